Background: an optimization exercise with open tools, aiming at small area, a short achievable clock period and few clock cycles. Do not read the settings as production practice. Where RTL was checked, it was by simulation tests only, not by an equivalence proof against the original. Order is by start time. A run may have started before the one above it ended, and the first run may already hold edits. Not every run is shown, and edits may drop behaviour that the tests do not exercise. The RTL of runs 3 to 8, 15, 19 and 20 was laid out without a check of its function.

--- design/flow/config.mk ---
export PLATFORM = sky130hd
export DESIGN_NAME = crc_memchk
export DESIGN_NICKNAME = crc_memchk
export VERILOG_FILES = /design/flow/design.v
export SDC_FILE = /design/flow/constraint.sdc
export NUM_CORES = 4
export LEC_CHECK = 0
export CAP_MARGIN = 20
export CORE_MARGIN = 2
export CORE_UTILIZATION = 40
export PLACE_DENSITY = 0.6
export SLEW_MARGIN = 20
--- design/flow/design.v ---
module crc_memchk (
    input  wire        clk,
    input  wire        rst,            
    input  wire        cmd_valid,
    output wire        cmd_ready,
    input  wire [31:0] cmd_word,
    input  wire [31:0] cmd_addr,
    input  wire [31:0] cmd_len,
    input  wire [31:0] cmd_ref,
    output wire        mem_req,
    output wire        mem_space,      
    output wire [31:0] mem_addr,
    input  wire        mem_gnt,
    input  wire        mem_rvalid,
    input  wire [15:0] mem_rdata,
    output reg         rsp_valid,
    output reg         rsp_err,
    output reg         rsp_mismatch,
    output reg  [31:0] rsp_result,
    output reg         crc_fault
);
    localparam [32:0] CODE_SIZE = 33'h0_0000_8000;
    localparam [32:0] NVD_SIZE  = 33'h0_0000_0800;
    localparam [2:0] S_IDLE   = 3'd0,
                     S_REQ    = 3'd1,
                     S_WAIT   = 3'd2,
                     S_BYTE0  = 3'd3,
                     S_BYTE1  = 3'd4,
                     S_FINISH = 3'd5;
    reg  [2:0]  state;
    reg         sp;           
    reg         w32;          
    reg         chk;          
    reg  [31:0] addr;
    reg  [31:0] remain;
    reg  [31:0] ref_val;
    reg  [31:0] crc;
    reg  [15:0] data;
    wire [7:0]  op       = cmd_word[7:0];
    wire        op_known = (op == 8'h01) || (op == 8'h02) ||
                           (op == 8'h11) || (op == 8'h12);
    wire        word_ok  = op_known && (cmd_word[31:9] == 23'd0);
    wire        cmd_sp   = cmd_word[8];
    wire [32:0] cmd_end  = {1'b0, cmd_addr} + {1'b0, cmd_len};
    wire        range_ok = cmd_sp ? (cmd_end <= NVD_SIZE)
                                  : (!cmd_addr[0] && !cmd_len[0] && (cmd_end <= CODE_SIZE));
    wire        cmd_ok   = word_ok && range_ok;
    assign cmd_ready = (state == S_IDLE);
    wire   cmd_fire  = cmd_valid && cmd_ready;
    reg  [7:0]  crc_in;
    reg  [31:0] crc_next;
    integer     i;
    always @* begin
        crc_in = (state == S_BYTE1) ? data[15:8] : data[7:0];
        if (w32) begin
            crc_next = crc ^ {24'd0, crc_in};
            for (i = 0; i < 8; i = i + 1)
                crc_next = crc_next[0] ? ((crc_next >> 1) ^ 32'hEDB88320) : (crc_next >> 1);
        end else begin
            crc_next = {16'd0, crc[15:0] ^ {crc_in, 8'd0}};
            for (i = 0; i < 8; i = i + 1)
                crc_next = crc_next[15] ? {16'd0, crc_next[14:0], 1'b0} ^ 32'h00001021
                                        : {16'd0, crc_next[14:0], 1'b0};
        end
    end
    wire [31:0] crc_final = w32 ? ~crc : {16'd0, crc[15:0]};
    assign mem_req   = (state == S_REQ);
    assign mem_space = sp;
    assign mem_addr  = addr;
    always @(posedge clk) begin
        if (rst) begin
            state        <= S_IDLE;
            rsp_valid    <= 1'b0;
            rsp_err      <= 1'b0;
            rsp_mismatch <= 1'b0;
            rsp_result   <= 32'd0;
            crc_fault    <= 1'b0;
        end else begin
            rsp_valid <= 1'b0;
            case (state)
                S_IDLE: begin
                    if (cmd_fire) begin
                        if (!cmd_ok) begin
                            rsp_valid    <= 1'b1;
                            rsp_err      <= 1'b1;
                            rsp_mismatch <= 1'b0;
                            rsp_result   <= 32'd0;
                        end else begin
                            sp      <= cmd_sp;
                            w32     <= op[1];
                            chk     <= op[4];
                            addr    <= cmd_addr;
                            remain  <= cmd_len;
                            ref_val <= cmd_ref;
                            crc     <= op[1] ? 32'hFFFFFFFF : 32'h00000000;
                            state   <= (cmd_len == 32'd0) ? S_FINISH : S_REQ;
                        end
                    end
                end
                S_REQ: begin
                    if (mem_gnt)
                        state <= S_WAIT;
                end
                S_WAIT: begin
                    if (mem_rvalid) begin
                        data  <= mem_rdata;
                        state <= S_BYTE0;
                    end
                end
                S_BYTE0: begin
                    crc    <= crc_next;
                    remain <= remain - 32'd1;
                    if (sp) begin
                        addr  <= addr + 32'd1;
                        state <= (remain == 32'd1) ? S_FINISH : S_REQ;
                    end else begin
                        state <= S_BYTE1;
                    end
                end
                S_BYTE1: begin
                    crc    <= crc_next;
                    remain <= remain - 32'd1;
                    addr   <= addr + 32'd2;
                    state  <= (remain == 32'd1) ? S_FINISH : S_REQ;
                end
                S_FINISH: begin
                    rsp_valid    <= 1'b1;
                    rsp_err      <= 1'b0;
                    rsp_result   <= crc_final;
                    rsp_mismatch <= chk && (crc_final != ref_val);
                    if (chk && (crc_final != ref_val))
                        crc_fault <= 1'b1;
                    state        <= S_IDLE;
                end
                default: state <= S_IDLE;
            endcase
        end
    end
endmodule
--- design/flow/run.sh ---
#!/bin/bash
# synth_recipe.tcl (not shown) runs the flow's synth.tcl, then flattens the netlist and writes it again
# the make line also repeats each setting of config.mk as NAME=value (left out here)
make -C /OpenROAD-flow-scripts/flow DESIGN_CONFIG=/design/flow/config.mk WORK_HOME=/design/flow/orfs CLKGATE_MAP_FILE= SYNTH_SCRIPT=/design/flow/synth_recipe.tcl finish
--- design/flow/constraint.sdc ---
create_clock -name core_clock -period 6.0 [get_ports {clk}]
set_input_delay 1.2000 -clock core_clock [delete_from_list [all_inputs] [get_ports {clk}]]
set_output_delay 1.2000 -clock core_clock [all_outputs]
set_load 0.01 [all_outputs]
==> impl_metrics.json, run 1 <==
{
  "status": "timing/DRC/antenna clean",
  "post_cts_resized": 0,
  "whs_endpoint": "rsp_err$_SDFFE_PP0P_",
  "die_y_um": 183,
  "r2r-end": "crc[23]$_DFFE_PP_",
  "dpl_cell_area_um2": 15700,
  "insertion_delay_ns": 0.45,
  "rows": 65,
  "async_reset_ff_share_pct": 0,
  "wl_per_cell_um": 21.5,
  "slew_headroom_pct": 39.8,
  "viasPerCell": 5.92,
  "start_kind": "input port",
  "cts_sinks": 186,
  "dp_hpwl_um": 34700,
  "cts_tree": "done",
  "h-tree-depth": 4,
  "maxCapViolCount": 0,
  "cts.clk_slew.worst_paths_ns": 0.07,
  "max_freq_mhz": 177,
  "fin_crit_ns": 5.66,
  "grt_pass1_vias": 11900,
  "drv_slew": 0,
  "die_x_um": 183,
  "initial_core_util_pct": 40.6,
  "core_um2": 31500,
  "die-area_um2": 33400,
  "synth_edf_count": 147,
  "n_antenna_cell": 0,
  "fin_nets": 1834,
  "tns_ns": 0,
  "cts_buffer_depth": 2,
  "worstHoldStart": "rsp_err$_SDFFE_PP0P_",
  "drtIter0Drc": 1158,
  "hp-class": "reg2reg",
  "cts_hold_buffers": 0,
  "io_buffer_count": 219,
  "num_io_pins": 220,
  "ys_seq_elements": 186,
  "finalSetupViolations": 0,
  "crit_required_ns": 6.14,
  "skew_ns": 0.0136,
  "critical_path_class": "in2reg",
  "wl_um": 44400,
  "end_kind": "flop",
  "hold_path_depth": 2,
  "numCtsBuffers": 17,
  "synthFlopType": "edfxtp_1",
  "layout_common_cells": "219 x clkdlybuf4s50_1, 175 x nand2_1, 147 x edfxtp_1",
  "worst_slew_pin_slew_ns": 0.903,
  "place_congestion": 0.921,
  "antenna_left": 0,
  "post-route-period-util_pct": 94.4,
  "layout_commonest_cell": "clkdlybuf4s50_1",
  "syn_inst": 1427,
  "grt_usage_pct": 26.8,
  "antenna_found_initial": 0,
  "grt_max_degree": 60,
  "firstDrtPassIters": 6,
  "drive_above_1_share_pct": 6.51,
  "reg2reg_from": "state[1]$_SDFFE_PP0P_",
  "final_util_pct": 51.7,
  "grt_pass1_wl_um": 68600,
  "synth_cell_types": 73,
  "drcViolationCount": 0,
  "rsz0062_at_grt": "no",
  "reg2regPathDepth": 10,
  "cp_max_fo": 30,
  "crit_arrival_ns": 5.80,
  "r2r_setup_slack_ns": 2.02,
  "ys_warn_count": 1,
  "area_growth_pct": 27.6,
  "final_cell_area_um2": 16300,
  "synth_area_per_cell_um2": 8.95,
  "n_fill_cell": 2906,
  "synth-seq-area-share_pct": 40.7,
  "overflow": 0,
  "cts_setup_buffers": 0,
  "hold_violations": 0,
  "dr_total_vias": 12200,
  "cts-root-buf": "clkbuf_16",
  "syn_area_um2": 12800
}
[kinds of logic after synthesis]
family,share of synthesized area (%)
AND/OR/NAND/NOR,18.7
AO/OA/AOI/OAI,19.7
flip-flops,40.7
XOR/XNOR,12.5
buffers and inverters,3.48
adder cells (fa/ha/maj),3.78
multiplexers,1.10
[synth_stat cells, types with 4 or more instances]
cell | n | area share [%]
a31oi_1 | 10 | 0.49
a22oi_1 | 16 | 0.94
a21oi_1 | 88 | 3.5
o21ai_0 | 121 | 4.7
nor3_1 | 41 | 1.6
clkbuf_1 | 64 | 1.9
a21o_1 | 13 | 0.76
o21bai_1 | 6 | 0.35
o221ai_1 | 7 | 0.48
ha_1 | 37 | 3.6
nor3b_1 | 5 | 0.29
edfxtp_1 | 147 | 35
o21ai_1 | 5 | 0.20
nand2b_1 | 4 | 0.20
and3_1 | 12 | 0.59
nor2_1 | 98 | 2.9
o22ai_1 | 49 | 2.4
dfxtp_1 | 39 | 6.1
xor2_1 | 47 | 3.2
or3_1 | 10 | 0.49
a2111oi_0 | 7 | 0.48
buf_2 | 7 | 0.27
a221o_1 | 13 | 1.0
nand3_1 | 31 | 1.2
nor4_1 | 39 | 1.9
and4_1 | 10 | 0.69
buf_1 | 5 | 0.15
nor2b_1 | 5 | 0.25
mux2i_1 | 14 | 1.1
and2_1 | 8 | 0.39
xnor2_1 | 132 | 9.1
inv_1 | 38 | 1.1
a221oi_1 | 6 | 0.41
o211ai_1 | 6 | 0.35
o21a_1 | 5 | 0.29
nand2_1 | 175 | 5.1
a211oi_1 | 10 | 0.59
or4_1 | 7 | 0.41
nand4_1 | 35 | 1.7
[worst max-delay path by stage]
stage | start | endpoint | slack, ns | cells after the start
after floorplan | cmd_addr[0] | crc[0]$_DFFE_PP_ | 0.08 | 14
after global routing | cmd_len[0] | ref_val[3]$_DFFE_PP_ | 0.19 | 17
final | cmd_len[0] | ref_val[23]$_DFFE_PP_ | 0.34 | 17
after global placement | cmd_len[0] | ref_val[27]$_DFFE_PP_ | -0.06 | 17
after CTS | cmd_addr[0] | ref_val[13]$_DFFE_PP_ | 0.37 | 17
after detailed placement | cmd_addr[0] | ref_val[23]$_DFFE_PP_ | -0.09 | 17
[stage by stage]
stage,hold slack (ns),cells,setup WS (ns)
floorplan,0.449,1427,0.0843
global placement,0.438,2030,-0.0593
detailed placement,0.444,2030,-0.0912
CTS,0.460,2062,0.367
global route,0.478,2062,0.188
finish,0.455,2062,0.336
[cell type report]
class	count	area, µm²	area share, %
well taps	402	503	3.09
repair buffers	278	2690	16.5
clock inverters	15	159	0.976
clock buffers	17	425	2.61
flip-flops and latches	186	5190	31.9
multi-input cells	1126	7170	44.1
inverters	38	143	0.876
[metal layers]
metal / up-vias / share of wire (%) / global-route usage (%)
met4: 0 / 3.8 / 10.7
met3: 87 / 6.8 / 4.33
li1: 5769 / - / -
met2: 505 / 47 / 43.6
met5: - / 0 / 0
met1: 5844 / 43 / 35.8
[registers in the layout, indices dropped and copies added, names as in the netlist]
| signal | flops |
|---|---|
| addr | 32 |
| crc | 32 |
| state | 3 |
| crc_fault | 1 |
| chk | 1 |
| data | 16 |
| sp | 1 |
| rsp_mismatch | 1 |
| ref_val | 32 |
| rsp_result | 32 |
| rsp_err | 1 |
| remain | 32 |
| rsp_valid | 1 |
| w32 | 1 |
[critical path, cell delays in order]
cell	delay, ns
clkdlybuf4s50_1	0.58
ha_1	0.21
inv_1	0.06
fa_1	0.38
nand2b_1	0.21
a211oi_4	0.27
o21ai_2	0.10
a2111o_1	0.40
a211oi_2	0.22
a311oi_1	0.08
or4_1	0.54
a2111o_1	0.42
or3b_1	0.43
buf_4	0.19
buf_4	0.14
nor2_4	0.13
buf_12	0.20
Testbench counts, summed over its fixed seeds: cycles 169,691.
Power of run 1 is not shown: the default activity estimate is doubtful for this run.
==> run 2: changes to the inputs <==
==> design/flow/design.v (replaced) <==
module crc_memchk (
    input  wire        clk,
    input  wire        rst,            
    input  wire        cmd_valid,
    output wire        cmd_ready,
    input  wire [31:0] cmd_word,
    input  wire [31:0] cmd_addr,
    input  wire [31:0] cmd_len,
    input  wire [31:0] cmd_ref,
    output wire        mem_req,
    output wire        mem_space,      
    output wire [31:0] mem_addr,
    input  wire        mem_gnt,
    input  wire        mem_rvalid,
    input  wire [15:0] mem_rdata,
    output reg         rsp_valid,
    output reg         rsp_err,
    output reg         rsp_mismatch,
    output wire [31:0] rsp_result,
    output reg         crc_fault
);
    function [31:0] crc32_8;            
        input [31:0] r;
        input [7:0]  b;
        integer k;
        begin
            crc32_8 = r ^ {24'd0, b};
            for (k = 0; k < 8; k = k + 1)
                crc32_8 = crc32_8[0] ? ((crc32_8 >> 1) ^ 32'hEDB88320) : (crc32_8 >> 1);
        end
    endfunction
    function [15:0] crc16_8;            
        input [15:0] r;
        input [7:0]  b;
        integer k;
        begin
            crc16_8 = r ^ {b, 8'd0};
            for (k = 0; k < 8; k = k + 1)
                crc16_8 = crc16_8[15] ? ({crc16_8[14:0], 1'b0} ^ 16'h1021)
                                      : {crc16_8[14:0], 1'b0};
        end
    endfunction
    reg         idle;         
    reg         chk_ph;       
    reg         rd;           
    reg         req;
    reg  [1:0]  infl;         
    reg         fin;          
    reg  [15:0] a;            
    reg  [15:0] n;            
    reg  [31:0] ref_val;
    reg         sp, w32, chk;
    reg         hdr_ok;       
    reg  [15:0] d;            
    reg         dv, dlast;
    reg  [31:0] q;            
    assign cmd_ready  = idle;
    assign mem_req    = req;
    assign mem_space  = sp;
    assign mem_addr   = {16'd0, a};
    assign rsp_result = q;
    wire [7:0] op       = cmd_word[7:0];
    wire       op_known = (op == 8'h01) || (op == 8'h02) ||
                          (op == 8'h11) || (op == 8'h12);
    wire       in_ok    = op_known && (cmd_word[31:9] == 23'd0) &&
                          (cmd_addr[31:16] == 16'd0) && (cmd_len[31:16] == 16'd0);
    wire [16:0] c_end    = {1'b0, a} + {1'b0, n};
    wire        range_ok = sp ? (c_end <= 17'h00800)
                              : (!a[0] && !n[0] && (c_end <= 17'h08000));
    wire        cmd_ok   = hdr_ok && range_ok;
    wire [15:0] words    = sp ? n : {1'b0, n[15:1]};
    wire        nonempty = (n != 16'd0);
    wire       grant   = req && mem_gnt;
    wire       n_one   = (n == 16'd1);
    wire       rd_next = chk_ph ? (cmd_ok && nonempty) : (rd && !(grant && n_one));
    wire [1:0] infl_next = infl + {1'b0, grant} - {1'b0, mem_rvalid};
    reg [31:0] q_next;
    always @* begin
        if (w32)
            q_next = sp ? ~crc32_8(~q, d[7:0]) : ~crc32_8(crc32_8(~q, d[7:0]), d[15:8]);
        else
            q_next = {16'd0, sp ? crc16_8(q[15:0], d[7:0])
                                : crc16_8(crc16_8(q[15:0], d[7:0]), d[15:8])};
    end
    wire mismatch = chk && (q != ref_val);
    always @(posedge clk) begin
        d <= mem_rdata;
        if (idle) begin
            a       <= cmd_addr[15:0];
            n       <= cmd_len[15:0];
            ref_val <= cmd_ref;
            sp      <= cmd_word[8];
            w32     <= cmd_word[1];
            chk     <= cmd_word[4];
            hdr_ok  <= in_ok;
        end else if (chk_ph) begin
            n <= words;
        end else if (grant) begin
            a <= a + (sp ? 16'd1 : 16'd2);
            n <= n - 16'd1;
        end
        if (chk_ph)
            q <= 32'd0;
        else if (dv)
            q <= q_next;
        if (rst) begin
            idle         <= 1'b1;
            chk_ph       <= 1'b0;
            rd           <= 1'b0;
            req          <= 1'b0;
            infl         <= 2'd0;
            fin          <= 1'b0;
            dv           <= 1'b0;
            dlast        <= 1'b0;
            rsp_valid    <= 1'b0;
            rsp_err      <= 1'b0;
            rsp_mismatch <= 1'b0;
            crc_fault    <= 1'b0;
        end else begin
            dv    <= mem_rvalid;
            dlast <= mem_rvalid && !rd && (infl == 2'd1);
            rd    <= rd_next;
            req   <= (req && !mem_gnt) || (rd_next && (infl_next != 2'd3));
            infl  <= infl_next;
            chk_ph <= idle && cmd_valid;
            fin   <= (chk_ph && cmd_ok && !nonempty) || (dv && dlast);
            rsp_valid <= fin || (chk_ph && !cmd_ok);
            rsp_err   <= !fin;
            rsp_mismatch <= mismatch;
            if (fin && mismatch)
                crc_fault <= 1'b1;
            if (idle)
                idle <= !cmd_valid;
            else if ((chk_ph && (!cmd_ok || !nonempty)) || (dv && dlast))
                idle <= 1'b1;
        end
    end
endmodule
==> run 2 against run 1 <==
Critical endpoint is now idle$_SDFF_PP1_. Setup slack gained 1.6 ns. Final cell count shrank 31%. Die area shrank 28%. Non-clock buffer count shrank 68. Sequential share of layout area shrank 4.5 points. Routed wire length shrank 37%. Highest routed layer unchanged. First-iteration DRC count shrank 54%.
==> impl_metrics.json, run 2 <==
{
  "status": "timing/DRC/antenna clean",
  "n_antenna_cell": 0,
  "reg_top3": "q (32), ref_val (32)",
  "rsz0062_at_grt": "no",
  "grt_max_degree": 81,
  "start_kind": "flop",
  "firstDrtPassIters": 5,
  "skew_ns": 0.0127,
  "grt_usage_pct": 23.6,
  "die-area_um2": 23900,
  "cts_setup_buffers": 0,
  "finalSetupViolations": 0,
  "hp-class": "reg2reg",
  "cts_sinks": 129,
  "synth_top_area_share_pct": 22.5,
  "n_fill_cell": 2076,
  "drcViolationCount": 0,
  "cts.clk_slew.worst_paths_ns": 0.07,
  "slew_headroom_pct": 31.7,
  "crit_end": "idle$_SDFF_PP1_",
  "antenna_left": 0,
  "maxCapViolCount": 0,
  "worst_slew_pin_slew_ns": 1.02,
  "wl_per_cell_um": 19.7,
  "cts_tree": "done",
  "grt_pass1_wl_um": 43000,
  "area_growth_pct": 31.2,
  "rows": 55,
  "initial_core_util_pct": 40.5,
  "setup.worst_path.start": "n[0]$_DFFE_PP_",
  "fin_crit_ns": 4.04,
  "max_freq_mhz": 248,
  "synth_cell_types": 63,
  "viasPerCell": 5.33,
  "synth_most_common_cell": "xnor2_1",
  "antenna_found_initial": 0,
  "synth_edf_count": 68,
  "hold_violations": 0,
  "crit_required_ns": 6.30,
  "io_buffer_count": 203,
  "crit_arrival_ns": 4.34,
  "die_y_um": 155,
  "r2r-end": "idle$_SDFF_PP1_",
  "cts_hold_buffers": 0,
  "place_congestion": 0.895,
  "layout_commonest_cell": "clkdlybuf4s50_1",
  "critical_path_class": "reg2reg",
  "overflow": 0,
  "insertion_delay_ns": 0.43,
  "cts-root-buf": "clkbuf_16",
  "cp_max_fo": 5,
  "async_reset_ff_share_pct": 0,
  "synth_area_per_cell_um2": 9.78,
  "ys_seq_elements": 129,
  "layout_common_cells": "203 x clkdlybuf4s50_1, 155 x xnor2_1, 78 x nor2_1",
  "core_um2": 22400,
  "die_x_um": 155,
  "tns_ns": 0,
  "drtIter0Drc": 531,
  "end_kind": "flop",
  "num_io_pins": 220,
  "post-route-period-util_pct": 67.3,
  "synth-seq-area-share_pct": 35.9,
  "post_cts_resized": 0,
  "yosys.area.top_type": "edfxtp_1",
  "numCtsBuffers": 17,
  "dr_total_vias": 7565,
  "reg2regPathDepth": 11,
  "drive_above_1_share_pct": 6.27,
  "h-tree-depth": 4,
  "reg2reg_from": "n[0]$_DFFE_PP_",
  "grt_pass1_vias": 7464,
  "synthFlopType": "edfxtp_1",
  "synth_area_leaders": "edfxtp_1 22%, xnor2_1 15%, dfxtp_1 13%",
  "syn_inst": 929,
  "synthTopCellsByCount": "155 x xnor2_1, 78 x nor2_1, 68 x edfxtp_1",
  "syn_area_um2": 9080,
  "dp_hpwl_um": 21300,
  "ys_warn_count": 1,
  "drv_slew": 0,
  "wl_um": 28000,
  "fin_nets": 1294,
  "r2r_setup_slack_ns": 1.96,
  "cts_buffer_depth": 2
}
run 2: area by class of cell:
class,count,area (µm²),area share [%]
clock inverters,14,154,1.29
repair buffers,210,2080,17.5
clock buffers,18,439,3.69
well taps,285,357,2.99
flip-flops and latches,129,3270,27.4
inverters,18,67.6,0.567
multi-input cells,744,5550,46.6
run 2: metal layers:
layer  GRT usage [%]  vias up  share of wire (%)
met1            30.1     3566                 43
met5               0        -                  0
met3            4.88       61                5.5
met2            39.0      280                 48
met4            9.52        0                3.6
li1                -     3658                  -
run 2: per-stage QoR:
| stage | std cells | setup slack (ns) | hold WS (ns) | utilization [%] | instance area, µm² |
|---|---|---|---|---|---|
| after global placement | 1386 | 2.13 | 0.462 | 50.5 | 11300 |
| after global routing | 1418 | 1.57 | 0.503 | 53.1 | 11900 |
| after CTS | 1418 | 2.04 | 0.477 | 53.1 | 11900 |
| after detailed placement | 1386 | 2.07 | 0.464 | 50.5 | 11300 |
| final | 1418 | 1.96 | 0.468 | 53.1 | 11900 |
| after floorplan | 944 | 2.58 | 0.413 | - | 9140 |
run 2: worst min path at each step:
stage                                       from                endpoint  slack (ns)  cells past startpoint
after floorplan                   fin$_SDFF_PP0_      rsp_err$_SDFF_PP0_        0.41                      1
after global placement    crc_fault$_SDFFE_PP0P_  crc_fault$_SDFFE_PP0P_        0.46                      2
after detailed placement  crc_fault$_SDFFE_PP0P_  crc_fault$_SDFFE_PP0P_        0.46                      2
after CTS                 crc_fault$_SDFFE_PP0P_  crc_fault$_SDFFE_PP0P_        0.48                      2
after global routing              fin$_SDFF_PP0_    rsp_valid$_SDFF_PP0_        0.50                      2
final                     crc_fault$_SDFFE_PP0P_  crc_fault$_SDFFE_PP0P_        0.47                      2
run 2: worst max-delay path: stages (launching register included):
cell and delay (ns):
edfxtp_1 0.45, ha_1 0.26, fa_1 0.44, a211o_1 0.35, a2111oi_0 0.74, o311ai_0 0.32
a211oi_1 0.31, a41oi_1 0.06, o21ai_0 0.12, nor4bb_1 0.56, or3_1 0.22, a31oi_1 0.08
run 2: cell families after synthesis:
group | count (synthesis) | share of synthesized area, %
AO/OA/AOI/OAI | 196 | 13.5
multiplexers | 10 | 1.28
other | 1 | 0.0413
adder cells (fa/ha/maj) | 25 | 3.61
buffers and inverters | 71 | 3.61
flip-flops | 129 | 35.9
AND/OR/NAND/NOR | 241 | 12.4
XOR/XNOR | 256 | 29.5
Testbench counts for the RTL of run 2, summed over its fixed seeds: cycles 51,823.
Power of run 2 is not shown: the default activity estimate is doubtful for this run.
==> run 3: changes to the inputs <==
--- a/design/flow/design.v
+++ b/design/flow/design.v
@@ -19,27 +19,28 @@
     output wire [31:0] rsp_result,
     output reg         crc_fault
 );
-    function [31:0] crc32_8;            
+    function [31:0] crc32_16;           
         input [31:0] r;
-        input [7:0]  b;
+        input [15:0] w;
         integer k;
         begin
-            crc32_8 = r ^ {24'd0, b};
-            for (k = 0; k < 8; k = k + 1)
-                crc32_8 = crc32_8[0] ? ((crc32_8 >> 1) ^ 32'hEDB88320) : (crc32_8 >> 1);
+            crc32_16 = r ^ {16'd0, w};
+            for (k = 0; k < 16; k = k + 1)
+                crc32_16 = crc32_16[0] ? ((crc32_16 >> 1) ^ 32'hEDB88320) : (crc32_16 >> 1);
         end
     endfunction
-    function [15:0] crc16_8;            
+    function [15:0] crc16_16;           
         input [15:0] r;
-        input [7:0]  b;
+        input [15:0] w;
         integer k;
         begin
-            crc16_8 = r ^ {b, 8'd0};
-            for (k = 0; k < 8; k = k + 1)
-                crc16_8 = crc16_8[15] ? ({crc16_8[14:0], 1'b0} ^ 16'h1021)
-                                      : {crc16_8[14:0], 1'b0};
+            crc16_16 = r ^ w;
+            for (k = 0; k < 16; k = k + 1)
+                crc16_16 = crc16_16[15] ? ({crc16_16[14:0], 1'b0} ^ 16'h1021)
+                                        : {crc16_16[14:0], 1'b0};
         end
     endfunction
+    localparam [31:0] Q32_ODD = ~32'hF0958FD9;
     reg         idle;         
     reg         chk_ph;       
     reg         rd;           
@@ -51,7 +52,8 @@
     reg  [31:0] ref_val;
     reg         sp, w32, chk;
     reg         hdr_ok;       
-    reg  [15:0] d;            
+    reg  [7:0]  d_hi, d_lo;   
+    reg         ph;           
     reg         dv, dlast;
     reg  [31:0] q;            
     assign cmd_ready  = idle;
@@ -77,14 +79,18 @@
     reg [31:0] q_next;
     always @* begin
         if (w32)
-            q_next = sp ? ~crc32_8(~q, d[7:0]) : ~crc32_8(crc32_8(~q, d[7:0]), d[15:8]);
+            q_next = ~crc32_16(~q, {d_hi, d_lo});
         else
-            q_next = {16'd0, sp ? crc16_8(q[15:0], d[7:0])
-                                : crc16_8(crc16_8(q[15:0], d[7:0]), d[15:8])};
+            q_next = {16'd0, crc16_16(q[15:0], {d_lo, d_hi})};
     end
     wire mismatch = chk && (q != ref_val);
     always @(posedge clk) begin
-        d <= mem_rdata;
+        if (chk_ph) begin
+            d_hi <= 8'd0;
+        end else if (mem_rvalid) begin
+            d_hi <= sp ? mem_rdata[7:0] : mem_rdata[15:8];
+            d_lo <= sp ? d_hi : mem_rdata[7:0];
+        end
         if (idle) begin
             a       <= cmd_addr[15:0];
             n       <= cmd_len[15:0];
@@ -100,7 +106,7 @@
             n <= n - 16'd1;
         end
         if (chk_ph)
-            q <= 32'd0;
+            q <= (w32 && sp && n[0]) ? Q32_ODD : 32'd0;
         else if (dv)
             q <= q_next;
         if (rst) begin
@@ -109,6 +115,7 @@
             rd           <= 1'b0;
             req          <= 1'b0;
             infl         <= 2'd0;
+            ph           <= 1'b0;
             fin          <= 1'b0;
             dv           <= 1'b0;
             dlast        <= 1'b0;
@@ -117,7 +124,8 @@
             rsp_mismatch <= 1'b0;
             crc_fault    <= 1'b0;
         end else begin
-            dv    <= mem_rvalid;
+            dv    <= mem_rvalid && (ph || !sp);
+            ph    <= chk_ph ? n[0] : (ph ^ mem_rvalid);
             dlast <= mem_rvalid && !rd && (infl == 2'd1);
             rd    <= rd_next;
             req   <= (req && !mem_gnt) || (rd_next && (infl_next != 2'd3));
--- a/design/flow/config.mk
+++ b/design/flow/config.mk
@@ -9,4 +9,5 @@
 export CORE_MARGIN = 2
 export CORE_UTILIZATION = 40
 export PLACE_DENSITY = 0.6
+export SETUP_SLACK_MARGIN = 3.6
 export SLEW_MARGIN = 20
==> run 3 against run 2 <==
First-iteration DRC count down 5.6%. Non-clock buffer count is 186 higher. Clock skew is 0.0022 ns lower. Highest routed layer unchanged. Sequential cell count rose by 1. Routed wire length grew 17%. Core utilization rose by 12 points.
==> impl_metrics.json, run 3 <==
{
  "tns_ns": 0,
  "yosys.area.top_type": "edfxtp_1",
  "cts-root-buf": "clkbuf_16",
  "cts_hold_buffers": 0,
  "status": "timing/DRC/antenna clean",
  "initial_core_util_pct": 40.5,
  "drtIter0Drc": 501,
  "worstHoldStart": "rd$_SDFF_PP0_",
  "hold_violations": 0,
  "layout_common_cells": "147 x clkdlybuf4s50_1, 128 x buf_4, 123 x xnor2_1",
  "h-tree-depth": 4,
  "finalSetupViolations": 0,
  "end_kind": "flop",
  "insertion_delay_ns": 0.43,
  "rows": 55,
  "start_kind": "flop",
  "cts_buffer_depth": 2,
  "ys_warn_count": 1,
  "worst_slew_pin_slew_ns": 0.868,
  "setup.worst_path.start": "a[3]$_DFFE_PP_",
  "post-route-period-util_pct": 50.5,
  "dr_total_vias": 8092,
  "maxCapViolCount": 0,
  "syn_inst": 847,
  "synth_edf_count": 108,
  "firstDrtPassIters": 5,
  "drive_above_1_share_pct": 32.4,
  "synthFlopType": "edfxtp_1",
  "layout_commonest_cell": "clkdlybuf4s50_1",
  "overflow": 0,
  "viasPerCell": 5.28,
  "synth_cell_types": 61,
  "num_io_pins": 220,
  "fin_nets": 1408,
  "slew_headroom_pct": 42.2,
  "critical_path_class": "reg2reg",
  "synth_top_area_share_pct": 35.6,
  "die_x_um": 155,
  "cp_max_fo": 6,
  "max_freq_mhz": 330,
  "numCtsBuffers": 17,
  "place_ws_ns": 2.29,
  "die-area_um2": 24000,
  "place_congestion": 0.849,
  "core_um2": 22500,
  "async_reset_ff_share_pct": 0,
  "antenna_found_initial": 1,
  "reg_top3": "q (32), ref_val (32)",
  "ys_seq_elements": 130,
  "drcViolationCount": 0,
  "fin_crit_ns": 3.03,
  "dpl_cell_area_um2": 11600,
  "grt_max_degree": 72,
  "wl_um": 32600,
  "grt_pass1_vias": 7821,
  "dp_hpwl_um": 20500,
  "syn_area_um2": 9110,
  "synth_area_leaders": "edfxtp_1 36%, xnor2_1 17%, dfxtp_1 4.8%",
  "cts_sinks": 130,
  "skew_ns": 0.0105,
  "cts.clk_slew.worst_paths_ns": 0.07,
  "synth-seq-area-share_pct": 40.4,
  "cts_tree": "done",
  "synth_most_common_cell": "xnor2_1",
  "rsz0062_at_grt": "yes",
  "fin_ws_ns": 2.97,
  "synthTopCellsByCount": "179 x xnor2_1, 108 x edfxtp_1, 55 x nor2_1",
  "final_cell_area_um2": 14800,
  "hp-class": "reg2reg",
  "crit_required_ns": 6.28,
  "reg2reg_from": "a[3]$_DFFE_PP_",
  "synth_area_per_cell_um2": 10.8,
  "die_y_um": 155,
  "drv_slew": 0,
  "area_growth_pct": 62.0,
  "grt_pass1_wl_um": 45800,
  "grt_usage_pct": 25.5,
  "antenna_left": 0,
  "io_buffer_count": 203,
  "crit_arrival_ns": 3.31,
  "wl_per_cell_um": 21.3
}
==> run 3: cell types whose count changed after synthesis, sizes merged, moves of 23 or more <==
cell,change
a21oi,-25
dfxtp,-39
edfxtp,+40
nor2,-23
xnor2,+34
xor2,-24
==> run 3: layout make-up <==
cell class              count  area, µm²
clock buffers              17        425
well taps                 285        357
clock inverters            15        203
repair buffers            396       3700
fillers                  1713       7740
flip-flops and latches    130       3690
diodes                      1       2.50
inverters                  13       52.6
multi-input cells         676       6340
==> run 3: kinds of logic (layout without fill, tap and decap cells) <==
group / after synthesis / after routing / synth area share, %
AO/OA/AOI/OAI: 149 / 149 / 10.2
XOR/XNOR: 255 / 255 / 28.7
adder cells (fa/ha/maj): 25 / 25 / 3.60
buffers and inverters: 56 / 441 / 2.97
flip-flops: 130 / 130 / 40.4
multiplexers: 24 / 24 / 2.80
other: 1 / 17 / 0.0412
AND/OR/NAND/NOR: 207 / 207 / 11.2
==> run 3: stage by stage <==
step | hold WS [ns] | instances | utilization (%)
finish | 0.437 | 1533 | 65.6
global route | 0.459 | 1532 | 65.6
global placement | 0.421 | 1312 | 51.4
detailed placement | 0.428 | 1312 | 51.4
floorplan | 0.398 | 862 | -
CTS | 0.443 | 1484 | 61.4
==> run 3: metal layers <==
metal,routed length [µm],global-route usage [%],up-vias
met4,1230,8.73,0
met1,13400,32.6,3896
met3,2480,6.94,73
li1,-,-,3772
met2,15500,42.0,351
met5,0,0,-
==> run 3: timing repair <==
action,in CTS,in global routing
cloned,1,0
hold endpoints to repair,0,0
pin swaps,48,65
gates resized for setup,208,123
setup endpoints to repair,125,70
setup buffers,139,48
==> run 3: path summary, 6_finish.rpt <==
check	endpoint	slack, ns	cells after the start
worst max-delay path	rsp_valid$_SDFF_PP0_	2.97	9
worst min-delay path	dlast$_SDFF_PP0_	0.44	1
worst max register to register	rsp_valid$_SDFF_PP0_	2.97	9
worst min register to register	dlast$_SDFF_PP0_	0.44	1
==> run 3: worst max-delay path: stages, from the launching register on <==
cell	delay, ns
edfxtp_1	0.46
ha_1	0.42
a21o_1	0.20
a22o_1	0.29
o211a_1	0.24
nor4_1	0.28
nand4_1	0.25
a2111oi_4	0.38
o31a_1	0.25
o31ai_1	0.11
Power of run 3 is not shown: default switching activity piles up to over one toggle a cycle in this logic, so the estimate is an artifact.
==> run 4: changes to the inputs <==
--- a/design/flow/config.mk
+++ b/design/flow/config.mk
@@ -9,5 +9,5 @@
 export CORE_MARGIN = 2
 export CORE_UTILIZATION = 40
 export PLACE_DENSITY = 0.6
-export SETUP_SLACK_MARGIN = 3.6
+export SETUP_SLACK_MARGIN = 3.0
 export SLEW_MARGIN = 20
==> run 4 against run 3 <==
Highest routed layer unchanged. Synthesized area unchanged. Maximum frequency decreased by 0.82%. Sequential share of layout area increased by 5.0 points.
==> impl_metrics.json, run 4 <==
{
  "layout_commonest_cell": "clkdlybuf4s50_1",
  "crit_arrival_ns": 3.42,
  "num_io_pins": 220,
  "cts_buffer_depth": 2,
  "insertion_delay_ns": 0.42,
  "drcViolationCount": 0,
  "die_y_um": 155,
  "die-area_um2": 24000,
  "cts_tree": "done",
  "synth_most_common_cell": "xnor2_1",
  "drv_slew": 0,
  "synth_cell_types": 61,
  "grt_pass1_wl_um": 41400,
  "drive_above_1_share_pct": 11.1,
  "start_kind": "flop",
  "reg2reg_from": "a[5]$_DFFE_PP_",
  "fin_nets": 1246,
  "fin_crit_ns": 3.06,
  "rows": 55,
  "skew_ns": 0.00852,
  "maxCapViolCount": 0,
  "finalSetupViolations": 0,
  "h-tree-depth": 4,
  "synthTopCellsByCount": "179 x xnor2_1, 108 x edfxtp_1, 55 x nor2_1",
  "end_kind": "flop",
  "synth-seq-area-share_pct": 40.4,
  "hold_path_depth": 1,
  "rsz0062_at_grt": "yes",
  "holdWs_ns": 0.428,
  "dpl_cell_area_um2": 11400,
  "ys_seq_elements": 130,
  "hp-class": "reg2reg",
  "max_freq_mhz": 327,
  "dr_total_vias": 7005,
  "syn_inst": 847,
  "tns_ns": 0,
  "status": "timing/DRC/antenna clean",
  "worstHoldStart": "rd$_SDFF_PP0_",
  "ys_warn_count": 1,
  "synth_edf_count": 108,
  "layout_common_cells": "202 x clkdlybuf4s50_1, 175 x xnor2_1, 108 x edfxtp_1",
  "cts-root-buf": "clkbuf_16",
  "final_cell_area_um2": 12300,
  "synth_top_area_share_pct": 35.6,
  "syn_area_um2": 9110,
  "grt_usage_pct": 22.8,
  "antenna_left": 0,
  "synth_area_per_cell_um2": 10.8,
  "io_buffer_count": 203,
  "cts_sinks": 130,
  "whs_endpoint": "dlast$_SDFF_PP0_",
  "grt_pass1_vias": 7261,
  "yosys.area.top_type": "edfxtp_1",
  "async_reset_ff_share_pct": 0,
  "cp_max_fo": 9,
  "slew_headroom_pct": 32.5,
  "cts.clk_slew.worst_paths_ns": 0.06,
  "core_um2": 22500,
  "worst_slew_pin_slew_ns": 1.01,
  "viasPerCell": 5.11,
  "wl_um": 26800,
  "area_growth_pct": 34.8,
  "post-route-period-util_pct": 50.9,
  "grt_max_degree": 93,
  "dp_hpwl_um": 20000,
  "r2r-end": "rd$_SDFF_PP0_",
  "synthFlopType": "edfxtp_1",
  "reg_top3": "q (32), ref_val (32)",
  "wl_per_cell_um": 19.6,
  "n_antenna_cell": 0,
  "place_congestion": 0.895,
  "numCtsBuffers": 17,
  "die_x_um": 155,
  "initial_core_util_pct": 40.5,
  "antenna_found_initial": 0,
  "critical_path_class": "reg2reg",
  "firstDrtPassIters": 5,
  "reg2regPathDepth": 10,
  "hold_violations": 0,
  "r2r_setup_slack_ns": 2.94,
  "crit_required_ns": 6.37,
  "drtIter0Drc": 517,
  "synth_area_leaders": "edfxtp_1 36%, xnor2_1 17%, dfxtp_1 4.8%",
  "overflow": 0
}
## run 4: changes by cell type in the layout (fill, tap and decap cells not counted), moves of 8 or more
cell / delta
buf_2: -12
buf_4: -98
buf_6: -62
clkdlybuf4s50_1: +55
dlygate4sd2_1: -29
xnor2_1: +52
xnor2_2: -24
xnor2_4: -28
xor2_1: +8
## run 4: per-layer routing
metal / up-vias / wire length [µm] / track usage (%)
met2: 223 / 12500 / 36.2
met4: 0 / 229 / 6.00
met1: 3312 / 12500 / 32.0
met3: 16 / 1630 / 4.21
met5: - / 0 / 0
li1: 3454 / - / -
## run 4: layout make-up
type | instances | area (µm²)
timing repair buffer | 234 | 2270
inverter | 13 | 48.8
clock inverter | 6 | 32.5
fill | 1984 | 10200
multi-input combinational | 676 | 5410
tap | 285 | 357
clock buffer | 26 | 479
sequential | 130 | 3690
## run 4: worst max path at each step
stage	to	start	slack, ns	cells past startpoint
6_report	rd$_SDFF_PP0_	a[5]$_DFFE_PP_	2.94	10
5_1_grt	rsp_valid$_SDFF_PP0_	a[0]$_DFFE_PP_	2.78	10
4_1_cts	rsp_valid$_SDFF_PP0_	a[0]$_DFFE_PP_	2.95	10
3_5_place_dp	req$_SDFF_PP0_	mem_rvalid	2.20	10
3_3_place_gp	req$_SDFF_PP0_	mem_rvalid	2.26	10
2_1_floorplan	rd$_SDFF_PP0_	a[0]$_DFFE_PP_	3.04	10
## run 4: critical path, cell delays in order, from the launching register on
cell and delay [ns]:
edfxtp_1 0.49, ha_1 0.44, a211oi_1 0.26, o21ai_1 0.16, a221oi_4 0.40, mux2i_1 0.24, o211ai_1 0.11, buf_4 0.16
nor4_2 0.29, o31a_1 0.28, a31o_2 0.18
## run 4: logic make-up after synthesis
| kind of cell | count (synthesis) | synth area share, % |
|---|---|---|
| flip-flops | 130 | 40.4 |
| adder cells (fa/ha/maj) | 25 | 3.60 |
| buffers and inverters | 56 | 2.97 |
| multiplexers | 24 | 2.80 |
| other | 1 | 0.0412 |
| XOR/XNOR | 255 | 28.7 |
| AND/OR/NAND/NOR | 207 | 11.2 |
| AO/OA/AOI/OAI | 149 | 10.2 |
## run 4: what timing repair did
action                                  CTS  global route
hold buffers                              0             0
pin swaps                                11             9
endpoints found under the setup margin   17            20
setup buffers                            16            10
gates resized for setup                  21            11
## run 4: stage by stage
stage	std cells	setup slack, ns	utilization (%)
floorplan	862	3.04	-
global placement	1312	2.26	50.6
detailed placement	1312	2.20	50.6
CTS	1360	2.95	54.0
global route	1370	2.78	54.6
finish	1370	2.94	54.6
Power of run 4 is left out for the same reason.
==> run 5: changes to the inputs <==
--- a/design/flow/design.v
+++ b/design/flow/design.v
@@ -19,30 +19,12 @@
     output wire [31:0] rsp_result,
     output reg         crc_fault
 );
-    function [31:0] crc32_16;           
-        input [31:0] r;
-        input [15:0] w;
-        integer k;
-        begin
-            crc32_16 = r ^ {16'd0, w};
-            for (k = 0; k < 16; k = k + 1)
-                crc32_16 = crc32_16[0] ? ((crc32_16 >> 1) ^ 32'hEDB88320) : (crc32_16 >> 1);
-        end
-    endfunction
-    function [15:0] crc16_16;           
-        input [15:0] r;
-        input [15:0] w;
-        integer k;
-        begin
-            crc16_16 = r ^ w;
-            for (k = 0; k < 16; k = k + 1)
-                crc16_16 = crc16_16[15] ? ({crc16_16[14:0], 1'b0} ^ 16'h1021)
-                                        : {crc16_16[14:0], 1'b0};
-        end
-    endfunction
     localparam [31:0] Q32_ODD = ~32'hF0958FD9;
     reg         idle;         
     reg         chk_ph;       
+    reg         go_ph;        
+    reg         ok_q;         
+    reg         ne_q;         
     reg         rd;           
     reg         req;
     reg  [1:0]  infl;         
@@ -74,15 +56,248 @@
     wire        nonempty = (n != 16'd0);
     wire       grant   = req && mem_gnt;
     wire       n_one   = (n == 16'd1);
-    wire       rd_next = chk_ph ? (cmd_ok && nonempty) : (rd && !(grant && n_one));
+    wire       rd_next = go_ph ? (ok_q && ne_q) : (rd && !(grant && n_one));
     wire [1:0] infl_next = infl + {1'b0, grant} - {1'b0, mem_rvalid};
-    reg [31:0] q_next;
-    always @* begin
-        if (w32)
-            q_next = ~crc32_16(~q, {d_hi, d_lo});
-        else
-            q_next = {16'd0, crc16_16(q[15:0], {d_lo, d_hi})};
-    end
+    wire [15:0] w32in = {d_hi, d_lo};
+    wire [15:0] w16in = {d_lo, d_hi};
+    wire [31:0] c32_raw;
+    wire [15:0] c16_raw;
+    wire c32_t0 = q[6] ^ w32in[6];
+    wire c32_t1 = q[7] ^ w32in[7];
+    wire c32_t2 = q[8] ^ w32in[8];
+    wire c32_t3 = q[9] ^ w32in[9];
+    wire c32_t4 = q[10] ^ w32in[10];
+    wire c32_t5 = q[11] ^ w32in[11];
+    wire c32_t6 = q[12] ^ w32in[12];
+    wire c32_t7 = q[13] ^ w32in[13];
+    wire c32_t8 = q[14] ^ w32in[14];
+    wire c32_t9 = q[15] ^ w32in[15];
+    wire c32_t10 = q[0] ^ w32in[0];
+    wire c32_t11 = q[1] ^ w32in[1];
+    wire c32_t12 = q[2] ^ w32in[2];
+    wire c32_t13 = q[3] ^ w32in[3];
+    wire c32_t14 = q[4] ^ w32in[4];
+    wire c32_t15 = q[5] ^ w32in[5];
+    wire c32_t16 = c32_t0 ^ c32_t12;
+    wire c32_t17 = c32_t1 ^ c32_t10;
+    wire c32_t18 = c32_t11 ^ c32_t2;
+    wire c32_t19 = c32_t3 ^ c32_t7;
+    wire c32_t20 = c32_t13 ^ c32_t9;
+    wire c32_t21 = c32_t4 ^ c32_t5;
+    wire c32_t22 = c32_t15 ^ c32_t6;
+    wire c32_t23 = c32_t14 ^ c32_t8;
+    wire c32_t24 = c32_t14 ^ c32_t17;
+    wire c32_t25 = c32_t18 ^ c32_t19;
+    wire c32_t26 = c32_t16 ^ c32_t8;
+    wire c32_t27 = c32_t1 ^ c32_t5;
+    wire c32_t28 = c32_t2 ^ c32_t3;
+    wire c32_t29 = c32_t5 ^ c32_t6;
+    wire c32_t30 = c32_t21 ^ c32_t23;
+    wire c32_t31 = c32_t22 ^ c32_t8;
+    wire c32_t32 = c32_t3 ^ c32_t9;
+    wire c32_t33 = c32_t6 ^ c32_t7;
+    wire c32_t34 = c32_t0 ^ c32_t11;
+    wire c32_t35 = c32_t0 ^ c32_t13;
+    wire c32_t36 = c32_t2 ^ c32_t6;
+    wire c32_t37 = c32_t11 ^ c32_t4;
+    wire c32_t38 = c32_t15 ^ c32_t18;
+    wire c32_t39 = c32_t16 ^ c32_t28;
+    wire c32_t40 = c32_t20 ^ c32_t34;
+    wire c32_t41 = c32_t12 ^ c32_t21;
+    wire c32_t42 = c32_t19 ^ c32_t20;
+    wire c32_t43 = c32_t20 ^ c32_t23;
+    wire c32_t44 = c32_t24 ^ c32_t29;
+    wire c32_t45 = c32_t1 ^ c32_t25;
+    wire c32_t46 = q[16] ^ c32_t4;
+    wire c32_t47 = c32_t0 ^ c32_t46;
+    wire c32_t48 = c32_t24 ^ c32_t47;
+    wire c32_t49 = q[17] ^ c32_t27;
+    wire c32_t50 = c32_t38 ^ c32_t49;
+    wire c32_t51 = q[18] ^ c32_t6;
+    wire c32_t52 = c32_t51 ^ c32_t39;
+    wire c32_t53 = q[19] ^ c32_t4;
+    wire c32_t54 = c32_t13 ^ c32_t1;
+    wire c32_t55 = c32_t19 ^ c32_t53;
+    wire c32_t56 = c32_t54 ^ c32_t55;
+    wire c32_t57 = q[20] ^ c32_t2;
+    wire c32_t58 = c32_t57 ^ c32_t30;
+    wire c32_t59 = q[21] ^ c32_t5;
+    wire c32_t60 = c32_t32 ^ c32_t22;
+    wire c32_t61 = c32_t59 ^ c32_t60;
+    wire c32_t62 = q[22] ^ c32_t33;
+    wire c32_t63 = c32_t24 ^ c32_t62;
+    wire c32_t64 = q[23] ^ c32_t7;
+    wire c32_t65 = c32_t8 ^ c32_t64;
+    wire c32_t66 = c32_t38 ^ c32_t65;
+    wire c32_t67 = q[24] ^ c32_t10;
+    wire c32_t68 = c32_t32 ^ c32_t67;
+    wire c32_t69 = c32_t26 ^ c32_t68;
+    wire c32_t70 = q[25] ^ c32_t14;
+    wire c32_t71 = c32_t70 ^ c32_t40;
+    wire c32_t72 = q[26] ^ c32_t4;
+    wire c32_t73 = c32_t15 ^ c32_t16;
+    wire c32_t74 = c32_t72 ^ c32_t73;
+    wire c32_t75 = q[27] ^ c32_t35;
+    wire c32_t76 = c32_t27 ^ c32_t75;
+    wire c32_t77 = q[28] ^ c32_t36;
+    wire c32_t78 = c32_t24 ^ c32_t77;
+    wire c32_t79 = q[29] ^ c32_t10;
+    wire c32_t80 = c32_t15 ^ c32_t79;
+    wire c32_t81 = c32_t25 ^ c32_t80;
+    wire c32_t82 = q[30] ^ c32_t3;
+    wire c32_t83 = c32_t37 ^ c32_t82;
+    wire c32_t84 = c32_t26 ^ c32_t83;
+    wire c32_t85 = q[31] ^ c32_t1;
+    wire c32_t86 = c32_t20 ^ c32_t85;
+    wire c32_t87 = c32_t41 ^ c32_t86;
+    wire c32_t88 = c32_t36 ^ c32_t21;
+    wire c32_t89 = c32_t17 ^ c32_t35;
+    wire c32_t90 = c32_t88 ^ c32_t89;
+    wire c32_t91 = c32_t25 ^ c32_t44;
+    wire c32_t92 = c32_t4 ^ c32_t12;
+    wire c32_t93 = c32_t92 ^ c32_t31;
+    wire c32_t94 = c32_t25 ^ c32_t93;
+    wire c32_t95 = c32_t10 ^ c32_t21;
+    wire c32_t96 = c32_t42 ^ c32_t26;
+    wire c32_t97 = c32_t95 ^ c32_t96;
+    wire c32_t98 = c32_t10 ^ c32_t8;
+    wire c32_t99 = c32_t29 ^ c32_t98;
+    wire c32_t100 = c32_t40 ^ c32_t99;
+    wire c32_t101 = c32_t9 ^ c32_t37;
+    wire c32_t102 = c32_t33 ^ c32_t16;
+    wire c32_t103 = c32_t101 ^ c32_t102;
+    wire c32_t104 = c32_t7 ^ c32_t13;
+    wire c32_t105 = c32_t16 ^ c32_t104;
+    wire c32_t106 = c32_t30 ^ c32_t105;
+    wire c32_t107 = c32_t22 ^ c32_t27;
+    wire c32_t108 = c32_t43 ^ c32_t107;
+    wire c32_t109 = c32_t4 ^ c32_t7;
+    wire c32_t110 = c32_t9 ^ c32_t2;
+    wire c32_t111 = c32_t22 ^ c32_t17;
+    wire c32_t112 = c32_t109 ^ c32_t110;
+    wire c32_t113 = c32_t111 ^ c32_t112;
+    wire c32_t114 = c32_t30 ^ c32_t45;
+    wire c32_t115 = c32_t9 ^ c32_t28;
+    wire c32_t116 = c32_t31 ^ c32_t41;
+    wire c32_t117 = c32_t115 ^ c32_t116;
+    wire c32_t118 = c32_t42 ^ c32_t44;
+    wire c32_t119 = c32_t7 ^ c32_t0;
+    wire c32_t120 = c32_t17 ^ c32_t18;
+    wire c32_t121 = c32_t119 ^ c32_t31;
+    wire c32_t122 = c32_t120 ^ c32_t121;
+    wire c32_t123 = c32_t9 ^ c32_t26;
+    wire c32_t124 = c32_t45 ^ c32_t123;
+    wire c32_t125 = c32_t43 ^ c32_t39;
+    wire c32_t126 = c32_t3 ^ c32_t15;
+    wire c32_t127 = c32_t0 ^ c32_t20;
+    wire c32_t128 = c32_t126 ^ c32_t127;
+    assign c32_raw[0] = c32_t48;
+    assign c32_raw[1] = c32_t50;
+    assign c32_raw[2] = c32_t52;
+    assign c32_raw[3] = c32_t56;
+    assign c32_raw[4] = c32_t58;
+    assign c32_raw[5] = c32_t61;
+    assign c32_raw[6] = c32_t63;
+    assign c32_raw[7] = c32_t66;
+    assign c32_raw[8] = c32_t69;
+    assign c32_raw[9] = c32_t71;
+    assign c32_raw[10] = c32_t74;
+    assign c32_raw[11] = c32_t76;
+    assign c32_raw[12] = c32_t78;
+    assign c32_raw[13] = c32_t81;
+    assign c32_raw[14] = c32_t84;
+    assign c32_raw[15] = c32_t87;
+    assign c32_raw[16] = c32_t90;
+    assign c32_raw[17] = c32_t91;
+    assign c32_raw[18] = c32_t94;
+    assign c32_raw[19] = c32_t97;
+    assign c32_raw[20] = c32_t100;
+    assign c32_raw[21] = c32_t103;
+    assign c32_raw[22] = c32_t106;
+    assign c32_raw[23] = c32_t108;
+    assign c32_raw[24] = c32_t113;
+    assign c32_raw[25] = c32_t114;
+    assign c32_raw[26] = c32_t117;
+    assign c32_raw[27] = c32_t118;
+    assign c32_raw[28] = c32_t122;
+    assign c32_raw[29] = c32_t124;
+    assign c32_raw[30] = c32_t125;
+    assign c32_raw[31] = c32_t128;
+    wire c16_t0 = q[11] ^ w16in[11];
+    wire c16_t1 = q[12] ^ w16in[12];
+    wire c16_t2 = q[8] ^ w16in[8];
+    wire c16_t3 = q[13] ^ w16in[13];
+    wire c16_t4 = q[9] ^ w16in[9];
+    wire c16_t5 = q[10] ^ w16in[10];
+    wire c16_t6 = q[14] ^ w16in[14];
+    wire c16_t7 = q[15] ^ w16in[15];
+    wire c16_t8 = q[4] ^ w16in[4];
+    wire c16_t9 = q[5] ^ w16in[5];
+    wire c16_t10 = q[6] ^ w16in[6];
+    wire c16_t11 = q[7] ^ w16in[7];
+    wire c16_t12 = c16_t1 ^ c16_t2;
+    wire c16_t13 = c16_t3 ^ c16_t4;
+    wire c16_t14 = c16_t10 ^ c16_t5;
+    wire c16_t15 = c16_t0 ^ c16_t11;
+    wire c16_t16 = c16_t6 ^ c16_t7;
+    wire c16_t17 = q[0] ^ w16in[0];
+    wire c16_t18 = q[1] ^ w16in[1];
+    wire c16_t19 = q[2] ^ w16in[2];
+    wire c16_t20 = q[3] ^ w16in[3];
+    wire c16_t21 = c16_t17 ^ c16_t8;
+    wire c16_t22 = c16_t18 ^ c16_t9;
+    wire c16_t23 = c16_t15 ^ c16_t16;
+    wire c16_t24 = c16_t19 ^ c16_t3;
+    wire c16_t25 = c16_t7 ^ c16_t8;
+    wire c16_t26 = c16_t12 ^ c16_t21;
+    wire c16_t27 = c16_t13 ^ c16_t22;
+    wire c16_t28 = c16_t14 ^ c16_t24;
+    wire c16_t29 = c16_t12 ^ c16_t25;
+    wire c16_t30 = c16_t0 ^ c16_t26;
+    wire c16_t31 = c16_t1 ^ c16_t27;
+    wire c16_t32 = c16_t6 ^ c16_t28;
+    wire c16_t33 = c16_t20 ^ c16_t23;
+    wire c16_t34 = c16_t0 ^ c16_t9;
+    wire c16_t35 = c16_t13 ^ c16_t34;
+    wire c16_t36 = c16_t26 ^ c16_t35;
+    wire c16_t37 = c16_t1 ^ c16_t6;
+    wire c16_t38 = c16_t14 ^ c16_t37;
+    wire c16_t39 = c16_t27 ^ c16_t38;
+    wire c16_t40 = c16_t23 ^ c16_t28;
+    wire c16_t41 = c16_t20 ^ c16_t12;
+    wire c16_t42 = c16_t23 ^ c16_t41;
+    wire c16_t43 = c16_t13 ^ c16_t29;
+    wire c16_t44 = c16_t6 ^ c16_t9;
+    wire c16_t45 = c16_t5 ^ c16_t13;
+    wire c16_t46 = c16_t44 ^ c16_t45;
+    wire c16_t47 = c16_t0 ^ c16_t16;
+    wire c16_t48 = c16_t14 ^ c16_t47;
+    wire c16_t49 = c16_t2 ^ c16_t11;
+    wire c16_t50 = c16_t7 ^ c16_t21;
+    wire c16_t51 = c16_t49 ^ c16_t50;
+    wire c16_t52 = c16_t4 ^ c16_t2;
+    wire c16_t53 = c16_t22 ^ c16_t52;
+    wire c16_t54 = c16_t4 ^ c16_t19;
+    wire c16_t55 = c16_t14 ^ c16_t54;
+    wire c16_t56 = c16_t20 ^ c16_t5;
+    wire c16_t57 = c16_t15 ^ c16_t56;
+    assign c16_raw[0] = c16_t30;
+    assign c16_raw[1] = c16_t31;
+    assign c16_raw[2] = c16_t32;
+    assign c16_raw[3] = c16_t33;
+    assign c16_raw[4] = c16_t29;
+    assign c16_raw[5] = c16_t36;
+    assign c16_raw[6] = c16_t39;
+    assign c16_raw[7] = c16_t40;
+    assign c16_raw[8] = c16_t42;
+    assign c16_raw[9] = c16_t43;
+    assign c16_raw[10] = c16_t46;
+    assign c16_raw[11] = c16_t48;
+    assign c16_raw[12] = c16_t51;
+    assign c16_raw[13] = c16_t53;
+    assign c16_raw[14] = c16_t55;
+    assign c16_raw[15] = c16_t57;
+    wire [31:0] q_next = w32 ? (c32_raw ^ 32'h41D912FF) : {16'd0, c16_raw};
     wire mismatch = chk && (q != ref_val);
     always @(posedge clk) begin
         if (chk_ph) begin
@@ -101,6 +316,8 @@
             hdr_ok  <= in_ok;
         end else if (chk_ph) begin
             n <= words;
+            ok_q <= cmd_ok;
+            ne_q <= nonempty;
         end else if (grant) begin
             a <= a + (sp ? 16'd1 : 16'd2);
             n <= n - 16'd1;
@@ -112,6 +329,7 @@
         if (rst) begin
             idle         <= 1'b1;
             chk_ph       <= 1'b0;
+            go_ph        <= 1'b0;
             rd           <= 1'b0;
             req          <= 1'b0;
             infl         <= 2'd0;
@@ -131,15 +349,16 @@
             req   <= (req && !mem_gnt) || (rd_next && (infl_next != 2'd3));
             infl  <= infl_next;
             chk_ph <= idle && cmd_valid;
-            fin   <= (chk_ph && cmd_ok && !nonempty) || (dv && dlast);
-            rsp_valid <= fin || (chk_ph && !cmd_ok);
+            go_ph <= chk_ph;
+            fin   <= (go_ph && ok_q && !ne_q) || (dv && dlast);
+            rsp_valid <= fin || (go_ph && !ok_q);
             rsp_err   <= !fin;
             rsp_mismatch <= mismatch;
             if (fin && mismatch)
                 crc_fault <= 1'b1;
             if (idle)
                 idle <= !cmd_valid;
-            else if ((chk_ph && (!cmd_ok || !nonempty)) || (dv && dlast))
+            else if ((go_ph && !(ok_q && ne_q)) || (dv && dlast))
                 idle <= 1'b1;
         end
     end
==> run 5 against run 4 <==
Global-route usage fell by 1.6 points. Worst hold slack got worse by 0.0014 ns. Final cell count fell by 0.22%. Die area fell by 0.25%. Routed wire length fell by 6.4%. Sequential cell count rose by 3. Synthesized cell count rose by 2.2%. Register-to-register slack improved by 0.13 ns. Critical path depth fell by 1. First-iteration DRC count fell by 4.4%. Synthesized area fell by 0.25%. Still clean on timing, DRC and antenna. Maximum frequency rose by 4.6%.
==> impl_metrics.json, run 5 <==
{
  "status": "timing/DRC/antenna clean",
  "drtIter0Drc": 494,
  "grt_usage_pct": 21.2,
  "end_kind": "flop",
  "antenna_found_initial": 0,
  "drive_above_1_share_pct": 7.76,
  "skew_ns": 0.0125,
  "wl_um": 25100,
  "start_kind": "flop",
  "cts_hold_buffers": 0,
  "dp_hpwl_um": 19300,
  "crit_required_ns": 6.25,
  "synthTopCellsByCount": "170 x xnor2_1, 110 x edfxtp_1, 70 x nor2_1",
  "cts.clk_slew.worst_paths_ns": 0.06,
  "synth_top_area_share_pct": 36.3,
  "cts-root-buf": "clkbuf_16",
  "core_um2": 22500,
  "dr_total_vias": 7089,
  "async_reset_ff_share_pct": 0,
  "critical_path_class": "reg2reg",
  "synth_area_leaders": "edfxtp_1 36%, xnor2_1 16%, dfxtp_1 5.1%",
  "die_x_um": 155,
  "overflow": 0,
  "synth-seq-area-share_pct": 41.4,
  "finalSetupViolations": 0,
  "slew_headroom_pct": 31.6,
  "numCtsBuffers": 17,
  "synth_area_per_cell_um2": 10.5,
  "hp-class": "reg2reg",
  "viasPerCell": 5.19,
  "reg_top3": "q (32), ref_val (32)",
  "post-route-period-util_pct": 48.7,
  "area_growth_pct": 31.6,
  "rsz0062_at_grt": "yes",
  "num_io_pins": 220,
  "tns_ns": 0,
  "maxCapViolCount": 0,
  "n_fill_cell": 2073,
  "synth_edf_count": 110,
  "worst_slew_pin_slew_ns": 1.02,
  "cts_sinks": 133,
  "rows": 55,
  "multi_input_area_um2": 5100,
  "fin_nets": 1243,
  "die_y_um": 155,
  "insertion_delay_ns": 0.42,
  "n_antenna_cell": 0,
  "syn_inst": 866,
  "antenna_left": 0,
  "layout_common_cells": "202 x clkdlybuf4s50_1, 170 x xnor2_1, 110 x edfxtp_1",
  "crit_arrival_ns": 3.18,
  "yosys.area.top_type": "edfxtp_1",
  "ys_seq_elements": 133,
  "die-area_um2": 23900,
  "syn_area_um2": 9090,
  "drv_slew": 0,
  "layout_commonest_cell": "clkdlybuf4s50_1",
  "ys_warn_count": 1,
  "cp_max_fo": 4,
  "grt_pass1_wl_um": 39100,
  "grt_pass1_vias": 6964,
  "hold_path_depth": 1,
  "cts_tree": "done",
  "cts_buffer_depth": 2,
  "initial_core_util_pct": 40.4,
  "max_freq_mhz": 342,
  "reg2regPathDepth": 9,
  "drcViolationCount": 0,
  "place_congestion": 0.864,
  "synthFlopType": "edfxtp_1",
  "h-tree-depth": 4,
  "hold_violations": 0,
  "grt_max_degree": 48,
  "synth_most_common_cell": "xnor2_1",
  "io_buffer_count": 203,
  "synth_cell_types": 53,
  "fin_crit_ns": 2.92,
  "firstDrtPassIters": 5,
  "wl_per_cell_um": 18.4,
  "seqCellArea_um2": 3770
}
run 5: changes by cell type in the layout (fill, tap and decap cells not counted), moves of 7 or more:
cell	delta
nor2_1	+15
o21ai_0	+14
buf_4	-23
xor2_1	+8
clkbuf_1	-7
inv_6	+7
nand2_1	+11
o21ai_1	-14
run 5: worst max-delay path: stages, from the launching register on:
cell and delay, ns:
edfxtp_1 0.45, ha_1 0.27, fa_1 0.43, a211oi_1 0.34, o211ai_1 0.19, a31oi_1 0.26
o221ai_1 0.14, a211oi_1 0.35, o211ai_1 0.14, a21oi_1 0.18
run 5: cells by family after synthesis:
family | count (synthesis) | synth area share [%]
XOR/XNOR | 247 | 26.8
AND/OR/NAND/NOR | 227 | 12.3
AO/OA/AOI/OAI | 150 | 10.0
flip-flops | 133 | 41.4
buffers and inverters | 59 | 3.11
adder cells (fa/ha/maj) | 25 | 3.61
multiplexers | 24 | 2.78
other | 1 | 0.0413
run 5: layout make-up:
cell class                 instances  area share (%)
sequential                       133            31.5
clock buffer                      19            3.73
multi-input combinational        689            42.6
tap                              285            2.98
timing repair buffer             212            17.7
clock inverter                    13           0.931
inverter                          16           0.502
run 5: repair_timing:
item | 4_1_cts | 5_1_grt
gates resized for setup | 0 | 1
setup buffers | 1 | 3
endpoints found under the setup margin | 1 | 3
pin swaps | 0 | 0
run 5: per-layer routing:
metal	GRT usage (%)	routed length (µm)
met1	29.7	11500
met2	33.8	11700
met4	6.31	501
met3	3.56	1480
met5	0	0
run 5: worst paths after layout:
check,from,endpoint,slack [ns]
max,a[0]$_DFFE_PP_,ok_q$_DFFE_PP_,3.08
min,rd$_SDFF_PP0_,dlast$_SDFF_PP0_,0.43
max reg2reg,a[0]$_DFFE_PP_,ok_q$_DFFE_PP_,3.08
min reg2reg,rd$_SDFF_PP0_,dlast$_SDFF_PP0_,0.43
run 5: stage by stage:
step / std cells / setup slack, ns / hold slack, ns / cell area, µm² / utilization, %
3_5_place_dp: 1330 / 2.57 / 0.416 / 11300 / 50.4
5_1_grt: 1367 / 2.93 / 0.449 / 12000 / 53.2
3_3_place_gp: 1330 / 2.62 / 0.414 / 11300 / 50.4
2_1_floorplan: 881 / 3.09 / 0.399 / 9150 / -
6_report: 1367 / 3.08 / 0.426 / 12000 / 53.2
4_1_cts: 1363 / 3.00 / 0.427 / 11900 / 53.0
Power of run 5 is not shown: the default activity estimate is doubtful for this run.
==> run 6: changes to the inputs <==
--- a/design/flow/config.mk
+++ b/design/flow/config.mk
@@ -9,5 +9,5 @@
 export CORE_MARGIN = 2
 export CORE_UTILIZATION = 40
 export PLACE_DENSITY = 0.6
-export SETUP_SLACK_MARGIN = 3.0
+export SETUP_SLACK_MARGIN = 3.6
 export SLEW_MARGIN = 20
==> run 6 against run 5 <==
Sequential share of layout area decreased by 2.3 points. Global-route usage is 1.5 points higher. Critical path depth is the same. Non-clock buffer count is 83 higher. Critical endpoint unchanged.
==> impl_metrics.json, run 6 <==
{
  "area_growth_pct": 42.0,
  "grt_pass1_vias": 7345,
  "synth_edf_count": 110,
  "grt_pass1_wl_um": 41300,
  "numCtsBuffers": 17,
  "syn_inst": 866,
  "skew_ns": 0.00879,
  "die_x_um": 155,
  "cts-root-buf": "clkbuf_16",
  "layout_commonest_cell": "xnor2_1",
  "wl_um": 27600,
  "core_um2": 22500,
  "grt_usage_pct": 22.7,
  "rsz0062_at_grt": "yes",
  "overflow": 0,
  "num_io_pins": 220,
  "die-area_um2": 23900,
  "status": "timing/DRC/antenna clean",
  "max_freq_mhz": 387,
  "synth_top_area_share_pct": 36.3,
  "synth-seq-area-share_pct": 41.4,
  "reg_top3": "q (32), ref_val (32)",
  "n_antenna_cell": 0,
  "rows": 55,
  "drtIter0Drc": 428,
  "synth_most_common_cell": "xnor2_1",
  "ys_seq_elements": 133,
  "n_fill_cell": 2019,
  "crit_arrival_ns": 2.86,
  "drv_slew": 0,
  "layout_common_cells": "155 x xnor2_1, 146 x clkdlybuf4s50_1, 110 x edfxtp_1",
  "hp-class": "reg2reg",
  "insertion_delay_ns": 0.43,
  "worst_slew_pin_slew_ns": 0.826,
  "viasPerCell": 5.17,
  "fin_crit_ns": 2.58,
  "syn_area_um2": 9090,
  "async_reset_ff_share_pct": 0,
  "io_buffer_count": 203,
  "dr_total_vias": 7496,
  "synth_cell_types": 53,
  "cts_sinks": 133,
  "cts_buffer_depth": 2,
  "wl_per_cell_um": 19.0,
  "hold_violations": 0,
  "h-tree-depth": 4,
  "dp.cells": 1330,
  "place_congestion": 0.859,
  "synthTopCellsByCount": "170 x xnor2_1, 110 x edfxtp_1, 70 x nor2_1",
  "grt_max_degree": 48,
  "finalSetupViolations": 0,
  "post-route-period-util_pct": 43.1,
  "antenna_left": 0,
  "start_kind": "flop",
  "slew_headroom_pct": 44.9,
  "synth_area_leaders": "edfxtp_1 36%, xnor2_1 16%, dfxtp_1 5.1%",
  "cts_tree": "done",
  "cp_max_fo": 3,
  "crit_required_ns": 6.28,
  "maxCapViolCount": 0,
  "cts.clk_slew.worst_paths_ns": 0.06,
  "critical_path_class": "reg2reg",
  "cts_hold_buffers": 0,
  "drive_above_1_share_pct": 18.5,
  "die_y_um": 155,
  "dp_hpwl_um": 19400,
  "fin_nets": 1326,
  "antenna_found_initial": 0,
  "firstDrtPassIters": 5,
  "drcViolationCount": 0,
  "final_cells": 1450,
  "synthFlopType": "edfxtp_1",
  "synth_area_per_cell_um2": 10.5,
  "yosys.area.top_type": "edfxtp_1",
  "end_kind": "flop",
  "ys_warn_count": 1,
  "tns_ns": 0,
  "initial_core_util_pct": 40.4
}
run 6: cell types whose count changed in the layout (fill, tap and decap cells not counted), moves of 4 or more:
cell,previous run,this run
a211oi_1,21,17
a211oi_2,0,4
buf_4,7,88
clkdlybuf4s50_1,202,146
dlygate4sd2_1,0,47
ha_1,23,18
ha_2,0,5
inv_6,7,2
or3_1,9,5
or3_4,0,4
xnor2_1,170,155
xnor2_2,17,21
xnor2_4,4,15
run 6: repair_timing:
item                                    CTS  global route
gates resized for setup                  91            49
hold endpoints to repair                  0             0
setup buffers                            67            21
pin swaps                                 3             8
endpoints found under the setup margin  101            46
run 6: logic make-up after synthesis:
kind of cell             Yosys count  share of synthesized area (%)
multiplexers                      24                           2.78
buffers and inverters             59                           3.11
flip-flops                       133                           41.4
XOR/XNOR                         247                           26.8
AND/OR/NAND/NOR                  227                           12.3
other                              1                         0.0413
adder cells (fa/ha/maj)           25                           3.61
AO/OA/AOI/OAI                    150                           10.0
run 6: worst paths after layout:
path	start	endpoint	slack, ns	cells after the start
max	a[0]$_DFFE_PP_	ok_q$_DFFE_PP_	3.42	9
min reg2reg	rd$_SDFF_PP0_	dlast$_SDFF_PP0_	0.44	1
min	rd$_SDFF_PP0_	dlast$_SDFF_PP0_	0.44	1
max reg2reg	a[0]$_DFFE_PP_	ok_q$_DFFE_PP_	3.42	9
run 6: area by class of cell:
| class | count | area, µm² | area share, % |
|---|---|---|---|
| Clock buffer | 22 | 485 | 3.76 |
| Sequential cell | 133 | 3770 | 29.2 |
| Timing Repair Buffer | 295 | 2670 | 20.7 |
| Multi-Input combinational cell | 689 | 5500 | 42.6 |
| Tap cell | 285 | 357 | 2.76 |
| Inverter | 16 | 60.1 | 0.465 |
| Clock inverter | 10 | 71.3 | 0.553 |
run 6: stage by stage:
stage          hold slack, ns  area [µm²]  worst slack, ns  util [%]
2_1_floorplan           0.399        9180             3.56         -
3_3_place_gp            0.419       11400             2.60      50.5
3_5_place_dp            0.421       11400             2.58      50.5
4_1_cts                 0.432       12500             3.40      55.7
5_1_grt                 0.459       12900             3.24      57.3
6_report                0.435       12900             3.42      57.3
run 6: per-layer routing:
| layer | vias to the layer above | part of all wire [%] | GRT usage [%] |
|---|---|---|---|
| met5 | - | 0 | 0 |
| met1 | 3567 | 45 | 31.1 |
| met2 | 266 | 47 | 36.7 |
| li1 | 3630 | - | - |
| met4 | 0 | 2.0 | 6.83 |
| met3 | 33 | 5.8 | 4.31 |
run 6: worst max-delay path: stages (launching register included):
cell,delay [ns]
edfxtp_1,0.42
ha_2,0.23
fa_2,0.38
a211oi_2,0.28
o211ai_1,0.17
a31oi_1,0.25
o221ai_1,0.16
a211oi_2,0.28
a31oi_1,0.13
a21oi_1,0.15
Power of run 6 is not shown: the default activity estimate is doubtful for this run.
==> run 7: changes to the inputs <==
==> design/flow/flow/run.sh (new file) <==
#!/bin/bash
# The standard layout, with every port buffered by the smallest buffer
# (sky130_fd_sc_hd__buf_1) instead of the delay cell the default picks;
# the repair steps resize these buffers where timing needs it.
set -euo pipefail
export BUFFER_PORTS_ARGS="-buffer_cell sky130_fd_sc_hd__buf_1"
bash standard.sh > standard.log 2>&1
==> design/flow/standard.sh (new file) <==
#!/bin/bash
# synth_recipe.tcl (not shown) runs the flow's synth.tcl, then flattens the netlist and writes it again
# the make line also repeats each setting of config.mk as NAME=value (left out here)
make -C /OpenROAD-flow-scripts/flow DESIGN_CONFIG=/design/flow/config.mk WORK_HOME=/design/flow/orfs CLKGATE_MAP_FILE= SYNTH_SCRIPT=/design/flow/synth_recipe.tcl "${@:-finish}"
--- a/design/flow/config.mk
+++ b/design/flow/config.mk
@@ -9,5 +9,5 @@
 export CORE_MARGIN = 2
 export CORE_UTILIZATION = 40
 export PLACE_DENSITY = 0.6
-export SETUP_SLACK_MARGIN = 3.6
+export SETUP_SLACK_MARGIN = 3.0
 export SLEW_MARGIN = 20
removed: design/flow/run.sh
==> run 7 against run 6 <==
Still clean. Worst hold slack got worse by 0.0083 ns. Maximum frequency decreased by 8.1%. Critical path depth unchanged. Setup slack got worse by 0.23 ns. Clock skew increased by 0.0037 ns. Critical path type unchanged. Largest cell class unchanged.
==> impl_metrics.json, run 7 <==
{
  "grt_pass1_wl_um": 37600,
  "place_congestion": 0.886,
  "grt_usage_pct": 20.4,
  "n_fill_cell": 2104,
  "finalSetupViolations": 0,
  "yosys.area.top_type": "edfxtp_1",
  "die-area_um2": 23900,
  "ys_warn_count": 1,
  "rows": 55,
  "reg_top3": "q (32), ref_val (32)",
  "gr-usage-met3_pct": 4.43,
  "numCtsBuffers": 17,
  "viasPerCell": 5.16,
  "synthTopCellsByCount": "170 x xnor2_1, 110 x edfxtp_1, 70 x nor2_1",
  "drv_slew": 0,
  "synth_most_common_cell": "xnor2_1",
  "die_x_um": 155,
  "die_y_um": 155,
  "slew_headroom_pct": 41.5,
  "met2_usage_pct": 33.1,
  "ys_seq_elements": 133,
  "synth_top_area_share_pct": 36.3,
  "n_antenna_cell": 0,
  "layout_common_cells": "203 x buf_1, 170 x xnor2_1, 110 x edfxtp_1",
  "cts.clk_slew.worst_paths_ns": 0.06,
  "end_kind": "flop",
  "synth-seq-area-share_pct": 41.4,
  "synth_cell_types": 53,
  "dp_hpwl_um": 18600,
  "drcViolationCount": 0,
  "wl_per_cell_um": 17.7,
  "max_freq_mhz": 356,
  "insertion_delay_ns": 0.43,
  "grtUsageMet1_pct": 28.2,
  "fin_nets": 1240,
  "cts_sinks": 133,
  "drive_above_1_share_pct": 7.69,
  "critical_path_class": "reg2reg",
  "dpl_cell_area_um2": 10100,
  "area_growth_pct": 17.6,
  "overflow": 0,
  "fin_crit_ns": 2.81,
  "grt-busiest-layer": "met2",
  "syn_inst": 866,
  "num_io_pins": 220,
  "h-tree-depth": 4,
  "tns_ns": 0,
  "rsz0062_at_grt": "no",
  "initial_core_util_pct": 40.4,
  "io_buffer_count": 203,
  "cp_max_fo": 4,
  "cts_buffer_depth": 2,
  "grt_max_degree": 72,
  "core_um2": 22500,
  "synthFlopType": "edfxtp_1",
  "hold_violations": 0,
  "cts-root-buf": "clkbuf_16",
  "cts_hold_buffers": 0,
  "cts_tree": "done",
  "hp-class": "reg2reg",
  "grt_pass1_vias": 6743,
  "final_cell_area_um2": 10700,
  "async_reset_ff_share_pct": 0,
  "synth_edf_count": 110,
  "maxCapViolCount": 0,
  "wl_um": 24100,
  "firstDrtPassIters": 5,
  "layout_commonest_cell": "buf_1",
  "crit_required_ns": 6.28,
  "dr_total_vias": 7035,
  "start_kind": "flop",
  "worst_slew_pin_slew_ns": 0.870,
  "status": "timing/DRC/antenna clean",
  "synth_area_per_cell_um2": 10.5,
  "drtIter0Drc": 419,
  "skew_ns": 0.0125,
  "antenna_left": 0,
  "syn_area_um2": 9090,
  "synth_area_leaders": "edfxtp_1 36%, xnor2_1 16%, dfxtp_1 5.1%",
  "crit_arrival_ns": 3.09,
  "antenna_found_initial": 0,
  "post-route-period-util_pct": 46.8
}
## run 7: cell counts after synthesis
Identical to the previous run, type by type.
## run 7: timing repair
action                                  CTS  global route
endpoints found under the setup margin    4             1
cloned                                    0             0
setup buffers                             2             0
pin swaps                                 0             0
resized for setup                         0             3
hold endpoints to repair                  0             0
## run 7: per-layer routing
layer,part of all wire (%),vias up
met2,47,198
met4,1.1,0
li1,-,3462
met3,5.3,17
met1,47,3358
met5,0,-
## run 7: final cells by class
class                           count  area [µm²]  area share, %
Clock buffer                       18         439           4.11
Clock inverter                     14         136           1.28
Inverter                           16        60.1          0.562
Multi-Input combinational cell    689        5110           47.8
Sequential cell                   133        3770           35.2
Tap cell                          285         357           3.34
Timing Repair Buffer              209         818           7.66
## run 7: cells by family (layout without fill, tap and decap cells)
logic type               after synthesis  count (layout)  synth area share [%]
XOR/XNOR                             247             247                  26.8
AND/OR/NAND/NOR                      227             227                  12.3
AO/OA/AOI/OAI                        150             150                  10.0
flip-flops                           133             133                  41.4
buffers and inverters                 59             257                  3.11
adder cells (fa/ha/maj)               25              25                  3.61
multiplexers                          24              24                  2.78
other                                  1              16                0.0413
## run 7: final timing paths
check	startpoint	end	slack, ns	depth (start not counted)
min	rd$_SDFF_PP0_	dlast$_SDFF_PP0_	0.43	1
max reg2reg	a[0]$_DFFE_PP_	ok_q$_DFFE_PP_	3.19	9
min reg2reg	rd$_SDFF_PP0_	dlast$_SDFF_PP0_	0.43	1
max	a[0]$_DFFE_PP_	ok_q$_DFFE_PP_	3.19	9
## run 7: worst max-delay path, stage by stage (launching register included)
cell	delay [ns]
edfxtp_1	0.45
ha_1	0.28
fa_1	0.44
xor2_1	0.17
nor3_1	0.15
o2111ai_1	0.13
or3_1	0.37
nor4_1	0.36
o211ai_1	0.14
a21oi_1	0.16
## run 7: through the flow
step                utilization [%]  hold slack, ns  cells  setup WS, ns
floorplan                         -           0.399    881          3.09
global placement               44.7           0.410   1329          2.95
detailed placement             44.7           0.416   1329          2.91
CTS                            47.4           0.427   1363          3.08
global route                   47.5           0.454   1364          3.03
finish                         47.5           0.427   1364          3.19
Power of run 7 is not shown: the default activity estimate is doubtful for this run.
==> run 8: changes to the inputs <==
--- a/design/flow/config.mk
+++ b/design/flow/config.mk
@@ -9,5 +9,5 @@
 export CORE_MARGIN = 2
 export CORE_UTILIZATION = 40
 export PLACE_DENSITY = 0.6
-export SETUP_SLACK_MARGIN = 3.0
+export SETUP_SLACK_MARGIN = 3.6
 export SLEW_MARGIN = 20
==> run 8 against run 7 <==
Setup slack better by 0.21 ns. Critical endpoint unchanged. Via count rose by 2.7%. Sequential share of layout area fell by 1.9 points. Die area stayed put. Maximum frequency rose by 8.1%. Sequential cell count unchanged.
==> impl_metrics.json, run 8 <==
{
  "worst_slew_pin_slew_ns": 0.774,
  "cts_hold_buffers": 0,
  "syn_inst": 866,
  "layout_commonest_cell": "buf_1",
  "grt_usage_pct": 20.0,
  "rsz0062_at_grt": "yes",
  "crit_arrival_ns": 2.88,
  "initial_core_util_pct": 40.4,
  "die_x_um": 155,
  "die-area_um2": 23900,
  "ys_warn_count": 1,
  "die_y_um": 155,
  "end_kind": "flop",
  "reg_top3": "q (32), ref_val (32)",
  "antenna_left": 0,
  "ys_seq_elements": 133,
  "skew_ns": 0.00905,
  "yosys.area.top_type": "edfxtp_1",
  "synth_area_leaders": "edfxtp_1 36%, xnor2_1 16%, dfxtp_1 5.1%",
  "drv_slew": 0,
  "post-route-period-util_pct": 43.3,
  "cts.clk_slew.worst_paths_ns": 0.06,
  "hold_violations": 0,
  "finalSetupViolations": 0,
  "holdWs_ns": 0.424,
  "maxCapViolCount": 0,
  "core_um2": 22500,
  "fin_crit_ns": 2.60,
  "rows": 55,
  "firstDrtPassIters": 4,
  "cts_buffer_depth": 2,
  "status": "timing/DRC/antenna clean",
  "dr_total_vias": 7223,
  "slew_headroom_pct": 48.4,
  "hp-class": "reg2reg",
  "start_kind": "flop",
  "synth_most_common_cell": "xnor2_1",
  "drcViolationCount": 0,
  "synth_area_per_cell_um2": 10.5,
  "dp_hpwl_um": 18000,
  "grt_pass1_wl_um": 36500,
  "grt_pass1_vias": 6760,
  "grt-busiest-layer": "met2",
  "viasPerCell": 5.13,
  "cts-root-buf": "clkbuf_16",
  "grt_max_degree": 70,
  "critical_path_class": "reg2reg",
  "grtUsageMet1_pct": 27.3,
  "drtIter0Drc": 363,
  "drive_above_1_share_pct": 13.5,
  "gr-usage-met3_pct": 4.17,
  "wl_um": 24400,
  "synth-seq-area-share_pct": 41.4,
  "area_growth_pct": 24.2,
  "h-tree-depth": 4,
  "wl_per_cell_um": 17.3,
  "insertion_delay_ns": 0.43,
  "crit_required_ns": 6.28,
  "overflow": 0,
  "async_reset_ff_share_pct": 0,
  "synthTopCellsByCount": "170 x xnor2_1, 110 x edfxtp_1, 70 x nor2_1",
  "cts_tree": "done",
  "cts_sinks": 133,
  "place_congestion": 0.901,
  "synth_top_area_share_pct": 36.3,
  "io_buffer_count": 203,
  "met2_usage_pct": 30.9,
  "fin_nets": 1284,
  "final_util_pct": 50.2,
  "syn_area_um2": 9090,
  "layout_common_cells": "202 x buf_1, 158 x xnor2_1, 110 x edfxtp_1",
  "antenna_found_initial": 0,
  "synth_cell_types": 53,
  "synth_edf_count": 110,
  "num_io_pins": 220,
  "n_antenna_cell": 0,
  "synthFlopType": "edfxtp_1",
  "cp_max_fo": 3,
  "tns_ns": 0,
  "numCtsBuffers": 17,
  "max_freq_mhz": 385
}
-- run 8: routing by layer --
metal / up-vias / share of wire [%]
met3: 36 / 5.5
li1: 3547 / -
met2: 275 / 46
met4: 0 / 2.7
met1: 3365 / 46
met5: - / 0
-- run 8: layout make-up --
cell class / instances / area [µm²]
repair buffers: 253 / 1150
flip-flops and latches: 133 / 3770
well taps: 285 / 357
inverters: 16 / 60.1
multi-input cells: 689 / 5380
clock buffers: 19 / 443
fillers: 2077 / 11200
clock inverters: 13 / 131
-- run 8: final timing paths --
check / from / to / slack [ns] / cells past startpoint
worst min register to register: rd$_SDFF_PP0_ / dlast$_SDFF_PP0_ / 0.42 / 1
worst min-delay path: rd$_SDFF_PP0_ / dlast$_SDFF_PP0_ / 0.42 / 1
worst max-delay path: a[0]$_DFFE_PP_ / ok_q$_DFFE_PP_ / 3.40 / 9
worst max register to register: a[0]$_DFFE_PP_ / ok_q$_DFFE_PP_ / 3.40 / 9
-- run 8: through the flow --
step	cells	instance area, µm²	setup WS, ns
global route	1408	11300	3.30
finish	1408	11300	3.40
CTS	1375	10900	3.44
detailed placement	1329	10100	2.85
global placement	1329	10100	2.93
floorplan	881	9180	3.56
-- run 8: logic make-up (layout without fill, tap and decap cells) --
group                      Yosys count  after routing  share of synthesized area (%)
other                                1             16                         0.0413
xor gates and xnor gates           247            247                           26.8
DFF                                133            133                           41.4
muxes                               24             24                           2.78
AOI/OAI and AO/OA                  150            150                           10.0
buffers and inverters               59            301                           3.11
adders and majority gates           25             25                           3.61
and+or+nand+nor                    227            227                           12.3
-- run 8: what timing repair did --
| action | CTS | global route |
|---|---|---|
| setup endpoints to repair | 28 | 37 |
| gates resized for setup | 20 | 21 |
| setup buffers | 14 | 33 |
| pin swaps | 4 | 5 |
-- run 8: critical path: stages, from the launching register on --
cell	delay, ns
edfxtp_1	0.43
ha_2	0.23
fa_2	0.37
a211oi_2	0.24
o211ai_1	0.18
a31oi_1	0.29
o221ai_1	0.17
a211oi_2	0.26
a31oi_1	0.11
a21oi_1	0.16
Power of run 8 is not shown: the default activity estimate is doubtful for this run.
==> run 9: changes to the inputs <==
--- a/design/flow/design.v
+++ b/design/flow/design.v
@@ -48,14 +48,47 @@
                           (op == 8'h11) || (op == 8'h12);
     wire       in_ok    = op_known && (cmd_word[31:9] == 23'd0) &&
                           (cmd_addr[31:16] == 16'd0) && (cmd_len[31:16] == 16'd0);
-    wire [16:0] c_end    = {1'b0, a} + {1'b0, n};
-    wire        range_ok = sp ? (c_end <= 17'h00800)
-                              : (!a[0] && !n[0] && (c_end <= 17'h08000));
+    wire [15:0] rg = a & n;             
+    wire [15:0] rp = a | n;             
+    wire [15:0] rx = a ^ n;
+    wire [15:0] zb = rx ^ {rp[14:0], 1'b0};    
+    wire [3:0]  grp_g, grp_p;
+    genvar gi;
+    generate
+        for (gi = 0; gi < 4; gi = gi + 1) begin : g_grp
+            assign grp_g[gi] = rg[4*gi+3] | (rp[4*gi+3] & rg[4*gi+2]) |
+                               (rp[4*gi+3] & rp[4*gi+2] & rg[4*gi+1]) |
+                               (rp[4*gi+3] & rp[4*gi+2] & rp[4*gi+1] & rg[4*gi]);
+            assign grp_p[gi] = &rp[4*gi+3:4*gi];
+        end
+    endgenerate
+    wire        c8     = grp_g[1] | (grp_p[1] & grp_g[0]);
+    wire        c11    = rg[10] | (rp[10] & rg[9]) | (rp[10] & rp[9] & rg[8]) |
+                         (rp[10] & rp[9] & rp[8] & c8);
+    wire        c12    = grp_g[2] | (grp_p[2] & c8);
+    wire        c15    = rg[14] | (rp[14] & rg[13]) | (rp[14] & rp[13] & rg[12]) |
+                         (rp[14] & rp[13] & rp[12] & c12);
+    wire        nvd_ok  = !(|a[15:12]) && !(|n[15:12]) &&
+                          ((!a[11] && !n[11] && (!c11 || !(|zb[10:0]))) ||
+                           ((a[11] ^ n[11]) && !(|rp[10:0])));
+    wire        code_ok = ((!a[15] && !n[15] && (!c15 || !(|zb[14:0]))) ||
+                           ((a[15] ^ n[15]) && !(|rp[14:0]))) && !a[0] && !n[0];
+    wire        range_ok = sp ? nvd_ok : code_ok;
     wire        cmd_ok   = hdr_ok && range_ok;
     wire [15:0] words    = sp ? n : {1'b0, n[15:1]};
     wire        nonempty = (n != 16'd0);
     wire       grant   = req && mem_gnt;
     wire       n_one   = (n == 16'd1);
+    reg  [15:0] a_inc, n_dec;
+    integer     bi;
+    always @* begin
+        a_inc[0] = a[0] ^ sp;
+        n_dec[0] = !n[0];
+        for (bi = 1; bi < 16; bi = bi + 1) begin
+            a_inc[bi] = a[bi] ^ ((&(a[14:0] | ({15{1'b1}} << bi) | 15'd1)) && (!sp || a[0]));
+            n_dec[bi] = n[bi] ^ !(|(n[14:0] & ~({15{1'b1}} << bi)));
+        end
+    end
     wire       rd_next = go_ph ? (ok_q && ne_q) : (rd && !(grant && n_one));
     wire [1:0] infl_next = infl + {1'b0, grant} - {1'b0, mem_rvalid};
     wire [15:0] w32in = {d_hi, d_lo};
@@ -319,8 +352,8 @@
             ok_q <= cmd_ok;
             ne_q <= nonempty;
         end else if (grant) begin
-            a <= a + (sp ? 16'd1 : 16'd2);
-            n <= n - 16'd1;
+            a <= a_inc;
+            n <= n_dec;
         end
         if (chk_ph)
             q <= (w32 && sp && n[0]) ? Q32_ODD : 32'd0;
--- a/design/flow/config.mk
+++ b/design/flow/config.mk
@@ -9,5 +9,5 @@
 export CORE_MARGIN = 2
 export CORE_UTILIZATION = 40
 export PLACE_DENSITY = 0.6
-export SETUP_SLACK_MARGIN = 3.6
+export SETUP_SLACK_MARGIN = 3.9
 export SLEW_MARGIN = 20
==> run 9 against run 8 <==
Still clean on timing, DRC and antenna. Via count rose by 4.5%. Routed wire length up 23%. Core utilization rose by 12 points. Design area is 20% higher. Clock skew rose by 0.0040 ns.
==> impl_metrics.json, run 9 <==
{
  "status": "timing/DRC/antenna clean",
  "area_growth_pct": 51.6,
  "viasPerCell": 5.12,
  "syn_area_um2": 8900,
  "synth_area_leaders": "edfxtp_1 37%, xnor2_1 16%, xor2_1 5.8%",
  "synth_edf_count": 110,
  "insertion_delay_ns": 0.43,
  "initial_core_util_pct": 40.8,
  "numCtsBuffers": 17,
  "path_cells": "buf_1",
  "crit_arrival_ns": 1.18,
  "wl_per_cell_um": 20.3,
  "grt_max_degree": 56,
  "die_x_um": 153,
  "grt_pass1_wl_um": 40900,
  "critical_path_class": "reg2out",
  "drv_slew": 0,
  "io_buffer_count": 203,
  "yosys.area.top_type": "edfxtp_1",
  "antenna_left": 0,
  "n_antenna_cell": 0,
  "core_um2": 21800,
  "die_y_um": 153,
  "reg2regPathDepth": 8,
  "synth_most_common_cell": "xnor2_1",
  "cts_sinks": 133,
  "syn_inst": 803,
  "synthTopCellsByCount": "160 x xnor2_1, 110 x edfxtp_1, 59 x xor2_1",
  "synth_top_area_share_pct": 37.1,
  "reg_top3": "q (32), ref_val (32)",
  "max_freq_mhz": 421,
  "dp_hpwl_um": 18100,
  "maxCapViolCount": 0,
  "hold_violations": 0,
  "overflow": 0,
  "worst_path_max_delay_cell": "edfxtp_1",
  "cts.clk_slew.worst_paths_ns": 0.06,
  "ys_warn_count": 1,
  "tns_ns": 0,
  "reg2reg_from": "q[12]$_DFFE_PP_",
  "synth_cell_types": 53,
  "dr_total_vias": 7551,
  "die-area_um2": 23500,
  "drive_above_1_share_pct": 36.3,
  "rsz0062_at_grt": "yes",
  "rows": 54,
  "grt_usage_pct": 23.0,
  "drcViolationCount": 0,
  "fin_nets": 1372,
  "skew_ns": 0.0131,
  "start_kind": "flop",
  "grt_pass1_vias": 7339,
  "n_fill_cell": 1691,
  "layout_commonest_cell": "buf_1",
  "cts_tree": "done",
  "fin_crit_ns": 2.38,
  "cpPeakStageDelay_ns": 0.56,
  "worst_slew_pin_slew_ns": 0.929,
  "drtIter0Drc": 470,
  "slew_headroom_pct": 38.1,
  "r2r_setup_slack_ns": 3.69,
  "async_reset_ff_share_pct": 0,
  "num_io_pins": 220,
  "ys_seq_elements": 133,
  "path_depth": 1,
  "finalSetupViolations": 0,
  "r2r-end": "q[16]$_SDFFCE_PP0P_",
  "cts-root-buf": "clkbuf_16",
  "setup.worst_path.start": "q[5]$_DFFE_PP_",
  "post-route-period-util_pct": 39.6,
  "worstHoldStart": "rd$_SDFF_PP0_",
  "end_kind": "output pin",
  "hp-class": "reg2reg",
  "cp_max_fo": 4,
  "crit_required_ns": 4.80,
  "crit_buf_inv": 1,
  "wl_um": 29900,
  "synthFlopType": "edfxtp_1",
  "place_congestion": 0.888,
  "synth_area_per_cell_um2": 11.1,
  "h-tree-depth": 4,
  "layout_common_cells": "162 x buf_1, 132 x buf_4, 110 x edfxtp_1",
  "critPathTopFamily": "flip-flops",
  "cts_buffer_depth": 2,
  "synth-seq-area-share_pct": 42.3,
  "firstDrtPassIters": 5,
  "antenna_found_initial": 0,
  "crit_end": "rsp_result[5]"
}
==> run 9: layout make-up <==
class / count / area, µm² / area share [%]
tap: 280 / 350 / 2.60
multi-input combinational: 600 / 6020 / 44.6
inverter: 46 / 184 / 1.36
clock buffer: 17 / 425 / 3.15
clock inverter: 15 / 145 / 1.08
timing repair buffer: 385 / 2600 / 19.3
sequential: 133 / 3780 / 28.0
==> run 9: repair_timing <==
item	4_1_cts	5_1_grt
gates cloned	1	1
hold buffers	0	0
pin swaps	48	79
gates resized for setup	121	162
setup buffers	120	57
endpoints found under the setup margin	150	103
==> run 9: cell families after synthesis <==
| group | synth area share [%] |
|---|---|
| XOR/XNOR | 28.4 |
| adder cells (fa/ha/maj) | 5.62 |
| flip-flops | 42.3 |
| buffers and inverters | 4.30 |
| multiplexers | 2.88 |
| AO/OA/AOI/OAI | 7.28 |
| AND/OR/NAND/NOR | 9.25 |
| other | 0.0421 |
==> run 9: stage by stage <==
stage | cell area (µm²) | std cells | worst slack (ns) | hold slack, ns | utilization, %
2_1_floorplan | 9070 | 818 | 3.61 | 0.399 | -
3_3_place_gp | 9990 | 1265 | 2.86 | 0.431 | 45.8
4_1_cts | 12300 | 1418 | 3.60 | 0.453 | 56.3
5_1_grt | 13500 | 1476 | 3.60 | 0.474 | 61.9
3_5_place_dp | 9990 | 1265 | 2.82 | 0.433 | 45.8
6_report | 13500 | 1476 | 3.62 | 0.454 | 61.9
==> run 9: metal layers <==
metal  up-vias  track usage, %  part of all wire (%)
met1      3586            28.0                    38
li1       3543               -                     -
met4         0            9.61                   4.4
met5         -               0                     0
met3        68            4.59                   5.9
met2       354            39.7                    51
==> run 9: worst min path at each step <==
| stage | cells past startpoint | slack (ns) | endpoint |
|---|---|---|---|
| 3_3_place_gp | 1 | 0.43 | dlast$_SDFF_PP0_ |
| 6_report | 1 | 0.45 | dlast$_SDFF_PP0_ |
| 5_1_grt | 1 | 0.47 | dlast$_SDFF_PP0_ |
| 4_1_cts | 1 | 0.45 | dlast$_SDFF_PP0_ |
| 2_1_floorplan | 1 | 0.40 | dlast$_SDFF_PP0_ |
| 3_5_place_dp | 1 | 0.43 | dlast$_SDFF_PP0_ |
Testbench counts for the RTL of run 9, summed over its fixed seeds: cycles 52,207.
Power of run 9 is not shown: the default activity estimate is doubtful for this run.
==> run 10: changes to the inputs <==
--- a/design/flow/config.mk
+++ b/design/flow/config.mk
@@ -9,5 +9,5 @@
 export CORE_MARGIN = 2
 export CORE_UTILIZATION = 40
 export PLACE_DENSITY = 0.6
-export SETUP_SLACK_MARGIN = 3.9
+export SETUP_SLACK_MARGIN = 3.6
 export SLEW_MARGIN = 20
==> run 10 against run 9 <==
Synthesized area stayed put. Synthesized cell count stayed put. Sequential cell count stayed put. Via count decreased by 11%. Setup slack about the same. Critical path depth stayed put. Largest cell class unchanged.
==> impl_metrics.json, run 10 <==
{
  "die_x_um": 153,
  "layout_commonest_cell": "buf_1",
  "tns_ns": 0,
  "core_um2": 21800,
  "reg_top3": "q (32), ref_val (32)",
  "die_y_um": 153,
  "reg2regPathDepth": 7,
  "dp_hpwl_um": 18200,
  "syn_area_um2": 8900,
  "hold_path_depth": 1,
  "drv_slew": 0,
  "async_reset_ff_share_pct": 0,
  "post-route-period-util_pct": 39.6,
  "rsz0062_at_grt": "yes",
  "max_freq_mhz": 421,
  "io_buffer_count": 203,
  "synth_top_area_share_pct": 37.1,
  "whs_endpoint": "dlast$_SDFF_PP0_",
  "cts_buffer_depth": 2,
  "initial_core_util_pct": 40.8,
  "firstDrtPassIters": 5,
  "reg2reg_from": "q[7]$_SDFFCE_PP0P_",
  "wl_per_cell_um": 18.2,
  "drive_above_1_share_pct": 13.2,
  "crit_required_ns": 4.80,
  "layout_common_cells": "201 x buf_1, 155 x xnor2_1, 110 x edfxtp_1",
  "critPathTopFamily": "flip-flops",
  "hp-class": "reg2reg",
  "skew_ns": 0.00867,
  "maxCapViolCount": 0,
  "status": "timing/DRC/antenna clean",
  "place_congestion": 0.893,
  "cp_max_fo": 4,
  "num_io_pins": 220,
  "syn_inst": 803,
  "hold_violations": 0,
  "start_kind": "flop",
  "end_kind": "output pin",
  "grtUsageMet1_pct": 25.1,
  "numCtsBuffers": 17,
  "path_cells": "buf_1",
  "cts-root-buf": "clkbuf_16",
  "worst_slew_pin_slew_ns": 0.808,
  "fin_ws_ns": 3.62,
  "viasPerCell": 5.04,
  "cts_sinks": 133,
  "grt_pass1_vias": 6636,
  "rows": 54,
  "synth-seq-area-share_pct": 42.3,
  "area_growth_pct": 24.0,
  "h-tree-depth": 4,
  "synth_cell_types": 53,
  "cts.clk_slew.worst_paths_ns": 0.06,
  "r2r_setup_slack_ns": 3.66,
  "fin_crit_ns": 2.38,
  "overflow": 0,
  "grt_max_degree": 55,
  "cts_tree": "done",
  "fin_nets": 1230,
  "grt_pass1_wl_um": 36200,
  "ys_seq_elements": 133,
  "place_ws_ns": 2.82,
  "wl_um": 24300,
  "antenna_found_initial": 0,
  "synth_most_common_cell": "xnor2_1",
  "yosys.area.top_type": "edfxtp_1",
  "cpPeakStageDelay_ns": 0.57,
  "dr_total_vias": 6729,
  "n_antenna_cell": 0,
  "met2_usage_pct": 35.6,
  "die-area_um2": 23500,
  "critical_path_class": "reg2out",
  "synthTopCellsByCount": "160 x xnor2_1, 110 x edfxtp_1, 59 x xor2_1",
  "synth_area_leaders": "edfxtp_1 37%, xnor2_1 16%, xor2_1 5.8%",
  "ys_warn_count": 1,
  "worstHoldStart": "rd$_SDFF_PP0_",
  "drtIter0Drc": 364,
  "cts_hold_buffers": 0,
  "synth_edf_count": 110,
  "crit_arrival_ns": 1.18,
  "drcViolationCount": 0,
  "grt-busiest-layer": "met2",
  "synth_area_per_cell_um2": 11.1,
  "antenna_left": 0,
  "insertion_delay_ns": 0.42,
  "grt_usage_pct": 20.4,
  "synthFlopType": "edfxtp_1",
  "gr-usage-met3_pct": 4.00,
  "worst_path_max_delay_cell": "edfxtp_1",
  "finalSetupViolations": 0,
  "crit_buf_inv": 1,
  "r2r-end": "q[1]$_DFFE_PP_",
  "slew_headroom_pct": 46.1
}
run 10: changes by cell type in the layout (fill, tap and decap cells not counted), moves of 8 or more:
cell	before	now
xor2_1	47	56
buf_1	162	201
buf_6	41	0
xnor2_2	48	18
o21ai_1	15	2
inv_1	37	45
buf_4	132	36
o21ai_0	27	41
xnor2_4	28	10
clkbuf_2	30	0
buf_12	12	2
nor4_1	21	30
xnor2_1	107	155
run 10: kinds of logic (layout without fill, tap and decap cells):
family                   count (synthesis)  count (layout)  synth area share, %
adder cells (fa/ha/maj)                 40              40                 5.62
AND/OR/NAND/NOR                        166             166                 9.25
AO/OA/AOI/OAI                          105             105                 7.28
buffers and inverters                   85             321                 4.30
multiplexers                            24              24                 2.88
flip-flops                             133             133                 42.3
other                                    1              16               0.0421
XOR/XNOR                               249             249                 28.4
run 10: layout make-up:
cell class | instances | area [µm²]
fill | 2026 | 10800
multi-input combinational | 600 | 5030
inverter | 46 | 173
clock buffer | 20 | 447
tap | 280 | 350
clock inverter | 12 | 154
timing repair buffer | 243 | 1120
sequential | 133 | 3770
run 10: repair_timing:
action | in CTS | in global routing
setup buffers | 12 | 25
endpoints found under the setup margin | 53 | 53
gates resized for setup | 16 | 16
pin swaps | 3 | 3
cloned | 0 | 1
run 10: metrics by stage:
step	cells	hold slack, ns	util, %	area [µm²]
floorplan	818	0.399	-	9010
global placement	1264	0.418	45.5	9940
detailed placement	1264	0.423	45.5	9940
CTS	1308	0.428	49.1	10700
global route	1334	0.442	50.6	11000
finish	1334	0.435	50.6	11000
run 10: routing by layer:
layer	routed length [µm]	part of all wire (%)	up-vias
li1	-	-	3255
met1	9990	41	3201
met2	12400	51	237
met3	1300	5.4	36
met4	597	2.5	0
met5	0	0	-
run 10: worst max-delay path by stage:
stage                          to           startpoint  slack [ns]  cells past startpoint
3_3_place_gp       req$_SDFF_PP0_           mem_rvalid        2.86                      8
2_1_floorplan      req$_SDFF_PP0_              mem_gnt        3.60                      8
6_report            rsp_result[8]   q[8]$_SDFFCE_PP0P_        3.62                      1
4_1_cts             rsp_result[9]   q[9]$_SDFFCE_PP0P_        3.57                      1
5_1_grt        q[4]$_SDFFCE_PP0P_  q[11]$_SDFFCE_PP0P_        3.58                      6
3_5_place_dp       req$_SDFF_PP0_           mem_rvalid        2.82                      8
Power of run 10 is not shown: the default activity estimate is doubtful for this run.
==> run 11: changes to the inputs <==
--- a/design/flow/config.mk
+++ b/design/flow/config.mk
@@ -8,6 +8,7 @@
 export CAP_MARGIN = 20
 export CORE_MARGIN = 2
 export CORE_UTILIZATION = 40
+export CTS_BUF_LIST = sky130_fd_sc_hd__clkbuf_8
 export PLACE_DENSITY = 0.6
 export SETUP_SLACK_MARGIN = 3.6
 export SLEW_MARGIN = 20
==> run 11 against run 10 <==
Maximum frequency decreased by 1.1%. Sequential share of layout area increased by 0.49 points. Die area unchanged. Synthesized area unchanged. Register-to-register slack got worse by 0.06 ns. Routed wire length increased by 0.93%. Highest routed layer is now met5. Count of clock-buffer cells in the layout decreased by 2. Clock skew increased by 0.0054 ns. Global-route usage increased by 0.62 points. Design area decreased by 1.4%. First-iteration DRC count increased by 0.82%. Non-clock buffer count increased by 2. Still clean.
==> impl_metrics.json, run 11 <==
{
  "fin_ws_ns": 3.60,
  "finalSetupViolations": 0,
  "io_buffer_count": 203,
  "hold_violations": 0,
  "cts.clk_slew.worst_paths_ns": 0.08,
  "slew_headroom_pct": 44.8,
  "worst_slew_pin_slew_ns": 0.828,
  "crit_end": "crc_fault$_SDFFE_PP0P_",
  "syn_inst": 803,
  "core_um2": 21800,
  "cts_tree": "done",
  "status": "timing/DRC/antenna clean",
  "layout_commonest_cell": "buf_1",
  "grt_pass1_vias": 6738,
  "syn_area_um2": 8900,
  "drive_above_1_share_pct": 13.4,
  "grt_max_degree": 55,
  "viasPerCell": 5.00,
  "r2r_setup_slack_ns": 3.60,
  "end_kind": "flop",
  "cp_max_fo": 4,
  "critical_path_class": "reg2reg",
  "yosys.area.top_type": "edfxtp_1",
  "die_y_um": 153,
  "drcViolationCount": 0,
  "reg_top3": "q (32), ref_val (32)",
  "die_x_um": 153,
  "layout_common_cells": "199 x buf_1, 156 x xnor2_1, 110 x edfxtp_1",
  "crit_arrival_ns": 2.76,
  "num_io_pins": 220,
  "synth_top_area_share_pct": 37.1,
  "synthFlopType": "edfxtp_1",
  "wl_um": 24500,
  "initial_core_util_pct": 40.8,
  "multi_input_area_um2": 5040,
  "crit_required_ns": 6.35,
  "maxCapViolCount": 0,
  "n_fill_cell": 2054,
  "antenna_left": 0,
  "ys_warn_count": 1,
  "start_kind": "flop",
  "wl_per_cell_um": 18.3,
  "synth_edf_count": 110,
  "setup.worst_path.start": "q[10]$_SDFFCE_PP0P_",
  "firstDrtPassIters": 6,
  "cts_buffer_depth": 2,
  "async_reset_ff_share_pct": 0,
  "insertion_delay_ns": 0.46,
  "n_antenna_cell": 0,
  "dr_total_vias": 6683,
  "area_growth_pct": 22.2,
  "drv_slew": 0,
  "cts_sinks": 133,
  "r2r-end": "crc_fault$_SDFFE_PP0P_",
  "synth-seq-area-share_pct": 42.3,
  "drtIter0Drc": 367,
  "synth_cell_types": 53,
  "grt_usage_pct": 21.0,
  "ys_seq_elements": 133,
  "reg2regPathDepth": 6,
  "antenna_found_initial": 1,
  "rsz0062_at_grt": "yes",
  "overflow": 0,
  "die-area_um2": 23500,
  "synth_area_per_cell_um2": 11.1,
  "seqCellArea_um2": 3770,
  "synth_area_leaders": "edfxtp_1 37%, xnor2_1 16%, xor2_1 5.8%",
  "cts-root-buf": "clkbuf_8",
  "h-tree-depth": 4,
  "fin_crit_ns": 2.40,
  "fin_nets": 1232,
  "synthTopCellsByCount": "160 x xnor2_1, 110 x edfxtp_1, 59 x xor2_1",
  "dp_hpwl_um": 18200,
  "synth_most_common_cell": "xnor2_1",
  "place_ws_ns": 2.82,
  "place_congestion": 0.893,
  "post-route-period-util_pct": 40.1,
  "max_freq_mhz": 416,
  "hp-class": "reg2reg",
  "numCtsBuffers": 17,
  "tns_ns": 0,
  "skew_ns": 0.0141,
  "rows": 54,
  "grt_pass1_wl_um": 37200,
  "reg2reg_from": "q[10]$_SDFFCE_PP0P_"
}
## run 11: final cells by class
type	instances	area share, %
Multi-Input combinational cell	600	46.3
Sequential cell	133	34.6
Timing Repair Buffer	245	10.5
Tap cell	280	3.22
Clock buffer	18	2.28
Inverter	46	1.59
Clock inverter	14	1.48
## run 11: what timing repair did
action                     CTS  global route
cloned                       1             0
setup endpoints to repair   64            29
hold buffers                 0             0
pin swaps                    3             2
setup buffers               33             6
hold endpoints to repair     0             0
resized for setup           16            21
## run 11: how the worst min path moves through the flow
stage | endpoint | slack, ns | startpoint | depth (start not counted)
finish | dlast$_SDFF_PP0_ | 0.43 | rd$_SDFF_PP0_ | 1
global route | dlast$_SDFF_PP0_ | 0.45 | rd$_SDFF_PP0_ | 1
CTS | dlast$_SDFF_PP0_ | 0.43 | rd$_SDFF_PP0_ | 1
detailed placement | dlast$_SDFF_PP0_ | 0.42 | rd$_SDFF_PP0_ | 1
global placement | dlast$_SDFF_PP0_ | 0.42 | rd$_SDFF_PP0_ | 1
floorplan | dlast$_SDFF_PP0_ | 0.40 | rd$_SDFF_PP0_ | 1
## run 11: metrics by stage
stage	cells	util (%)	cell area, µm²	hold WS [ns]
finish	1336	49.9	10900	0.435
global route	1336	49.9	10900	0.446
CTS	1330	49.1	10700	0.431
detailed placement	1264	45.5	9940	0.423
global placement	1264	45.5	9940	0.418
floorplan	818	-	9010	0.399
## run 11: cell families after synthesis
| family | after synthesis | synth area share [%] |
|---|---|---|
| DFF | 133 | 42.3 |
| and+or+nand+nor | 166 | 9.25 |
| xor gates and xnor gates | 249 | 28.4 |
| buffers and inverters | 85 | 4.30 |
| adders and majority gates | 40 | 5.62 |
| AOI/OAI and AO/OA | 105 | 7.28 |
| other | 1 | 0.0421 |
| muxes | 24 | 2.88 |
## run 11: critical path, stage by stage, from the launching register on
cell	delay (ns)
edfxtp_1	0.51
buf_4	0.19
xor2_1	0.16
nor4_1	0.57
nand4_1	0.38
o211a_1	0.33
a22o_1	0.17
## run 11: metal layers
layer  global-route usage, %  share of wire (%)  vias up
li1                        -                  -     3255
met1                    25.7                 42     3163
met2                    36.6                 50      226
met3                    3.86                5.2       37
met4                    8.16                3.0        2
met5                       0              0.053        -
Power of run 11 is not shown: the default activity estimate is doubtful for this run.
==> run 12: changes to the inputs <==
--- a/design/flow/design.v
+++ b/design/flow/design.v
@@ -75,21 +75,20 @@
                            ((a[15] ^ n[15]) && !(|rp[14:0]))) && !a[0] && !n[0];
     wire        range_ok = sp ? nvd_ok : code_ok;
     wire        cmd_ok   = hdr_ok && range_ok;
-    wire [15:0] words    = sp ? n : {1'b0, n[15:1]};
     wire        nonempty = (n != 16'd0);
     wire       grant   = req && mem_gnt;
-    wire       n_one   = (n == 16'd1);
+    wire       n_last  = !(|n[15:2]) && (sp ? (!n[1] && n[0]) : n[1]);
     reg  [15:0] a_inc, n_dec;
     integer     bi;
     always @* begin
         a_inc[0] = a[0] ^ sp;
-        n_dec[0] = !n[0];
+        n_dec[0] = n[0] ^ sp;
         for (bi = 1; bi < 16; bi = bi + 1) begin
             a_inc[bi] = a[bi] ^ ((&(a[14:0] | ({15{1'b1}} << bi) | 15'd1)) && (!sp || a[0]));
-            n_dec[bi] = n[bi] ^ !(|(n[14:0] & ~({15{1'b1}} << bi)));
+            n_dec[bi] = n[bi] ^ (!(|(n[14:0] & ~({15{1'b1}} << bi) & ~15'd1)) && (!sp || !n[0]));
         end
     end
-    wire       rd_next = go_ph ? (ok_q && ne_q) : (rd && !(grant && n_one));
+    wire       rd_next = go_ph ? (ok_q && ne_q) : (rd && !(grant && n_last));
     wire [1:0] infl_next = infl + {1'b0, grant} - {1'b0, mem_rvalid};
     wire [15:0] w32in = {d_hi, d_lo};
     wire [15:0] w16in = {d_lo, d_hi};
@@ -348,7 +347,6 @@
             chk     <= cmd_word[4];
             hdr_ok  <= in_ok;
         end else if (chk_ph) begin
-            n <= words;
             ok_q <= cmd_ok;
             ne_q <= nonempty;
         end else if (grant) begin
==> run 12 against run 11 <==
Die area fell by 2.4%. Maximum frequency fell by 1.4%. Largest cell class unchanged. Synthesized area fell by 2.4%. First-iteration DRC count rose by 2.7%. Register-to-register slack improved by 0.08 ns. Sequential share of layout area rose by 0.33 points. Highest routed layer is now met4. Synthesized cell count fell by 1.2%. Worst hold slack improved by 0.0026 ns. Design area fell by 1.0%.
==> impl_metrics.json, run 12 <==
{
  "status": "timing/DRC/antenna clean",
  "dp_hpwl_um": 17800,
  "max_freq_mhz": 410,
  "drive_above_1_share_pct": 13.6,
  "cpPeakStageDelay_ns": 0.50,
  "die_y_um": 151,
  "die-area_um2": 22900,
  "end_kind": "output pin",
  "async_reset_ff_share_pct": 0,
  "fin_nets": 1227,
  "wl_um": 24100,
  "antenna_found_initial": 0,
  "dr_total_vias": 6633,
  "layout_commonest_cell": "buf_1",
  "h-tree-depth": 4,
  "reg_top3": "q (32), ref_val (32)",
  "core_um2": 21200,
  "n_antenna_cell": 0,
  "synthTopCellsByCount": "166 x xnor2_1, 110 x edfxtp_1, 70 x xor2_1",
  "dpl_cell_area_um2": 9740,
  "yosys.area.top_type": "edfxtp_1",
  "ys_warn_count": 1,
  "viasPerCell": 4.99,
  "hp-class": "reg2reg",
  "cts.clk_slew.worst_paths_ns": 0.08,
  "rsz0062_at_grt": "yes",
  "drtIter0Drc": 377,
  "post-route-period-util_pct": 40.7,
  "io_buffer_count": 203,
  "crit_buf_inv": 2,
  "final_cell_area_um2": 10800,
  "grt_pass1_vias": 6485,
  "rows": 53,
  "start_kind": "flop",
  "cts_tree": "done",
  "finalSetupViolations": 0,
  "r2r_setup_slack_ns": 3.68,
  "layout_common_cells": "197 x buf_1, 154 x xnor2_1, 110 x edfxtp_1",
  "initial_core_util_pct": 41.1,
  "grt_pass1_wl_um": 35800,
  "cts_buffer_depth": 2,
  "cts_sinks": 133,
  "top_layer_used": "met4",
  "overflow": 0,
  "crit_arrival_ns": 1.24,
  "synthFlopType": "edfxtp_1",
  "path_cells": "buf_12, buf_6",
  "synth_cell_types": 54,
  "worst_slew_pin_slew_ns": 0.980,
  "maxCapViolCount": 0,
  "syn_inst": 793,
  "fin_crit_ns": 2.44,
  "wl_per_cell_um": 18.1,
  "ys_seq_elements": 133,
  "firstDrtPassIters": 5,
  "grt_usage_pct": 21.1,
  "met2_length_um": 11600,
  "drv_slew": 0,
  "antenna_left": 0,
  "num_io_pins": 220,
  "synth_top_area_share_pct": 38.0,
  "drcViolationCount": 0,
  "worst_path_max_delay_cell": "edfxtp_1",
  "hold_violations": 0,
  "synth_area_leaders": "edfxtp_1 38%, xnor2_1 17%, xor2_1 7.1%",
  "skew_ns": 0.0166,
  "numCtsBuffers": 17,
  "critPathTopFamily": "flip-flops",
  "synth-seq-area-share_pct": 43.3,
  "insertion_delay_ns": 0.46,
  "synth_most_common_cell": "xnor2_1",
  "grt_max_degree": 59,
  "synth_area_per_cell_um2": 11.0,
  "place_congestion": 0.918,
  "wl_met1_um": 10800,
  "synth_edf_count": 110,
  "met3WireLength_um": 1290,
  "cts-root-buf": "clkbuf_8",
  "die_x_um": 151,
  "area_growth_pct": 24.0,
  "tns_ns": 0,
  "crit_required_ns": 4.80,
  "critical_path_class": "reg2out",
  "syn_area_um2": 8690,
  "cp_max_fo": 5,
  "slew_headroom_pct": 34.5
}
run 12: path summary, 6_finish.rpt:
kind | start | depth (start not counted) | to
max | sp$_DFFE_PP_ | 2 | mem_space
min | rd$_SDFF_PP0_ | 1 | dlast$_SDFF_PP0_
max reg2reg | q[0]$_SDFFCE_PP0P_ | 7 | crc_fault$_SDFFE_PP0P_
min reg2reg | rd$_SDFF_PP0_ | 1 | dlast$_SDFF_PP0_
run 12: layer usage:
metal,global-route usage [%],vias up
li1,-,3228
met1,28.1,3150
met2,34.9,230
met3,3.89,25
met4,6.73,0
met5,0,-
run 12: kinds of logic (layout without fill, tap and decap cells):
| group | Yosys count | count (layout) | share of synthesized area [%] |
|---|---|---|---|
| XOR/XNOR | 255 | 255 | 27.9 |
| buffers and inverters | 79 | 325 | 4.10 |
| multiplexers | 19 | 19 | 2.35 |
| other | 1 | 16 | 0.0432 |
| adder cells (fa/ha/maj) | 37 | 37 | 5.33 |
| AND/OR/NAND/NOR | 174 | 174 | 10.1 |
| flip-flops | 133 | 133 | 43.3 |
| AO/OA/AOI/OAI | 95 | 95 | 6.85 |
run 12: final cells by class:
class	count	area, µm²
Fill cell	1930	10400
Multi-Input combinational cell	596	4900
Sequential cell	133	3770
Timing Repair Buffer	250	1210
Tap cell	275	344
Clock buffer	18	248
Inverter	43	161
Clock inverter	14	146
run 12: through the flow:
stage	std cells	utilization [%]	setup slack [ns]	hold WS (ns)
2_1_floorplan	808	-	3.61	0.399
6_report	1329	50.9	3.56	0.437
3_3_place_gp	1253	46.1	2.96	0.420
5_1_grt	1329	50.9	3.49	0.438
3_5_place_dp	1253	46.1	2.93	0.423
4_1_cts	1302	49.4	3.49	0.435
run 12: timing repair:
action | in CTS | in global routing
pin swaps | 0 | 4
gates resized for setup | 22 | 25
setup buffers | 16 | 27
gates cloned | 1 | 0
hold buffers | 0 | 0
endpoints found under the setup margin | 39 | 30
run 12: worst reg2reg max path, cell delays in order, from the launching register on:
cell      delay (ns)
edfxtp_1        0.47
buf_4           0.20
buf_4           0.14
xor2_1          0.15
nor4_1          0.45
nand4_1         0.32
o211a_1         0.31
a22o_1          0.18
Testbench counts for the RTL of run 12, summed over its fixed seeds: cycles 52,207.
Power of run 12 is not shown: the default activity estimate is doubtful for this run.
==> run 13: changes to the inputs <==
--- a/design/flow/config.mk
+++ b/design/flow/config.mk
@@ -7,8 +7,8 @@
 export LEC_CHECK = 0
 export CAP_MARGIN = 20
 export CORE_MARGIN = 2
-export CORE_UTILIZATION = 40
+export CORE_UTILIZATION = 75
 export CTS_BUF_LIST = sky130_fd_sc_hd__clkbuf_8
-export PLACE_DENSITY = 0.6
+export PLACE_DENSITY = 0.85
 export SETUP_SLACK_MARGIN = 3.6
 export SLEW_MARGIN = 20
==> run 13 against run 12 <==
The run now fails in global routing (5_1_grt). Synthesized area did not move. Synthesized cell count is the same.
==> impl_metrics.json, run 13 <==
{
  "synth_cell_types": 54,
  "cts_hold_buffers": 0,
  "synthTopCellsByCount": "166 x xnor2_1, 110 x edfxtp_1, 70 x xor2_1",
  "h-tree-depth": 4,
  "cts_sinks": 133,
  "io_buffer_count": 203,
  "die_x_um": 112,
  "dp_hpwl_um": 17600,
  "antenna_found_initial": 3,
  "synth_area_leaders": "edfxtp_1 38%, xnor2_1 17%, xor2_1 7.1%",
  "haltStage": "global routing (5_1_grt)",
  "cts-root-buf": "clkbuf_8",
  "syn_inst": 793,
  "crit_endpoint": "q[5]$_DFFE_PP_/D",
  "grt_usage_pct": 70.2,
  "async_reset_ff_share_pct": 0,
  "synthFlopType": "edfxtp_1",
  "ys_seq_elements": 133,
  "status": "aborted with a tool error",
  "ys_warn_count": 1,
  "synth-seq-area-share_pct": 43.3,
  "yosys.area.top_type": "edfxtp_1",
  "error_message": "[ERROR GRT-0232] Routing congestion too high. Check the congestion heatmap in the GUI.",
  "worstEpCategory": "register data pin",
  "place_congestion": 0.967,
  "synth_area_per_cell_um2": 11.0,
  "die_y_um": 112,
  "num_io_pins": 220,
  "syn_area_um2": 8690,
  "numCtsBuffers": 17,
  "synth_top_area_share_pct": 38.0,
  "grt_max_degree": 82,
  "rows": 39,
  "initial_core_util_pct": 76.4,
  "synth_most_common_cell": "xnor2_1",
  "overflow": 5,
  "cts_buffer_depth": 2,
  "synth_edf_count": 110
}
-- run 13: worst max path at each step --
stage	to	startpoint	cells after the start
after floorplan	req$_SDFF_PP0_	mem_gnt	8
after global placement	req$_SDFF_PP0_	mem_rvalid	8
after detailed placement	req$_SDFF_PP0_	mem_rvalid	8
after CTS	q[18]$_SDFFCE_PP0P_	q[8]$_SDFFCE_PP0P_	6
-- run 13: kinds of logic after synthesis --
| kind of cell | after synthesis | synth area share, % |
|---|---|---|
| multiplexers | 19 | 2.35 |
| XOR/XNOR | 255 | 27.9 |
| buffers and inverters | 79 | 4.10 |
| AND/OR/NAND/NOR | 174 | 10.1 |
| AO/OA/AOI/OAI | 95 | 6.85 |
| flip-flops | 133 | 43.3 |
| adder cells (fa/ha/maj) | 37 | 5.33 |
| other | 1 | 0.0432 |
-- run 13: stage by stage --
step                instance area [µm²]  setup WS [ns]  utilization [%]  instances  hold WS (ns)
floorplan                          8810           3.61                -        808         0.399
global placement                   9570           3.00             84.2       1120         0.415
detailed placement                 9570           2.93             84.2       1120         0.445
CTS                               10200           3.49             90.1       1162         0.461
-- run 13: metal layers --
metal	overflow	GRT usage (%)
met1	0	69.1
met2	0	93.3
met3	0	46.3
met4	5	75.2
met5	0	6.67
-- run 13: timing repair --
action	CTS
pin swaps	1
gates resized for setup	20
endpoints found under the setup margin	41
gates cloned	0
setup buffers	10
==> run 14: changes to the inputs <==
--- a/design/flow/config.mk
+++ b/design/flow/config.mk
@@ -7,8 +7,10 @@
 export LEC_CHECK = 0
 export CAP_MARGIN = 20
 export CORE_MARGIN = 2
-export CORE_UTILIZATION = 75
+export CORE_UTILIZATION = 60
 export CTS_BUF_LIST = sky130_fd_sc_hd__clkbuf_8
-export PLACE_DENSITY = 0.85
+export CTS_CLUSTER_DIAMETER = 150
+export CTS_CLUSTER_SIZE = 50
+export PLACE_DENSITY = 0.75
 export SETUP_SLACK_MARGIN = 3.6
 export SLEW_MARGIN = 20
==> run 14 against run 13 <==
The run now finishes clean. Synthesized area is the same. Synthesized cell count did not move.
==> impl_metrics.json, run 14 <==
{
  "drtIter0Drc": 508,
  "cts_hold_buffers": 0,
  "whs_endpoint": "dlast$_SDFF_PP0_",
  "firstDrtPassIters": 7,
  "syn_area_um2": 8690,
  "worst_path_max_delay_cell": "edfxtp_1",
  "grt_max_degree": 75,
  "worstHoldStart": "rd$_SDFF_PP0_",
  "dr_total_vias": 6812,
  "cpPeakStageDelay_ns": 0.57,
  "numCtsBuffers": 17,
  "initial_core_util_pct": 62.1,
  "slew_headroom_pct": 36.6,
  "grt_pass1_wl_um": 33600,
  "drv_slew": 0,
  "wl_per_cell_um": 18.1,
  "max_freq_mhz": 412,
  "final_cell_area_um2": 10500,
  "grt_usage_pct": 28.0,
  "end_kind": "output pin",
  "layout_commonest_cell": "buf_1",
  "r2r_setup_slack_ns": 3.62,
  "synth_area_leaders": "edfxtp_1 38%, xnor2_1 17%, xor2_1 7.1%",
  "ys_warn_count": 1,
  "hp-class": "reg2reg",
  "synth_cell_types": 54,
  "synth_area_per_cell_um2": 11.0,
  "path_cells": "buf_1",
  "status": "timing/DRC/antenna clean",
  "place_congestion": 0.945,
  "crit_arrival_ns": 1.22,
  "h-tree-depth": 4,
  "num_io_pins": 220,
  "fin_crit_ns": 2.42,
  "worst_slew_pin_slew_ns": 0.948,
  "skew_ns": 0.0123,
  "n_antenna_cell": 0,
  "reg2reg_from": "sp$_DFFE_PP_",
  "r2r-end": "n[13]$_DFFE_PP_",
  "synth_most_common_cell": "xnor2_1",
  "dp_hpwl_um": 16400,
  "yosys.area.top_type": "edfxtp_1",
  "rsz0062_at_grt": "yes",
  "wl_um": 22300,
  "io_buffer_count": 203,
  "cts_sinks": 133,
  "synth_edf_count": 110,
  "insertion_delay_ns": 0.47,
  "syn_inst": 793,
  "reg2regPathDepth": 9,
  "cts_buffer_depth": 2,
  "viasPerCell": 5.51,
  "cts_tree": "done",
  "overflow": 0,
  "die_y_um": 124,
  "die-area_um2": 15500,
  "rows": 43,
  "hold_path_depth": 1,
  "area_growth_pct": 21.4,
  "synth_top_area_share_pct": 38.0,
  "crit_required_ns": 4.80,
  "finalSetupViolations": 0,
  "synth-seq-area-share_pct": 43.3,
  "dpl_cell_area_um2": 9620,
  "cts-root-buf": "clkbuf_8",
  "layout_common_cells": "201 x buf_1, 157 x xnor2_1, 110 x edfxtp_1",
  "maxCapViolCount": 0,
  "async_reset_ff_share_pct": 0,
  "post-route-period-util_pct": 40.4,
  "die_x_um": 124,
  "fin_nets": 1230,
  "start_kind": "flop",
  "hold_violations": 0,
  "synthTopCellsByCount": "166 x xnor2_1, 110 x edfxtp_1, 70 x xor2_1",
  "reg_top3": "q (32), ref_val (32)",
  "drcViolationCount": 0,
  "cp_max_fo": 4,
  "synthFlopType": "edfxtp_1",
  "crit_buf_inv": 1,
  "antenna_left": 0,
  "cts.clk_slew.worst_paths_ns": 0.08,
  "drive_above_1_share_pct": 12.9,
  "core_um2": 14000,
  "tns_ns": 0,
  "antenna_found_initial": 0,
  "grt_pass1_vias": 6286,
  "critPathTopFamily": "flip-flops",
  "critical_path_class": "reg2out",
  "ys_seq_elements": 133
}
## run 14: cell counts after synthesis
No cell type changed its count.
## run 14: final cells by class
cell class / instances / area, µm²
clock inverter: 12 / 85.1
multi-input combinational: 596 / 4880
inverter: 43 / 161
timing repair buffer: 253 / 1150
clock buffer: 20 / 275
fill: 981 / 3440
sequential: 133 / 3770
tap: 180 / 225
## run 14: worst max-delay path by stage
stage	from	cells after the start	end
finish	q[7]$_SDFFCE_PP0P_	1	rsp_result[7]
global placement	mem_rvalid	8	req$_SDFF_PP0_
floorplan	mem_gnt	8	req$_SDFF_PP0_
CTS	q[7]$_SDFFCE_PP0P_	1	rsp_result[7]
detailed placement	mem_rvalid	8	req$_SDFF_PP0_
global route	q[1]$_DFFE_PP_	6	q[18]$_SDFFCE_PP0P_
## run 14: cells by family (layout without fill, tap and decap cells)
| kind of cell | Yosys count | in the layout | synth area share, % |
|---|---|---|---|
| AO/OA/AOI/OAI | 95 | 95 | 6.85 |
| XOR/XNOR | 255 | 255 | 27.9 |
| adder cells (fa/ha/maj) | 37 | 37 | 5.33 |
| buffers and inverters | 79 | 328 | 4.10 |
| flip-flops | 133 | 133 | 43.3 |
| multiplexers | 19 | 19 | 2.35 |
| other | 1 | 16 | 0.0432 |
| AND/OR/NAND/NOR | 174 | 174 | 10.1 |
## run 14: repair_timing
item | in CTS | in global routing
cloned | 0 | 0
endpoints found under the setup margin | 37 | 29
gates resized for setup | 16 | 14
pin swaps | 0 | 5
setup buffers | 9 | 39
## run 14: metal layers
| metal | track usage [%] | wire, µm |
|---|---|---|
| met5 | 0 | 0 |
| met3 | 5.37 | 1710 |
| met4 | 8.39 | 306 |
| met1 | 38.1 | 9520 |
| met2 | 45.9 | 10800 |
## run 14: per-stage QoR
| stage | util, % | setup slack [ns] | hold slack [ns] | instances |
|---|---|---|---|---|
| floorplan | - | 3.61 | 0.399 | 808 |
| global placement | 68.7 | 3.01 | 0.415 | 1157 |
| detailed placement | 68.7 | 2.91 | 0.423 | 1157 |
| CTS | 72.5 | 3.55 | 0.440 | 1198 |
| global route | 75.4 | 3.52 | 0.475 | 1237 |
| finish | 75.4 | 3.58 | 0.437 | 1237 |
Power of run 14 is not shown: the default activity estimate is doubtful for this run.
==> run 15: changes to the inputs <==
--- a/design/flow/design.v
+++ b/design/flow/design.v
@@ -22,9 +22,6 @@
     localparam [31:0] Q32_ODD = ~32'hF0958FD9;
     reg         idle;         
     reg         chk_ph;       
-    reg         go_ph;        
-    reg         ok_q;         
-    reg         ne_q;         
     reg         rd;           
     reg         req;
     reg  [1:0]  infl;         
@@ -88,7 +85,7 @@
             n_dec[bi] = n[bi] ^ (!(|(n[14:0] & ~({15{1'b1}} << bi) & ~15'd1)) && (!sp || !n[0]));
         end
     end
-    wire       rd_next = go_ph ? (ok_q && ne_q) : (rd && !(grant && n_last));
+    wire       rd_next = chk_ph ? (cmd_ok && nonempty) : (rd && !(grant && n_last));
     wire [1:0] infl_next = infl + {1'b0, grant} - {1'b0, mem_rvalid};
     wire [15:0] w32in = {d_hi, d_lo};
     wire [15:0] w16in = {d_lo, d_hi};
@@ -346,9 +343,6 @@
             w32     <= cmd_word[1];
             chk     <= cmd_word[4];
             hdr_ok  <= in_ok;
-        end else if (chk_ph) begin
-            ok_q <= cmd_ok;
-            ne_q <= nonempty;
         end else if (grant) begin
             a <= a_inc;
             n <= n_dec;
@@ -360,7 +354,6 @@
         if (rst) begin
             idle         <= 1'b1;
             chk_ph       <= 1'b0;
-            go_ph        <= 1'b0;
             rd           <= 1'b0;
             req          <= 1'b0;
             infl         <= 2'd0;
@@ -380,16 +373,15 @@
             req   <= (req && !mem_gnt) || (rd_next && (infl_next != 2'd3));
             infl  <= infl_next;
             chk_ph <= idle && cmd_valid;
-            go_ph <= chk_ph;
-            fin   <= (go_ph && ok_q && !ne_q) || (dv && dlast);
-            rsp_valid <= fin || (go_ph && !ok_q);
+            fin   <= (chk_ph && cmd_ok && !nonempty) || (dv && dlast);
+            rsp_valid <= fin || (chk_ph && !cmd_ok);
             rsp_err   <= !fin;
             rsp_mismatch <= mismatch;
             if (fin && mismatch)
                 crc_fault <= 1'b1;
             if (idle)
                 idle <= !cmd_valid;
-            else if ((go_ph && !(ok_q && ne_q)) || (dv && dlast))
+            else if ((chk_ph && !(cmd_ok && nonempty)) || (dv && dlast))
                 idle <= 1'b1;
         end
     end
--- a/design/flow/config.mk
+++ b/design/flow/config.mk
@@ -9,8 +9,6 @@
 export CORE_MARGIN = 2
 export CORE_UTILIZATION = 60
 export CTS_BUF_LIST = sky130_fd_sc_hd__clkbuf_8
-export CTS_CLUSTER_DIAMETER = 150
-export CTS_CLUSTER_SIZE = 50
 export PLACE_DENSITY = 0.75
 export SETUP_SLACK_MARGIN = 3.6
 export SLEW_MARGIN = 20
==> run 15 against run 14 <==
Still clean on timing, DRC and antenna. Sequential share of layout area decreased by 2.8 points. Sequential cell count decreased by 3. Critical path depth increased by 8.
==> impl_metrics.json, run 15 <==
{
  "start_kind": "flop",
  "firstDrtPassIters": 5,
  "viasPerCell": 5.49,
  "antenna_left": 0,
  "cts_hold_buffers": 0,
  "max_freq_mhz": 398,
  "hold_violations": 0,
  "insertion_delay_ns": 0.47,
  "cts_tree": "done",
  "drv_slew": 0,
  "ys_warn_count": 1,
  "maxCapViolCount": 0,
  "wl_um": 24600,
  "grt_pass1_vias": 6896,
  "final_util_pct": 80.2,
  "synthFlopType": "edfxtp_1",
  "initial_core_util_pct": 62.1,
  "synth_most_common_cell": "xnor2_1",
  "grt_usage_pct": 30.5,
  "crit_required_ns": 6.40,
  "hp-class": "reg2reg",
  "die_x_um": 124,
  "dr_total_vias": 7041,
  "core_um2": 14000,
  "h-tree-depth": 4,
  "grt_pass1_wl_um": 36800,
  "drive_above_1_share_pct": 20.3,
  "num_io_pins": 220,
  "synth_area_leaders": "edfxtp_1 37%, xnor2_1 18%, ha_1 5.3%",
  "status": "timing/DRC/antenna clean",
  "synth_area_per_cell_um2": 10.8,
  "die_y_um": 124,
  "drcViolationCount": 0,
  "end_kind": "flop",
  "cts-root-buf": "clkbuf_8",
  "io_buffer_count": 203,
  "skew_ns": 0.00747,
  "cts_buffer_depth": 2,
  "synth_edf_count": 108,
  "grt_max_degree": 79,
  "fin_crit_ns": 2.51,
  "synth_top_area_share_pct": 37.3,
  "synth_cell_types": 50,
  "n_antenna_cell": 0,
  "die-area_um2": 15500,
  "post-route-period-util_pct": 41.9,
  "synth-seq-area-share_pct": 42.4,
  "area_growth_pct": 29.1,
  "reg_top3": "q (32), ref_val (32)",
  "wl_per_cell_um": 19.2,
  "syn_inst": 803,
  "finalSetupViolations": 0,
  "async_reset_ff_share_pct": 0,
  "place_congestion": 0.937,
  "crit_arrival_ns": 2.91,
  "fin_nets": 1275,
  "numCtsBuffers": 17,
  "overflow": 0,
  "worst_slew_pin_slew_ns": 0.865,
  "cts.clk_slew.worst_paths_ns": 0.08,
  "synthTopCellsByCount": "183 x xnor2_1, 108 x edfxtp_1, 48 x nand2_1, 48 x o21ai_0, 46 x inv_1",
  "ys_seq_elements": 130,
  "rsz0062_at_grt": "yes",
  "critical_path_class": "reg2reg",
  "drtIter0Drc": 625,
  "dp_hpwl_um": 16900,
  "tns_ns": 0,
  "syn_area_um2": 8680,
  "cts_sinks": 130,
  "layout_commonest_cell": "buf_1",
  "yosys.area.top_type": "edfxtp_1",
  "cp_max_fo": 5,
  "antenna_found_initial": 0,
  "rows": 43,
  "slew_headroom_pct": 42.3,
  "n_fill_cell": 867,
  "layout_common_cells": "196 x buf_1, 170 x xnor2_1, 108 x edfxtp_1"
}
-- run 15: cell types whose count changed in the layout (fill, tap and decap cells not counted), sizes merged, moves of 5 or more --
| cell | delta |
|---|---|
| buf | +30 |
| nand2 | +5 |
| nand4 | +6 |
| nor2 | +6 |
| nor4 | -10 |
| o21ai | +10 |
| xnor2 | +25 |
| xor2 | -26 |
-- run 15: what timing repair did --
item                                    CTS  global route
endpoints found under the setup margin   35            47
setup buffers                            33            48
endpoints found under the hold margin     0             0
cloned                                    1             0
gates resized for setup                  44            68
pin swaps                                 6            15
-- run 15: metrics by stage --
| stage | cells | hold WS (ns) | cell area [µm²] | setup WS, ns |
|---|---|---|---|---|
| 6_report | 1282 | 0.412 | 11200 | 3.49 |
| 5_1_grt | 1282 | 0.435 | 11200 | 3.39 |
| 4_1_cts | 1234 | 0.420 | 10500 | 3.50 |
| 3_5_place_dp | 1168 | 0.408 | 9620 | 2.81 |
| 3_3_place_gp | 1168 | 0.398 | 9620 | 2.85 |
| 2_1_floorplan | 818 | 0.392 | 8800 | 3.56 |
-- run 15: kinds of logic after synthesis --
family                     share of synthesized area, %
other                                            0.0432
adders and majority gates                          5.33
DFF                                                42.4
AOI/OAI and AO/OA                                  6.93
and+or+nand+nor                                    10.4
xor gates and xnor gates                           28.2
buffers and inverters                              4.24
muxes                                              2.35
-- run 15: path summary, 6_finish.rpt --
check,start,end,slack (ns),cells past startpoint
worst max-delay path,a[1]$_DFFE_PP_,rd$_SDFF_PP0_,3.49,9
worst min-delay path,rd$_SDFF_PP0_,dlast$_SDFF_PP0_,0.41,1
worst max register to register,a[1]$_DFFE_PP_,rd$_SDFF_PP0_,3.49,9
worst min register to register,rd$_SDFF_PP0_,dlast$_SDFF_PP0_,0.41,1
-- run 15: per-layer routing --
metal / vias to the layer above / GRT usage, % / part of all wire, %
li1: 3343 / - / -
met1: 3361 / 37.7 / 39
met2: 273 / 54.1 / 53
met3: 64 / 4.98 / 4.8
met4: 0 / 10.5 / 3.4
met5: - / 0 / 0
-- run 15: worst max-delay path: stages, from the launching register on --
cell	delay, ns
edfxtp_1	0.47
inv_1	0.11
ha_1	0.32
xnor2_1	0.15
or4_4	0.42
nor3_2	0.19
a211o_1	0.20
nor3_2	0.06
or3_4	0.40
a21oi_2	0.11
-- run 15: final cells by class --
| cell class | instances | area [µm²] | share of cell area [%] |
|---|---|---|---|
| tap | 180 | 225 | 2.01 |
| sequential | 130 | 3690 | 32.9 |
| timing repair buffer | 288 | 1500 | 13.4 |
| inverter | 46 | 173 | 1.54 |
| clock inverter | 15 | 168 | 1.50 |
| multi-input combinational | 606 | 5220 | 46.6 |
| clock buffer | 17 | 234 | 2.09 |
Power of run 15 is not shown: the default activity estimate is doubtful for this run.
==> run 16: changes to the inputs <==
--- a/design/flow/design.v
+++ b/design/flow/design.v
@@ -22,6 +22,9 @@
     localparam [31:0] Q32_ODD = ~32'hF0958FD9;
     reg         idle;         
     reg         chk_ph;       
+    reg         go_ph;        
+    reg         ok_q;         
+    reg         ne_q;         
     reg         rd;           
     reg         req;
     reg  [1:0]  infl;         
@@ -85,7 +88,7 @@
             n_dec[bi] = n[bi] ^ (!(|(n[14:0] & ~({15{1'b1}} << bi) & ~15'd1)) && (!sp || !n[0]));
         end
     end
-    wire       rd_next = chk_ph ? (cmd_ok && nonempty) : (rd && !(grant && n_last));
+    wire       rd_next = go_ph ? (ok_q && ne_q) : (rd && !(grant && n_last));
     wire [1:0] infl_next = infl + {1'b0, grant} - {1'b0, mem_rvalid};
     wire [15:0] w32in = {d_hi, d_lo};
     wire [15:0] w16in = {d_lo, d_hi};
@@ -343,6 +346,9 @@
             w32     <= cmd_word[1];
             chk     <= cmd_word[4];
             hdr_ok  <= in_ok;
+        end else if (chk_ph) begin
+            ok_q <= cmd_ok;
+            ne_q <= nonempty;
         end else if (grant) begin
             a <= a_inc;
             n <= n_dec;
@@ -354,6 +360,7 @@
         if (rst) begin
             idle         <= 1'b1;
             chk_ph       <= 1'b0;
+            go_ph        <= 1'b0;
             rd           <= 1'b0;
             req          <= 1'b0;
             infl         <= 2'd0;
@@ -373,15 +380,16 @@
             req   <= (req && !mem_gnt) || (rd_next && (infl_next != 2'd3));
             infl  <= infl_next;
             chk_ph <= idle && cmd_valid;
-            fin   <= (chk_ph && cmd_ok && !nonempty) || (dv && dlast);
-            rsp_valid <= fin || (chk_ph && !cmd_ok);
+            go_ph <= chk_ph;
+            fin   <= (go_ph && ok_q && !ne_q) || (dv && dlast);
+            rsp_valid <= fin || (go_ph && !ok_q);
             rsp_err   <= !fin;
             rsp_mismatch <= mismatch;
             if (fin && mismatch)
                 crc_fault <= 1'b1;
             if (idle)
                 idle <= !cmd_valid;
-            else if ((chk_ph && !(cmd_ok && nonempty)) || (dv && dlast))
+            else if ((go_ph && !(ok_q && ne_q)) || (dv && dlast))
                 idle <= 1'b1;
         end
     end
==> run 16 against run 15 <==
Global-route usage down 2.4 points. Critical path type is now reg2out. Critical path depth down 8. Design area down 6.0%. Die area about the same. Via count down 3.3%. Sequential cell count up 3.
==> impl_metrics.json, run 16 <==
{
  "wl_per_cell_um": 18.1,
  "grt_pass1_wl_um": 33600,
  "cp_max_fo": 4,
  "die_x_um": 124,
  "rows": 43,
  "num_io_pins": 220,
  "layout_commonest_cell": "buf_1",
  "insertion_delay_ns": 0.47,
  "overflow": 0,
  "r2r_setup_slack_ns": 3.62,
  "start_kind": "flop",
  "reg_top3": "q (32), ref_val (32)",
  "max_freq_mhz": 412,
  "path_depth": 1,
  "reg2reg_from": "sp$_DFFE_PP_",
  "firstDrtPassIters": 7,
  "place_congestion": 0.945,
  "skew_ns": 0.0123,
  "cts_buffer_depth": 2,
  "core_um2": 14000,
  "fin_crit_ns": 2.42,
  "critPathTopFamily": "flip-flops",
  "dr_total_vias": 6812,
  "ys_seq_elements": 133,
  "synth_edf_count": 110,
  "yosys.area.top_type": "edfxtp_1",
  "worst_slew_pin_slew_ns": 0.948,
  "drtIter0Drc": 508,
  "crit_arrival_ns": 1.22,
  "fin_nets": 1230,
  "grt_max_degree": 75,
  "cpPeakStageDelay_ns": 0.57,
  "n_fill_cell": 981,
  "die-area_um2": 15500,
  "crit_buf_inv": 1,
  "area_growth_pct": 21.4,
  "hp-class": "reg2reg",
  "synthTopCellsByCount": "166 x xnor2_1, 110 x edfxtp_1, 70 x xor2_1",
  "dp_hpwl_um": 16400,
  "tns_ns": 0,
  "crit_required_ns": 4.80,
  "synthFlopType": "edfxtp_1",
  "drv_slew": 0,
  "syn_inst": 793,
  "critical_path_class": "reg2out",
  "synth_cell_types": 54,
  "ys_warn_count": 1,
  "drive_above_1_share_pct": 12.9,
  "antenna_found_initial": 0,
  "io_buffer_count": 203,
  "cts-root-buf": "clkbuf_8",
  "worst_path_max_delay_cell": "edfxtp_1",
  "whs_endpoint": "dlast$_SDFF_PP0_",
  "synth-seq-area-share_pct": 43.3,
  "path_cells": "buf_1",
  "synth_most_common_cell": "xnor2_1",
  "numCtsBuffers": 17,
  "hold_violations": 0,
  "antenna_left": 0,
  "initial_core_util_pct": 62.1,
  "cts_tree": "done",
  "worstHoldStart": "rd$_SDFF_PP0_",
  "synth_area_leaders": "edfxtp_1 38%, xnor2_1 17%, xor2_1 7.1%",
  "synth_top_area_share_pct": 38.0,
  "slew_headroom_pct": 36.6,
  "maxCapViolCount": 0,
  "viasPerCell": 5.51,
  "h-tree-depth": 4,
  "hold_path_depth": 1,
  "cts.clk_slew.worst_paths_ns": 0.08,
  "wl_um": 22300,
  "grt_usage_pct": 28.0,
  "r2r-end": "n[13]$_DFFE_PP_",
  "layout_common_cells": "201 x buf_1, 157 x xnor2_1, 110 x edfxtp_1",
  "drcViolationCount": 0,
  "grt_pass1_vias": 6286,
  "cts_sinks": 133,
  "rsz0062_at_grt": "yes",
  "n_antenna_cell": 0,
  "finalSetupViolations": 0,
  "async_reset_ff_share_pct": 0,
  "die_y_um": 124,
  "end_kind": "output pin",
  "status": "timing/DRC/antenna clean",
  "reg2regPathDepth": 9,
  "syn_area_um2": 8690,
  "post-route-period-util_pct": 40.4,
  "synth_area_per_cell_um2": 11.0
}
run 16: changes by cell type in the layout (fill, tap and decap cells not counted), moves of 7 or more:
| cell | delta |
|---|---|
| inv_2 | -7 |
| xor2_1 | +26 |
| nor4_1 | +10 |
| buf_4 | -27 |
| o21ai_0 | -7 |
| xnor2_1 | -13 |
| xnor2_4 | -7 |
| buf_6 | -9 |
run 16: layout make-up:
| type | instances | area, µm² | share of cell area [%] |
|---|---|---|---|
| Multi-Input combinational cell | 596 | 4880 | 46.3 |
| Sequential cell | 133 | 3770 | 35.7 |
| Timing Repair Buffer | 253 | 1150 | 10.9 |
| Clock buffer | 20 | 275 | 2.61 |
| Tap cell | 180 | 225 | 2.14 |
| Inverter | 43 | 161 | 1.53 |
| Clock inverter | 12 | 85.1 | 0.807 |
run 16: routing by layer:
metal	routed length [µm]	vias to the layer above	share of wire (%)	global-route usage, %
met3	1710	28	7.7	5.37
met1	9520	3222	43	38.1
met4	306	0	1.4	8.39
met2	10800	326	48	45.9
li1	-	3236	-	-
met5	0	-	0	0
run 16: cell families after synthesis:
group	share of synthesized area, %
AO/OA/AOI/OAI	6.85
XOR/XNOR	27.9
adder cells (fa/ha/maj)	5.33
buffers and inverters	4.10
flip-flops	43.3
multiplexers	2.35
other	0.0432
AND/OR/NAND/NOR	10.1
run 16: repair_timing:
item	4_1_cts	5_1_grt
endpoints found under the hold margin	0	0
pin swaps	0	5
setup endpoints to repair	37	29
hold buffers	0	0
setup buffers	9	39
cloned	0	0
resized for setup	16	14
run 16: worst max-delay path by stage:
stage / start / end / slack [ns]
floorplan: mem_gnt / req$_SDFF_PP0_ / 3.61
global placement: mem_rvalid / req$_SDFF_PP0_ / 3.01
detailed placement: mem_rvalid / req$_SDFF_PP0_ / 2.91
CTS: q[7]$_SDFFCE_PP0P_ / rsp_result[7] / 3.55
global route: q[1]$_DFFE_PP_ / q[18]$_SDFFCE_PP0P_ / 3.52
finish: q[7]$_SDFFCE_PP0P_ / rsp_result[7] / 3.58
run 16: metrics by stage:
step	utilization [%]	hold slack (ns)	area (µm²)	setup slack, ns	instances
2_1_floorplan	-	0.399	8810	3.61	808
3_3_place_gp	68.7	0.415	9620	3.01	1157
3_5_place_dp	68.7	0.423	9620	2.91	1157
4_1_cts	72.5	0.440	10100	3.55	1198
5_1_grt	75.4	0.475	10500	3.52	1237
6_report	75.4	0.437	10500	3.58	1237
Testbench counts for the RTL of run 16, summed over its fixed seeds: cycles 52,207.
Power of run 16 is not shown: the default activity estimate is doubtful for this run.
==> run 17: changes to the inputs <==
--- a/design/flow/config.mk
+++ b/design/flow/config.mk
@@ -10,5 +10,5 @@
 export CORE_UTILIZATION = 60
 export CTS_BUF_LIST = sky130_fd_sc_hd__clkbuf_8
 export PLACE_DENSITY = 0.75
-export SETUP_SLACK_MARGIN = 3.6
+export SETUP_SLACK_MARGIN = 3.4
 export SLEW_MARGIN = 20
==> run 17 against run 16 <==
Critical path depth up 1. Global-route usage up 0.17 points. Final cell count down 3.7%. Design area down 4.3%. Still clean. Synthesized cell count unchanged. Critical path type unchanged. Register-to-register slack worse by 0.09 ns. First-iteration DRC count down 7.7%. Maximum frequency down 3.2%. Core utilization down 3.2 points.
==> impl_metrics.json, run 17 <==
{
  "status": "timing/DRC/antenna clean",
  "syn_inst": 793,
  "layout_commonest_cell": "buf_1",
  "cts.clk_slew.worst_paths_ns": 0.08,
  "max_freq_mhz": 399,
  "antenna_found_initial": 0,
  "firstDrtPassIters": 4,
  "async_reset_ff_share_pct": 0,
  "fin_nets": 1184,
  "synth_area_leaders": "edfxtp_1 38%, xnor2_1 17%, xor2_1 7.1%",
  "rows": 43,
  "wl_per_cell_um": 18.0,
  "ys_warn_count": 1,
  "wl_um": 21400,
  "num_io_pins": 220,
  "grt_max_degree": 79,
  "drive_above_1_share_pct": 7.62,
  "synthTopCellsByCount": "166 x xnor2_1, 110 x edfxtp_1, 70 x xor2_1",
  "drtIter0Drc": 469,
  "worst_slew_pin_slew_ns": 0.805,
  "grt_pass1_wl_um": 33900,
  "dp_hpwl_um": 16200,
  "synth_top_area_share_pct": 38.0,
  "n_antenna_cell": 0,
  "synth_area_per_cell_um2": 11.0,
  "layout_common_cells": "202 x buf_1, 163 x xnor2_1, 110 x edfxtp_1",
  "die-area_um2": 15500,
  "slew_headroom_pct": 46.3,
  "insertion_delay_ns": 0.47,
  "syn_area_um2": 8690,
  "grt_pass1_vias": 6404,
  "synth_edf_count": 110,
  "place_congestion": 0.929,
  "synth_most_common_cell": "xnor2_1",
  "cts_tree": "done",
  "die_y_um": 124,
  "start_kind": "flop",
  "dr_total_vias": 6537,
  "final_util_pct": 72.1,
  "hold_violations": 0,
  "initial_core_util_pct": 62.1,
  "cts_sinks": 133,
  "viasPerCell": 5.49,
  "path_cells": "buf_6, buf_1",
  "synth-seq-area-share_pct": 43.3,
  "cts-root-buf": "clkbuf_8",
  "crit_required_ns": 4.80,
  "crit_arrival_ns": 1.30,
  "numCtsBuffers": 17,
  "critical_path_class": "reg2out",
  "drv_slew": 0,
  "io_buffer_count": 203,
  "maxCapViolCount": 0,
  "end_kind": "output pin",
  "cp_max_fo": 25,
  "core_um2": 14000,
  "grt_usage_pct": 28.2,
  "worst_path_max_delay_cell": "edfxtp_1",
  "overflow": 0,
  "finalSetupViolations": 0,
  "cpPeakStageDelay_ns": 0.36,
  "rsz0062_at_grt": "no",
  "fin_crit_ns": 2.50,
  "post-route-period-util_pct": 41.7,
  "h-tree-depth": 4,
  "cts_hold_buffers": 0,
  "ys_seq_elements": 133,
  "drcViolationCount": 0,
  "yosys.area.top_type": "edfxtp_1",
  "hp-class": "reg2reg",
  "tns_ns": 0,
  "cts_buffer_depth": 2,
  "synthFlopType": "edfxtp_1",
  "area_growth_pct": 16.2,
  "antenna_left": 0,
  "skew_ns": 0.0111,
  "die_x_um": 124,
  "final_cells": 1191,
  "dp.cells": 1159,
  "synth_cell_types": 54,
  "reg_top3": "q (32), ref_val (32)"
}
[run 17: cell counts after synthesis]
No cell type changed its count.
[run 17: final timing paths]
| check | cells past startpoint | start | slack (ns) | end |
|---|---|---|---|---|
| min reg2reg | 1 | rd$_SDFF_PP0_ | 0.43 | dlast$_SDFF_PP0_ |
| min | 1 | rd$_SDFF_PP0_ | 0.43 | dlast$_SDFF_PP0_ |
| max | 2 | sp$_DFFE_PP_ | 3.50 | mem_space |
| max reg2reg | 6 | n[6]$_DFFE_PP_ | 3.53 | n[14]$_DFFE_PP_ |
[run 17: worst max-delay path: cells and delay by family (launching register included)]
kind | cells | cell delay (ns)
DFF | 1 | 0.36
buffers and inverters | 2 | 0.47
[run 17: final cells by class]
| cell class | instances | area [µm²] |
|---|---|---|
| Multi-Input combinational cell | 596 | 4700 |
| Fill cell | 1078 | 3900 |
| Sequential cell | 133 | 3770 |
| Timing Repair Buffer | 207 | 797 |
| Clock buffer | 18 | 248 |
| Tap cell | 180 | 225 |
| Clock inverter | 14 | 198 |
| Inverter | 43 | 161 |
[run 17: metrics by stage]
stage                     area [µm²]  worst slack (ns)  hold slack [ns]
final                          10100              3.50            0.431
after global routing           10100              3.42            0.444
after CTS                      10000              3.40            0.429
after detailed placement        9580              2.87            0.417
after global placement          9580              2.91            0.421
after floorplan                 8750              3.44            0.399
[run 17: what timing repair did]
item | in CTS | in global routing
endpoints found under the setup margin | 8 | 12
pin swaps | 0 | 1
resized for setup | 3 | 8
setup buffers | 0 | 0
[run 17: cells by family (layout without fill, tap and decap cells)]
kind of cell               count (synthesis)  count (layout)  synth area share [%]
adders and majority gates                 37              37                  5.33
and+or+nand+nor                          174             174                  10.1
AOI/OAI and AO/OA                         95              95                  6.85
muxes                                     19              19                  2.35
DFF                                      133             133                  43.3
buffers and inverters                     79             282                  4.10
other                                      1              16                0.0432
xor gates and xnor gates                 255             255                  27.9
[run 17: per-layer routing]
layer  track usage (%)  vias up  part of all wire [%]
met3              5.93       29                   7.0
met4              8.59        0                   1.6
li1                  -     3148                     -
met1              38.8     3089                    44
met2              45.2      271                    48
met5                 0        -                     0
Power of run 17 is not shown: the default activity estimate is doubtful for this run.
==> run 18: changes to the inputs <==
--- a/design/flow/config.mk
+++ b/design/flow/config.mk
@@ -9,6 +9,7 @@
 export CORE_MARGIN = 2
 export CORE_UTILIZATION = 60
 export CTS_BUF_LIST = sky130_fd_sc_hd__clkbuf_8
+export GPL_TIMING_DRIVEN = 0
 export PLACE_DENSITY = 0.75
-export SETUP_SLACK_MARGIN = 3.4
+export SETUP_SLACK_MARGIN = 3.5
 export SLEW_MARGIN = 20
==> run 18 against run 17 <==
Routed wire length up 8.5%. First-iteration DRC count up 0.85%. Design area up 3.4%. Highest routed layer unchanged.
==> impl_metrics.json, run 18 <==
{
  "status": "timing/DRC/antenna clean",
  "num_io_pins": 220,
  "end_kind": "output pin",
  "synth_cell_types": 54,
  "antenna_left": 0,
  "wl_per_cell_um": 18.8,
  "io_buffer_count": 202,
  "reg_top3": "q (32), ref_val (32)",
  "firstDrtPassIters": 5,
  "cp_max_fo": 6,
  "viasPerCell": 5.61,
  "layout_common_cells": "210 x buf_1, 159 x xnor2_1, 110 x edfxtp_1",
  "synth_edf_count": 110,
  "insertion_delay_ns": 0.46,
  "dp.cells": 1190,
  "hold_violations": 0,
  "n_antenna_cell": 0,
  "hp-class": "reg2reg",
  "grt_pass1_wl_um": 35500,
  "place_congestion": 0.970,
  "core_um2": 14000,
  "grt_pass1_vias": 6735,
  "overflow": 0,
  "wl_um": 23200,
  "fin_nets": 1228,
  "cts.clk_slew.worst_paths_ns": 0.07,
  "crit_required_ns": 4.80,
  "r2r_setup_slack_ns": 3.52,
  "die-area_um2": 15500,
  "r2r-end": "q[18]$_SDFFCE_PP0P_",
  "area_growth_pct": 20.1,
  "cts_buffer_depth": 2,
  "ys_seq_elements": 133,
  "drcViolationCount": 0,
  "dr_total_vias": 6924,
  "finalSetupViolations": 0,
  "die_x_um": 124,
  "fin_crit_ns": 2.48,
  "dp_hpwl_um": 17700,
  "rsz0062_at_grt": "yes",
  "hold_path_depth": 1,
  "synth_most_common_cell": "xnor2_1",
  "cts_sinks": 133,
  "synth-seq-area-share_pct": 43.3,
  "grt_max_degree": 33,
  "tns_ns": 0,
  "numCtsBuffers": 17,
  "maxCapViolCount": 0,
  "post-route-period-util_pct": 41.3,
  "holdWs_ns": 0.455,
  "rows": 43,
  "start_kind": "flop",
  "drive_above_1_share_pct": 9.95,
  "drtIter0Drc": 473,
  "worst_slew_pin_slew_ns": 0.935,
  "worstHoldStart": "infl[1]$_SDFF_PP0_",
  "die_y_um": 124,
  "cts-root-buf": "clkbuf_8",
  "synth_top_area_share_pct": 38.0,
  "grt_usage_pct": 29.8,
  "syn_area_um2": 8690,
  "synth_area_leaders": "edfxtp_1 38%, xnor2_1 17%, xor2_1 7.1%",
  "slew_headroom_pct": 37.6,
  "max_freq_mhz": 403,
  "drv_slew": 0,
  "final_cells": 1235,
  "ys_warn_count": 1,
  "synthFlopType": "edfxtp_1",
  "syn_inst": 793,
  "initial_core_util_pct": 62.1,
  "skew_ns": 0.0129,
  "crit_arrival_ns": 1.28,
  "synth_area_per_cell_um2": 11.0,
  "antenna_found_initial": 0,
  "reg2regPathDepth": 6,
  "cts_tree": "done",
  "async_reset_ff_share_pct": 0,
  "yosys.area.top_type": "edfxtp_1",
  "layout_commonest_cell": "buf_1",
  "critical_path_class": "reg2out",
  "synthTopCellsByCount": "166 x xnor2_1, 110 x edfxtp_1, 70 x xor2_1",
  "reg2reg_from": "q[13]$_DFFE_PP_",
  "h-tree-depth": 4,
  "whs_endpoint": "dlast$_SDFF_PP0_"
}
[run 18: worst max-delay path by stage]
stage,startpoint,to,slack (ns),depth (start not counted)
6_report,sp$_DFFE_PP_,mem_space,3.52,2
3_5_place_dp,mem_rvalid,d_lo[1]$_DFFE_PP_,3.07,4
4_1_cts,q[11]$_SDFFCE_PP0P_,rsp_result[11],3.51,1
3_3_place_gp,mem_rvalid,d_lo[1]$_DFFE_PP_,3.10,4
2_1_floorplan,mem_gnt,req$_SDFF_PP0_,3.51,8
5_1_grt,q[13]$_DFFE_PP_,q[18]$_SDFFCE_PP0P_,3.43,6
[run 18: cell families (layout without fill, tap and decap cells)]
| kind of cell | after synthesis | in the layout | share of synthesized area, % |
|---|---|---|---|
| xor+xnor | 255 | 255 | 27.9 |
| flops | 133 | 133 | 43.3 |
| other cells | 1 | 16 | 0.0432 |
| simple gates | 174 | 174 | 10.1 |
| compound gates | 95 | 96 | 6.85 |
| buf+inv | 79 | 325 | 4.10 |
| mux | 19 | 19 | 2.35 |
| fa+ha+maj | 37 | 37 | 5.33 |
[run 18: worst max-delay path, stage by stage (launching register included)]
cell,delay (ns)
edfxtp_1,0.51
buf_4,0.20
buf_1,0.12
[run 18: final cells by class]
type	instances	area (µm²)
clock inverters	12	151
repair buffers	214	881
clock buffers	20	275
fillers	1038	3550
flip-flops and latches	133	3770
inverters	43	161
well taps	180	225
multi-input cells	597	4780
plain buffers	36	196
[run 18: metal layers]
layer	vias to the layer above	GRT usage (%)	wire length [µm]
met1	3306	39.4	9670
met4	0	8.66	414
met2	349	49.9	11500
met3	35	6.14	1680
li1	3234	-	-
met5	-	0	0
[run 18: stage by stage]
stage / cell area (µm²) / setup slack [ns] / utilization (%)
after floorplan: 8760 / 3.51 / -
after global placement: 9740 / 3.10 / 69.7
after detailed placement: 9740 / 3.07 / 69.7
after CTS: 10200 / 3.51 / 73.2
after global routing: 10400 / 3.43 / 74.6
final: 10400 / 3.52 / 74.6
[run 18: repair_timing]
action,4_1_cts,5_1_grt
cloned,0,1
gates resized for setup,7,13
endpoints found under the setup margin,49,57
hold buffers,0,0
setup buffers,1,11
pin swaps,0,2
Power of run 18 is not shown: the default activity estimate is doubtful for this run.
==> run 19: changes to the inputs <==
--- a/design/flow/design.v
+++ b/design/flow/design.v
@@ -338,9 +338,14 @@
             d_hi <= sp ? mem_rdata[7:0] : mem_rdata[15:8];
             d_lo <= sp ? d_hi : mem_rdata[7:0];
         end
-        if (idle) begin
+        if (!(chk_ph || go_ph || rd)) begin
             a       <= cmd_addr[15:0];
             n       <= cmd_len[15:0];
+        end else if (grant) begin
+            a <= a_inc;
+            n <= n_dec;
+        end
+        if (idle) begin
             ref_val <= cmd_ref;
             sp      <= cmd_word[8];
             w32     <= cmd_word[1];
@@ -349,9 +354,6 @@
         end else if (chk_ph) begin
             ok_q <= cmd_ok;
             ne_q <= nonempty;
-        end else if (grant) begin
-            a <= a_inc;
-            n <= n_dec;
         end
         if (chk_ph)
             q <= (w32 && sp && n[0]) ? Q32_ODD : 32'd0;
--- a/design/flow/config.mk
+++ b/design/flow/config.mk
@@ -9,7 +9,6 @@
 export CORE_MARGIN = 2
 export CORE_UTILIZATION = 60
 export CTS_BUF_LIST = sky130_fd_sc_hd__clkbuf_8
-export GPL_TIMING_DRIVEN = 0
 export PLACE_DENSITY = 0.75
-export SETUP_SLACK_MARGIN = 3.5
+export SETUP_SLACK_MARGIN = 3.6
 export SLEW_MARGIN = 20
==> run 19 against run 18 <==
Still clean on timing, DRC and antenna. Worst hold slack improved by 0.0023 ns. Non-clock buffer count shrank 12. Register-to-register slack better by 0.03 ns. Critical path type is now reg2reg.
==> impl_metrics.json, run 19 <==
{
  "status": "timing/DRC/antenna clean",
  "grt_usage_pct": 29.2,
  "synthFlopType": "edfxtp_1",
  "skew_ns": 0.0109,
  "slew_headroom_pct": 39.4,
  "layout_common_cells": "200 x buf_1, 140 x xnor2_1, 110 x edfxtp_1",
  "synth_edf_count": 110,
  "antenna_left": 0,
  "grt_max_degree": 62,
  "hold_path_depth": 1,
  "cts.clk_slew.worst_paths_ns": 0.08,
  "rsz0062_at_grt": "yes",
  "ys_seq_elements": 133,
  "setup.worst_path.start": "a[10]$_DFFE_PP_",
  "reg2reg_from": "a[10]$_DFFE_PP_",
  "synth_top_area_share_pct": 37.5,
  "place_congestion": 0.941,
  "dr_total_vias": 6740,
  "die_x_um": 125,
  "ys_warn_count": 1,
  "wl_um": 22800,
  "post-route-period-util_pct": 40.8,
  "seqCellArea_um2": 3760,
  "hp-class": "reg2reg",
  "tns_ns": 0,
  "firstDrtPassIters": 5,
  "whs_endpoint": "dlast$_SDFF_PP0_",
  "max_freq_mhz": 408,
  "worstHoldStart": "rd$_SDFF_PP0_",
  "drcViolationCount": 0,
  "cts-root-buf": "clkbuf_8",
  "finalSetupViolations": 0,
  "cts_sinks": 133,
  "core_um2": 14400,
  "async_reset_ff_share_pct": 0,
  "crit_required_ns": 6.33,
  "critical_path_class": "reg2reg",
  "r2r-end": "ok_q$_DFFE_PP_",
  "insertion_delay_ns": 0.46,
  "dp_hpwl_um": 16800,
  "cts_tree": "done",
  "synth-seq-area-share_pct": 42.8,
  "start_kind": "flop",
  "synthTopCellsByCount": "147 x xnor2_1, 110 x edfxtp_1, 72 x xor2_1",
  "area_growth_pct": 20.8,
  "crit_arrival_ns": 2.78,
  "multi_input_area_um2": 5010,
  "syn_area_um2": 8800,
  "grt_pass1_wl_um": 35100,
  "cp_max_fo": 4,
  "drive_above_1_share_pct": 14.1,
  "synth_area_leaders": "edfxtp_1 38%, xnor2_1 15%, xor2_1 7.2%",
  "n_antenna_cell": 0,
  "reg_top3": "q (32), ref_val (32)",
  "cts_buffer_depth": 2,
  "die_y_um": 125,
  "n_fill_cell": 1067,
  "die-area_um2": 15700,
  "h-tree-depth": 4,
  "drv_slew": 0,
  "grt_pass1_vias": 6527,
  "fin_crit_ns": 2.45,
  "io_buffer_count": 203,
  "reg2regPathDepth": 8,
  "worst_slew_pin_slew_ns": 0.909,
  "hold_violations": 0,
  "wl_per_cell_um": 18.7,
  "synth_area_per_cell_um2": 11.2,
  "end_kind": "flop",
  "synth_most_common_cell": "xnor2_1",
  "drtIter0Drc": 531,
  "maxCapViolCount": 0,
  "rows": 44,
  "fin_nets": 1205,
  "initial_core_util_pct": 61.0,
  "synth_cell_types": 58,
  "yosys.area.top_type": "edfxtp_1",
  "viasPerCell": 5.54,
  "num_io_pins": 220,
  "numCtsBuffers": 17,
  "overflow": 0,
  "r2r_setup_slack_ns": 3.55,
  "cts_hold_buffers": 0,
  "final_util_pct": 73.7,
  "syn_inst": 784,
  "layout_commonest_cell": "buf_1",
  "antenna_found_initial": 0
}
[run 19: changes by cell type after synthesis, sizes merged, moves of 3 or more]
| cell | before | now |
|---|---|---|
| o21ai | 40 | 13 |
| nand2 | 43 | 19 |
| nor2 | 39 | 61 |
| a21oi | 14 | 35 |
| xnor2 | 180 | 168 |
| xor2 | 73 | 79 |
| nor4 | 33 | 28 |
| a211oi | 19 | 16 |
| a31oi | 1 | 4 |
| nor3 | 9 | 12 |
| o21bai | 4 | 1 |
| or4 | 1 | 4 |
[run 19: per-layer routing]
layer	global-route usage (%)	share of wire, %	vias to the layer above	wire (µm)
met4	9.48	2.1	0	479
li1	-	-	3179	-
met5	0	0	-	0
met1	40.0	42	3225	9630
met2	47.7	48	302	11000
met3	4.92	7.3	34	1670
[run 19: cell families (layout without fill, tap and decap cells)]
logic type | count (synthesis) | count (layout) | share of synthesized area (%)
flip-flops | 133 | 133 | 42.8
buffers and inverters | 82 | 315 | 4.19
AO/OA/AOI/OAI | 88 | 88 | 6.28
AND/OR/NAND/NOR | 170 | 170 | 9.98
adder cells (fa/ha/maj) | 37 | 37 | 5.26
XOR/XNOR | 250 | 250 | 28.7
other | 1 | 16 | 0.0426
multiplexers | 23 | 23 | 2.80
[run 19: final cells by class]
| cell class | count | share of cell area (%) |
|---|---|---|
| clock buffers | 17 | 2.20 |
| well taps | 184 | 2.17 |
| multi-input cells | 584 | 47.1 |
| flip-flops and latches | 133 | 35.4 |
| repair buffers | 238 | 10.2 |
| clock inverters | 15 | 1.37 |
| inverters | 45 | 1.59 |
[run 19: worst max-delay path, cell delays in order, from the launching register on]
cell and delay [ns]:
edfxtp_1 0.47, inv_1 0.20, ha_1 0.30, xnor2_1 0.13
or4_1 0.57, nor3_4 0.29, a41o_1 0.21, nand2_1 0.05
nand4_1 0.10
[run 19: worst max path at each step]
| stage | end | slack [ns] | cells past startpoint |
|---|---|---|---|
| floorplan | req$_SDFF_PP0_ | 3.60 | 8 |
| global placement | req$_SDFF_PP0_ | 2.88 | 8 |
| detailed placement | req$_SDFF_PP0_ | 2.83 | 8 |
| CTS | n[15]$_DFFE_PP_ | 3.58 | 9 |
| global route | ok_q$_DFFE_PP_ | 3.49 | 8 |
| finish | ok_q$_DFFE_PP_ | 3.55 | 8 |
[run 19: per-stage QoR]
step           setup slack (ns)  hold WS, ns  cell area, µm²  cells
4_1_cts                    3.58        0.454           10400   1205
6_report                   3.55        0.458           10600   1216
2_1_floorplan              3.60        0.413            8900    799
5_1_grt                    3.49        0.481           10600   1216
3_5_place_dp               2.83        0.443            9730   1153
3_3_place_gp               2.88        0.447            9730   1153
[run 19: what timing repair did]
| action | in CTS | in global routing |
|---|---|---|
| pin swaps | 3 | 10 |
| endpoints found under the setup margin | 61 | 26 |
| resized for setup | 21 | 30 |
| cloned | 1 | 0 |
| setup buffers | 19 | 11 |
Power of run 19 is not shown: the default activity estimate is doubtful for this run.
==> run 20: changes to the inputs <==
--- a/design/flow/config.mk
+++ b/design/flow/config.mk
@@ -8,7 +8,6 @@
 export CAP_MARGIN = 20
 export CORE_MARGIN = 2
 export CORE_UTILIZATION = 60
-export CTS_BUF_LIST = sky130_fd_sc_hd__clkbuf_8
 export PLACE_DENSITY = 0.75
 export SETUP_SLACK_MARGIN = 3.6
 export SLEW_MARGIN = 20
==> run 20 against run 19 <==
Critical path depth stayed put. Via count is 0.67% lower. Core utilization is 0.62 points higher. Count of clock-buffer cells in the layout stayed put. Register-to-register slack better by 0.04 ns. Sequential cell count stayed put. Die area stayed put. Maximum frequency is 1.8% higher.
==> impl_metrics.json, run 20 <==
{
  "reg_top3": "q (32), ref_val (32)",
  "grt_pass1_vias": 6477,
  "yosys.area.top_type": "edfxtp_1",
  "worst_slew_pin_slew_ns": 0.920,
  "drv_slew": 0,
  "dp_hpwl_um": 16800,
  "reg2regPathDepth": 8,
  "cts-root-buf": "clkbuf_16",
  "crit_required_ns": 6.29,
  "cts_buffer_depth": 2,
  "worst_path_max_delay_cell": "or4_1",
  "layout_commonest_cell": "buf_1",
  "grt_pass1_wl_um": 35100,
  "cpPeakStageDelay_ns": 0.52,
  "synth_cell_types": 58,
  "n_fill_cell": 1046,
  "num_io_pins": 220,
  "maxCapViolCount": 0,
  "insertion_delay_ns": 0.42,
  "rsz0062_at_grt": "yes",
  "die_y_um": 125,
  "io_buffer_count": 203,
  "synthTopCellsByCount": "147 x xnor2_1, 110 x edfxtp_1, 72 x xor2_1",
  "synth-xor-area-share_pct": 28.7,
  "area_growth_pct": 21.8,
  "fin_nets": 1196,
  "hold_path_depth": 1,
  "synth_area_leaders": "edfxtp_1 38%, xnor2_1 15%, xor2_1 7.2%",
  "syn_inst": 784,
  "layout_common_cells": "202 x buf_1, 141 x xnor2_1, 110 x edfxtp_1",
  "cp_max_fo": 4,
  "initial_core_util_pct": 61.0,
  "synthFlopType": "edfxtp_1",
  "status": "timing/DRC/antenna clean",
  "firstDrtPassIters": 5,
  "cts_sinks": 133,
  "n_antenna_cell": 0,
  "critical_path_class": "reg2reg",
  "synth_top_area_share_pct": 37.5,
  "synth-seq-area-share_pct": 42.8,
  "start_kind": "flop",
  "whs_endpoint": "dlast$_SDFF_PP0_",
  "synthSimpleGateAreaFrac_pct": 9.98,
  "slew_headroom_pct": 38.7,
  "fin_crit_ns": 2.41,
  "syn_area_um2": 8800,
  "grt_max_degree": 62,
  "finalSetupViolations": 0,
  "critPathTopFamily": "simple AND/OR/NAND/NOR gates",
  "wl_per_cell_um": 18.7,
  "path_cells": "inv_1, ha_1, xnor2_1, or4_1, nor3_2, a41o_1, nand2_1, nand4_1",
  "reg2reg_from": "a[10]$_DFFE_PP_",
  "hold_violations": 0,
  "viasPerCell": 5.55,
  "hp-class": "reg2reg",
  "rows": 44,
  "h-tree-depth": 4,
  "grt_usage_pct": 29.1,
  "synth_area_per_cell_um2": 11.2,
  "synth_compound_area_share_pct": 6.28,
  "drive_above_1_share_pct": 12.7,
  "overflow": 0,
  "yosys.area_share.adder_pct": 5.26,
  "ys_seq_elements": 133,
  "async_reset_ff_share_pct": 0,
  "r2r_setup_slack_ns": 3.59,
  "core_um2": 14400,
  "r2r-end": "ok_q$_DFFE_PP_",
  "synth_edf_count": 110,
  "wl_um": 22600,
  "synth_most_common_cell": "xnor2_1",
  "dr_total_vias": 6695,
  "die_x_um": 125,
  "tns_ns": 0,
  "crit_arrival_ns": 2.70,
  "drtIter0Drc": 478,
  "worstHoldStart": "rd$_SDFF_PP0_",
  "place_congestion": 0.941,
  "die-area_um2": 15700,
  "drcViolationCount": 0,
  "antenna_found_initial": 0,
  "skew_ns": 0.00754,
  "numCtsBuffers": 17,
  "synth_comb_area_leader": "XOR/XNOR gates",
  "cts.clk_slew.worst_paths_ns": 0.06,
  "end_kind": "flop",
  "max_freq_mhz": 416,
  "ys_warn_count": 1,
  "synth.area.mux_share_pct": 2.80,
  "crit_buf_inv": 1,
  "post-route-period-util_pct": 40.1,
  "antenna_left": 0,
  "cts_tree": "done"
}
[run 20: changes by cell type in the layout (fill, tap and decap cells not counted), moves of 2 or more]
cell and change:
buf_1 +2, buf_4 -8, buf_6 -2, clkbuf_16 +17, clkbuf_8 -17, o21ai_0 +2, xor2_2 -3, xor2_4 +2
[run 20: how the worst max path moves through the flow]
stage,from,to,slack (ns),depth (start not counted)
2_1_floorplan,mem_gnt,req$_SDFF_PP0_,3.60,8
3_3_place_gp,mem_rvalid,req$_SDFF_PP0_,2.88,8
3_5_place_dp,mem_rvalid,req$_SDFF_PP0_,2.83,8
4_1_cts,mem_rvalid,req$_SDFF_PP0_,3.51,8
5_1_grt,a[10]$_DFFE_PP_,ok_q$_DFFE_PP_,3.51,8
6_report,a[10]$_DFFE_PP_,ok_q$_DFFE_PP_,3.59,8
[run 20: logic make-up (layout without fill, tap and decap cells)]
group | after synthesis | after routing
AOI/OAI and AO/OA | 88 | 88
xor gates and xnor gates | 250 | 250
adders and majority gates | 37 | 37
buffers and inverters | 82 | 306
DFF | 133 | 133
muxes | 23 | 23
other | 1 | 16
and+or+nand+nor | 170 | 170
[run 20: layer usage]
metal	track usage [%]	wire, µm	vias to the layer above	part of all wire, %
li1	-	-	3168	-
met5	0	0	-	0
met2	47.8	10800	292	48
met3	5.99	1630	32	7.2
met1	39.5	9630	3203	43
met4	8.56	455	0	2.0
[run 20: through the flow]
stage / cells / hold WS (ns) / worst slack (ns) / instance area, µm² / util, %
after floorplan: 799 / 0.413 / 3.60 / 8900 / -
after global placement: 1153 / 0.447 / 2.88 / 9730 / 67.4
after detailed placement: 1153 / 0.443 / 2.83 / 9730 / 67.4
after CTS: 1196 / 0.452 / 3.51 / 10500 / 72.8
after global routing: 1207 / 0.478 / 3.51 / 10700 / 74.3
final: 1207 / 0.457 / 3.59 / 10700 / 74.3
[run 20: repair_timing]
| action | in CTS | in global routing |
|---|---|---|
| setup buffers | 10 | 11 |
| pin swaps | 8 | 6 |
| endpoints found under the hold margin | 0 | 0 |
| gates resized for setup | 18 | 21 |
| hold buffers | 0 | 0 |
| setup endpoints to repair | 56 | 27 |
| cloned | 1 | 0 |
[run 20: area by class of cell]
type | instances | area (µm²) | area share, %
clock buffer | 17 | 425 | 3.97
clock inverter | 15 | 145 | 1.35
inverter | 45 | 169 | 1.58
multi-input combinational | 584 | 4990 | 46.5
sequential | 133 | 3760 | 35.1
tap | 184 | 230 | 2.15
timing repair buffer | 229 | 1000 | 9.32
Power of run 20 is not shown: the default activity estimate is doubtful for this run.
==> run 21: changes to the inputs <==
--- a/design/flow/design.v
+++ b/design/flow/design.v
@@ -338,14 +338,9 @@
             d_hi <= sp ? mem_rdata[7:0] : mem_rdata[15:8];
             d_lo <= sp ? d_hi : mem_rdata[7:0];
         end
-        if (!(chk_ph || go_ph || rd)) begin
+        if (idle) begin
             a       <= cmd_addr[15:0];
             n       <= cmd_len[15:0];
-        end else if (grant) begin
-            a <= a_inc;
-            n <= n_dec;
-        end
-        if (idle) begin
             ref_val <= cmd_ref;
             sp      <= cmd_word[8];
             w32     <= cmd_word[1];
@@ -354,6 +349,9 @@
         end else if (chk_ph) begin
             ok_q <= cmd_ok;
             ne_q <= nonempty;
+        end else if (grant) begin
+            a <= a_inc;
+            n <= n_dec;
         end
         if (chk_ph)
             q <= (w32 && sp && n[0]) ? Q32_ODD : 32'd0;
--- a/design/flow/config.mk
+++ b/design/flow/config.mk
@@ -8,6 +8,7 @@
 export CAP_MARGIN = 20
 export CORE_MARGIN = 2
 export CORE_UTILIZATION = 60
+export CTS_BUF_LIST = sky130_fd_sc_hd__clkbuf_8
 export PLACE_DENSITY = 0.75
-export SETUP_SLACK_MARGIN = 3.6
+export SETUP_SLACK_MARGIN = 3.7
 export SLEW_MARGIN = 20
==> run 21 against run 20 <==
Setup slack got worse by 0.0025 ns. Core utilization increased by 5.9 points. Maximum frequency is 0.11% lower. Synthesized cell count is 1.1% higher. Global-route usage up 0.26 points. Register-to-register slack about the same. Synthesized area shrank 1.3%. Worst hold slack worse by 0.0026 ns. First-iteration DRC count is 29% higher. Via count is 5.8% higher. Critical path depth down 1. Critical endpoint is now q[2]$_DFFE_PP_. Sequential share of layout area down 1.5 points.
==> impl_metrics.json, run 21 <==
{
  "synth_edf_count": 110,
  "synth_area_leaders": "edfxtp_1 38%, xnor2_1 17%, xor2_1 7.1%",
  "fin_crit_ns": 2.41,
  "layout_common_cells": "198 x buf_1, 145 x xnor2_1, 110 x edfxtp_1",
  "rsz0062_at_grt": "yes",
  "fin_nets": 1283,
  "crit_buf_inv": 1,
  "place_congestion": 0.891,
  "synth_top_area_share_pct": 38.0,
  "overflow": 0,
  "worst_path_max_delay_cell": "edfxtp_1",
  "initial_core_util_pct": 62.1,
  "area_growth_pct": 29.1,
  "antenna_found_initial": 0,
  "dp_hpwl_um": 16200,
  "critical_path_class": "reg2reg",
  "r2r_setup_slack_ns": 3.59,
  "antenna_left": 0,
  "hold_violations": 0,
  "hp-class": "reg2reg",
  "drv_slew": 0,
  "finalSetupViolations": 0,
  "core_um2": 14000,
  "grt_pass1_vias": 6663,
  "cts_sinks": 133,
  "cts_hold_buffers": 0,
  "start_kind": "flop",
  "grt_max_degree": 73,
  "synth_cell_types": 54,
  "ys_seq_elements": 133,
  "reg2reg_from": "q[6]$_SDFFCE_PP0P_",
  "cts_buffer_depth": 2,
  "path_cells": "buf_4, xnor2_2, xor2_1, xnor2_2, xor2_1, xnor2_1, o221ai_1",
  "num_io_pins": 220,
  "firstDrtPassIters": 5,
  "multi_input_area_um2": 5070,
  "cp_max_fo": 3,
  "top_layer_used": "met4",
  "drive_above_1_share_pct": 19.3,
  "critPathTopFamily": "XOR/XNOR gates",
  "worst_slew_pin_slew_ns": 0.985,
  "viasPerCell": 5.49,
  "io_buffer_count": 203,
  "cts_tree": "done",
  "tns_ns": 0,
  "r2r-end": "q[2]$_DFFE_PP_",
  "rows": 43,
  "syn_area_um2": 8690,
  "n_fill_cell": 866,
  "dr_total_vias": 7085,
  "n_antenna_cell": 0,
  "synthFlopType": "edfxtp_1",
  "cts.clk_slew.worst_paths_ns": 0.08,
  "yosys.area.top_type": "edfxtp_1",
  "layout_commonest_cell": "buf_1",
  "die_x_um": 124,
  "die_y_um": 124,
  "met2_length_um": 11800,
  "met3WireLength_um": 1810,
  "maxCapViolCount": 0,
  "crit_required_ns": 6.17,
  "die-area_um2": 15500,
  "async_reset_ff_share_pct": 0,
  "synth-seq-area-share_pct": 43.3,
  "grt_pass1_wl_um": 35200,
  "reg2regPathDepth": 7,
  "crit_arrival_ns": 2.58,
  "hold_path_depth": 1,
  "status": "timing/DRC/antenna clean",
  "reg_top3": "q (32), ref_val (32)",
  "post-route-period-util_pct": 40.1,
  "final_cells": 1290,
  "whs_endpoint": "dlast$_SDFF_PP0_",
  "setup.worst_path.start": "q[6]$_SDFFCE_PP0P_",
  "drcViolationCount": 0,
  "wl_um": 24200,
  "worstHoldStart": "rd$_SDFF_PP0_",
  "h-tree-depth": 4,
  "max_freq_mhz": 415,
  "syn_inst": 793,
  "numCtsBuffers": 17,
  "wl_per_cell_um": 18.7,
  "dp.cells": 1158,
  "cts-root-buf": "clkbuf_8",
  "synth_most_common_cell": "xnor2_1",
  "grt_usage_pct": 29.4,
  "synth_area_per_cell_um2": 11.0,
  "seqCellArea_um2": 3770,
  "wl_met1_um": 9900,
  "skew_ns": 0.0140,
  "drtIter0Drc": 615,
  "synthTopCellsByCount": "166 x xnor2_1, 110 x edfxtp_1, 70 x xor2_1",
  "cpPeakStageDelay_ns": 0.47,
  "insertion_delay_ns": 0.45,
  "slew_headroom_pct": 34.1,
  "end_kind": "flop",
  "ys_warn_count": 1
}
## run 21: final cells by class
cell class,count,area share [%]
multi-input cells,596,45.2
flip-flops and latches,133,33.6
repair buffers,306,14.3
clock buffers,20,2.45
well taps,180,2.01
inverters,43,1.44
clock inverters,12,0.993
## run 21: stage by stage
stage	setup slack [ns]	util [%]	area (µm²)	hold slack, ns
after global routing	3.56	80.2	11200	0.455
final	3.59	80.2	11200	0.454
after CTS	3.60	75.4	10600	0.439
after global placement	2.99	68.8	9620	0.422
after detailed placement	2.92	68.8	9620	0.425
after floorplan	3.61	-	8810	0.399
## run 21: worst max-delay path by stage
stage / to / cells after the start
floorplan: req$_SDFF_PP0_ / 8
CTS: mem_space / 2
finish: q[2]$_DFFE_PP_ / 7
global route: q[2]$_DFFE_PP_ / 7
detailed placement: req$_SDFF_PP0_ / 8
global placement: req$_SDFF_PP0_ / 8
## run 21: cells by family (layout without fill, tap and decap cells)
kind of cell / after synthesis / count (layout) / share of synthesized area, %
xor+xnor: 255 / 255 / 27.9
simple gates: 174 / 174 / 10.1
flops: 133 / 133 / 43.3
compound gates: 95 / 95 / 6.85
buf+inv: 79 / 381 / 4.10
fa+ha+maj: 37 / 37 / 5.33
mux: 19 / 19 / 2.35
other cells: 1 / 16 / 0.0432
## run 21: per-layer routing
metal  vias up  track usage [%]
li1       3343                -
met1      3318             40.5
met2       374             47.2
met3        50             5.28
met4         0             10.0
met5         -                0
## run 21: worst register-to-register path: cells and delay by family (launching register included)
family                 cells  cell delay [ns]
buffers and inverters      1             0.21
AO/OA/AOI/OAI              1             0.16
flip-flops                 1             0.47
XOR/XNOR                   5             1.29
## run 21: timing repair
action,in CTS,in global routing
resized for setup,28,40
setup buffers,46,53
endpoints found under the setup margin,64,55
gates cloned,1,0
pin swaps,2,9
Testbench counts for the RTL of run 21, summed over its fixed seeds: cycles 52,207.
Power of run 21 is not shown: the default activity estimate is doubtful for this run.
==> run 22: changes to the inputs <==
--- a/design/flow/config.mk
+++ b/design/flow/config.mk
@@ -10,5 +10,5 @@
 export CORE_UTILIZATION = 60
 export CTS_BUF_LIST = sky130_fd_sc_hd__clkbuf_8
 export PLACE_DENSITY = 0.75
-export SETUP_SLACK_MARGIN = 3.7
+export SETUP_SLACK_MARGIN = 3.5
 export SLEW_MARGIN = 20
==> run 22 against run 21 <==
Still clean. Maximum frequency is 1.7% lower. Synthesized area stayed put. First-iteration DRC count is 24% lower. Final cell count is 7.4% lower. Critical endpoint is now cmd_ready.
==> impl_metrics.json, run 22 <==
{
  "status": "timing/DRC/antenna clean",
  "synth_cell_types": 54,
  "crit_required_ns": 4.80,
  "synthFlopType": "edfxtp_1",
  "layout_commonest_cell": "buf_1",
  "firstDrtPassIters": 5,
  "cts_buffer_depth": 2,
  "fin_crit_ns": 2.45,
  "die-area_um2": 15500,
  "grt_pass1_wl_um": 33800,
  "start_kind": "flop",
  "antenna_left": 0,
  "final_cells": 1195,
  "maxCapViolCount": 0,
  "drtIter0Drc": 465,
  "dpl_cell_area_um2": 9580,
  "wl_per_cell_um": 18.3,
  "synthTopCellsByCount": "166 x xnor2_1, 110 x edfxtp_1, 70 x xor2_1",
  "overflow": 0,
  "end_kind": "output pin",
  "reg2reg_from": "q[6]$_SDFFCE_PP0P_",
  "cts_tree": "done",
  "area_growth_pct": 16.9,
  "h-tree-depth": 4,
  "antenna_found_initial": 0,
  "cpPeakStageDelay_ns": 0.59,
  "ys_warn_count": 1,
  "tns_ns": 0,
  "place_congestion": 0.926,
  "cts_sinks": 133,
  "rows": 43,
  "synth_comb_area_leader": "XOR/XNOR gates",
  "post-route-period-util_pct": 40.8,
  "dp.cells": 1158,
  "drive_above_1_share_pct": 7.78,
  "drcViolationCount": 0,
  "finalSetupViolations": 0,
  "async_reset_ff_share_pct": 0,
  "yosys.area.top_type": "edfxtp_1",
  "path_cells": "buf_1",
  "synth_most_common_cell": "xnor2_1",
  "dr_total_vias": 6597,
  "syn_area_um2": 8690,
  "final_cell_area_um2": 10200,
  "cts-root-buf": "clkbuf_8",
  "setup.worst_path.start": "idle$_SDFF_PP1_",
  "ys_seq_elements": 133,
  "drv_slew": 0,
  "wl_um": 21800,
  "slew_headroom_pct": 37.5,
  "critical_path_class": "reg2out",
  "cts.clk_slew.worst_paths_ns": 0.07,
  "critPathTopFamily": "flip-flops",
  "synth.area.mux_share_pct": 2.35,
  "max_freq_mhz": 408,
  "dp_hpwl_um": 16600,
  "crit_arrival_ns": 1.25,
  "numCtsBuffers": 17,
  "grt_max_degree": 78,
  "reg_top3": "q (32), ref_val (32)",
  "io_buffer_count": 203,
  "viasPerCell": 5.52,
  "synth_top_area_share_pct": 38.0,
  "synth_area_per_cell_um2": 11.0,
  "rsz0062_at_grt": "yes",
  "die_x_um": 124,
  "worstHoldStart": "rd$_SDFF_PP0_",
  "num_io_pins": 220,
  "layout_common_cells": "202 x buf_1, 162 x xnor2_1, 110 x edfxtp_1",
  "synth-xor-area-share_pct": 27.9,
  "fin_nets": 1188,
  "cts_hold_buffers": 0,
  "hold_violations": 0,
  "worst_slew_pin_slew_ns": 0.935,
  "grt_usage_pct": 28.0,
  "initial_core_util_pct": 62.1,
  "insertion_delay_ns": 0.45,
  "synth-seq-area-share_pct": 43.3,
  "grt_pass1_vias": 6553,
  "synthSimpleGateAreaFrac_pct": 10.1,
  "final_util_pct": 72.6,
  "die_y_um": 124,
  "n_antenna_cell": 0,
  "cp_max_fo": 27,
  "synth_compound_area_share_pct": 6.85,
  "worst_path_max_delay_cell": "dfxtp_4",
  "synth_area_leaders": "edfxtp_1 38%, xnor2_1 17%, xor2_1 7.1%",
  "yosys.area_share.adder_pct": 5.33,
  "skew_ns": 0.0105,
  "synth_edf_count": 110,
  "syn_inst": 793,
  "crit_buf_inv": 1,
  "hp-class": "reg2reg",
  "core_um2": 14000
}
[run 22: changes by cell type in the layout (fill, tap and decap cells not counted), sizes merged]
cell / before / now
clkinv: 4 / 3
clkbuf: 22 / 20
inv: 48 / 49
clkinvlp: 1 / 0
bufinv: 2 / 3
buf: 303 / 211
bufbuf: 1 / 0
[run 22: worst paths after layout]
path                      endpoint  slack (ns)  depth (start not counted)
hold / removal    dlast$_SDFF_PP0_        0.43                          1
setup reg to reg   q[14]$_DFFE_PP_        3.57                          5
hold reg to reg   dlast$_SDFF_PP0_        0.43                          1
setup / recovery         cmd_ready        3.55                          1
[run 22: area by class of cell]
cell class / count / area [µm²]
clock inverters: 12 / 136
multi-input cells: 596 / 4750
repair buffers: 211 / 843
well taps: 180 / 225
inverters: 43 / 161
fillers: 1062 / 3830
clock buffers: 20 / 275
flip-flops and latches: 133 / 3770
[run 22: metrics by stage]
step | hold slack [ns] | setup slack, ns
after floorplan | 0.399 | 3.51
after global placement | 0.420 | 2.89
after detailed placement | 0.417 | 2.80
after CTS | 0.431 | 3.51
after global routing | 0.471 | 3.44
final | 0.433 | 3.55
[run 22: timing repair]
action / 4_1_cts / 5_1_grt
resized for setup: 8 / 12
setup buffers: 0 / 5
pin swaps: 0 / 1
setup endpoints to repair: 12 / 19
[run 22: cell families (layout without fill, tap and decap cells)]
family,count (synthesis),count (layout)
compound gates,95,95
other cells,1,16
buf+inv,79,286
flops,133,133
simple gates,174,174
fa+ha+maj,37,37
xor+xnor,255,255
mux,19,19
[run 22: metal layers]
layer  wire length [µm]  GRT usage [%]  up-vias
li1                   -              -     3151
met1               9460           37.4     3133
met2              10700           46.8      280
met4                367           7.60        0
met5                  0              0        -
met3               1290           5.54       33
Power of run 22 is not shown: the default activity estimate is doubtful for this run.

==> separate check: timing with driven ports <==
How much do the figures lean on ideal ports? The routed layouts below were timed once more, with nothing changed but the port constraints. Step 1 assumes that a clkbuf_16 drives the clock port and a buf_2 every other input. Step 2 also shifts input and output timing later by t, the mid clock arrival at the registers, as if the neighbouring blocks saw the same clock. Three values: ideal, step 1, step 2; two values: the first two.
| run | t, ns | slack for setup (ns) | hold slack, ns | worst setup path after step 2 | pins driven straight from the clock port |
|---|---|---|---|---|---|
| run 1 | 0.491 | 0.336 / 0.358 / -0.134 | 0.455 / 0.456 / 0.456 | input to register | 1 |
| run 2 | 0.473 | 1.963 / 1.963 / 1.963 | 0.468 / 0.468 / 0.468 | register to register | 1 |
| run 3 | 0.475 | 2.970 / 2.970 / 2.910 | 0.437 / 0.437 / 0.437 | input to register | 1 |
| run 4 | 0.466 | 2.945 / 2.945 / 2.654 | 0.428 / 0.428 / 0.428 | input to register | 1 |
| run 5 | 0.465 | 3.078 / 3.055 / 2.846 | 0.426 / 0.426 / 0.426 | input to register | 1 |
| run 6 | 0.473 | 3.417 / 3.417 / 3.327 | 0.435 / 0.435 / 0.435 | input to register | 1 |
| run 7 | 0.477 | 3.189 / 3.189 / 2.880 | 0.427 / 0.427 / 0.427 | input to register | 1 |
| run 8 | 0.479 | 3.401 / 3.401 / 3.274 | 0.424 / 0.424 / 0.424 | input to register | 1 |
| run 9 | 0.470 | 3.622 / 3.576 / 3.375 | 0.454 / 0.454 / 0.454 | input to register | 1 |
| run 10 | 0.464 | 3.623 / 3.579 / 3.262 | 0.435 / 0.435 / 0.435 | input to register | 1 |
| run 11 | 0.494 | 3.595 / 3.592 / 3.237 | 0.435 / 0.435 / 0.435 | input to register | 1 |
| run 12 | 0.489 | 3.561 / 3.521 / 3.297 | 0.437 / 0.437 / 0.437 | input to register | 1 |
| run 14 | 0.504 | 3.576 / 3.533 / 3.224 | 0.437 / 0.437 / 0.437 | input to register | 1 |
| run 15 | 0.499 | 3.489 / 3.467 / 3.134 | 0.412 / 0.412 / 0.412 | input to register | 1 |
| run 16 | 0.504 | 3.576 / 3.533 / 3.224 | 0.437 / 0.437 / 0.437 | input to register | 1 |
| run 17 | 0.502 | 3.496 / 3.457 / 3.246 | 0.431 / 0.431 / 0.431 | input to register | 1 |
| run 18 | 0.487 | 3.521 / 3.482 / 3.147 | 0.455 / 0.455 / 0.455 | input to register | 1 |
| run 19 | 0.494 | 3.549 / 3.527 / 3.220 | 0.458 / 0.458 / 0.458 | input to register | 1 |
| run 20 | 0.464 | 3.594 / 3.557 / 3.208 | 0.457 / 0.457 / 0.457 | input to register | 1 |
| run 21 | 0.488 | 3.591 / 3.575 / 3.282 | 0.454 / 0.454 / 0.454 | input to register | 1 |
| run 22 | 0.488 | 3.550 / 3.511 / 3.188 | 0.433 / 0.433 / 0.433 | input to register | 1 |
Met with ideal ports but missed after step 2: setup timing in run 1. The setup slack of run 1, which loses most, moves by +0.022 ns with the drivers and by -0.470 ns with both steps.
